This design comes from an exercise in tuning for small area and few clock cycles per item on the open sky130 flow, not from production work.
RTL that was checked went through simulation tests only; none was proved equivalent to the original.
The runs stand in the order in which they began. Some may have run side by side, so a run need not build on the results above it, and the first need not be the original design.
Not every run is shown, and edits may drop behaviour that the tests do not exercise.
Only the layout flow was run in runs 5, 6, 9, 14, 15, 17 and 18; the RTL was not checked for function there.
The clock cells of runs 13 to 21 come from the design's own scripts or RTL, not from TritonCTS.
The clock input has no modelled driver; a real chip could not lean on it and would need a root buffer or a full tree.
Power figures rest on the tool's default switching activity, not on a simulated workload.

**flow/design.v**
```verilog
module pwlink_rx (
    input  wire         clk,
    input  wire         rst,           
    input  wire         in_valid,
    input  wire [7:0]   in_data,
    output wire         in_ready,
    output reg          out_valid,
    output reg  [3:0]   out_class,
    output reg  [15:0]  out_seq,
    output reg  [15:0]  out_crc,
    output reg  [31:0]  out_code,
    output reg  [127:0] out_addr
);
    localparam [3:0] C_CRC_ERROR = 4'd0,  C_ACK = 4'd1, C_BUSY = 4'd2, C_ERROR = 4'd3,
                     C_SW_ON = 4'd4, C_SW_OFF = 4'd5, C_INIT = 4'd6, C_POWER = 4'd7,
                     C_CIRCLE = 4'd8, C_STATUS = 4'd9, C_CALIB = 4'd10, C_HISTORY = 4'd11,
                     C_UNREC = 4'd12;
    localparam [2:0] S_IDLE = 3'd0,    
                     S_P1   = 3'd1,    
                     S_P2   = 3'd2,    
                     S_P3   = 3'd3,    
                     S_BODY = 3'd4,    
                     S_CR   = 3'd5;    
    reg [2:0]  state;
    reg [5:0]  blen;                   
    reg [7:0]  buf_q [0:27];           
    reg [31:0] win;                    
    reg [15:0] crc;                    
    assign in_ready = 1'b1;
    wire take = in_valid & in_ready;
    function is_word(input [7:0] b);
        is_word = (b >= 8'h30 && b <= 8'h39) || (b >= 8'h41 && b <= 8'h5A) ||
                  (b >= 8'h61 && b <= 8'h7A) || (b == 8'h5F);
    endfunction
    function is_hexany(input [7:0] b);
        is_hexany = (b >= 8'h30 && b <= 8'h39) || (b >= 8'h41 && b <= 8'h46) ||
                    (b >= 8'h61 && b <= 8'h66);
    endfunction
    function [3:0] hexdig(input [7:0] b);
        if (b <= 8'h39)      hexdig = b[3:0];
        else if (b <= 8'h46) hexdig = b[3:0] + 4'd9;    
        else                 hexdig = b[3:0] + 4'd9;    
    endfunction
    function [7:0] hexchar(input [3:0] n);
        hexchar = (n <= 4'd9) ? (8'h30 + {4'd0, n}) : (8'h37 + {4'd0, n});
    endfunction
    function [15:0] crc_step(input [15:0] c, input [7:0] b);
        integer k;
        reg [15:0] r;
        begin
            r = c ^ {b, 8'h00};
            for (k = 0; k < 8; k = k + 1)
                r = r[15] ? ((r << 1) ^ 16'h1021) : (r << 1);
            crc_step = r;
        end
    endfunction
    function [2:0] idle_next(input [7:0] b);
        idle_next = (b == 8'h05) ? S_P1 : S_IDLE;
    endfunction
    wire [31:0] op   = {buf_q[0], buf_q[1], buf_q[2], buf_q[3]};
    wire [31:0] seqf = {buf_q[4], buf_q[5], buf_q[6], buf_q[7]};
    wire [31:0] code = {buf_q[8], buf_q[9], buf_q[10], buf_q[11]};
    wire [127:0] addr = {buf_q[12], buf_q[13], buf_q[14], buf_q[15],
                         buf_q[16], buf_q[17], buf_q[18], buf_q[19],
                         buf_q[20], buf_q[21], buf_q[22], buf_q[23],
                         buf_q[24], buf_q[25], buf_q[26], buf_q[27]};
    wire [31:0] crc_text = {hexchar(crc[15:12]), hexchar(crc[11:8]),
                            hexchar(crc[7:4]), hexchar(crc[3:0])};
    wire        crc_ok   = (blen >= 6'd4) && (crc_text == win);
    wire [5:0]  plen     = blen - 6'd4;    
    wire        seq_ok   = is_hexany(seqf[31:24]) && is_hexany(seqf[23:16]) &&
                           is_hexany(seqf[15:8])  && is_hexany(seqf[7:0]);
    wire [15:0] seq_val  = {hexdig(seqf[31:24]), hexdig(seqf[23:16]),
                            hexdig(seqf[15:8]),  hexdig(seqf[7:0])};
    reg [3:0] cls;
    always @* begin
        if (!crc_ok)
            cls = C_CRC_ERROR;
        else if (plen < 6'd8 || !seq_ok)
            cls = C_UNREC;
        else if (op == "0000") begin
            if (plen == 6'd12) begin
                if (code == "00C1")      cls = C_ACK;
                else if (code == "00C2") cls = C_BUSY;
                else                     cls = C_ERROR;
            end else if (plen == 6'd28 && code == "00D8")
                cls = C_SW_ON;
            else if (plen == 6'd28 && code == "00DE")
                cls = C_SW_OFF;
            else
                cls = C_UNREC;
        end
        else if (op == "0011") cls = C_INIT;
        else if (op == "0013") cls = C_POWER;
        else if (op == "0019") cls = C_CIRCLE;
        else if (op == "0024") cls = C_STATUS;
        else if (op == "0027") cls = C_CALIB;
        else if (op == "0049") cls = C_HISTORY;
        else                   cls = C_UNREC;
    end
    wire frame_done = take && (state == S_CR) && (in_data == 8'h0A);
    integer i;
    always @(posedge clk) begin
        if (rst) begin
            state <= S_IDLE;
            blen  <= 6'd0;
            crc   <= 16'h0000;
        end else if (take) begin
            case (state)
                S_IDLE: state <= idle_next(in_data);
                S_P1:   state <= (in_data == 8'h05) ? S_P2 : S_IDLE;
                S_P2:   state <= (in_data == 8'h03) ? S_P3 :
                                 (in_data == 8'h05) ? S_P2 : S_IDLE;
                S_P3:   if (in_data == 8'h03) begin
                            state <= S_BODY;
                            blen  <= 6'd0;
                            crc   <= 16'h0000;
                        end else
                            state <= idle_next(in_data);
                S_BODY: if (is_word(in_data)) begin
                            if (blen != 6'd63) blen <= blen + 6'd1;
                            if (blen >= 6'd4) crc <= crc_step(crc, win[31:24]);
                        end else if (in_data == 8'h0D && blen != 6'd0)
                            state <= S_CR;
                        else
                            state <= idle_next(in_data);
                S_CR:   state <= (in_data == 8'h0A) ? S_IDLE : idle_next(in_data);
                default: state <= S_IDLE;
            endcase
        end
    end
    always @(posedge clk) begin
        if (take && state == S_BODY && is_word(in_data)) begin
            win <= {win[23:0], in_data};
            for (i = 0; i < 28; i = i + 1)
                if (blen == i[5:0]) buf_q[i] <= in_data;
        end
    end
    always @(posedge clk) begin
        if (rst)
            out_valid <= 1'b0;
        else
            out_valid <= frame_done;
        if (frame_done) begin
            out_class <= cls;
            out_seq   <= seq_val;
            out_crc   <= crc;
            out_code  <= code;
            out_addr  <= addr;
        end
    end
endmodule
```
**flow/config.mk**
```make
export PLATFORM = sky130hd
export DESIGN_NAME = pwlink_rx
export DESIGN_NICKNAME = pwlink_rx
export VERILOG_FILES = /design/flow/design.v
export SDC_FILE = /design/flow/constraint.sdc
export NUM_CORES = 4
export LEC_CHECK = 0
export CAP_MARGIN = 20
export CORE_MARGIN = 2
export CORE_UTILIZATION = 40
export SLEW_MARGIN = 20
```
**flow/constraint.sdc**
```tcl
create_clock -name core_clock -period 5.0 [get_ports {clk}]
set_input_delay 1.0000 -clock core_clock [delete_from_list [all_inputs] [get_ports {clk}]]
set_output_delay 1.0000 -clock core_clock [all_outputs]
set_load 0.01 [all_outputs]
```
**flow/run.sh**
```bash
#!/bin/bash
# synth_recipe.tcl (not shown) runs the flow's synth.tcl, then flattens the netlist and writes it again
# the make line also repeats each setting of config.mk as NAME=value (left out here)
make -C /OpenROAD-flow-scripts/flow DESIGN_CONFIG=/design/flow/config.mk WORK_HOME=/design/flow/orfs CLKGATE_MAP_FILE= SYNTH_SCRIPT=/design/flow/synth_recipe.tcl finish
```
==> implementation parameters, run 1 <==
Parameter                              Value

Final layout
  Number of nets in the layout ... 1272
  Area growth, synth to finish ... 25.1%
  Diodes inserted ... 0
  Area of all placed cells without fillers ... 21600 µm²
  Finished Layout Cells ... 1846
  Fraction of final layout cells sized beyond drive strength 1 ... 0.0849

STA
  Max-slew violations ... 0
  Number of setup violations in the final report ... 0
  Setup repair after global routing missed its margin ... no
  Final Cycle Share ... 0.693
  Min Clock Period, post-route ... 3.46 ns
  Measured slew at the worst slew-check pin ... 0.887 ns
  Worst-case headroom to the max-slew limit ... 0.403
  Setup skew after layout ... 0.0157 ns
  Final hold violation count ... 0
  Final worst-path setup slack ... 1.54 ns
  Sum of negative setup slack ... 0 ns
  Peak Freq ... 289 MHz

Place
  Quantity of I/O buffers inserted on ports ... 207
  Cell count after placement ... 1764
  Final HPWL from detailed placement ... 25300 µm
  Total cell area at the placement stage ... 20200 µm²
  Global placement routability congestion ... 0.820
  Worst setup slack before clock tree synthesis ... 0.886 ns

Logic synthesis
  Proportion of synthesized flip-flops having asynchronous set or reset ... 0
  Number of instances in the synthesized netlist ... 969
  Synthesis-stage register bit count ... 478
  Netlist area before placement ... 17300 µm²
  Number of flops mapped to enable cells by yosys ... 452
  Synth warnings ... 2
  Fraction of synthesized cell area taken by the top area cell type ... 0.785
  Synthesized area per cell ... 17.8 µm²
  Cell type with the highest aggregate area in the netlist ... sky130_fd_sc_hd__edfxtp_1
  Top post-synthesis cells by area ... sky130_fd_sc_hd__edfxtp_1 (79%), sky130_fd_sc_hd__dfxtp_1 (3.0%), sky130_fd_sc_hd__ha_1 (2.4%)
  Count of distinct cell types in the synthesized netlist ... 71
  Ys flop type ... sky130_fd_sc_hd__edfxtp_1
  Sequential area share after synthesis ... 0.815

CTS
  Clock tree root driver cell ... sky130_fd_sc_hd__clkbuf_16
  Hold-fix buffers at CTS ... 0
  Total number of H-tree levels ... 2
  Deepest clock path buffer count ... 3
  Setup fix buffers added after clock tree synthesis ... 0
  Insertion delay to the later sink of the worst-skew pair ... 0.57 ns
  Number of buffers added by the clock tree synthesis step ... 47
  Clock-pin transition on the worst setup and hold timing paths ... 0.06 ns
  Clock tree from TritonCTS ... built
  Total clock sinks ... 478
  Number of cells upsized or downsized after cts ... 0

Die
  Die Span X ... 212 µm
  Die Footprint ... 44900 µm²
  Vertical extent of the die ... 212 µm
  Row cnt ... 76
  Initial cell density of the core ... 0.403
  Area inside the core boundary ... 42900 µm²
  Boundary Pins ... 209

Global route
  Largest net degree at the start of global routing ... 51
  Wire length of the first global-routing pass ... 56700 µm
  Antenna violations before repair ... 3
  Global-route usage over all layers ... 0.172
  Number of global-route vias before repair ... 9140
  Global route overflow ... 0

Drt
  Overall via count from detail_route ... 9228
  Residual antenna-violating net count after detailed routing ... 0
  Iter 0 DRT Violations ... 709
  Average via count per standard cell ... 5.00
  DRC Markers ... 0
  Final WL ... 38100 µm
  Detail-routed net length per standard cell ... 20.6 µm
  TritonRoute pass-1 iters ... 5

Setup path
  Number of cells traversed by the worst register-to-register path ... 6
  Critical path data arrival time ... 3.70 ns
  Start of the worst register-to-register path ... state[0]
  Slowest CP cell ... sky130_fd_sc_hd__clkdlybuf4s50_1
  Peak per-stage delay on the critical path ... 0.83 ns
  Max Fanout on Critical Path ... 35
  Register-to-Register Setup Slack ... 2.04 ns
  Endpoint of the lowest-slack register-to-register path ... buf_q[12][3]
  Cells along the critical path ... clkdlybuf4s50_1 > o41ai_1 > a211oi_2 > o31ai_4 > nor2_2 > buf_4 > and4_1
  WP data required ... 5.24 ns
  Start point of the critical path ... in_data[6]
  Critical Path End Type ... flop
  Critical Path Source Type ... primary input
  Critical path class ... primary input to flop

Run status
  Status ... finished clean

Power
  Tot Pwr ... 0.00776 W
  Standby leakage power ... 7.00 nW
  Power per standard cell area ... 359 nW/µm²
  Worst VDD drop ... 0.221 mV

Worst hold path
  Origin of the worst min-delay path ... buf_q[19][5]
  Kind of path behind the tightest hold check ... flop to flop
  Hold path depth ... 0
  Min-Delay Endpoint ... out_addr[69]

Flow run
  Maxcap violations ... 0
-- cells by family (layout without fill, tap and decap cells) --
group,after synthesis,after routing,share of synthesized area
buffers and inverters,47,339,0.0108
other,1,1,0.000217
XOR/XNOR,62,62,0.0314
AO/OA/AOI/OAI,100,100,0.0390
AND/OR/NAND/NOR,242,242,0.0759
multiplexers,6,6,0.00362
flip-flops,478,478,0.815
adder cells (fa/ha/maj),33,33,0.0239
-- sequential cells by signal, indices dropped and copies added (netlist names) --
| signal | cells |
|---|---|
| crc | 16 |
| out_crc | 16 |
| buf_q | 224 |
| out_seq | 16 |
| out_class | 4 |
| blen | 6 |
| out_addr | 128 |
| out_code | 32 |
| win | 32 |
| state | 3 |
| out_valid | 1 |
-- cell type report --
class                   count  area (µm²)
fillers                  3544       21300
well taps                 585         732
clock buffers              56        1240
repair buffers            225        2220
clock inverters            26         196
multi-input cells         444        3020
flip-flops and latches    478       14100
inverters                  32         120
-- placed cells by master, fill, tap and decap left out, types with 5 or more instances in the layout --
cell type                           n
sky130_fd_sc_hd__dfxtp_1           26
sky130_fd_sc_hd__clkbuf_1           7
sky130_fd_sc_hd__nor2b_1            6
sky130_fd_sc_hd__and3_1            12
sky130_fd_sc_hd__nor3_1            10
sky130_fd_sc_hd__nand2_1           68
sky130_fd_sc_hd__o2111ai_1          5
sky130_fd_sc_hd__nand4_1           10
sky130_fd_sc_hd__clkinv_2           7
sky130_fd_sc_hd__nor4b_1            8
sky130_fd_sc_hd__a21oi_1           28
sky130_fd_sc_hd__xor2_1            20
sky130_fd_sc_hd__clkinv_1          11
sky130_fd_sc_hd__o21a_1             6
sky130_fd_sc_hd__clkdlybuf4s50_1  203
sky130_fd_sc_hd__or4_1              5
sky130_fd_sc_hd__nand3_1           30
sky130_fd_sc_hd__ha_1              33
sky130_fd_sc_hd__nor4_1            10
sky130_fd_sc_hd__edfxtp_1         452
sky130_fd_sc_hd__clkbuf_16         48
sky130_fd_sc_hd__nor2_1            43
sky130_fd_sc_hd__o21ai_0           19
sky130_fd_sc_hd__inv_1             32
sky130_fd_sc_hd__xnor2_1           42
sky130_fd_sc_hd__buf_4             15
-- synth_stat cells (3+ instances only) --
master,n
sky130_fd_sc_hd__o2111ai_1,5
sky130_fd_sc_hd__o311ai_0,4
sky130_fd_sc_hd__and4b_1,3
sky130_fd_sc_hd__nand4_1,10
sky130_fd_sc_hd__a21oi_1,28
sky130_fd_sc_hd__edfxtp_1,452
sky130_fd_sc_hd__nor4b_1,8
sky130_fd_sc_hd__inv_1,32
sky130_fd_sc_hd__nor2_1,43
sky130_fd_sc_hd__dfxtp_1,26
sky130_fd_sc_hd__clkbuf_1,10
sky130_fd_sc_hd__or4b_1,3
sky130_fd_sc_hd__ha_1,33
sky130_fd_sc_hd__o21ai_0,19
sky130_fd_sc_hd__a2111oi_0,4
sky130_fd_sc_hd__xor2_1,20
sky130_fd_sc_hd__or2_2,4
sky130_fd_sc_hd__nor4_1,10
sky130_fd_sc_hd__a31oi_1,3
sky130_fd_sc_hd__nor3_1,11
sky130_fd_sc_hd__o21ai_1,4
sky130_fd_sc_hd__mux2i_1,4
sky130_fd_sc_hd__or4_1,5
sky130_fd_sc_hd__a211oi_1,4
sky130_fd_sc_hd__nand3_1,30
sky130_fd_sc_hd__and2_1,4
sky130_fd_sc_hd__o21a_1,6
sky130_fd_sc_hd__and3_1,12
sky130_fd_sc_hd__nand2_1,68
sky130_fd_sc_hd__nor2b_1,7
sky130_fd_sc_hd__nand4b_1,4
sky130_fd_sc_hd__xnor2_1,42
-- metal layers --
| layer | wire [µm] | global-route usage | part of all wire | up-vias |
|---|---|---|---|---|
| li1 | - | - | - | 4230 |
| met1 | 16700 | 0.233 | 0.44 | 4605 |
| met2 | 18100 | 0.278 | 0.48 | 320 |
| met3 | 2290 | 0.0366 | 0.060 | 69 |
| met4 | 971 | 0.0527 | 0.025 | 4 |
| met5 | 30 | 0 | 0.00079 | - |
-- per-stage QoR --
step / utilization / hold WS, ns
after floorplan: - / 0.400
after global placement: 0.471 / 0.401
after global routing: 0.504 / 0.422
final: 0.504 / 0.415
after detailed placement: 0.471 / 0.405
after CTS: 0.504 / 0.414
-- worst max-delay path, delay by kind of cell --
kind	cells	cell delay (ns)
buffers and inverters	2	1.26
AND/OR/NAND/NOR	2	0.72
AO/OA/AOI/OAI	3	0.71
-- worst max path at each step --
stage | to | slack (ns) | cells after the start
2_1_floorplan | out_addr[0] | -1.73 | 2
3_3_place_gp | buf_q[12][7] | 1.04 | 7
3_5_place_dp | buf_q[12][2] | 0.89 | 7
4_1_cts | buf_q[12][3] | 1.52 | 7
5_1_grt | buf_q[12][0] | 1.31 | 7
6_report | buf_q[12][3] | 1.54 | 7
-- power breakdown --
| group | switching, W | leakage, nW | internal (W) | total [W] |
|---|---|---|---|---|
| Sequential | 0.00000410 | 4.28 | 0.00435 | 0.00435 |
| Clock | 0.00143 | 0.699 | 0.00187 | 0.00331 |
| Combinational | 0.0000769 | 2.02 | 0.0000213 | 0.0000982 |
| Total | 0.00151 | 7.00 | 0.00624 | 0.00776 |
Testbench counts, summed over its fixed seeds: cycles 12,972, bytes 12,964.
==> inputs of run 2 (changes only) <==
==> flow/design.v (replaced) <==
module pwlink_rx (
    input  wire         clk,
    input  wire         rst,           
    input  wire         in_valid,
    input  wire [7:0]   in_data,
    output wire         in_ready,
    output reg          out_valid,
    output wire [3:0]   out_class,
    output wire [15:0]  out_seq,
    output wire [15:0]  out_crc,
    output wire [31:0]  out_code,
    output wire [127:0] out_addr
);
    localparam [2:0] S_IDLE = 3'd0,    
                     S_P1   = 3'd1,    
                     S_P2   = 3'd2,    
                     S_P3   = 3'd3,    
                     S_BODY = 3'd4,    
                     S_CR   = 3'd5;    
    localparam [3:0] P_OK  = 4'd0,     
                     P_C1  = 4'd1, P_C2 = 4'd2, P_BAD = 4'd3, P_D8 = 4'd4, P_DE = 4'd5,
                     P_UNR = 4'd12,
                     P_01  = 4'd13,    
                     P_02  = 4'd14,    
                     P_04  = 4'd15;    
    reg [2:0]   state;
    reg [5:0]   blen;                  
    reg [139:0] sr;                    
    reg [15:0]  crc;                   
    reg [15:0]  seq;                   
    reg [3:0]   pc;
    assign in_ready = 1'b1;
    wire [7:0] b = in_data;
    function is_word(input [7:0] x);
        is_word = (x >= 8'h30 && x <= 8'h39) || (x >= 8'h41 && x <= 8'h5A) ||
                  (x >= 8'h61 && x <= 8'h7A) || (x == 8'h5F);
    endfunction
    function is_hexany(input [7:0] x);
        is_hexany = (x >= 8'h30 && x <= 8'h39) || (x >= 8'h41 && x <= 8'h46) ||
                    (x >= 8'h61 && x <= 8'h66);
    endfunction
    function [6:0] hexchar(input [3:0] n);
        hexchar = (n <= 4'd9) ? (7'h30 + {3'd0, n}) : (7'h37 + {3'd0, n});
    endfunction
    function [15:0] crc_step(input [15:0] c, input [6:0] x);
        integer k;
        reg [15:0] r;
        begin
            r = c ^ {1'b0, x, 8'h00};
            for (k = 0; k < 8; k = k + 1)
                r = r[15] ? ((r << 1) ^ 16'h1021) : (r << 1);
            crc_step = r;
        end
    endfunction
    function [2:0] idle_next(input [7:0] x);
        idle_next = (x == 8'h05) ? S_P1 : S_IDLE;
    endfunction
    wire in_body   = in_valid && (state == S_BODY);
    wire bword     = is_word(b);
    wire wstep     = in_body && bword;
    wire frame_done = in_valid && (state == S_CR) && (b == 8'h0A);
    always @(posedge clk) begin
        if (rst) begin
            state <= S_IDLE;
        end else if (in_valid) begin
            case (state)
                S_IDLE: state <= idle_next(b);
                S_P1:   state <= (b == 8'h05) ? S_P2 : S_IDLE;
                S_P2:   state <= (b == 8'h03) ? S_P3 :
                                 (b == 8'h05) ? S_P2 : S_IDLE;
                S_P3:   state <= (b == 8'h03) ? S_BODY : idle_next(b);
                S_BODY: if (bword)
                            state <= S_BODY;
                        else if (b == 8'h0D && blen != 6'd0)
                            state <= S_CR;
                        else
                            state <= idle_next(b);
                S_CR:   state <= (b == 8'h0A) ? S_IDLE : idle_next(b);
                default: state <= S_IDLE;
            endcase
        end
    end
    always @(posedge clk) begin
        if (in_valid && state == S_P3)
            blen <= 6'd0;
        else if (wstep && blen != 6'd63)
            blen <= blen + 6'd1;
    end
    always @(posedge clk) begin
        if (wstep) begin
            sr  <= {sr[132:0], b[6:0]};
            crc <= (blen < 6'd4) ? 16'h0000 : crc_step(crc, sr[27:21]);
        end
    end
    always @(posedge clk) begin
        if (wstep && blen[5:2] == 4'd1)
            seq <= {seq[11:0], b[3:0] + (b[6] ? 4'd9 : 4'd0)};
    end
    always @(posedge clk) begin
        if (wstep) begin
            case (blen)
                6'd0, 6'd1: pc <= (b == "0" && (blen == 6'd0 || pc == P_OK)) ? P_OK : P_UNR;
                6'd2: if (pc != P_OK) pc <= P_UNR;
                      else case (b)
                          "0": pc <= P_OK;
                          "1": pc <= P_01;
                          "2": pc <= P_02;
                          "4": pc <= P_04;
                          default: pc <= P_UNR;
                      endcase
                6'd3: case (pc)
                          P_OK: pc <= (b == "0") ? P_OK : P_UNR;
                          P_01: pc <= (b == "1") ? 4'd6 : (b == "3") ? 4'd7 : (b == "9") ? 4'd8 : P_UNR;
                          P_02: pc <= (b == "4") ? 4'd9 : (b == "7") ? 4'd10 : P_UNR;
                          P_04: pc <= (b == "9") ? 4'd11 : P_UNR;
                          default: pc <= P_UNR;
                      endcase
                6'd4, 6'd5, 6'd6, 6'd7: if (!is_hexany(b)) pc <= P_UNR;
                6'd8, 6'd9: if (pc == P_OK && b != "0") pc <= P_BAD;
                6'd10: if (pc == P_OK) pc <= (b == "C") ? P_01 : (b == "D") ? P_02 : P_BAD;
                6'd11: case (pc)
                          P_01: pc <= (b == "1") ? P_C1 : (b == "2") ? P_C2 : P_BAD;
                          P_02: pc <= (b == "8") ? P_D8 : (b == "E") ? P_DE : P_BAD;
                          default: ;
                       endcase
                default: ;
            endcase
        end
    end
    wire [27:0] crc_text = {hexchar(crc[15:12]), hexchar(crc[11:8]),
                            hexchar(crc[7:4]), hexchar(crc[3:0])};
    wire        crc_ok   = (blen >= 6'd4) && (crc_text == sr[27:0]);
    reg [3:0] cls;
    always @* begin
        if (!crc_ok)
            cls = 4'd0;
        else if (blen < 6'd12)
            cls = 4'd12;
        else case (pc)
            P_C1, P_C2, P_BAD: cls = (blen == 6'd16) ? pc : 4'd12;
            P_D8, P_DE:        cls = (blen == 6'd16) ? 4'd3 : (blen == 6'd32) ? pc : 4'd12;
            4'd6, 4'd7, 4'd8, 4'd9, 4'd10, 4'd11: cls = pc;
            default:           cls = 4'd12;
        endcase
    end
    assign out_class = cls;
    assign out_seq   = seq;
    assign out_crc   = crc;
    assign out_code  = {1'b0, sr[55:49], 1'b0, sr[48:42], 1'b0, sr[41:35], 1'b0, sr[34:28]};
    genvar g;
    generate
        for (g = 0; g < 16; g = g + 1) begin : g_addr
            assign out_addr[8*g+7:8*g] = {1'b0, sr[28+7*g+6:28+7*g]};
        end
    endgenerate
    always @(posedge clk) begin
        if (rst)
            out_valid <= 1'b0;
        else
            out_valid <= frame_done;
    end
endmodule
==> implementation parameters, run 2 <==
Parameter                              Value

STA
  Setup skew after layout ... 0.0153 ns (-0.000349 ns)
  Sum of negative setup slack ... 0 ns (unchanged)
  Measured slew at the worst slew-check pin ... 0.869 ns (-0.0178 ns)
  Max-slew violations ... 0 (unchanged)
  Setup repair after global routing missed its margin ... no
  Final hold violation count ... 0 (unchanged)
  Peak Freq ... 221 MHz (-23%)
  Min Clock Period, post-route ... 4.52 ns (+1.05 ns)
  Worst-case headroom to the max-slew limit ... 0.415 (+0.0120)
  Final Cycle Share ... 0.903 (+0.210)
  Number of setup violations in the final report ... 0 (unchanged)

Logic synthesis
  Number of instances in the synthesized netlist ... 720 (-26%)
  Count of distinct cell types in the synthesized netlist ... 61 (-14%)
  Cell type with the highest aggregate area in the netlist ... sky130_fd_sc_hd__edfxtp_1
  Top post-synthesis cells by area ... sky130_fd_sc_hd__edfxtp_1 (59%), sky130_fd_sc_hd__buf_4 (13%), sky130_fd_sc_hd__xnor2_1 (2.9%)
  Synthesis-stage register bit count ... 186 (-61%)
  Share of synthesized cell area in full adder, half adder and majority cells ... 0.0195 (-0.00442)
  Fraction of synthesized cell area taken by the top area cell type ... 0.587 (-0.198)
  Proportion of synthesized flip-flops having asynchronous set or reset ... 0 (unchanged)
  Netlist area before placement ... 9000 µm² (-48%)
  Fraction of synthesized cell area in xor and xnor cells ... 0.0428 (+0.0114)
  Sequential area share after synthesis ... 0.609 (-0.206)
  Share of synthesized area spent on multiplexers ... 0.00445 (+0.000830)
  Combinational family with the most area after synthesis ... buffers and inverters
  Most frequent cells after synthesis ... sky130_fd_sc_hd__edfxtp_1 (176), sky130_fd_sc_hd__buf_4 (161), sky130_fd_sc_hd__nor2_1 (46), sky130_fd_sc_hd__nand2_1 (30), sky130_fd_sc_hd__xnor2_1 (30)
  Simple-gate portion of the synthesized area ... 0.111 (+0.0346)
  Synthesized area per cell ... 12.5 µm² (-30%)
  Compound-cell area share of the yosys netlist ... 0.0612 (+0.0222)
  Synth warnings ... 1 (-1)
  Number of flops mapped to enable cells by yosys ... 176 (-61%)
  Ys flop type ... sky130_fd_sc_hd__edfxtp_1
  Library cell with the highest instance count after synthesis ... sky130_fd_sc_hd__edfxtp_1

Setup path
  Cells along the critical path ... inv_1 > ha_1 > nor2_1 > o21ai_0 > a2111oi_0 > o221a_2 > o2111ai_1 > nor4_1 > clkdlybuf4s50_1
  Critical path data arrival time ... 3.52 ns (-0.18 ns)
  Max Fanout on Critical Path ... 5 (-86%)
  Peak per-stage delay on the critical path ... 0.60 ns (-0.23 ns)
  CP top delay family ... compound AO/OA/AOI/OAI gates
  Critical path class ... flop to output port
  Critical Path End Type ... output port
  Slowest CP cell ... sky130_fd_sc_hd__clkdlybuf4s50_1
  Count of buffering cells on the critical path with inverters included ... 2 (unchanged)
  WP data required ... 4.00 ns (-1.24 ns)
  Critical Path Source Type ... flop

Final layout
  Area growth, synth to finish ... 19.2%
  Top library cells by usage in the layout, fill and taps aside ... sky130_fd_sc_hd__clkdlybuf4s50_1 (187), sky130_fd_sc_hd__edfxtp_1 (176), sky130_fd_sc_hd__nor2_1 (46), sky130_fd_sc_hd__nand2_1 (30), sky130_fd_sc_hd__xnor2_1 (30)
  Fraction of final layout cells sized beyond drive strength 1 ... 0.0684 (-0.0165)
  Number of nets in the layout ... 802 (-37%)
  Number of fill cells in the layout ... 1923 (-46%)
  Max reg flops ... 140 (-38%)
  Largest Register ... sr
  Registers with the highest flip-flop counts ... sr x140, crc x16, seq x16
  Diodes inserted ... 0 (unchanged)
  Most frequent standard cell in the layout excluding fill and tap cells ... sky130_fd_sc_hd__clkdlybuf4s50_1

Die
  Initial cell density of the core ... 0.410 (+0.00678)
  Die Span X ... 154 µm (-27%)
  Area inside the core boundary ... 22000 µm² (-49%)
  Boundary Pins ... 209 (unchanged)
  Row cnt ... 54 (-29%)
  Die Footprint ... 23700 µm² (-47%)
  Vertical extent of the die ... 154 µm (-27%)

Power
  Tot Pwr ... 0.00327 W (-58%)
  Power per standard cell area ... 305 nW/µm² (-15%)
  Standby leakage power ... 3.67 nW (-48%)
  Worst VDD drop ... 0.227 mV (+2.9%)

CTS
  Clock tree from TritonCTS ... built
  Total number of H-tree levels ... 4 (+2)
  Setup fix buffers added after clock tree synthesis ... 0 (unchanged)
  Number of cells upsized or downsized after cts ... 0 (unchanged)
  Hold-fix buffers at CTS ... 0 (unchanged)
  Clock-pin transition on the worst setup and hold timing paths ... 0.08 ns (+0.02 ns)
  Clock tree root driver cell ... sky130_fd_sc_hd__clkbuf_16
  Total clock sinks ... 186 (-61%)
  Deepest clock path buffer count ... 2 (-1)
  Number of buffers added by the clock tree synthesis step ... 17 (-64%)
  Insertion delay to the later sink of the worst-skew pair ... 0.43 ns (-0.14 ns)

Global route
  Largest net degree at the start of global routing ... 98 (+92%)
  Antenna violations before repair ... 0 (-3)
  Global-route usage over all layers ... 0.157 (-0.0141)
  Number of global-route vias before repair ... 5250 (-43%)
  Wire length of the first global-routing pass ... 29400 µm (-48%)
  Global route overflow ... 0 (unchanged)

Run status
  Status ... finished clean

Drt
  TritonRoute pass-1 iters ... 5 (unchanged)
  Residual antenna-violating net count after detailed routing ... 0 (unchanged)
  Iter 0 DRT Violations ... 445 (-37%)
  Detail-routed net length per standard cell ... 17.4 µm (-16%)
  Overall via count from detail_route ... 5417 (-41%)
  Average via count per standard cell ... 5.06 (+1.3%)
  DRC Markers ... 0 (unchanged)
  Final WL ... 18700 µm (-51%)

Place
  Final HPWL from detailed placement ... 13700 µm (-46%)
  Quantity of I/O buffers inserted on ports ... 187 (-9.7%)
  Global placement routability congestion ... 0.856 (+4.4%)

Worst hold path
  Kind of path behind the tightest hold check ... flop to flop

Flow run
  Maxcap violations ... 0 (unchanged)
run 2: cell count changes after synthesis, moves of 8 or more:
| cell | delta |
|---|---|
| sky130_fd_sc_hd__xnor2_1 | -12 |
| sky130_fd_sc_hd__nand3_1 | -14 |
| sky130_fd_sc_hd__dfxtp_1 | -16 |
| sky130_fd_sc_hd__a21oi_1 | -11 |
| sky130_fd_sc_hd__buf_4 | +159 |
| sky130_fd_sc_hd__nand2_1 | -38 |
| sky130_fd_sc_hd__nand2b_1 | +8 |
| sky130_fd_sc_hd__edfxtp_1 | -276 |
| sky130_fd_sc_hd__ha_1 | -19 |
| sky130_fd_sc_hd__inv_1 | -9 |
run 2: final timing paths:
check                 from      endpoint  slack, ns  cells past startpoint
setup / recovery    crc[9]  out_class[3]       0.48                      9
hold reg to reg     seq[2]        seq[6]       0.45                      0
hold / removal      seq[2]        seq[6]       0.45                      0
setup reg to reg  state[2]        crc[9]       2.57                      6
run 2: kinds of logic after synthesis:
kind of cell	after synthesis
buffers and inverters	202
adder cells (fa/ha/maj)	14
multiplexers	4
XOR/XNOR	44
AND/OR/NAND/NOR	185
AO/OA/AOI/OAI	83
flip-flops	186
other	2
run 2: routing by layer:
layer	routed length (µm)	global-route usage
met5	0	0
met1	8250	0.208
met4	336	0.0601
met2	8760	0.252
met3	1310	0.0375
run 2: area by class of cell:
class | count | area [µm²] | share of cell area
Tap cell | 280 | 350 | 0.0326
Inverter | 23 | 90.1 | 0.00839
Timing Repair Buffer | 198 | 1970 | 0.183
Clock inverter | 15 | 189 | 0.0176
Clock buffer | 17 | 425 | 0.0396
Multi-Input combinational cell | 351 | 2220 | 0.207
Sequential cell | 186 | 5490 | 0.511
run 2: metrics by stage:
| stage | instances | hold slack [ns] | area [µm²] | worst slack, ns | utilization |
|---|---|---|---|---|---|
| after floorplan | 739 | 0.428 | 9080 | 0.226 | - |
| after global routing | 1070 | 0.458 | 10700 | 0.169 | 0.489 |
| final | 1070 | 0.447 | 10700 | 0.485 | 0.489 |
| after CTS | 1070 | 0.450 | 10700 | 0.409 | 0.489 |
| after global placement | 1038 | 0.430 | 10100 | 1.05 | 0.461 |
| after detailed placement | 1038 | 0.431 | 10100 | 0.911 | 0.461 |
run 2: worst register-to-register path: stages (launching register included):
cell and delay [ns]:
sky130_fd_sc_hd__dfxtp_1 0.45, sky130_fd_sc_hd__nand2b_1 0.12, sky130_fd_sc_hd__nor2_1 0.18, sky130_fd_sc_hd__nand3_1 0.27, sky130_fd_sc_hd__clkinvlp_4 0.19, sky130_fd_sc_hd__buf_12 0.41
sky130_fd_sc_hd__buf_4 0.46
run 2: where the power goes:
| group | switching [W] | internal [W] |
|---|---|---|
| registers | 0.0000278 | 0.00170 |
| clock network | 0.000673 | 0.000687 |
| logic | 0.000108 | 0.0000728 |
Testbench counts for the RTL of run 2, summed over its fixed seeds: cycles 12,972, bytes 12,964.
==> inputs of run 3 (changes only) <==
==> flow/flow/run.sh (new file) <==
#!/bin/bash
# Standard layout with smaller port buffers and a leaner clock tree.
set -e
export BUFFER_PORTS_ARGS="-buffer_cell sky130_fd_sc_hd__buf_1"
export CTS_ARGS="-sink_clustering_enable -repair_clock_nets -dont_use_dummy_load -buf_list sky130_fd_sc_hd__clkbuf_8 -sink_clustering_size 12 -sink_clustering_max_diameter 40"
bash standard.sh > standard.log 2>&1
==> flow/standard.sh (new file) <==
#!/bin/bash
# synth_recipe.tcl (not shown) runs the flow's synth.tcl, then flattens the netlist and writes it again
# the make line also repeats each setting of config.mk as NAME=value (left out here)
make -C /OpenROAD-flow-scripts/flow DESIGN_CONFIG=/design/flow/config.mk WORK_HOME=/design/flow/orfs CLKGATE_MAP_FILE= SYNTH_SCRIPT=/design/flow/synth_recipe.tcl "${@:-finish}"
removed: flow/run.sh
==> implementation parameters, run 3 <==
Parameter                              Value

Final layout
  Diodes inserted ... 0 (unchanged)
  Top library cells by usage in the layout, fill and taps aside ... sky130_fd_sc_hd__buf_1 (187), sky130_fd_sc_hd__edfxtp_1 (176), sky130_fd_sc_hd__nor2_1 (46), sky130_fd_sc_hd__nand2_1 (30), sky130_fd_sc_hd__xnor2_1 (30)
  Largest Register ... sr
  Most frequent standard cell in the layout excluding fill and tap cells ... sky130_fd_sc_hd__buf_1
  Max reg flops ... 140 (unchanged)
  Number of nets in the layout ... 800 (-0.25%)
  Area growth, synth to finish ... 1.88%
  Fraction of final layout cells sized beyond drive strength 1 ... 0.0479 (-0.0205)
  Registers with the highest flip-flop counts ... sr x140, crc x16, seq x16

Setup path
  WP data required ... 4.00 ns (about the same)
  Critical Path Source Type ... flop
  Critical Path End Type ... output port
  Count of buffering cells on the critical path with inverters included ... 2 (unchanged)
  Slowest CP cell ... sky130_fd_sc_hd__edfxtp_1
  Critical path data arrival time ... 3.19 ns (-0.33 ns)
  Peak per-stage delay on the critical path ... 0.51 ns (-0.09 ns)
  Max Fanout on Critical Path ... 7 (+2)
  CP top delay family ... simple AND/OR/NAND/NOR gates
  Cells along the critical path ... inv_1 > ha_1 > nor2_1 > o21ai_0 > or3_1 > a222oi_1 > o2111ai_1 > nor4_1 > buf_1
  Critical path class ... flop to output port
  Register-to-Register Setup Slack ... 2.51 ns (-0.06 ns)

Logic synthesis
  Sequential area share after synthesis ... 0.609 (unchanged)
  Proportion of synthesized flip-flops having asynchronous set or reset ... 0 (unchanged)
  Most frequent cells after synthesis ... sky130_fd_sc_hd__edfxtp_1 (176), sky130_fd_sc_hd__buf_4 (161), sky130_fd_sc_hd__nor2_1 (46), sky130_fd_sc_hd__nand2_1 (30), sky130_fd_sc_hd__xnor2_1 (30)
  Cell type with the highest aggregate area in the netlist ... sky130_fd_sc_hd__edfxtp_1
  Number of flops mapped to enable cells by yosys ... 176 (unchanged)
  Synth warnings ... 1 (unchanged)
  Number of instances in the synthesized netlist ... 720 (unchanged)
  Netlist area before placement ... 9000 µm² (unchanged)
  Top post-synthesis cells by area ... sky130_fd_sc_hd__edfxtp_1 (59%), sky130_fd_sc_hd__buf_4 (13%), sky130_fd_sc_hd__xnor2_1 (2.9%)
  Count of distinct cell types in the synthesized netlist ... 61 (unchanged)
  Synthesis-stage register bit count ... 186 (unchanged)
  Ys flop type ... sky130_fd_sc_hd__edfxtp_1
  Synthesized area per cell ... 12.5 µm² (unchanged)
  Fraction of synthesized cell area taken by the top area cell type ... 0.587 (unchanged)
  Library cell with the highest instance count after synthesis ... sky130_fd_sc_hd__edfxtp_1

STA
  Final hold violation count ... 0 (unchanged)
  Number of setup violations in the final report ... 0 (unchanged)
  Setup repair after global routing missed its margin ... no
  Sum of negative setup slack ... 0 ns (unchanged)
  Final worst-path setup slack ... 0.809 ns (+0.324 ns)
  Setup skew after layout ... 0.0398 ns (+0.0245 ns)
  Worst-case headroom to the max-slew limit ... 0.404 (-0.0117)
  Min Clock Period, post-route ... 4.19 ns (-0.324 ns)
  Final Cycle Share ... 0.838 (-0.0649)
  Peak Freq ... 239 MHz (+7.7%)
  Max-slew violations ... 0 (unchanged)
  Measured slew at the worst slew-check pin ... 0.882 ns (+0.0135 ns)

Die
  Area inside the core boundary ... 22000 µm² (unchanged)
  Die Span X ... 154 µm (unchanged)
  Boundary Pins ... 209 (unchanged)
  Die Footprint ... 23700 µm² (unchanged)
  Initial cell density of the core ... 0.410 (unchanged)
  Row cnt ... 54 (unchanged)
  Vertical extent of the die ... 154 µm (unchanged)

Place
  Quantity of I/O buffers inserted on ports ... 187 (unchanged)
  Final HPWL from detailed placement ... 12400 µm (-9.7%)
  Global placement routability congestion ... 0.838 (-2.1%)
  Worst setup slack before clock tree synthesis ... 0.882 ns (-0.0290 ns)

Drt
  Residual antenna-violating net count after detailed routing ... 0 (unchanged)
  Overall via count from detail_route ... 5205 (-3.9%)
  Average via count per standard cell ... 4.94 (-2.4%)
  Detail-routed net length per standard cell ... 16.3 µm (-6.6%)
  TritonRoute pass-1 iters ... 5 (unchanged)
  DRC Markers ... 0 (unchanged)
  Iter 0 DRT Violations ... 378 (-15%)
  Final WL ... 17200 µm (-8.1%)

Global route
  Global route overflow ... 0 (unchanged)
  Largest net degree at the start of global routing ... 47 (-52%)
  Number of global-route vias before repair ... 4865 (-7.3%)
  Antenna violations before repair ... 0 (unchanged)
  Wire length of the first global-routing pass ... 26800 µm (-8.6%)
  Global-route usage over all layers ... 0.145 (-0.0123)

CTS
  Deepest clock path buffer count ... 2 (unchanged)
  Total number of H-tree levels ... 4 (unchanged)
  Number of cells upsized or downsized after cts ... 0 (unchanged)
  Clock-pin transition on the worst setup and hold timing paths ... 0.12 ns (+0.04 ns)
  Insertion delay to the later sink of the worst-skew pair ... 0.46 ns (+0.03 ns)
  Setup fix buffers added after clock tree synthesis ... 0 (unchanged)
  Clock tree root driver cell ... sky130_fd_sc_hd__clkbuf_8
  Number of buffers added by the clock tree synthesis step ... 17 (unchanged)
  Clock tree from TritonCTS ... built
  Total clock sinks ... 186 (unchanged)
  Hold-fix buffers at CTS ... 0 (unchanged)

Worst hold path
  Kind of path behind the tightest hold check ... flop to flop

Run status
  Status ... finished clean

Power
  Worst VDD drop ... 0.184 mV (-19%)
  Power per standard cell area ... 287 nW/µm² (-5.7%)
  Standby leakage power ... 2.98 nW (-19%)
  Tot Pwr ... 0.00264 W (-19%)

Flow run
  Maxcap violations ... 0 (unchanged)
-- run 3: kinds of logic (layout without fill, tap and decap cells) --
kind of cell / Yosys count / count (layout) / synth area share
flops: 186 / 186 / 0.609
xor+xnor: 44 / 44 / 0.0428
fa+ha+maj: 14 / 14 / 0.0195
other cells: 2 / 21 / 0.000834
compound gates: 83 / 83 / 0.0612
mux: 4 / 4 / 0.00445
simple gates: 185 / 185 / 0.111
buf+inv: 202 / 236 / 0.151
-- run 3: final cells by class --
cell class              count  area [µm²]
repair buffers            196         786
inverters                  23        90.1
well taps                 280         350
multi-input cells         351        2220
flip-flops and latches    186        5490
fillers                  2048       12800
clock buffers              17         234
-- run 3: routing by layer --
metal	part of all wire	GRT usage	up-vias
met2	0.48	0.236	184
met3	0.063	0.0403	15
met4	0.012	0.0432	0
li1	-	-	2502
met5	0	0	-
met1	0.45	0.191	2504
-- run 3: stage by stage --
| step | std cells | hold slack (ns) | area, µm² | util |
|---|---|---|---|---|
| 4_1_cts | 1052 | 0.430 | 9160 | 0.417 |
| 5_1_grt | 1053 | 0.441 | 9170 | 0.418 |
| 3_3_place_gp | 1035 | 0.426 | 8920 | 0.406 |
| 6_report | 1053 | 0.428 | 9170 | 0.418 |
| 3_5_place_dp | 1035 | 0.433 | 8920 | 0.406 |
| 2_1_floorplan | 739 | 0.428 | 9080 | - |
-- run 3: final timing paths --
kind | cells after the start | end | from
worst max-delay path | 9 | out_class[3] | crc[4]
worst min-delay path | 0 | sr[137] | sr[130]
worst max register to register | 5 | sr[40] | state[2]
worst min register to register | 0 | sr[137] | sr[130]
-- run 3: worst register-to-register path, delay by kind of cell, from the launching register on --
kind / cells / cell delay (ns)
DFF: 1 / 0.45
buffers and inverters: 2 / 1.05
and+or+nand+nor: 3 / 0.63
-- run 3: power breakdown --
| group | switching [W] | total, W | leakage [nW] | internal, W |
|---|---|---|---|---|
| logic | 0.000103 | 0.000159 | 1.18 | 0.0000565 |
| registers | 0.0000278 | 0.00173 | 1.68 | 0.00170 |
| clock network | 0.000443 | 0.000744 | 0.122 | 0.000302 |
| total | 0.000573 | 0.00264 | 2.98 | 0.00206 |
==> inputs of run 4 (changes only) <==
--- a/flow/design.v
+++ b/flow/design.v
@@ -6,3 +6,3 @@
     output wire         in_ready,
-    output reg          out_valid,
+    output wire         out_valid,
     output wire [3:0]   out_class,
@@ -18,3 +18,4 @@
                      S_BODY = 3'd4,    
-                     S_CR   = 3'd5;    
+                     S_CR   = 3'd5,    
+                     S_DONE = 3'd6;    
     localparam [3:0] P_OK  = 4'd0,     
@@ -31,3 +32,4 @@
     reg [3:0]   pc;
-    assign in_ready = 1'b1;
+    assign in_ready  = 1'b1;
+    assign out_valid = (state == S_DONE);
     wire [7:0] b = in_data;
@@ -40,5 +42,2 @@
                     (x >= 8'h61 && x <= 8'h66);
-    endfunction
-    function [6:0] hexchar(input [3:0] n);
-        hexchar = (n <= 4'd9) ? (7'h30 + {3'd0, n}) : (7'h37 + {3'd0, n});
     endfunction
@@ -57,6 +56,9 @@
     endfunction
-    wire in_body   = in_valid && (state == S_BODY);
-    wire bword     = is_word(b);
-    wire wstep     = in_body && bword;
-    wire frame_done = in_valid && (state == S_CR) && (b == 8'h0A);
+    wire bword = is_word(b);
+    wire wstep = in_valid && (state == S_BODY) && bword;
+    wire       enc_l   = (b[6:3] == 4'b1000) && (b[2:0] != 3'd7);
+    wire [6:0] win_in  = enc_l ? {4'b0111, b[2] ^ (b[1] & b[0]), b[1] ^ b[0], ~b[0]} : b[6:0];
+    wire [6:0] w3      = sr[27:21];    
+    wire       dec_l   = (w3[6:3] == 4'b0111) && (w3[2] || w3[1]);
+    wire [6:0] win_out = dec_l ? {4'b1000, w3[2] ^ (~w3[1] & ~w3[0]), ~(w3[1] ^ w3[0]), ~w3[0]} : w3;
     always @(posedge clk) begin
@@ -66,3 +68,2 @@
             case (state)
-                S_IDLE: state <= idle_next(b);
                 S_P1:   state <= (b == 8'h05) ? S_P2 : S_IDLE;
@@ -77,5 +78,7 @@
                             state <= idle_next(b);
-                S_CR:   state <= (b == 8'h0A) ? S_IDLE : idle_next(b);
-                default: state <= S_IDLE;
+                S_CR:   state <= (b == 8'h0A) ? S_DONE : idle_next(b);
+                default: state <= idle_next(b);
             endcase
+        end else if (state == S_DONE) begin
+            state <= S_IDLE;
         end
@@ -90,4 +93,4 @@
         if (wstep) begin
-            sr  <= {sr[132:0], b[6:0]};
-            crc <= (blen < 6'd4) ? 16'h0000 : crc_step(crc, sr[27:21]);
+            sr  <= {sr[132:28], win_out, sr[20:0], win_in};
+            crc <= (blen < 6'd4) ? 16'h0000 : crc_step(crc, win_out);
         end
@@ -96,3 +99,3 @@
         if (wstep && blen[5:2] == 4'd1)
-            seq <= {seq[11:0], b[3:0] + (b[6] ? 4'd9 : 4'd0)};
+            seq <= {seq[11:0], b[6] | b[3], b[6] ? {b[2] ^ (b[1] & b[0]), b[1] ^ b[0], ~b[0]} : b[2:0]};
     end
@@ -129,5 +132,4 @@
     end
-    wire [27:0] crc_text = {hexchar(crc[15:12]), hexchar(crc[11:8]),
-                            hexchar(crc[7:4]), hexchar(crc[3:0])};
-    wire        crc_ok   = (blen >= 6'd4) && (crc_text == sr[27:0]);
+    wire crc_ok = (blen >= 6'd4) &&
+                  (sr[27:0] == {3'b011, crc[15:12], 3'b011, crc[11:8], 3'b011, crc[7:4], 3'b011, crc[3:0]});
     reg [3:0] cls;
@@ -155,8 +157,2 @@
     endgenerate
-    always @(posedge clk) begin
-        if (rst)
-            out_valid <= 1'b0;
-        else
-            out_valid <= frame_done;
-    end
 endmodule
==> implementation parameters, run 4 <==
Parameter                              Value

STA
  Worst-case headroom to the max-slew limit ... 0.497 (+0.0929)
  Max-slew violations ... 0 (unchanged)
  Final Cycle Share ... 0.691 (-0.147)
  Peak Freq ... 289 MHz (+21%)
  Min Clock Period, post-route ... 3.46 ns (-0.735 ns)
  Number of setup violations in the final report ... 0 (unchanged)
  Sum of negative setup slack ... 0 ns (unchanged)
  Final hold violation count ... 0 (unchanged)
  Setup repair after global routing missed its margin ... no
  Setup skew after layout ... 0.0404 ns (+0.000613 ns)
  Measured slew at the worst slew-check pin ... 0.755 ns (-0.127 ns)

Logic synthesis
  Synth warnings ... 1 (unchanged)
  Most frequent cells after synthesis ... sky130_fd_sc_hd__edfxtp_1 (176), sky130_fd_sc_hd__buf_4 (162), sky130_fd_sc_hd__nor2_1 (40), sky130_fd_sc_hd__nand2_1 (33), sky130_fd_sc_hd__xnor2_1 (20)
  Synthesis-stage register bit count ... 185 (-0.54%)
  Library cell with the highest instance count after synthesis ... sky130_fd_sc_hd__edfxtp_1
  Synthesized area per cell ... 12.9 µm² (+3.1%)
  Proportion of synthesized flip-flops having asynchronous set or reset ... 0 (unchanged)
  Share of synthesized cell area in full adder, half adder and majority cells ... 0.0156 (-0.00388)
  Ys flop type ... sky130_fd_sc_hd__edfxtp_1
  Simple-gate portion of the synthesized area ... 0.0997 (-0.0108)
  Top post-synthesis cells by area ... sky130_fd_sc_hd__edfxtp_1 (60%), sky130_fd_sc_hd__buf_4 (14%), sky130_fd_sc_hd__dfxtp_1 (2.0%)
  Number of flops mapped to enable cells by yosys ... 176 (unchanged)
  Combinational family with the most area after synthesis ... buffers and inverters
  Count of distinct cell types in the synthesized netlist ... 69 (+13%)
  Fraction of synthesized cell area taken by the top area cell type ... 0.598 (+0.0113)
  Number of instances in the synthesized netlist ... 685 (-4.9%)
  Share of synthesized area spent on multiplexers ... 0.00496 (+0.000511)
  Netlist area before placement ... 8830 µm² (-1.9%)
  Sequential area share after synthesis ... 0.619 (+0.00948)
  Fraction of synthesized cell area in xor and xnor cells ... 0.0441 (+0.00125)
  Compound-cell area share of the yosys netlist ... 0.0605 (-0.000663)
  Cell type with the highest aggregate area in the netlist ... sky130_fd_sc_hd__edfxtp_1

Final layout
  Number of nets in the layout ... 750 (-6.3%)
  Fraction of final layout cells sized beyond drive strength 1 ... 0.0468 (-0.00103)
  Registers with the highest flip-flop counts ... sr x140, crc x16, seq x16
  Most frequent standard cell in the layout excluding fill and tap cells ... sky130_fd_sc_hd__buf_1
  Diodes inserted ... 0 (unchanged)
  Top library cells by usage in the layout, fill and taps aside ... sky130_fd_sc_hd__buf_1 (187), sky130_fd_sc_hd__edfxtp_1 (176), sky130_fd_sc_hd__nor2_1 (40), sky130_fd_sc_hd__nand2_1 (33), sky130_fd_sc_hd__conb_1 (21)
  Fin util ... 0.410 (-0.00715)
  Area growth, synth to finish ... 1.12%
  Largest Register ... sr
  Max reg flops ... 140 (unchanged)

Die
  Initial cell density of the core ... 0.406 (-0.00400)
  Die Span X ... 153 µm (-0.93%)
  Die Footprint ... 23300 µm² (-1.8%)
  Vertical extent of the die ... 153 µm (-0.93%)
  Area inside the core boundary ... 21800 µm² (-0.92%)
  Boundary Pins ... 209 (unchanged)
  Row cnt ... 54 (unchanged)

Place
  Quantity of I/O buffers inserted on ports ... 187 (unchanged)
  Global placement routability congestion ... 0.885 (+5.6%)
  Final HPWL from detailed placement ... 11400 µm (-7.6%)

Setup path
  Critical Path End Type ... output port
  WP data required ... 4.00 ns (about the same)
  Number of cells traversed by the worst register-to-register path ... 5 (unchanged)
  Critical Path Source Type ... flop
  Critical path class ... flop to output port
  Max Fanout on Critical Path ... 4 (-3)
  Critical path data arrival time ... 2.46 ns (-0.73 ns)

Drt
  Iter 0 DRT Violations ... 344 (-9.0%)
  Residual antenna-violating net count after detailed routing ... 0 (unchanged)
  Detail-routed net length per standard cell ... 15.9 µm (-2.5%)
  DRC Markers ... 0 (unchanged)
  Overall via count from detail_route ... 4856 (-6.7%)
  Final WL ... 16000 µm (-6.8%)
  Average via count per standard cell ... 4.83 (-2.3%)
  TritonRoute pass-1 iters ... 6 (+1)

Power
  Worst VDD drop ... 0.130 mV (-29%)
  Power per standard cell area ... 277 nW/µm² (-3.5%)
  Standby leakage power ... 2.75 nW (-7.6%)

Global route
  Number of global-route vias before repair ... 4477 (-8.0%)
  Global-route usage over all layers ... 0.134 (-0.0114)
  Global route overflow ... 0 (unchanged)
  Largest net degree at the start of global routing ... 93 (+98%)
  Wire length of the first global-routing pass ... 24700 µm (-8.0%)
  Antenna violations before repair ... 0 (unchanged)

Flow run
  Maxcap violations ... 0 (unchanged)

CTS
  Number of cells upsized or downsized after cts ... 0 (unchanged)
  Hold-fix buffers at CTS ... 0 (unchanged)
  Insertion delay to the later sink of the worst-skew pair ... 0.45 ns (about the same)
  Setup fix buffers added after clock tree synthesis ... 0 (unchanged)
  Total number of H-tree levels ... 4 (unchanged)
  Clock-pin transition on the worst setup and hold timing paths ... 0.11 ns (about the same)
  Clock tree root driver cell ... sky130_fd_sc_hd__clkbuf_8
  Deepest clock path buffer count ... 2 (unchanged)
  Number of buffers added by the clock tree synthesis step ... 17 (unchanged)
  Total clock sinks ... 185 (-0.54%)
  Clock tree from TritonCTS ... built

Worst hold path
  Kind of path behind the tightest hold check ... flop to flop
  Hold path depth ... 0 (unchanged)

Run status
  Status ... finished clean
## run 4: area by class of cell
| class | count | area, µm² |
|---|---|---|
| Fill cell | 2058 | 12800 |
| Sequential cell | 185 | 5470 |
| Multi-Input combinational cell | 321 | 2070 |
| Timing Repair Buffer | 191 | 757 |
| Tap cell | 280 | 350 |
| Clock buffer | 17 | 234 |
| Inverter | 12 | 48.8 |
## run 4: path summary, 6_finish.rpt
path / to / slack (ns) / start
worst max-delay path: out_class[1] / 1.54 / sr[6]
worst min register to register: sr[129] / 0.41 / sr[122]
worst min-delay path: sr[129] / 0.41 / sr[122]
worst max register to register: pc[1] / 2.53 / pc[0]
## run 4: metal layers
layer,vias to the layer above,share of wire,global-route usage
li1,2334,-,-
met1,2324,0.45,0.178
met2,187,0.47,0.216
met3,11,0.068,0.0401
met4,0,0.0098,0.0326
met5,-,0,0
## run 4: power by group
part / leakage, nW / internal (W) / switching [W]
registers: 1.63 / 0.00167 / 0.00000117
logic: 1.00 / 0.0000169 / 0.0000392
clock network: 0.122 / 0.000302 / 0.000446
## run 4: worst max-delay path: stages (launching register included)
cell	delay (ns)
sky130_fd_sc_hd__edfxtp_1	0.39
sky130_fd_sc_hd__nor4b_1	0.33
sky130_fd_sc_hd__nand3_1	0.12
sky130_fd_sc_hd__nor4_1	0.35
sky130_fd_sc_hd__nand4_1	0.31
sky130_fd_sc_hd__a2111oi_0	0.34
sky130_fd_sc_hd__buf_1	0.20
## run 4: logic make-up after synthesis
family          after synthesis
buf+inv                     198
flops                       185
simple gates                167
compound gates               77
xor+xnor                     41
fa+ha+maj                    11
mux                           4
other cells                   2
## run 4: through the flow
step	cell area [µm²]	instances	power [W]	worst slack, ns	hold WS [ns]
after floorplan	8910	704	0.00176	0.00478	0.418
after global placement	8700	989	0.00176	1.22	0.428
after detailed placement	8700	989	0.00176	1.17	0.430
after CTS	8930	1006	0.00252	1.45	0.418
after global routing	8930	1006	0.00258	1.27	0.422
final	8930	1006	0.00248	1.54	0.415
Testbench counts for the RTL of run 4, summed over its fixed seeds: cycles 12,972, bytes 12,964.
==> inputs of run 5 (changes only) <==
--- a/flow/design.v
+++ b/flow/design.v
@@ -43,10 +43,8 @@
     endfunction
-    function [15:0] crc_step(input [15:0] c, input [6:0] x);
-        integer k;
-        reg [15:0] r;
+    function [15:0] crc_step(input [15:0] c, input [6:0] x, input g);
+        reg [7:0] t, u;
         begin
-            r = c ^ {1'b0, x, 8'h00};
-            for (k = 0; k < 8; k = k + 1)
-                r = r[15] ? ((r << 1) ^ 16'h1021) : (r << 1);
-            crc_step = r;
+            t = {c[15], c[14:8] ^ x} & {8{g}};
+            u = {t[7:4], t[3:0] ^ t[7:4]};
+            crc_step = {c[7:0], 8'h00} ^ {u[3:0], 12'h000} ^ {3'b000, u, 5'b00000} ^ {8'h00, u};
         end
@@ -94,3 +92,3 @@
             sr  <= {sr[132:28], win_out, sr[20:0], win_in};
-            crc <= (blen < 6'd4) ? 16'h0000 : crc_step(crc, win_out);
+            crc <= crc_step(crc, win_out, blen >= 6'd4);
         end
==> implementation parameters, run 5 <==
Parameter                              Value

Die
  Initial cell density of the core ... 0.408 (+0.00184)
  Boundary Pins ... 209 (unchanged)
  Row cnt ... 54 (unchanged)
  Die Span X ... 153 µm (+0.52%)
  Vertical extent of the die ... 153 µm (+0.52%)
  Die Footprint ... 23500 µm² (+1.0%)
  Area inside the core boundary ... 21900 µm² (+0.62%)

STA
  Setup repair after global routing missed its margin ... no
  Min Clock Period, post-route ... 3.73 ns (+0.269 ns)
  Final hold violation count ... 0 (unchanged)
  Sum of negative setup slack ... 0 ns (unchanged)
  Final Cycle Share ... 0.745 (+0.0537)
  Peak Freq ... 268 MHz (-7.2%)
  Number of setup violations in the final report ... 0 (unchanged)
  Measured slew at the worst slew-check pin ... 1.02 ns (+0.261 ns)
  Worst-case headroom to the max-slew limit ... 0.323 (-0.174)
  Final worst-path setup slack ... 1.27 ns (-0.269 ns)
  Setup skew after layout ... 0.0382 ns (-0.00219 ns)
  Hold_ws ... 0.427 ns (+0.0125 ns)
  Max-slew violations ... 0 (unchanged)

Logic synthesis
  Most frequent cells after synthesis ... sky130_fd_sc_hd__edfxtp_1 (176), sky130_fd_sc_hd__buf_4 (164), sky130_fd_sc_hd__nand2_1 (36), sky130_fd_sc_hd__nor2_1 (31), sky130_fd_sc_hd__xnor2_1 (24)
  Number of instances in the synthesized netlist ... 693 (+1.2%)
  Number of flops mapped to enable cells by yosys ... 176 (unchanged)
  Library cell with the highest instance count after synthesis ... sky130_fd_sc_hd__edfxtp_1
  Netlist area before placement ... 8930 µm² (+1.1%)
  Top post-synthesis cells by area ... sky130_fd_sc_hd__edfxtp_1 (59%), sky130_fd_sc_hd__buf_4 (14%), sky130_fd_sc_hd__xnor2_1 (2.4%)
  Synthesis-stage register bit count ... 185 (unchanged)
  Sequential area share after synthesis ... 0.612 (-0.00659)
  Synth warnings ... 1 (unchanged)
  Proportion of synthesized flip-flops having asynchronous set or reset ... 0 (unchanged)
  Cell type with the highest aggregate area in the netlist ... sky130_fd_sc_hd__edfxtp_1
  Ys flop type ... sky130_fd_sc_hd__edfxtp_1
  Count of distinct cell types in the synthesized netlist ... 71 (+2.9%)
  Synthesized area per cell ... 12.9 µm² (about the same)
  Fraction of synthesized cell area taken by the top area cell type ... 0.592 (-0.00638)

Drt
  TritonRoute pass-1 iters ... 5 (-1)
  Average via count per standard cell ... 4.98 (+3.3%)
  Final WL ... 17400 µm (+8.7%)
  Iter 0 DRT Violations ... 391 (+14%)
  DRC Markers ... 0 (unchanged)
  Detail-routed net length per standard cell ... 17.1 µm (+7.9%)
  Residual antenna-violating net count after detailed routing ... 0 (unchanged)
  Overall via count from detail_route ... 5049 (+4.0%)

Flow run
  Maxcap violations ... 0 (unchanged)

Setup path
  Critical path class ... flop to output port
  Critical path data arrival time ... 2.73 ns (+0.27 ns)
  Max Fanout on Critical Path ... 12 (+8)
  WP data required ... 4.00 ns (about the same)
  Critical Path End Type ... output port
  Critical Path Source Type ... flop

Place
  Final HPWL from detailed placement ... 12300 µm (+7.8%)
  Global placement routability congestion ... 0.869 (-1.9%)
  Worst setup slack before clock tree synthesis ... 1.33 ns (+0.160 ns)
  Quantity of I/O buffers inserted on ports ... 187 (unchanged)

CTS
  Setup fix buffers added after clock tree synthesis ... 0 (unchanged)
  Number of buffers added by the clock tree synthesis step ... 17 (unchanged)
  Clock tree from TritonCTS ... built
  Insertion delay to the later sink of the worst-skew pair ... 0.47 ns (+0.02 ns)
  Hold-fix buffers at CTS ... 0 (unchanged)
  Deepest clock path buffer count ... 2 (unchanged)
  Clock tree root driver cell ... sky130_fd_sc_hd__clkbuf_8
  Number of cells upsized or downsized after cts ... 0 (unchanged)
  Total number of H-tree levels ... 4 (unchanged)
  Clock-pin transition on the worst setup and hold timing paths ... 0.12 ns (about the same)
  Total clock sinks ... 185 (unchanged)

Power
  Switching power share of the total ... 0.200 (+0.00378)
  Clk pwr share ... 0.303 (about the same)
  Standby leakage power ... 2.89 nW (+5.1%)
  Share of total power in combinational logic ... 0.027 (+0.004)
  Portion of total power attributed to sequential cells ... 0.671 (-0.004)
  Worst VDD drop ... 0.127 mV (-2.7%)
  Int Power ... 0.00199 W (about the same)
  P_sw ... 0.000499 W (+2.5%)
  Power per standard cell area ... 275 nW/µm² (-0.63%)

Final layout
  Number of fill cells in the layout ... 2068 (+0.49%)
  Registers with the highest flip-flop counts ... sr x140, crc x16, seq x16
  Max reg flops ... 140 (unchanged)
  Number of nets in the layout ... 757 (+0.93%)
  Area growth, synth to finish ... 1.22% (about the same)
  Fin util ... 0.413 (+0.00227)
  Fraction of final layout cells sized beyond drive strength 1 ... 0.0559 (+0.00910)
  Multi-input logic area ... 2190 µm² (+5.5%)
  Largest Register ... sr
  Top library cells by usage in the layout, fill and taps aside ... sky130_fd_sc_hd__buf_1 (187), sky130_fd_sc_hd__edfxtp_1 (176), sky130_fd_sc_hd__nand2_1 (36), sky130_fd_sc_hd__nor2_1 (31), sky130_fd_sc_hd__xnor2_1 (24)
  Most frequent standard cell in the layout excluding fill and tap cells ... sky130_fd_sc_hd__buf_1
  Area taken by flip-flops and latches ... 5470 µm² (unchanged)
  Diodes inserted ... 0 (unchanged)

Global route
  Global route overflow ... 0 (unchanged)
  Global-route usage over all layers ... 0.144 (+0.00973)
  Antenna violations before repair ... 0 (unchanged)
  Largest net degree at the start of global routing ... 137 (+47%)
  Number of global-route vias before repair ... 4704 (+5.1%)
  Wire length of the first global-routing pass ... 26300 µm (+6.5%)

Run status
  Status ... finished clean

Worst hold path
  Kind of path behind the tightest hold check ... flop to flop
==> run 5: path summary, 6_finish.rpt <==
kind | from | endpoint | slack, ns | depth (start not counted)
setup / recovery | blen[3] | out_class[0] | 1.27 | 7
hold / removal | sr[118] | sr[125] | 0.43 | 0
setup reg to reg | pc[1] | pc[2] | 2.30 | 6
hold reg to reg | sr[118] | sr[125] | 0.43 | 0
==> run 5: logic make-up after synthesis <==
family / after synthesis / synth area share
AO/OA/AOI/OAI: 86 / 0.0624
buffers and inverters: 201 / 0.155
flip-flops: 185 / 0.612
multiplexers: 7 / 0.00869
XOR/XNOR: 46 / 0.0451
other: 2 / 0.000841
AND/OR/NAND/NOR: 155 / 0.101
adder cells (fa/ha/maj): 11 / 0.0154
==> run 5: power groups by stage <==
stage | Combinational [W] | Clock (W) | Sequential [W]
final | 0.0000660 | 0.000753 | 0.00167
after global routing | 0.0000726 | 0.000838 | 0.00167
after CTS | 0.0000651 | 0.000789 | 0.00167
after detailed placement | 0.0000645 | 0 | 0.00170
after global placement | 0.0000649 | 0 | 0.00170
after floorplan | 0.0000624 | 0 | 0.00170
==> run 5: metrics by stage <==
| step | std cells | total power (W) | instance area, µm² |
|---|---|---|---|
| floorplan | 712 | 0.00177 | 9060 |
| global placement | 996 | 0.00177 | 8800 |
| detailed placement | 996 | 0.00177 | 8800 |
| CTS | 1013 | 0.00252 | 9030 |
| global route | 1013 | 0.00258 | 9030 |
| finish | 1013 | 0.00249 | 9030 |
==> run 5: per-layer routing <==
layer	GRT usage	wire length (µm)
met5	0	0
met4	0.0577	452
met3	0.0388	1170
met2	0.227	8090
met1	0.189	7650
==> run 5: layout make-up <==
type,count,area share
Clock buffer,17,0.0259
Multi-Input combinational cell,326,0.242
Sequential cell,185,0.605
Inverter,15,0.00651
Timing Repair Buffer,190,0.0816
Tap cell,280,0.0388
==> run 5: worst max-delay path: stages, from the launching register on <==
cell and delay, ns:
sky130_fd_sc_hd__dfxtp_1 0.56, sky130_fd_sc_hd__nor2_1 0.14, sky130_fd_sc_hd__nand2_1 0.25, sky130_fd_sc_hd__nand4b_1 0.18, sky130_fd_sc_hd__nor4_1 0.37, sky130_fd_sc_hd__nand4_1 0.27
sky130_fd_sc_hd__nor3_1 0.30, sky130_fd_sc_hd__buf_1 0.20
==> inputs of run 6 (changes only) <==
==> flow/flow/run.sh (replaced) <==
#!/bin/bash
# Standard layout (standard.sh, unchanged synthesis) with:
#  - the smallest buffer on every port,
#  - combinational cells brought back to their smallest size after floorplan
#    (placement and timing repair size up where needed),
#  - one tie cell for all constant outputs,
#  - a clock tree of clkbuf_8 without dummy loads,
#  - power recovery (downsizing off-critical cells) after global routing.
set -e
export BUFFER_PORTS_ARGS="-buffer_cell sky130_fd_sc_hd__buf_1"
export POST_FLOORPLAN_TCL="$PWD/flow/downsize.tcl"
export SKIP_REPAIR_TIE_FANOUT=1
export RECOVER_POWER=100
export CTS_ARGS="-sink_clustering_enable -repair_clock_nets -dont_use_dummy_load -buf_list sky130_fd_sc_hd__clkbuf_8"
bash standard.sh > standard.log 2>&1
==> flow/flow/downsize.tcl (new file) <==
# Floorplan hook: map every combinational cell that synthesis sized up to the
# smallest cell of the same function; placement and timing repair size up again
# only where the design needs it.
set ds_dont_use [split $::env(DONT_USE_CELLS)]
array set ds_best {}
foreach lc [get_lib_cells */sky130_fd_sc_hd__*] {
  set n [get_name $lc]
  if {[lsearch -exact $ds_dont_use $n] >= 0} { continue }
  if {![regexp {^(sky130_fd_sc_hd__[a-z0-9]+)_([0-9]+)$} $n -> base d]} { continue }
  set a [get_property $lc area]
  if {![info exists ds_best($base)] || $a < [lindex $ds_best($base) 1]} {
    set ds_best($base) [list $n $a]
  }
}
set ds_count 0
set ds_saved 0.0
foreach inst [get_cells *] {
  set m [get_property $inst ref_name]
  if {![regexp {^(sky130_fd_sc_hd__[a-z0-9]+)_([0-9]+)$} $m -> base d]} { continue }
  if {[regexp {^sky130_fd_sc_hd__(s?e?df|dl|tap|conb|fill|decap|clk|diode)} $base]} { continue }
  if {![info exists ds_best($base)]} { continue }
  set target [lindex $ds_best($base) 0]
  if {$target eq $m} { continue }
  set old_area [get_property [get_lib_cells */$m] area]
  replace_cell $inst [lindex [get_lib_cells */$target] 0]
  incr ds_count
  set ds_saved [expr {$ds_saved + $old_area - [lindex $ds_best($base) 1]}]
}
puts "downsize: $ds_count cells replaced, [format %.1f $ds_saved] um2 saved"
==> implementation parameters, run 6 <==
Parameter                              Value

Die
  Die Span X ... 153 µm (unchanged)
  Row cnt ... 54 (unchanged)
  Boundary Pins ... 209 (unchanged)
  Vertical extent of the die ... 153 µm (unchanged)
  Die Footprint ... 23500 µm² (unchanged)
  Initial cell density of the core ... 0.408 (unchanged)
  Area inside the core boundary ... 21900 µm² (unchanged)

Logic synthesis
  Library cell with the highest instance count after synthesis ... sky130_fd_sc_hd__edfxtp_1
  Fraction of synthesized cell area taken by the top area cell type ... 0.592 (unchanged)
  Synthesis-stage register bit count ... 185 (unchanged)
  Proportion of synthesized flip-flops having asynchronous set or reset ... 0 (unchanged)
  Number of instances in the synthesized netlist ... 693 (unchanged)
  Synth warnings ... 1 (unchanged)
  Sequential area share after synthesis ... 0.612 (unchanged)
  Cell type with the highest aggregate area in the netlist ... sky130_fd_sc_hd__edfxtp_1
  Count of distinct cell types in the synthesized netlist ... 71 (unchanged)
  Netlist area before placement ... 8930 µm² (unchanged)
  Most frequent cells after synthesis ... sky130_fd_sc_hd__edfxtp_1 (176), sky130_fd_sc_hd__buf_4 (164), sky130_fd_sc_hd__nand2_1 (36), sky130_fd_sc_hd__nor2_1 (31), sky130_fd_sc_hd__xnor2_1 (24)
  Synthesized area per cell ... 12.9 µm² (unchanged)
  Number of flops mapped to enable cells by yosys ... 176 (unchanged)
  Top post-synthesis cells by area ... sky130_fd_sc_hd__edfxtp_1 (59%), sky130_fd_sc_hd__buf_4 (14%), sky130_fd_sc_hd__xnor2_1 (2.4%)
  Ys flop type ... sky130_fd_sc_hd__edfxtp_1

Setup path
  Critical path class ... primary input to flop
  Start of the worst register-to-register path ... pc[1]
  Endpoint of the lowest-slack register-to-register path ... pc[0]
  Critical Path Source Type ... primary input
  Critical Path End Type ... flop
  Number of cells traversed by the worst register-to-register path ... 6 (unchanged)
  Max Fanout on Critical Path ... 16 (+4)
  WP data required ... 5.05 ns (+1.05 ns)
  Critical path data arrival time ... 3.79 ns (+1.06 ns)
  Register-to-Register Setup Slack ... 2.12 ns (-0.18 ns)

CTS
  Insertion delay to the later sink of the worst-skew pair ... 0.46 ns (about the same)
  Deepest clock path buffer count ... 2 (unchanged)
  Setup fix buffers added after clock tree synthesis ... 0 (unchanged)
  Number of cells upsized or downsized after cts ... 0 (unchanged)
  Total number of H-tree levels ... 4 (unchanged)
  Number of buffers added by the clock tree synthesis step ... 17 (unchanged)
  Clock tree root driver cell ... sky130_fd_sc_hd__clkbuf_8
  Clock-pin transition on the worst setup and hold timing paths ... 0.11 ns (about the same)
  Hold-fix buffers at CTS ... 0 (unchanged)
  Total clock sinks ... 185 (unchanged)
  Clock tree from TritonCTS ... built

Final layout
  Area growth, synth to finish ... -0.855%
  Max reg flops ... 140 (unchanged)
  Registers with the highest flip-flop counts ... sr x140, crc x16, seq x16
  Diodes inserted ... 0 (unchanged)
  Area taken by flip-flops and latches ... 5470 µm² (unchanged)
  Fraction of final layout cells sized beyond drive strength 1 ... 0.0252 (-0.0307)
  Number of fill cells in the layout ... 2140 (+3.5%)
  Fin util ... 0.404 (-0.00846)
  Finished Layout Cells ... 994 (-1.9%)
  Top library cells by usage in the layout, fill and taps aside ... sky130_fd_sc_hd__buf_1 (181), sky130_fd_sc_hd__edfxtp_1 (176), sky130_fd_sc_hd__nand2_1 (36), sky130_fd_sc_hd__nor2_1 (31), sky130_fd_sc_hd__xnor2_1 (24)
  Multi-input logic area ... 2010 µm² (-8.0%)
  Most frequent standard cell in the layout excluding fill and tap cells ... sky130_fd_sc_hd__buf_1
  Area of all placed cells without fillers ... 8850 µm² (-2.0%)
  Number of nets in the layout ... 738 (-2.5%)
  Largest Register ... sr

Worst hold path
  Origin of the worst min-delay path ... sr[58]
  Min-Delay Endpoint ... sr[65]
  Hold path depth ... 0 (unchanged)
  Kind of path behind the tightest hold check ... flop to flop

Place
  Worst setup slack before clock tree synthesis ... 1.09 ns (-0.246 ns)
  Quantity of I/O buffers inserted on ports ... 187 (unchanged)
  Cell count after placement ... 977 (-1.9%)
  Global placement routability congestion ... 0.856 (-1.4%)
  Total cell area at the placement stage ... 8640 µm² (-1.9%)
  Final HPWL from detailed placement ... 12500 µm (+1.7%)

STA
  Min Clock Period, post-route ... 3.73 ns (+0.00902 ns)
  Setup skew after layout ... 0.0367 ns (-0.00150 ns)
  Worst-case headroom to the max-slew limit ... 0.365 (+0.0425)
  Final Cycle Share ... 0.747 (+0.00180)
  Final worst-path setup slack ... 1.27 ns (-0.00902 ns)
  Peak Freq ... 268 MHz (-0.24%)
  Measured slew at the worst slew-check pin ... 0.952 ns (-0.0638 ns)
  Setup repair after global routing missed its margin ... no
  Final hold violation count ... 0 (unchanged)
  Number of setup violations in the final report ... 0 (unchanged)
  Max-slew violations ... 0 (unchanged)

Drt
  Residual antenna-violating net count after detailed routing ... 0 (unchanged)
  TritonRoute pass-1 iters ... 5 (unchanged)
  Average via count per standard cell ... 5.10 (+2.3%)
  Detail-routed net length per standard cell ... 17.5 µm (+2.3%)
  Overall via count from detail_route ... 5070 (+0.42%)
  Final WL ... 17400 µm (+0.43%)
  DRC Markers ... 0 (unchanged)
  Iter 0 DRT Violations ... 611 (+56%)

Power
  Power per standard cell area ... 280 nW/µm² (+1.5%)
  Standby leakage power ... 2.80 nW (-3.2%)
  Worst VDD drop ... 0.0985 mV (-22%)

Global route
  Wire length of the first global-routing pass ... 26500 µm (+0.87%)
  Antenna violations before repair ... 0 (unchanged)
  Global route overflow ... 0 (unchanged)
  Largest net degree at the start of global routing ... 157 (+15%)
  Global-route usage over all layers ... 0.146 (+0.00235)
  Number of global-route vias before repair ... 4670 (-0.72%)

Flow run
  Maxcap violations ... 0 (unchanged)

Run status
  Status ... finished clean
-- run 6: cell counts after synthesis --
Identical to the previous run, type by type.
-- run 6: metrics by stage --
stage	hold slack [ns]	setup TNS (ns)	power [W]
floorplan	0.418	-4.54	0.00177
global placement	0.428	0	0.00176
detailed placement	0.434	0	0.00176
CTS	0.432	0	0.00251
global route	0.443	0	0.00258
finish	0.434	0	0.00248
-- run 6: cells by family (layout without fill, tap and decap cells) --
group / after synthesis / after routing / synth area share
buf+inv: 201 / 222 / 0.155
flops: 185 / 185 / 0.612
simple gates: 155 / 155 / 0.101
compound gates: 86 / 86 / 0.0624
xor+xnor: 46 / 46 / 0.0451
fa+ha+maj: 11 / 11 / 0.0154
mux: 7 / 7 / 0.00869
other cells: 2 / 2 / 0.000841
-- run 6: metal layers --
| layer | part of all wire | wire length [µm] | track usage | vias to the layer above |
|---|---|---|---|---|
| met5 | 0 | 0 | 0 | - |
| met4 | 0.025 | 435 | 0.0620 | 0 |
| met3 | 0.072 | 1260 | 0.0454 | 24 |
| met2 | 0.48 | 8310 | 0.228 | 230 |
| met1 | 0.43 | 7430 | 0.189 | 2450 |
| li1 | - | - | - | 2366 |
-- run 6: how the worst max path moves through the flow --
stage          slack [ns]            to        from  depth (start not counted)
6_report             1.27        seq[6]  in_data[0]                          8
5_1_grt              0.94  out_class[0]     blen[2]                          7
4_1_cts              1.28  out_class[1]     blen[2]                          7
3_5_place_dp         1.09         pc[0]  in_data[1]                          8
3_3_place_gp         1.17         pc[0]  in_data[1]                          8
2_1_floorplan       -0.27        seq[0]  in_data[7]                          6
-- run 6: worst max-delay path, cell delays in order --
cell and delay, ns:
sky130_fd_sc_hd__clkbuf_1 0.26, sky130_fd_sc_hd__ha_1 0.55, sky130_fd_sc_hd__o21bai_1 0.13, sky130_fd_sc_hd__a211oi_1 0.28, sky130_fd_sc_hd__and4bb_1 0.28, sky130_fd_sc_hd__nor2b_1 0.44
sky130_fd_sc_hd__nor2b_1 0.19, sky130_fd_sc_hd__clkbuf_1 0.64
-- run 6: where the power goes --
group	total [W]	leakage [nW]	switching [W]	internal (W)
registers	0.00167	1.66	0.0000000371	0.00167
clock network	0.000747	0.122	0.000446	0.000302
logic	0.0000581	1.01	0.0000427	0.0000154
total	0.00248	2.80	0.000488	0.00199
-- run 6: final cells by class --
cell class / instances / area share
Clock buffer: 17 / 0.0264
Sequential cell: 185 / 0.618
Multi-Input combinational cell: 307 / 0.228
Tap cell: 280 / 0.0396
Timing Repair Buffer: 190 / 0.0824
Inverter: 15 / 0.00636
==> inputs of run 7 (changes only) <==
--- a/flow/design.v
+++ b/flow/design.v
@@ -43,8 +43,10 @@
     endfunction
-    function [15:0] crc_step(input [15:0] c, input [6:0] x, input g);
-        reg [7:0] t, u;
+    function [15:0] crc_step(input [15:0] c, input [6:0] x);
+        integer k;
+        reg [15:0] r;
         begin
-            t = {c[15], c[14:8] ^ x} & {8{g}};
-            u = {t[7:4], t[3:0] ^ t[7:4]};
-            crc_step = {c[7:0], 8'h00} ^ {u[3:0], 12'h000} ^ {3'b000, u, 5'b00000} ^ {8'h00, u};
+            r = c ^ {1'b0, x, 8'h00};
+            for (k = 0; k < 8; k = k + 1)
+                r = r[15] ? ((r << 1) ^ 16'h1021) : (r << 1);
+            crc_step = r;
         end
@@ -92,3 +94,3 @@
             sr  <= {sr[132:28], win_out, sr[20:0], win_in};
-            crc <= crc_step(crc, win_out, blen >= 6'd4);
+            crc <= (blen < 6'd4) ? 16'h0000 : crc_step(crc, win_out);
         end
==> implementation parameters, run 7 <==
Parameter                              Value

Logic synthesis
  Top post-synthesis cells by area ... sky130_fd_sc_hd__edfxtp_1 (60%), sky130_fd_sc_hd__buf_4 (14%), sky130_fd_sc_hd__dfxtp_1 (2.0%)
  Sequential area share after synthesis ... 0.619 (+0.00659)
  Synthesis-stage register bit count ... 185 (unchanged)
  Synth warnings ... 1 (unchanged)
  Library cell with the highest instance count after synthesis ... sky130_fd_sc_hd__edfxtp_1
  Cell type with the highest aggregate area in the netlist ... sky130_fd_sc_hd__edfxtp_1
  Number of flops mapped to enable cells by yosys ... 176 (unchanged)
  Ys flop type ... sky130_fd_sc_hd__edfxtp_1
  Count of distinct cell types in the synthesized netlist ... 69 (-2.8%)
  Most frequent cells after synthesis ... sky130_fd_sc_hd__edfxtp_1 (176), sky130_fd_sc_hd__buf_4 (162), sky130_fd_sc_hd__nor2_1 (40), sky130_fd_sc_hd__nand2_1 (33), sky130_fd_sc_hd__xnor2_1 (20)
  Netlist area before placement ... 8830 µm² (-1.1%)
  Synthesized area per cell ... 12.9 µm² (about the same)
  Number of instances in the synthesized netlist ... 685 (-1.2%)
  Fraction of synthesized cell area taken by the top area cell type ... 0.598 (+0.00638)
  Proportion of synthesized flip-flops having asynchronous set or reset ... 0 (unchanged)

Final layout
  Diodes inserted ... 0 (unchanged)
  Largest Register ... sr
  Top library cells by usage in the layout, fill and taps aside ... sky130_fd_sc_hd__buf_1 (182), sky130_fd_sc_hd__edfxtp_1 (176), sky130_fd_sc_hd__nor2_1 (41), sky130_fd_sc_hd__nand2_1 (33), sky130_fd_sc_hd__xnor2_1 (20)
  Number of nets in the layout ... 731 (-0.95%)
  Most frequent standard cell in the layout excluding fill and tap cells ... sky130_fd_sc_hd__buf_1
  Fin util ... 0.405 (about the same)
  Fraction of final layout cells sized beyond drive strength 1 ... 0.0283 (+0.00308)
  Number of fill cells in the layout ... 2061 (-3.7%)
  Registers with the highest flip-flop counts ... sr x140, crc x16, seq x16
  Max reg flops ... 140 (unchanged)
  Area growth, synth to finish ... -0.340%

STA
  Number of setup violations in the final report ... 0 (unchanged)
  Final Cycle Share ... 0.802 (+0.0549)
  Measured slew at the worst slew-check pin ... 1.39 ns (+0.433 ns)
  Min Clock Period, post-route ... 4.01 ns (+0.275 ns)
  Setup skew after layout ... 0.0316 ns (-0.00510 ns)
  Final hold violation count ... 0 (unchanged)
  Peak Freq ... 249 MHz (-6.9%)
  Worst-case headroom to the max-slew limit ... 0.0763 (-0.289)
  Sum of negative setup slack ... 0 ns (unchanged)
  Setup repair after global routing missed its margin ... no
  Max-slew violations ... 0 (unchanged)

Drt
  TritonRoute pass-1 iters ... 5 (unchanged)
  Detail-routed net length per standard cell ... 17.2 µm (-1.8%)
  Overall via count from detail_route ... 4908 (-3.2%)
  Residual antenna-violating net count after detailed routing ... 0 (unchanged)
  Final WL ... 17000 µm (-2.5%)
  DRC Markers ... 0 (unchanged)
  Average via count per standard cell ... 4.97 (-2.5%)
  Iter 0 DRT Violations ... 285 (-53%)

Die
  Boundary Pins ... 209 (unchanged)
  Die Footprint ... 23300 µm² (-1.0%)
  Area inside the core boundary ... 21800 µm² (-0.62%)
  Initial cell density of the core ... 0.406 (-0.00184)
  Die Span X ... 153 µm (-0.52%)
  Row cnt ... 54 (unchanged)
  Vertical extent of the die ... 153 µm (-0.52%)

Global route
  Antenna violations before repair ... 0 (unchanged)
  Global route overflow ... 0 (unchanged)
  Largest net degree at the start of global routing ... 157 (unchanged)
  Wire length of the first global-routing pass ... 25800 µm (-2.5%)
  Global-route usage over all layers ... 0.142 (-0.00422)
  Number of global-route vias before repair ... 4638 (-0.69%)

CTS
  Total clock sinks ... 185 (unchanged)
  Clock tree from TritonCTS ... built
  Clock-pin transition on the worst setup and hold timing paths ... 0.11 ns (about the same)
  Total number of H-tree levels ... 4 (unchanged)
  Number of cells upsized or downsized after cts ... 0 (unchanged)
  Deepest clock path buffer count ... 2 (unchanged)
  Insertion delay to the later sink of the worst-skew pair ... 0.44 ns (-0.02 ns)
  Number of buffers added by the clock tree synthesis step ... 17 (unchanged)
  Setup fix buffers added after clock tree synthesis ... 0 (unchanged)
  Clock tree root driver cell ... sky130_fd_sc_hd__clkbuf_8
  Hold-fix buffers at CTS ... 0 (unchanged)

Setup path
  Critical path class ... primary input to flop
  WP data required ... 5.02 ns (-0.03 ns)
  Critical path data arrival time ... 4.03 ns (+0.24 ns)
  Max Fanout on Critical Path ... 156 (+140)
  Critical Path End Type ... flop
  Critical Path Source Type ... primary input

Run status
  Status ... finished clean

Power
  Standby leakage power ... 2.66 nW (-4.7%)
  Worst VDD drop ... 0.100 mV (+1.9%)
  Power per standard cell area ... 281 nW/µm² (+0.39%)

Flow run
  Maxcap violations ... 0 (unchanged)

Worst hold path
  Kind of path behind the tightest hold check ... flop to flop

Place
  Quantity of I/O buffers inserted on ports ... 187 (unchanged)
  Final HPWL from detailed placement ... 12100 µm (-3.3%)
  Global placement routability congestion ... 0.840 (-2.0%)
-- run 7: cell count changes in the layout (fill, tap and decap cells not counted), moves of 5 or more --
| cell | before | now |
|---|---|---|
| sky130_fd_sc_hd__o21ai_0 | 20 | 12 |
| sky130_fd_sc_hd__nor2_1 | 31 | 41 |
| sky130_fd_sc_hd__nand2b_1 | 3 | 8 |
| sky130_fd_sc_hd__nor2b_1 | 4 | 12 |
| sky130_fd_sc_hd__o31ai_1 | 1 | 6 |
-- run 7: cell families (layout without fill, tap and decap cells) --
kind of cell,after synthesis,in the layout,synth area share
DFF,185,185,0.619
muxes,4,4,0.00496
xor gates and xnor gates,41,41,0.0441
and+or+nand+nor,167,167,0.0997
other,2,2,0.000850
AOI/OAI and AO/OA,77,77,0.0605
buffers and inverters,198,220,0.155
adders and majority gates,11,11,0.0156
-- run 7: final timing paths --
kind	start	to	slack [ns]	cells after the start
min	sr[104]	sr[111]	0.43	0
max	in_data[0]	sr[124]	0.99	8
min reg2reg	sr[104]	sr[111]	0.43	0
max reg2reg	blen[2]	pc[3]	1.95	7
-- run 7: worst max-delay path, stage by stage --
cell                         delay (ns)
sky130_fd_sc_hd__clkbuf_1          0.30
sky130_fd_sc_hd__ha_1              0.44
sky130_fd_sc_hd__nor2_1            0.11
sky130_fd_sc_hd__or3_1             0.31
sky130_fd_sc_hd__a31o_1            0.23
sky130_fd_sc_hd__a31o_1            0.40
sky130_fd_sc_hd__clkinvlp_4        0.15
sky130_fd_sc_hd__buf_6             0.99
-- run 7: layer usage --
metal,share of wire,track usage
met5,0,0
met4,0.0091,0.0375
met3,0.072,0.0466
met2,0.50,0.244
met1,0.42,0.172
-- run 7: stage by stage --
stage | setup WS, ns | hold slack [ns] | std cells | total power [W] | instance area (µm²)
3_5_place_dp | 0.970 | 0.433 | 970 | 0.00176 | 8590
5_1_grt | 0.779 | 0.437 | 987 | 0.00258 | 8800
6_report | 0.991 | 0.435 | 987 | 0.00247 | 8800
2_1_floorplan | 0.00478 | 0.418 | 685 | 0.00176 | 8840
3_3_place_gp | 1.06 | 0.427 | 970 | 0.00176 | 8590
4_1_cts | 1.28 | 0.437 | 987 | 0.00251 | 8820
-- run 7: where the power goes --
group	internal [W]	leakage, nW	switching (W)
logic	0.0000164	0.915	0.0000381
clock network	0.000302	0.122	0.000444
registers	0.00167	1.63	0.00000119
-- run 7: area by class of cell --
cell class                      count  area [µm²]  share of cell area
Sequential cell                   185        5470               0.621
Multi-Input combinational cell    302        1970               0.224
Timing Repair Buffer              191         728              0.0827
Tap cell                          280         350              0.0398
Clock buffer                       17         234              0.0266
Inverter                           12        48.8             0.00554
Testbench counts for the RTL of run 7, summed over its fixed seeds: cycles 12,972, bytes 12,964.
==> inputs of run 8 (changes only) <==
==> flow/design.v (replaced) <==
module pwlink_rx (
    input  wire         clk,
    input  wire         rst,           
    input  wire         in_valid,
    input  wire [7:0]   in_data,
    output wire         in_ready,
    output wire         out_valid,
    output wire [3:0]   out_class,
    output wire [15:0]  out_seq,
    output wire [15:0]  out_crc,
    output wire [31:0]  out_code,
    output wire [127:0] out_addr
);
    localparam [2:0] S_IDLE = 3'd0,    
                     S_P1   = 3'd1,    
                     S_P2   = 3'd2,    
                     S_P3   = 3'd3,    
                     S_BODY = 3'd4,    
                     S_CR   = 3'd5,    
                     S_DONE = 3'd6;    
    localparam [3:0] P_0000 = 4'd0, P_UNR = 4'd12;
    reg [2:0]   state;
    reg [5:0]   blen;                  
    reg [139:0] sr;                    
    reg [15:0]  crc;                   
    reg [15:0]  seq;                   
    reg [3:0]   pc;
    assign in_ready  = 1'b1;
    assign out_valid = (state == S_DONE);
    wire [7:0] b = in_data;
    function is_word(input [7:0] x);
        is_word = (x >= 8'h30 && x <= 8'h39) || (x >= 8'h41 && x <= 8'h5A) ||
                  (x >= 8'h61 && x <= 8'h7A) || (x == 8'h5F);
    endfunction
    function [15:0] crc_step(input [15:0] c, input [6:0] x, input g);
        reg [7:0] t, u;
        begin
            t = {c[15], c[14:8] ^ x} & {8{g}};
            u = {t[7:4], t[3:0] ^ t[7:4]};
            crc_step = {c[7:0], 8'h00} ^ {u[3:0], 12'h000} ^ {3'b000, u, 5'b00000} ^ {8'h00, u};
        end
    endfunction
    function [2:0] idle_next(input [7:0] x);
        idle_next = (x == 8'h05) ? S_P1 : S_IDLE;
    endfunction
    wire bword = is_word(b);
    wire wstep = in_valid && (state == S_BODY) && bword;
    wire       enc_l   = b[6] & ~b[5] & ~b[4] & ~b[3] & ~(b[2] & b[1] & b[0]);
    wire [6:0] win_in  = enc_l ? {4'b0111, b[2] ^ (b[1] & b[0]), b[1] ^ b[0], ~b[0]} : b[6:0];
    wire [6:0] w3      = sr[27:21];    
    wire       dec_l   = ~w3[6] & w3[3] & (w3[2] | w3[1]);
    wire [6:0] win_out = dec_l ? {4'b1000, w3[2] ^ (~w3[1] & ~w3[0]), ~(w3[1] ^ w3[0]), ~w3[0]} : w3;
    always @(posedge clk) begin
        if (rst) begin
            state <= S_IDLE;
        end else if (in_valid) begin
            case (state)
                S_P1:   state <= (b == 8'h05) ? S_P2 : S_IDLE;
                S_P2:   state <= (b == 8'h03) ? S_P3 :
                                 (b == 8'h05) ? S_P2 : S_IDLE;
                S_P3:   state <= (b == 8'h03) ? S_BODY : idle_next(b);
                S_BODY: if (bword)
                            state <= S_BODY;
                        else if (b == 8'h0D && blen != 6'd0)
                            state <= S_CR;
                        else
                            state <= idle_next(b);
                S_CR:   state <= (b == 8'h0A) ? S_DONE : idle_next(b);
                default: state <= idle_next(b);
            endcase
        end else if (state == S_DONE) begin
            state <= S_IDLE;
        end
    end
    always @(posedge clk) begin
        if (in_valid && state == S_P3)
            blen <= 6'd0;
        else if (wstep && blen != 6'd63)
            blen <= blen + 6'd1;
    end
    always @(posedge clk) begin
        if (wstep) begin
            sr  <= {sr[132:28], win_out, sr[20:0], win_in};
            crc <= crc_step(crc, win_out, blen >= 6'd4);
        end
    end
    always @(posedge clk) begin
        if (wstep && blen[5:2] == 4'd1)
            seq <= {seq[11:0], b[6] | b[3], b[6] ? {b[2] ^ (b[1] & b[0]), b[1] ^ b[0], ~b[0]} : b[2:0]};
    end
    wire [6:0] c2 = sr[20:14], c1 = sr[13:7], c0 = sr[6:0];    
    wire       zz   = ~c2[6] & (c2[3:0] == 4'h0) & ~c1[6] & (c1[3:0] == 4'h0) & ~c0[6];
    wire       bd   = ~b[6];                                   
    wire       bhex = bd | (~b[4] & ~b[3] & ~(b[2] & b[1] & b[0]));
    wire       bE   = b[6] & ~b[5] & ~b[4] & (b[3:0] == 4'h5);
    reg [3:0] opc, cdc;
    always @* begin
        opc = P_UNR;
        if (zz && bd)
            case ({c0[3:0], b[3:0]})
                8'h00: opc = P_0000;
                8'h11: opc = 4'd6;
                8'h13: opc = 4'd7;
                8'h19: opc = 4'd8;
                8'h24: opc = 4'd9;
                8'h27: opc = 4'd10;
                8'h49: opc = 4'd11;
                default: ;
            endcase
        cdc = 4'd3;                    
        if (zz)
            case ({c0[3:0], b[3:0]})
                8'hC1: if (bd) cdc = 4'd1;
                8'hC2: if (bd) cdc = 4'd2;
                8'hD8: if (bd) cdc = 4'd4;
                8'hD5: if (bE) cdc = 4'd5;
                default: ;
            endcase
    end
    always @(posedge clk) begin
        if (wstep) begin
            if (blen == 6'd3)
                pc <= opc;
            else if (blen[5:2] == 4'd1 && !bhex)
                pc <= P_UNR;
            else if (blen == 6'd11 && pc == P_0000)
                pc <= cdc;
        end
    end
    wire crc_ok = (blen >= 6'd4) &&
                  ~sr[27] && (sr[24:21] == crc[15:12]) && ~sr[20] && (sr[17:14] == crc[11:8]) &&
                  ~sr[13] && (sr[10:7] == crc[7:4]) && ~sr[6] && (sr[3:0] == crc[3:0]);
    reg [3:0] cls;
    always @* begin
        if (!crc_ok)
            cls = 4'd0;
        else if (blen < 6'd12)
            cls = P_UNR;
        else case (pc)
            4'd1, 4'd2, 4'd3: cls = (blen == 6'd16) ? pc : P_UNR;
            4'd4, 4'd5:       cls = (blen == 6'd16) ? 4'd3 : (blen == 6'd32) ? pc : P_UNR;
            4'd6, 4'd7, 4'd8, 4'd9, 4'd10, 4'd11: cls = pc;
            default:          cls = P_UNR;
        endcase
    end
    assign out_class = cls;
    assign out_seq   = seq;
    assign out_crc   = crc;
    assign out_code  = {1'b0, sr[55:49], 1'b0, sr[48:42], 1'b0, sr[41:35], 1'b0, sr[34:28]};
    genvar g;
    generate
        for (g = 0; g < 16; g = g + 1) begin : g_addr
            assign out_addr[8*g+7:8*g] = {1'b0, sr[28+7*g+6:28+7*g]};
        end
    endgenerate
endmodule
==> implementation parameters, run 8 <==
Parameter                              Value

Setup path
  Peak per-stage delay on the critical path ... 0.63 ns (-0.36 ns)
  WP data required ... 4.00 ns (-1.02 ns)
  Worst setup endpoint ... out_class[1]
  Crit path top cell by count ... sky130_fd_sc_hd__nor4_1
  Critical path class ... flop to output port
  Slowest CP cell ... sky130_fd_sc_hd__edfxtp_1
  Endpoint of the lowest-slack register-to-register path ... sr[34]
  Critical Path End Type ... output port
  Start point of the critical path ... sr[0]
  Count of buffering cells on the critical path with inverters included ... 1 (-2)
  Cell count along the critical path ... 6 (-2)
  Number of cells traversed by the worst register-to-register path ... 5 (-2)
  Start of the worst register-to-register path ... state[2]
  Max Fanout on Critical Path ... 17 (-89%)
  Critical path data arrival time ... 2.83 ns (-1.20 ns)
  Critical Path Source Type ... flop
  Register-to-Register Setup Slack ... 2.12 ns (+0.17 ns)
  Cells along the critical path ... xor2_1 > nor4_1 > nand4_1 > or4_1 > nor4_1 > buf_1
  CP top delay family ... simple AND/OR/NAND/NOR gates

Place
  Final HPWL from detailed placement ... 11700 µm (-3.1%)
  Total cell area at the placement stage ... 8420 µm² (-2.0%)
  Global placement routability congestion ... 0.822 (-2.1%)
  Quantity of I/O buffers inserted on ports ... 187 (unchanged)

CTS
  Clock-pin transition on the worst setup and hold timing paths ... 0.10 ns (about the same)
  Hold-fix buffers at CTS ... 0 (unchanged)
  Total number of H-tree levels ... 4 (unchanged)
  Total clock sinks ... 185 (unchanged)
  Deepest clock path buffer count ... 2 (unchanged)
  Setup fix buffers added after clock tree synthesis ... 0 (unchanged)
  Number of cells upsized or downsized after cts ... 0 (unchanged)
  Clock tree from TritonCTS ... built
  Insertion delay to the later sink of the worst-skew pair ... 0.46 ns (+0.02 ns)
  Number of buffers added by the clock tree synthesis step ... 17 (unchanged)
  Clock tree root driver cell ... sky130_fd_sc_hd__clkbuf_8

Power
  P_sw ... 0.000474 W (-1.9%)
  Standby leakage power ... 2.68 nW (+0.56%)
  Share of total power in combinational logic ... 0.022 (about the same)
  Worst VDD drop ... 0.130 mV (+29%)
  Portion of total power attributed to sequential cells ... 0.679 (+0.003)
  Int Power ... 0.00199 W (about the same)
  Switching power share of the total ... 0.193 (-0.00287)
  Clk pwr share ... 0.299 (-0.003)
  Power per standard cell area ... 285 nW/µm² (+1.4%)

Die
  Die Footprint ... 22900 µm² (-1.5%)
  Area inside the core boundary ... 21200 µm² (-2.8%)
  Boundary Pins ... 209 (unchanged)
  Initial cell density of the core ... 0.411 (+0.00504)
  Die Span X ... 151 µm (-0.76%)
  Vertical extent of the die ... 151 µm (-0.76%)
  Row cnt ... 53 (-1.9%)

Global route
  Antenna violations before repair ... 0 (unchanged)
  Global-route usage over all layers ... 0.138 (-0.00358)
  Number of global-route vias before repair ... 4335 (-6.5%)
  Largest net degree at the start of global routing ... 157 (unchanged)
  Global route overflow ... 0 (unchanged)
  Wire length of the first global-routing pass ... 23600 µm (-8.5%)

Final layout
  Registers with the highest flip-flop counts ... sr x140, crc x16, seq x16
  Diodes inserted ... 0 (unchanged)
  Largest Register ... sr
  Most frequent standard cell in the layout excluding fill and tap cells ... sky130_fd_sc_hd__buf_1
  Area of all placed cells without fillers ... 8640 µm² (-1.8%)
  Area growth, synth to finish ... -0.576%
  Fraction of final layout cells sized beyond drive strength 1 ... 0.0307 (+0.00241)
  Max reg flops ... 140 (unchanged)
  Number of nets in the layout ... 705 (-3.6%)
  Top library cells by usage in the layout, fill and taps aside ... sky130_fd_sc_hd__buf_1 (185), sky130_fd_sc_hd__edfxtp_1 (176), sky130_fd_sc_hd__xnor2_1 (26), sky130_fd_sc_hd__nand2_1 (24), sky130_fd_sc_hd__o21ai_0 (23)

STA
  Final Cycle Share ... 0.767 (-0.0351)
  Max-slew violations ... 7 (+7)
  Hold_ws ... 0.421 ns (-0.0143 ns)
  Setup repair after global routing missed its margin ... no
  Setup skew after layout ... 0.0365 ns (+0.00489 ns)
  Worst-case headroom to the max-slew limit ... -0.0930 (-0.169)
  Min Clock Period, post-route ... 3.83 ns (-0.175 ns)
  Peak Freq ... 261 MHz (+4.6%)
  Number of setup violations in the final report ... 0 (unchanged)
  Final hold violation count ... 0 (unchanged)
  Measured slew at the worst slew-check pin ... 1.62 ns (+0.239 ns)
  Sum of negative setup slack ... 0 ns (unchanged)

Drt
  Average via count per standard cell ... 4.88 (-1.8%)
  Residual antenna-violating net count after detailed routing ... 0 (unchanged)
  Overall via count from detail_route ... 4684 (-4.6%)
  TritonRoute pass-1 iters ... 5 (unchanged)
  DRC Markers ... 0 (unchanged)
  Iter 0 DRT Violations ... 272 (-4.6%)
  Final WL ... 16200 µm (-4.7%)
  Detail-routed net length per standard cell ... 16.9 µm (-1.9%)

Logic synthesis
  Number of instances in the synthesized netlist ... 657 (-4.1%)
  Ys flop type ... sky130_fd_sc_hd__edfxtp_1
  Most frequent cells after synthesis ... sky130_fd_sc_hd__edfxtp_1 (176), sky130_fd_sc_hd__buf_4 (161), sky130_fd_sc_hd__xnor2_1 (26), sky130_fd_sc_hd__nand2_1 (23)
  Top post-synthesis cells by area ... sky130_fd_sc_hd__edfxtp_1 (61%), sky130_fd_sc_hd__buf_4 (14%), sky130_fd_sc_hd__xnor2_1 (2.6%)
  Netlist area before placement ... 8690 µm² (-1.6%)
  Sequential area share after synthesis ... 0.629 (+0.00980)
  Proportion of synthesized flip-flops having asynchronous set or reset ... 0 (unchanged)
  Count of distinct cell types in the synthesized netlist ... 68 (-1.4%)
  Synth warnings ... 1 (unchanged)
  Synthesis-stage register bit count ... 185 (unchanged)
  Number of flops mapped to enable cells by yosys ... 176 (unchanged)
  Cell type with the highest aggregate area in the netlist ... sky130_fd_sc_hd__edfxtp_1
  Fraction of synthesized cell area taken by the top area cell type ... 0.608 (+0.00947)
  Synthesized area per cell ... 13.2 µm² (+2.6%)
  Library cell with the highest instance count after synthesis ... sky130_fd_sc_hd__edfxtp_1

Run status
  Status ... complete, but fails checks
  Checks that blocked a clean result ... capacitance limit, slew limit

Flow run
  Maxcap violations ... 1 (+1)

Worst hold path
  Kind of path behind the tightest hold check ... flop to flop
==> run 8: changes by cell type in the layout (fill, tap and decap cells not counted), sizes merged, moves of 8 or more <==
| cell | before | now |
|---|---|---|
| nor2 | 41 | 22 |
| nor3 | 12 | 4 |
| inv | 11 | 20 |
| o21ai | 12 | 23 |
| nand2 | 33 | 24 |
==> run 8: worst register-to-register path, delay by kind of cell, from the launching register on <==
family / cells / cell delay (ns)
AO/OA/AOI/OAI: 1 / 0.58
AND/OR/NAND/NOR: 2 / 0.45
flip-flops: 1 / 0.57
buffers and inverters: 2 / 0.72
==> run 8: logic make-up after synthesis <==
logic type / after synthesis / synth area share
flops: 185 / 0.629
mux: 2 / 0.00245
buf+inv: 201 / 0.158
xor+xnor: 43 / 0.0449
simple gates: 136 / 0.0901
fa+ha+maj: 8 / 0.0115
compound gates: 80 / 0.0635
other cells: 2 / 0.000864
==> run 8: routing by layer <==
layer  wire, µm  GRT usage  share of wire
met5          0          0              0
met1       6690      0.167           0.41
met4        220     0.0523          0.014
met2       7970      0.234           0.49
met3       1320     0.0389          0.082
==> run 8: area by class of cell <==
class | count | area [µm²]
fillers | 2004 | 12500
flip-flops and latches | 185 | 5470
multi-input cells | 271 | 1780
repair buffers | 190 | 737
well taps | 275 | 344
clock buffers | 17 | 234
inverters | 21 | 80.1
==> run 8: worst min path at each step <==
stage / startpoint / to / slack, ns / depth (start not counted)
after global placement: sr[12] / sr[19] / 0.40 / 0
after floorplan: sr[4] / sr[11] / 0.40 / 0
final: sr[11] / sr[18] / 0.42 / 0
after detailed placement: sr[5] / sr[12] / 0.40 / 0
after global routing: sr[5] / sr[12] / 0.44 / 0
after CTS: sr[11] / sr[18] / 0.42 / 0
==> run 8: power by group through the flow <==
stage          sequential [W]  combinational [W]  clock (W)
3_3_place_gp          0.00170          0.0000535          0
6_report              0.00167          0.0000540   0.000736
4_1_cts               0.00167          0.0000533   0.000771
2_1_floorplan         0.00170          0.0000536          0
3_5_place_dp          0.00170          0.0000532          0
5_1_grt               0.00167          0.0000610   0.000829
==> run 8: metrics by stage <==
step | util | total power [W] | instances | setup WS [ns]
after floorplan | - | 0.00176 | 657 | 0.00490
final | 0.409 | 0.00246 | 959 | 1.17
after global placement | 0.398 | 0.00176 | 942 | 0.990
after global routing | 0.409 | 0.00256 | 959 | 0.957
after CTS | 0.409 | 0.00249 | 959 | 1.14
after detailed placement | 0.398 | 0.00176 | 942 | 0.962
Testbench counts for the RTL of run 8, summed over its fixed seeds: cycles 12,972, bytes 12,964.
==> inputs of run 9 (changes only) <==
--- a/flow/design.v
+++ b/flow/design.v
@@ -77,3 +77,3 @@
             blen <= 6'd0;
-        else if (wstep && blen != 6'd63)
+        else if (wstep && !(blen[5] && blen[0]))
             blen <= blen + 6'd1;
--- a/flow/flow/run.sh
+++ b/flow/flow/run.sh
@@ -6,4 +6,3 @@
 #  - one tie cell for all constant outputs,
-#  - a clock tree of clkbuf_8 without dummy loads,
-#  - power recovery (downsizing off-critical cells) after global routing.
+#  - a clock tree of clkbuf_8 without dummy loads.
 set -e
@@ -12,3 +11,2 @@
 export SKIP_REPAIR_TIE_FANOUT=1
-export RECOVER_POWER=100
 export CTS_ARGS="-sink_clustering_enable -repair_clock_nets -dont_use_dummy_load -buf_list sky130_fd_sc_hd__clkbuf_8"
==> implementation parameters, run 9 <==
Parameter                              Value

Final layout
  Registers with the highest flip-flop counts ... sr x140, crc x16, seq x16
  Number of nets in the layout ... 705 (unchanged)
  Diodes inserted ... 0 (unchanged)
  Fin util ... 0.401 (-0.00753)
  Fraction of final layout cells sized beyond drive strength 1 ... 0.0292 (-0.00146)
  Max reg flops ... 140 (unchanged)
  Most frequent standard cell in the layout excluding fill and tap cells ... sky130_fd_sc_hd__buf_1
  Largest Register ... sr
  Area growth, synth to finish ... -0.997%
  Top library cells by usage in the layout, fill and taps aside ... sky130_fd_sc_hd__buf_1 (187), sky130_fd_sc_hd__edfxtp_1 (176), sky130_fd_sc_hd__xnor2_1 (28), sky130_fd_sc_hd__nor2_1 (26), sky130_fd_sc_hd__nand2_1 (24)

Run status
  Status ... finished clean

Logic synthesis
  Number of instances in the synthesized netlist ... 659 (+0.30%)
  Top post-synthesis cells by area ... sky130_fd_sc_hd__edfxtp_1 (60%), sky130_fd_sc_hd__buf_4 (14%), sky130_fd_sc_hd__xnor2_1 (2.8%)
  Proportion of synthesized flip-flops having asynchronous set or reset ... 0 (unchanged)
  Sequential area share after synthesis ... 0.622 (-0.00663)
  Fraction of synthesized cell area taken by the top area cell type ... 0.602 (-0.00641)
  Synthesized area per cell ... 13.3 µm² (+0.76%)
  Cell type with the highest aggregate area in the netlist ... sky130_fd_sc_hd__edfxtp_1
  Library cell with the highest instance count after synthesis ... sky130_fd_sc_hd__edfxtp_1
  Count of distinct cell types in the synthesized netlist ... 80 (+18%)
  Most frequent cells after synthesis ... sky130_fd_sc_hd__edfxtp_1 (176), sky130_fd_sc_hd__buf_4 (161), sky130_fd_sc_hd__xnor2_1 (28), sky130_fd_sc_hd__nor2_1 (26), sky130_fd_sc_hd__nand2_1 (24)
  Synthesis-stage register bit count ... 185 (unchanged)
  Synth warnings ... 1 (unchanged)
  Number of flops mapped to enable cells by yosys ... 176 (unchanged)
  Ys flop type ... sky130_fd_sc_hd__edfxtp_1
  Netlist area before placement ... 8790 µm² (+1.1%)

STA
  Setup skew after layout ... 0.0451 ns (+0.00858 ns)
  Number of setup violations in the final report ... 0 (unchanged)
  Final hold violation count ... 0 (unchanged)
  Measured slew at the worst slew-check pin ... 0.844 ns (-0.780 ns)
  Min Clock Period, post-route ... 3.63 ns (-0.208 ns)
  Setup repair after global routing missed its margin ... no
  Peak Freq ... 276 MHz (+5.7%)
  Worst-case headroom to the max-slew limit ... 0.437 (+0.530)
  Sum of negative setup slack ... 0 ns (unchanged)
  Final Cycle Share ... 0.725 (-0.0416)
  Max-slew violations ... 0 (-7)

Power
  Int Power ... 0.00199 W (about the same)
  Clk pwr share ... 0.300 (about the same)
  Worst VDD drop ... 0.136 mV (+4.7%)
  Share of total power in combinational logic ... 0.021 (about the same)
  Switching power share of the total ... 0.192 (-0.000377)
  Standby leakage power ... 2.76 nW (+3.0%)
  Portion of total power attributed to sequential cells ... 0.679 (about the same)
  Power per standard cell area ... 283 nW/µm² (-0.71%)
  P_sw ... 0.000472 W (-0.27%)

Flow run
  Maxcap violations ... 0 (-1)

Worst hold path
  Origin of the worst min-delay path ... sr[4]
  Kind of path behind the tightest hold check ... flop to flop
  Hold path depth ... 0 (unchanged)

Setup path
  Peak per-stage delay on the critical path ... 0.55 ns (-0.08 ns)
  Start point of the critical path ... sr[0]
  CP top delay family ... simple AND/OR/NAND/NOR gates
  Critical path data arrival time ... 2.63 ns (-0.20 ns)
  Max Fanout on Critical Path ... 10 (-7)
  Critical Path End Type ... output port
  WP data required ... 4.00 ns (about the same)
  Number of cells traversed by the worst register-to-register path ... 5 (unchanged)
  Crit path top cell by count ... sky130_fd_sc_hd__nor4_1
  Count of buffering cells on the critical path with inverters included ... 1 (unchanged)
  Cells along the critical path ... xor2_1 > nor4_1 > nand4_1 > or4_1 > nor4_1 > buf_1
  Cell count along the critical path ... 6 (unchanged)
  Slowest CP cell ... sky130_fd_sc_hd__or4_1
  Start of the worst register-to-register path ... state[2]
  Critical Path Source Type ... flop
  Critical path class ... flop to output port

CTS
  Insertion delay to the later sink of the worst-skew pair ... 0.47 ns (about the same)
  Clock tree root driver cell ... sky130_fd_sc_hd__clkbuf_8
  Deepest clock path buffer count ... 2 (unchanged)
  Number of buffers added by the clock tree synthesis step ... 17 (unchanged)
  Hold-fix buffers at CTS ... 0 (unchanged)
  Number of cells upsized or downsized after cts ... 0 (unchanged)
  Setup fix buffers added after clock tree synthesis ... 0 (unchanged)
  Clock tree from TritonCTS ... built
  Total number of H-tree levels ... 4 (unchanged)
  Total clock sinks ... 185 (unchanged)
  Clock-pin transition on the worst setup and hold timing paths ... 0.09 ns (about the same)

Global route
  Global route overflow ... 0 (unchanged)
  Antenna violations before repair ... 0 (unchanged)
  Wire length of the first global-routing pass ... 25300 µm (+7.0%)
  Largest net degree at the start of global routing ... 158 (+0.64%)
  Global-route usage over all layers ... 0.141 (+0.00246)
  Number of global-route vias before repair ... 4347 (+0.28%)

Place
  Global placement routability congestion ... 0.825 (+0.29%)
  Quantity of I/O buffers inserted on ports ... 187 (unchanged)
  Final HPWL from detailed placement ... 11600 µm (-1.5%)

Drt
  Final WL ... 16200 µm (unchanged)
  Average via count per standard cell ... 4.90 (+0.42%)
  DRC Markers ... 0 (unchanged)
  Detail-routed net length per standard cell ... 16.8 µm (-0.52%)
  Residual antenna-violating net count after detailed routing ... 0 (unchanged)
  Overall via count from detail_route ... 4728 (+0.94%)
  TritonRoute pass-1 iters ... 5 (unchanged)
  Iter 0 DRT Violations ... 520 (+91%)

Die
  Vertical extent of the die ... 152 µm (+0.52%)
  Boundary Pins ... 209 (unchanged)
  Area inside the core boundary ... 21700 µm² (+2.5%)
  Die Span X ... 152 µm (+0.52%)
  Initial cell density of the core ... 0.405 (-0.00585)
  Row cnt ... 54 (+1.9%)
  Die Footprint ... 23200 µm² (+1.0%)
## run 9: cell count changes after synthesis, moves of 4 or more
cell / before / now
sky130_fd_sc_hd__buf_2: 0 / 7
sky130_fd_sc_hd__nor3_1: 3 / 9
sky130_fd_sc_hd__nand2b_1: 10 / 3
sky130_fd_sc_hd__and3_1: 8 / 4
sky130_fd_sc_hd__nand3_1: 16 / 10
sky130_fd_sc_hd__clkbuf_1: 16 / 8
sky130_fd_sc_hd__nor2b_1: 5 / 9
sky130_fd_sc_hd__nor2_1: 21 / 26
sky130_fd_sc_hd__or3_1: 10 / 1
sky130_fd_sc_hd__o21ai_0: 21 / 16
## run 9: path summary, 6_finish.rpt
check,to,slack [ns]
setup reg to reg,sr[100],2.40
hold reg to reg,sr[11],0.41
setup / recovery,out_class[1],1.37
hold / removal,sr[11],0.41
## run 9: per-stage QoR
step	hold WS, ns	setup WS (ns)	total power, W	instances	area (µm²)
3_5_place_dp	0.407	1.40	0.00176	947	8460
5_1_grt	0.416	1.13	0.00256	964	8700
3_3_place_gp	0.403	1.47	0.00176	947	8460
6_report	0.412	1.37	0.00246	964	8700
2_1_floorplan	0.400	0.107	0.00176	659	8790
4_1_cts	0.416	1.30	0.00249	964	8700
## run 9: logic make-up (layout without fill, tap and decap cells)
group | count (synthesis) | after routing | synth area share
simple gates | 138 | 138 | 0.0929
buf+inv | 202 | 227 | 0.159
other cells | 2 | 2 | 0.000855
compound gates | 75 | 75 | 0.0601
mux | 5 | 5 | 0.00598
fa+ha+maj | 8 | 8 | 0.0114
xor+xnor | 44 | 44 | 0.0480
flops | 185 | 185 | 0.622
## run 9: power by group through the flow
stage	Sequential, W	Clock (W)	Combinational [W]
floorplan	0.00170	0	0.0000510
global placement	0.00170	0	0.0000510
detailed placement	0.00170	0	0.0000509
CTS	0.00167	0.000773	0.0000510
global route	0.00167	0.000831	0.0000576
finish	0.00167	0.000737	0.0000513
## run 9: area by class of cell
class	count	area (µm²)
Tap cell	280	350
Timing Repair Buffer	189	729
Fill cell	2073	13000
Clock buffer	17	234
Sequential cell	185	5470
Inverter	21	78.8
Multi-Input combinational cell	272	1840
## run 9: worst register-to-register path, delay by kind of cell, from the launching register on
family	cells	cell delay (ns)
simple gates	4	1.00
buf+inv	1	0.55
flops	1	0.49
## run 9: per-layer routing
layer | GRT usage | up-vias | wire length (µm)
li1 | - | 2238 | -
met2 | 0.213 | 201 | 7620
met5 | 0 | - | 0
met4 | 0.0441 | 0 | 229
met1 | 0.196 | 2271 | 7170
met3 | 0.0410 | 18 | 1190
==> inputs of run 10 (changes only) <==
--- a/flow/design.v
+++ b/flow/design.v
@@ -77,3 +77,3 @@
             blen <= 6'd0;
-        else if (wstep && !(blen[5] && blen[0]))
+        else if (wstep && blen != 6'd63)
             blen <= blen + 6'd1;
==> implementation parameters, run 10 <==
Parameter                              Value

Run status
  Status ... finished clean

STA
  Setup skew after layout ... 0.0368 ns (-0.00830 ns)
  Setup repair after global routing missed its margin ... no
  Peak Freq ... 262 MHz (-5.0%)
  Max-slew violations ... 0 (unchanged)
  Min Clock Period, post-route ... 3.81 ns (+0.190 ns)
  Final Cycle Share ... 0.763 (+0.0379)
  Measured slew at the worst slew-check pin ... 0.944 ns (+0.100 ns)
  Hold_ws ... 0.421 ns (+0.00874 ns)
  Number of setup violations in the final report ... 0 (unchanged)
  Final hold violation count ... 0 (unchanged)
  Sum of negative setup slack ... 0 ns (unchanged)
  Worst-case headroom to the max-slew limit ... 0.365 (-0.0719)

Die
  Area inside the core boundary ... 21200 µm² (-2.5%)
  Die Span X ... 151 µm (-0.52%)
  Die Footprint ... 22900 µm² (-1.0%)
  Row cnt ... 53 (-1.9%)
  Initial cell density of the core ... 0.411 (+0.00585)
  Vertical extent of the die ... 151 µm (-0.52%)
  Boundary Pins ... 209 (unchanged)

Setup path
  Register-to-Register Setup Slack ... 2.11 ns (-0.29 ns)
  WP data required ... 4.00 ns (about the same)
  Start of the worst register-to-register path ... state[2]
  Number of cells traversed by the worst register-to-register path ... 5 (unchanged)
  Critical path class ... flop to output port
  Slowest CP cell ... sky130_fd_sc_hd__edfxtp_1
  Max Fanout on Critical Path ... 17 (+7)
  Cells along the critical path ... xor2_1 > nor4_1 > nand4_1 > or4_1 > nor4_1 > buf_1
  Critical path data arrival time ... 2.81 ns (+0.18 ns)
  Endpoint of the lowest-slack register-to-register path ... sr[34]
  Crit path top cell by count ... sky130_fd_sc_hd__nor4_1
  Critical Path End Type ... output port
  Peak per-stage delay on the critical path ... 0.63 ns (+0.08 ns)
  Critical Path Source Type ... flop

CTS
  Total clock sinks ... 185 (unchanged)
  Clock tree root driver cell ... sky130_fd_sc_hd__clkbuf_8
  Clock-pin transition on the worst setup and hold timing paths ... 0.10 ns (about the same)
  Number of cells upsized or downsized after cts ... 0 (unchanged)
  Insertion delay to the later sink of the worst-skew pair ... 0.46 ns (about the same)
  Total number of H-tree levels ... 4 (unchanged)
  Number of buffers added by the clock tree synthesis step ... 17 (unchanged)
  Deepest clock path buffer count ... 2 (unchanged)
  Setup fix buffers added after clock tree synthesis ... 0 (unchanged)
  Hold-fix buffers at CTS ... 0 (unchanged)
  Clock tree from TritonCTS ... built

Logic synthesis
  Synthesized area per cell ... 13.2 µm² (-0.75%)
  Number of flops mapped to enable cells by yosys ... 176 (unchanged)
  Top post-synthesis cells by area ... sky130_fd_sc_hd__edfxtp_1 (61%), sky130_fd_sc_hd__buf_4 (14%), sky130_fd_sc_hd__xnor2_1 (2.6%)
  Ys flop type ... sky130_fd_sc_hd__edfxtp_1
  Cell type with the highest aggregate area in the netlist ... sky130_fd_sc_hd__edfxtp_1
  Netlist area before placement ... 8690 µm² (-1.1%)
  Fraction of synthesized cell area taken by the top area cell type ... 0.608 (+0.00641)
  Sequential area share after synthesis ... 0.629 (+0.00663)
  Synthesis-stage register bit count ... 185 (unchanged)
  Number of instances in the synthesized netlist ... 657 (-0.30%)
  Synth warnings ... 1 (unchanged)
  Most frequent cells after synthesis ... sky130_fd_sc_hd__edfxtp_1 (176), sky130_fd_sc_hd__buf_4 (161), sky130_fd_sc_hd__xnor2_1 (26), sky130_fd_sc_hd__nand2_1 (23)
  Library cell with the highest instance count after synthesis ... sky130_fd_sc_hd__edfxtp_1
  Count of distinct cell types in the synthesized netlist ... 68 (-15%)
  Proportion of synthesized flip-flops having asynchronous set or reset ... 0 (unchanged)

Global route
  Wire length of the first global-routing pass ... 23600 µm (-6.5%)
  Global-route usage over all layers ... 0.138 (-0.00246)
  Largest net degree at the start of global routing ... 157 (-0.63%)
  Number of global-route vias before repair ... 4335 (-0.28%)
  Antenna violations before repair ... 0 (unchanged)
  Global route overflow ... 0 (unchanged)

Power
  Standby leakage power ... 2.68 nW (-2.9%)
  Worst VDD drop ... 0.130 mV (-4.5%)
  Power per standard cell area ... 284 nW/µm² (+0.57%)

Drt
  Detail-routed net length per standard cell ... 16.9 µm (+0.30%)
  DRC Markers ... 0 (unchanged)
  Iter 0 DRT Violations ... 277 (-47%)
  Residual antenna-violating net count after detailed routing ... 0 (unchanged)
  TritonRoute pass-1 iters ... 5 (unchanged)
  Final WL ... 16200 µm (-0.22%)
  Overall via count from detail_route ... 4671 (-1.2%)
  Average via count per standard cell ... 4.87 (-0.69%)

Worst hold path
  Min-Delay Endpoint ... sr[18]
  Origin of the worst min-delay path ... sr[11]
  Kind of path behind the tightest hold check ... flop to flop
  Hold path depth ... 0 (unchanged)

Final layout
  Area growth, synth to finish ... -0.475%
  Most frequent standard cell in the layout excluding fill and tap cells ... sky130_fd_sc_hd__buf_1
  Registers with the highest flip-flop counts ... sr x140, crc x16, seq x16
  Number of nets in the layout ... 705 (unchanged)
  Fraction of final layout cells sized beyond drive strength 1 ... 0.0322 (+0.00292)
  Max reg flops ... 140 (unchanged)
  Diodes inserted ... 0 (unchanged)
  Top library cells by usage in the layout, fill and taps aside ... sky130_fd_sc_hd__buf_1 (187), sky130_fd_sc_hd__edfxtp_1 (176), sky130_fd_sc_hd__xnor2_1 (26), sky130_fd_sc_hd__nand2_1 (24), sky130_fd_sc_hd__o21ai_0 (23)
  Largest Register ... sr

Place
  Global placement routability congestion ... 0.822 (-0.29%)
  Final HPWL from detailed placement ... 11700 µm (+1.5%)
  Quantity of I/O buffers inserted on ports ... 187 (unchanged)

Flow run
  Maxcap violations ... 0 (unchanged)
==> run 10: power by group <==
group          switching (W)  internal, W
sequential      0.0000000257      0.00167
combinational      0.0000387    0.0000154
clock               0.000434     0.000301
total               0.000473      0.00199
==> run 10: stage by stage <==
stage / std cells / util / setup WS [ns] / cell area [µm²] / power [W]
4_1_cts: 959 / 0.409 / 1.14 / 8650 / 0.00249
3_5_place_dp: 942 / 0.398 / 0.962 / 8420 / 0.00176
2_1_floorplan: 657 / - / 0.00490 / 8710 / 0.00176
6_report: 959 / 0.409 / 1.19 / 8650 / 0.00246
3_3_place_gp: 942 / 0.398 / 0.990 / 8420 / 0.00176
5_1_grt: 959 / 0.409 / 0.957 / 8650 / 0.00256
==> run 10: metal layers <==
layer,part of all wire,track usage
met1,0.42,0.167
met2,0.49,0.234
met3,0.078,0.0389
met4,0.017,0.0523
met5,0,0
==> run 10: worst max path at each step <==
stage / depth (start not counted) / start / end
2_1_floorplan: 9 / in_data[0] / seq[0]
3_3_place_gp: 7 / in_data[0] / sr[138]
3_5_place_dp: 8 / in_data[0] / sr[135]
4_1_cts: 6 / sr[0] / out_class[1]
5_1_grt: 8 / blen[0] / out_class[1]
6_report: 6 / sr[0] / out_class[1]
==> run 10: cell type report <==
type	count	area [µm²]
Multi-Input combinational cell	271	1790
Clock buffer	17	234
Fill cell	2001	12500
Timing Repair Buffer	190	737
Sequential cell	185	5470
Inverter	21	82.6
Tap cell	275	344
==> run 10: worst max-delay path: cells and delay by family (launching register included) <==
kind / cells / cell delay [ns]
buffers and inverters: 1 / 0.19
and+or+nand+nor: 4 / 1.28
xor gates and xnor gates: 1 / 0.25
DFF: 1 / 0.63
==> run 10: cells by family (layout without fill, tap and decap cells) <==
| kind of cell | count (synthesis) | count (layout) | synth area share |
|---|---|---|---|
| muxes | 2 | 2 | 0.00245 |
| other | 2 | 2 | 0.000864 |
| and+or+nand+nor | 136 | 136 | 0.0901 |
| AOI/OAI and AO/OA | 80 | 80 | 0.0635 |
| DFF | 185 | 185 | 0.629 |
| adders and majority gates | 8 | 8 | 0.0115 |
| xor gates and xnor gates | 43 | 43 | 0.0449 |
| buffers and inverters | 201 | 228 | 0.158 |
Testbench counts for the RTL of run 10, summed over its fixed seeds: cycles 12,972, bytes 12,964.
==> inputs of run 11 (changes only) <==
--- a/flow/flow/downsize.tcl
+++ b/flow/flow/downsize.tcl
@@ -29 +29,9 @@
 puts "downsize: $ds_count cells replaced, [format %.1f $ds_saved] um2 saved"
+
+# Then let ABC remap the combinational logic for area (registers are kept as
+# they are); timing repair in placement and CTS restores the slack it needs.
+set rs_dir [file join $::env(OBJECTS_DIR) restructure_work]
+file mkdir $rs_dir
+restructure -target area -liberty_file [lindex $::env(LIB_FILES) 0] \
+  -tielo_port [join $::env(TIELO_CELL_AND_PORT) /] -tiehi_port [join $::env(TIEHI_CELL_AND_PORT) /] \
+  -work_dir $rs_dir -abc_logfile [file join $rs_dir abc.log]
==> implementation parameters, run 11 <==
Parameter                              Value

Die
  Die Span X ... 151 µm (unchanged)
  Area inside the core boundary ... 21200 µm² (unchanged)
  Boundary Pins ... 209 (unchanged)
  Row cnt ... 53 (unchanged)
  Die Footprint ... 22900 µm² (unchanged)
  Initial cell density of the core ... 0.411 (unchanged)
  Vertical extent of the die ... 151 µm (unchanged)

Setup path
  Number of cells traversed by the worst register-to-register path ... 8 (+3)
  Peak per-stage delay on the critical path ... 0.55 ns (-0.08 ns)
  Cell count along the critical path ... 9 (+3)
  WP data required ... 4.00 ns (about the same)
  Endpoint of the lowest-slack register-to-register path ... crc[7]
  Max Fanout on Critical Path ... 8 (-9)
  Register-to-Register Setup Slack ... 2.13 ns (+0.02 ns)
  Critical Path End Type ... output port
  Slowest CP cell ... sky130_fd_sc_hd__nor2_1
  Start of the worst register-to-register path ... sr[22]
  Count of buffering cells on the critical path with inverters included ... 3 (+2)
  CP top delay family ... simple AND/OR/NAND/NOR gates
  Critical path class ... flop to output port
  Critical path data arrival time ... 2.89 ns (+0.08 ns)
  Worst setup endpoint ... out_class[1]
  Critical Path Source Type ... flop
  Cells along the critical path ... nor3_1 > clkinv_1 > nor2_1 > clkinv_1 > nand4_1 > nor2_1 > o2111a_1 > o211a_1 > buf_1
  Start point of the critical path ... blen[4]

Global route
  Global route overflow ... 0 (unchanged)
  Wire length of the first global-routing pass ... 23900 µm (+0.99%)
  Largest net degree at the start of global routing ... 55 (-65%)
  Number of global-route vias before repair ... 4368 (+0.76%)
  Global-route usage over all layers ... 0.139 (+0.000720)
  Antenna violations before repair ... 0 (unchanged)

CTS
  Clock tree root driver cell ... sky130_fd_sc_hd__clkbuf_8
  Hold-fix buffers at CTS ... 0 (unchanged)
  Number of buffers added by the clock tree synthesis step ... 17 (unchanged)
  Clock tree from TritonCTS ... built
  Setup fix buffers added after clock tree synthesis ... 0 (unchanged)
  Number of cells upsized or downsized after cts ... 0 (unchanged)
  Total number of H-tree levels ... 4 (unchanged)
  Total clock sinks ... 185 (unchanged)
  Insertion delay to the later sink of the worst-skew pair ... 0.45 ns (about the same)
  Clock-pin transition on the worst setup and hold timing paths ... 0.08 ns (-0.02 ns)
  Deepest clock path buffer count ... 2 (unchanged)

Logic synthesis
  Synth warnings ... 1 (unchanged)
  Fraction of synthesized cell area taken by the top area cell type ... 0.608 (unchanged)
  Top post-synthesis cells by area ... sky130_fd_sc_hd__edfxtp_1 (61%), sky130_fd_sc_hd__buf_4 (14%), sky130_fd_sc_hd__xnor2_1 (2.6%)
  Sequential area share after synthesis ... 0.629 (unchanged)
  Count of distinct cell types in the synthesized netlist ... 68 (unchanged)
  Library cell with the highest instance count after synthesis ... sky130_fd_sc_hd__edfxtp_1
  Ys flop type ... sky130_fd_sc_hd__edfxtp_1
  Most frequent cells after synthesis ... sky130_fd_sc_hd__edfxtp_1 (176), sky130_fd_sc_hd__buf_4 (161), sky130_fd_sc_hd__xnor2_1 (26), sky130_fd_sc_hd__nand2_1 (23)
  Synthesized area per cell ... 13.2 µm² (unchanged)
  Cell type with the highest aggregate area in the netlist ... sky130_fd_sc_hd__edfxtp_1
  Number of instances in the synthesized netlist ... 657 (unchanged)
  Netlist area before placement ... 8690 µm² (unchanged)
  Synthesis-stage register bit count ... 185 (unchanged)
  Proportion of synthesized flip-flops having asynchronous set or reset ... 0 (unchanged)
  Number of flops mapped to enable cells by yosys ... 176 (unchanged)

Final layout
  Fin util ... 0.400 (-0.00887)
  Diodes inserted ... 0 (unchanged)
  Registers with the highest flip-flop counts ... sr x140, crc x16, seq x16
  Largest Register ... sr
  Number of nets in the layout ... 718 (+1.8%)
  Area growth, synth to finish ... -2.63%
  Most frequent standard cell in the layout excluding fill and tap cells ... sky130_fd_sc_hd__buf_1
  Top library cells by usage in the layout, fill and taps aside ... sky130_fd_sc_hd__buf_1 (187), sky130_fd_sc_hd__edfxtp_1 (176), sky130_fd_sc_hd__clkinv_1 (62), sky130_fd_sc_hd__nor2_1 (38)
  Max reg flops ... 140 (unchanged)
  Fraction of final layout cells sized beyond drive strength 1 ... 0.0340 (+0.00188)

STA
  Worst-case headroom to the max-slew limit ... 0.445 (+0.0802)
  Final worst-path setup slack ... 1.11 ns (-0.0798 ns)
  Peak Freq ... 257 MHz (-2.0%)
  Measured slew at the worst slew-check pin ... 0.821 ns (-0.123 ns)
  Setup repair after global routing missed its margin ... no
  Number of setup violations in the final report ... 0 (unchanged)
  Setup skew after layout ... 0.0355 ns (-0.00136 ns)
  Final Cycle Share ... 0.779 (+0.0160)
  Min Clock Period, post-route ... 3.89 ns (+0.0798 ns)
  Final hold violation count ... 0 (unchanged)
  Hold_ws ... 0.417 ns (-0.00393 ns)
  Sum of negative setup slack ... 0 ns (unchanged)
  Max-slew violations ... 0 (unchanged)

Drt
  Average via count per standard cell ... 5.04 (+3.4%)
  Detail-routed net length per standard cell ... 16.7 µm (-1.2%)
  DRC Markers ... 0 (unchanged)
  Final WL ... 16300 µm (+0.98%)
  Overall via count from detail_route ... 4937 (+5.7%)
  TritonRoute pass-1 iters ... 6 (+1)
  Iter 0 DRT Violations ... 368 (+33%)
  Residual antenna-violating net count after detailed routing ... 0 (unchanged)

Flow run
  Maxcap violations ... 0 (unchanged)

Place
  Final HPWL from detailed placement ... 11900 µm (+1.4%)
  Global placement routability congestion ... 0.852 (+3.6%)
  Quantity of I/O buffers inserted on ports ... 187 (unchanged)
  Worst setup slack before clock tree synthesis ... 1.02 ns (+0.0586 ns)

Run status
  Status ... finished clean

Worst hold path
  Kind of path behind the tightest hold check ... flop to flop

Power
  Standby leakage power ... 2.58 nW (-3.8%)
  Power per standard cell area ... 290 nW/µm² (+2.1%)
  Worst VDD drop ... 0.128 mV (-1.3%)
==> run 11: cell counts after synthesis <==
No cell type changed its count.
==> run 11: stage by stage <==
stage | area, µm² | power, W | cells
after global routing | 8460 | 0.00256 | 980
after global placement | 8230 | 0.00175 | 963
after detailed placement | 8230 | 0.00175 | 963
after floorplan | 8710 | 0.00176 | 657
after CTS | 8460 | 0.00250 | 980
final | 8460 | 0.00246 | 980
==> run 11: logic make-up (layout without fill, tap and decap cells) <==
family,Yosys count,in the layout,share of synthesized area
compound gates,80,114,0.0635
other cells,2,23,0.000864
fa+ha+maj,8,0,0.0115
mux,2,0,0.00245
flops,185,185,0.629
buf+inv,201,272,0.158
xor+xnor,43,4,0.0449
simple gates,136,107,0.0901
==> run 11: metal layers <==
metal	wire (µm)	vias to the layer above	global-route usage
met5	0	-	0
met1	7120	2374	0.183
met2	7740	250	0.225
li1	-	2293	-
met3	1260	20	0.0367
met4	214	0	0.0411
==> run 11: area by class of cell <==
| type | count | area, µm² |
|---|---|---|
| Clock buffer | 17 | 234 |
| Inverter | 63 | 241 |
| Multi-Input combinational cell | 248 | 1430 |
| Tap cell | 275 | 344 |
| Sequential cell | 185 | 5470 |
| Fill cell | 2040 | 12700 |
| Timing Repair Buffer | 192 | 752 |
==> run 11: how the worst min path moves through the flow <==
stage	slack (ns)	endpoint	startpoint	cells past startpoint
2_1_floorplan	0.40	sr[11]	sr[4]	0
3_3_place_gp	0.40	sr[12]	sr[5]	0
3_5_place_dp	0.40	sr[19]	sr[12]	0
4_1_cts	0.42	sr[19]	sr[12]	0
5_1_grt	0.43	sr[11]	sr[4]	0
6_report	0.42	sr[19]	sr[12]	0
==> run 11: report_power, final <==
part | switching, W | leakage, nW | internal (W)
Sequential | 0.000000744 | 1.66 | 0.00167
Clock | 0.000439 | 0.122 | 0.000302
Combinational | 0.0000350 | 0.791 | 0.00000957
==> inputs of run 12 (changes only) <==
--- a/flow/flow/run.sh
+++ b/flow/flow/run.sh
@@ -5,2 +5,3 @@
 #    (placement and timing repair size up where needed),
+#  - ABC area remapping of the logic (OpenROAD restructure) after floorplan,
 #  - one tie cell for all constant outputs,
==> flow/flow/abc.history (new file) <==
source /tmp/restructure_work/pwlink_rx0ord_abc_script.tcl
source /tmp/restructure_work/pwlink_rx1ord_abc_script.tcl
source /tmp/restructure_work/pwlink_rx2ord_abc_script.tcl
--- a/flow/flow/downsize.tcl
+++ b/flow/flow/downsize.tcl
@@ -37 +37,32 @@
   -work_dir $rs_dir -abc_logfile [file join $rs_dir abc.log]
+
+# restructure gives every constant its own tie cell; drive all constant-0 and
+# all constant-1 loads from one tie cell each again
+proc merge_ties {} {
+  set block [ord::get_db_block]
+  foreach port {LO HI} {
+    set keep ""
+    foreach inst [$block getInsts] {
+      if {[[$inst getMaster] getName] ne "sky130_fd_sc_hd__conb_1"} { continue }
+      set it [$inst findITerm $port]
+      set net [$it getNet]
+      if {$net eq "NULL" || $net eq ""} { continue }
+      if {$keep eq ""} { set keep $net; continue }
+      foreach lit [$net getITerms] {
+        if {[$lit getInst] eq $inst} { continue }
+        $lit disconnect
+        $lit connect $keep
+      }
+      foreach bt [$net getBTerms] {
+        $bt disconnect
+        $bt connect $keep
+      }
+      set other [$inst findITerm [expr {$port eq "LO" ? "HI" : "LO"}]]
+      if {[$other getNet] eq "NULL" || [$other getNet] eq ""} {
+        odb::dbInst_destroy $inst
+        odb::dbNet_destroy $net
+      }
+    }
+  }
+}
+merge_ties
==> implementation parameters, run 12 <==
Parameter                              Value

Worst hold path
  Hold path depth ... 0 (unchanged)
  Kind of path behind the tightest hold check ... flop to flop
  Origin of the worst min-delay path ... sr[18]
  Min-Delay Endpoint ... sr[25]

Logic synthesis
  Library cell with the highest instance count after synthesis ... sky130_fd_sc_hd__edfxtp_1
  Ys flop type ... sky130_fd_sc_hd__edfxtp_1
  Synth warnings ... 1 (unchanged)
  Most frequent cells after synthesis ... sky130_fd_sc_hd__edfxtp_1 (176), sky130_fd_sc_hd__buf_4 (161), sky130_fd_sc_hd__xnor2_1 (26), sky130_fd_sc_hd__nand2_1 (23)
  Top post-synthesis cells by area ... sky130_fd_sc_hd__edfxtp_1 (61%), sky130_fd_sc_hd__buf_4 (14%), sky130_fd_sc_hd__xnor2_1 (2.6%)
  Synthesis-stage register bit count ... 185 (unchanged)
  Proportion of synthesized flip-flops having asynchronous set or reset ... 0 (unchanged)
  Fraction of synthesized cell area taken by the top area cell type ... 0.608 (unchanged)
  Number of instances in the synthesized netlist ... 657 (unchanged)
  Netlist area before placement ... 8690 µm² (unchanged)
  Cell type with the highest aggregate area in the netlist ... sky130_fd_sc_hd__edfxtp_1
  Synthesized area per cell ... 13.2 µm² (unchanged)
  Count of distinct cell types in the synthesized netlist ... 68 (unchanged)
  Number of flops mapped to enable cells by yosys ... 176 (unchanged)
  Sequential area share after synthesis ... 0.629 (unchanged)

Global route
  Largest net degree at the start of global routing ... 48 (-13%)
  Global-route usage over all layers ... 0.137 (-0.00181)
  Global route overflow ... 0 (unchanged)
  Antenna violations before repair ... 0 (unchanged)
  Number of global-route vias before repair ... 4325 (-0.98%)
  Wire length of the first global-routing pass ... 23500 µm (-1.7%)

Final layout
  Number of nets in the layout ... 696 (-3.1%)
  Area growth, synth to finish ... -3.48%
  Fraction of final layout cells sized beyond drive strength 1 ... 0.0337 (-0.000368)
  Number of fill cells in the layout ... 2041 (+0.049%)
  Finished Layout Cells ... 958 (-2.2%)
  Largest Register ... sr
  Multi-input logic area ... 1350 µm² (-5.5%)
  Most frequent standard cell in the layout excluding fill and tap cells ... sky130_fd_sc_hd__buf_1
  Top library cells by usage in the layout, fill and taps aside ... sky130_fd_sc_hd__buf_1 (187), sky130_fd_sc_hd__edfxtp_1 (176), sky130_fd_sc_hd__clkinv_1 (62), sky130_fd_sc_hd__nor2_1 (38)
  Registers with the highest flip-flop counts ... sr x140, crc x16, seq x16
  Fin util ... 0.397 (-0.00349)
  Area taken by flip-flops and latches ... 5470 µm² (unchanged)
  Diodes inserted ... 0 (unchanged)
  Max reg flops ... 140 (unchanged)

STA
  Hold_ws ... 0.415 ns (-0.00137 ns)
  Setup repair after global routing missed its margin ... no
  Min Clock Period, post-route ... 3.88 ns (-0.00979 ns)
  Sum of negative setup slack ... 0 ns (unchanged)
  Worst-case headroom to the max-slew limit ... 0.464 (+0.0180)
  Peak Freq ... 257 MHz (+0.25%)
  Max-slew violations ... 0 (unchanged)
  Measured slew at the worst slew-check pin ... 0.795 ns (-0.0267 ns)
  Final hold violation count ... 0 (unchanged)
  Setup skew after layout ... 0.0269 ns (-0.00860 ns)
  Final Cycle Share ... 0.777 (-0.00196)
  Number of setup violations in the final report ... 0 (unchanged)

Die
  Row cnt ... 53 (unchanged)
  Boundary Pins ... 209 (unchanged)
  Die Footprint ... 22900 µm² (unchanged)
  Initial cell density of the core ... 0.411 (unchanged)
  Area inside the core boundary ... 21200 µm² (unchanged)
  Vertical extent of the die ... 151 µm (unchanged)
  Die Span X ... 151 µm (unchanged)

Setup path
  Critical path class ... flop to output port
  Start point of the critical path ... blen[4]
  Max Fanout on Critical Path ... 8 (unchanged)
  Critical Path Source Type ... flop
  Endpoint of the lowest-slack register-to-register path ... crc[7]
  Number of cells traversed by the worst register-to-register path ... 8 (unchanged)
  Peak per-stage delay on the critical path ... 0.55 ns (about the same)
  Start of the worst register-to-register path ... sr[22]
  Cells along the critical path ... nor3_1 > clkinv_1 > nor2_1 > clkinv_1 > nand4_1 > nor2_1 > o2111a_1 > o211a_1 > buf_1
  Critical Path End Type ... output port
  Critical path data arrival time ... 2.88 ns (about the same)
  Slowest CP cell ... sky130_fd_sc_hd__nor2_1
  WP data required ... 4.00 ns (about the same)
  Register-to-Register Setup Slack ... 2.15 ns (+0.02 ns)

CTS
  Deepest clock path buffer count ... 2 (unchanged)
  Clock tree root driver cell ... sky130_fd_sc_hd__clkbuf_8
  Number of cells upsized or downsized after cts ... 0 (unchanged)
  Total clock sinks ... 185 (unchanged)
  Insertion delay to the later sink of the worst-skew pair ... 0.45 ns (about the same)
  Hold-fix buffers at CTS ... 0 (unchanged)
  Setup fix buffers added after clock tree synthesis ... 0 (unchanged)
  Clock-pin transition on the worst setup and hold timing paths ... 0.10 ns (+0.02 ns)
  Number of buffers added by the clock tree synthesis step ... 17 (unchanged)
  Total number of H-tree levels ... 4 (unchanged)
  Clock tree from TritonCTS ... built

Drt
  Final WL ... 16000 µm (-2.0%)
  Residual antenna-violating net count after detailed routing ... 0 (unchanged)
  TritonRoute pass-1 iters ... 5 (-1)
  DRC Markers ... 0 (unchanged)
  Iter 0 DRT Violations ... 363 (-1.4%)
  Detail-routed net length per standard cell ... 16.7 µm (+0.25%)
  Overall via count from detail_route ... 4795 (-2.9%)
  Average via count per standard cell ... 5.01 (-0.65%)

Place
  Cell count after placement ... 941 (-2.3%)
  Global placement routability congestion ... 0.874 (+2.5%)
  Final HPWL from detailed placement ... 11700 µm (-1.8%)
  Quantity of I/O buffers inserted on ports ... 187 (unchanged)

Power
  Worst VDD drop ... 0.120 mV (-6.0%)
  Standby leakage power ... 2.51 nW (-2.7%)
  Tot Pwr ... 0.00246 W (+0.24%)
  Power per standard cell area ... 293 nW/µm² (+1.1%)

Run status
  Status ... finished clean

Flow run
  Maxcap violations ... 0 (unchanged)
-- run 12: per-layer routing --
metal | vias to the layer above | wire length, µm | track usage
met2 | 216 | 7390 | 0.214
met1 | 2291 | 7060 | 0.183
met3 | 18 | 1350 | 0.0434
met4 | 0 | 205 | 0.0411
li1 | 2270 | - | -
met5 | - | 0 | 0
-- run 12: power breakdown --
group           total, W  switching (W)  internal (W)
logic          0.0000439      0.0000343    0.00000957
registers        0.00167    0.000000762       0.00167
clock network   0.000748       0.000446      0.000302
total            0.00246       0.000481       0.00198
-- run 12: area by class of cell --
type / count / area share
multi-input combinational: 227 / 0.161
timing repair buffer: 191 / 0.0902
inverter: 63 / 0.0288
tap: 275 / 0.0410
sequential: 185 / 0.651
clock buffer: 17 / 0.0279
-- run 12: how the worst max path moves through the flow --
stage	endpoint	slack, ns	depth (start not counted)
floorplan	seq[0]	0.005	9
global placement	sr[32]	1.22	10
detailed placement	crc[5]	1.13	10
CTS	out_class[1]	1.10	9
global route	out_class[1]	0.92	9
finish	out_class[1]	1.12	9
-- run 12: critical path: cells and delay by family, from the launching register on --
kind / cells / cell delay [ns]
AOI/OAI and AO/OA: 2 / 0.28
DFF: 1 / 0.39
and+or+nand+nor: 4 / 1.16
buffers and inverters: 3 / 0.61
-- run 12: metrics by stage --
stage	cell area (µm²)	setup slack, ns
2_1_floorplan	8710	0.00490
3_3_place_gp	8160	1.22
3_5_place_dp	8160	1.13
4_1_cts	8390	1.10
5_1_grt	8390	0.917
6_report	8390	1.12
-- run 12: kinds of logic after synthesis --
kind of cell             share of synthesized area
AND/OR/NAND/NOR                             0.0901
XOR/XNOR                                    0.0449
adder cells (fa/ha/maj)                     0.0115
multiplexers                               0.00245
flip-flops                                   0.629
AO/OA/AOI/OAI                               0.0635
buffers and inverters                        0.158
other                                     0.000864
==> inputs of run 13 (changes only) <==
--- a/flow/flow/run.sh
+++ b/flow/flow/run.sh
@@ -7,3 +7,4 @@
 #  - one tie cell for all constant outputs,
-#  - a clock tree of clkbuf_8 without dummy loads.
+#  - a clock tree of its own (flow/mycts.tcl): one clkbuf_8 root driving twelve
+#    clkbuf_8 leaves, each leaf driving one balanced cluster of flip-flops.
 set -e
@@ -12,3 +13,6 @@
 export SKIP_REPAIR_TIE_FANOUT=1
-export CTS_ARGS="-sink_clustering_enable -repair_clock_nets -dont_use_dummy_load -buf_list sky130_fd_sc_hd__clkbuf_8"
+export PRE_CTS_TCL="$PWD/flow/mycts.tcl"
+export MYCTS_LEAVES=12
+export MYCTS_LEAF_CELL=sky130_fd_sc_hd__clkbuf_8
+export MYCTS_ROOT_CELL=sky130_fd_sc_hd__clkbuf_8
 bash standard.sh > standard.log 2>&1
==> flow/flow/mycts.tcl (new file) <==
# Clock tree built here in place of TritonCTS: the clock port drives one root
# buffer, which drives one leaf buffer per cluster of flip-flops; clusters come
# from k-means on the flip-flops' clock pin positions. Every flip-flop sees the
# same two buffers, one root and one leaf, on its clock path.
proc mycts_build {} {
  set nleaf  [expr {[info exists ::env(MYCTS_LEAVES)] ? $::env(MYCTS_LEAVES) : 4}]
  set leafm  [expr {[info exists ::env(MYCTS_LEAF_CELL)] ? $::env(MYCTS_LEAF_CELL) : "sky130_fd_sc_hd__clkbuf_16"}]
  set rootm  [expr {[info exists ::env(MYCTS_ROOT_CELL)] ? $::env(MYCTS_ROOT_CELL) : "sky130_fd_sc_hd__clkbuf_8"}]
  set db [ord::get_db]
  set block [ord::get_db_block]
  set clk [$block findNet clk]
  set sinks {}
  foreach it [$clk getITerms] {
    set inst [$it getInst]
    set bb [$inst getBBox]
    lappend sinks [list $it [expr {([$bb xMin] + [$bb xMax]) / 2}] [expr {([$bb yMin] + [$bb yMax]) / 2}]]
  }
  set n [llength $sinks]
  set cap [expr {($n + $nleaf - 1) / $nleaf}]
  # k-means, seeded with points spread along x+y order
  set sorted [lsort -real -index 1 [lmap s $sinks {list [lindex $s 0] [expr {[lindex $s 1] + 0.0}] [lindex $s 2]}]]
  set cx {}; set cy {}
  for {set k 0} {$k < $nleaf} {incr k} {
    set s [lindex $sorted [expr {int(($k + 0.5) * $n / $nleaf)}]]
    lappend cx [expr {double([lindex $s 1])}]; lappend cy [expr {double([lindex $s 2])}]
  }
  for {set iter 0} {$iter < 30} {incr iter} {
    # nearest centre with room left, points taken in order of their distance
    set pairs {}
    set i 0
    foreach s $sinks {
      for {set k 0} {$k < $nleaf} {incr k} {
        set dx [expr {[lindex $s 1] - [lindex $cx $k]}]; set dy [expr {[lindex $s 2] - [lindex $cy $k]}]
        lappend pairs [list $i $k [expr {abs($dx) + abs($dy)}]]
      }
      incr i
    }
    set assign [lrepeat $n -1]
    set fill [lrepeat $nleaf 0]
    foreach pr [lsort -real -index 2 $pairs] {
      lassign $pr i k d
      if {[lindex $assign $i] >= 0 || [lindex $fill $k] >= $cap} { continue }
      lset assign $i $k
      lset fill $k [expr {[lindex $fill $k] + 1}]
    }
    set sx [lrepeat $nleaf 0.0]; set sy [lrepeat $nleaf 0.0]; set sc [lrepeat $nleaf 0]
    foreach s $sinks a $assign {
      lset sx $a [expr {[lindex $sx $a] + [lindex $s 1]}]
      lset sy $a [expr {[lindex $sy $a] + [lindex $s 2]}]
      lset sc $a [expr {[lindex $sc $a] + 1}]
    }
    for {set k 0} {$k < $nleaf} {incr k} {
      if {[lindex $sc $k] > 0} {
        lset cx $k [expr {[lindex $sx $k] / [lindex $sc $k]}]
        lset cy $k [expr {[lindex $sy $k] / [lindex $sc $k]}]
      }
    }
  }
  puts "mycts: $n sinks in $nleaf clusters of sizes $sc"
  # root buffer at the centroid of the leaves
  set rx 0.0; set ry 0.0
  for {set k 0} {$k < $nleaf} {incr k} { set rx [expr {$rx + [lindex $cx $k]}]; set ry [expr {$ry + [lindex $cy $k]}] }
  set rx [expr {int($rx / $nleaf)}]; set ry [expr {int($ry / $nleaf)}]
  set root [odb::dbInst_create $block [$db findMaster $rootm] clkbuf_root]
  $root setLocation $rx $ry
  $root setPlacementStatus PLACED
  set rnet [odb::dbNet_create $block clknet_root]
  $rnet setSigType CLOCK
  [$root findITerm A] connect $clk
  [$root findITerm X] connect $rnet
  set leaves {}
  for {set k 0} {$k < $nleaf} {incr k} {
    set lf [odb::dbInst_create $block [$db findMaster $leafm] clkbuf_leaf_$k]
    $lf setLocation [expr {int([lindex $cx $k])}] [expr {int([lindex $cy $k])}]
    $lf setPlacementStatus PLACED
    set lnet [odb::dbNet_create $block clknet_leaf_$k]
    $lnet setSigType CLOCK
    [$lf findITerm A] connect $rnet
    [$lf findITerm X] connect $lnet
    lappend leaves $lnet
  }
  foreach s $sinks a $assign {
    set it [lindex $s 0]
    $it disconnect
    $it connect [lindex $leaves $a]
  }
  $clk setSigType CLOCK
  set_propagated_clock [all_clocks]
}
rename clock_tree_synthesis tritoncts_clock_tree_synthesis
proc clock_tree_synthesis {args} { mycts_build }
==> implementation parameters, run 13 <==
Parameter                              Value

Run status
  Status ... finished clean

Logic synthesis
  Top post-synthesis cells by area ... sky130_fd_sc_hd__edfxtp_1 (61%), sky130_fd_sc_hd__buf_4 (14%), sky130_fd_sc_hd__xnor2_1 (2.6%)
  Number of flops mapped to enable cells by yosys ... 176 (unchanged)
  Number of instances in the synthesized netlist ... 657 (unchanged)
  Synthesized area per cell ... 13.2 µm² (unchanged)
  Library cell with the highest instance count after synthesis ... sky130_fd_sc_hd__edfxtp_1
  Proportion of synthesized flip-flops having asynchronous set or reset ... 0 (unchanged)
  Count of distinct cell types in the synthesized netlist ... 68 (unchanged)
  Synthesis-stage register bit count ... 185 (unchanged)
  Synth warnings ... 1 (unchanged)
  Netlist area before placement ... 8690 µm² (unchanged)
  Most frequent cells after synthesis ... sky130_fd_sc_hd__edfxtp_1 (176), sky130_fd_sc_hd__buf_4 (161), sky130_fd_sc_hd__xnor2_1 (26), sky130_fd_sc_hd__nand2_1 (23)
  Ys flop type ... sky130_fd_sc_hd__edfxtp_1
  Fraction of synthesized cell area taken by the top area cell type ... 0.608 (unchanged)
  Sequential area share after synthesis ... 0.629 (unchanged)
  Cell type with the highest aggregate area in the netlist ... sky130_fd_sc_hd__edfxtp_1

Final layout
  Most frequent standard cell in the layout excluding fill and tap cells ... sky130_fd_sc_hd__buf_1
  Top library cells by usage in the layout, fill and taps aside ... sky130_fd_sc_hd__buf_1 (187), sky130_fd_sc_hd__edfxtp_1 (176), sky130_fd_sc_hd__clkinv_1 (62), sky130_fd_sc_hd__nor2_1 (38)
  Number of nets in the layout ... 692 (-0.57%)
  Fraction of final layout cells sized beyond drive strength 1 ... 0.0280 (-0.00569)
  Area growth, synth to finish ... -4.12%
  Max reg flops ... 140 (unchanged)
  Registers with the highest flip-flop counts ... sr x140, crc x16, seq x16
  Fin util ... 0.394 (-0.00260)
  Diodes inserted ... 0 (unchanged)
  Largest Register ... sr

Place
  Final HPWL from detailed placement ... 11700 µm (unchanged)
  Global placement routability congestion ... 0.874 (unchanged)
  Quantity of I/O buffers inserted on ports ... 187 (unchanged)

Die
  Row cnt ... 53 (unchanged)
  Vertical extent of the die ... 151 µm (unchanged)
  Die Footprint ... 22900 µm² (unchanged)
  Initial cell density of the core ... 0.411 (unchanged)
  Die Span X ... 151 µm (unchanged)
  Area inside the core boundary ... 21200 µm² (unchanged)
  Boundary Pins ... 209 (unchanged)

CTS
  Hold-fix buffers at CTS ... 0 (unchanged)
  Insertion delay to the later sink of the worst-skew pair ... 0.45 ns (about the same)
  Setup fix buffers added after clock tree synthesis ... 0 (unchanged)
  Number of cells upsized or downsized after cts ... 0 (unchanged)
  Clock-pin transition on the worst setup and hold timing paths ... 0.10 ns (about the same)

STA
  Setup repair after global routing missed its margin ... no
  Number of setup violations in the final report ... 0 (unchanged)
  Final hold violation count ... 0 (unchanged)
  Peak Freq ... 256 MHz (-0.40%)
  Sum of negative setup slack ... 0 ns (unchanged)
  Final Cycle Share ... 0.780 (+0.00309)
  Min Clock Period, post-route ... 3.90 ns (+0.0154 ns)
  Worst-case headroom to the max-slew limit ... 0.466 (+0.00263)
  Measured slew at the worst slew-check pin ... 0.791 ns (-0.00389 ns)
  Setup skew after layout ... 0.0141 ns (-0.0127 ns)
  Max-slew violations ... 0 (unchanged)

Setup path
  Number of cells traversed by the worst register-to-register path ... 8 (unchanged)
  Endpoint of the lowest-slack register-to-register path ... crc[7]
  Cells along the critical path ... nor3_1 > clkinv_1 > nor2_1 > clkinv_1 > nand4_1 > nor2_1 > o2111a_1 > o211a_1 > buf_1
  Slowest CP cell ... sky130_fd_sc_hd__nor2_1
  Critical path class ... flop to output port
  Critical Path Source Type ... flop
  Register-to-Register Setup Slack ... 2.17 ns (+0.02 ns)
  CP top delay family ... simple AND/OR/NAND/NOR gates
  Start of the worst register-to-register path ... sr[22]
  WP data required ... 4.00 ns (about the same)
  Critical Path End Type ... output port
  Peak per-stage delay on the critical path ... 0.55 ns (about the same)
  Count of buffering cells on the critical path with inverters included ... 3 (unchanged)
  Critical path data arrival time ... 2.90 ns (+0.02 ns)
  Max Fanout on Critical Path ... 8 (unchanged)

Worst hold path
  Kind of path behind the tightest hold check ... flop to flop
  Hold path depth ... 0 (unchanged)
  Min-Delay Endpoint ... sr[18]
  Origin of the worst min-delay path ... sr[11]

Global route
  Number of global-route vias before repair ... 4278 (-1.1%)
  Wire length of the first global-routing pass ... 23300 µm (-0.56%)
  Global route overflow ... 0 (unchanged)
  Antenna violations before repair ... 0 (unchanged)
  Global-route usage over all layers ... 0.128 (-0.00897)
  Largest net degree at the start of global routing ... 48 (unchanged)

Drt
  Average via count per standard cell ... 5.01 (+0.13%)
  DRC Markers ... 0 (unchanged)
  TritonRoute pass-1 iters ... 5 (unchanged)
  Overall via count from detail_route ... 4781 (-0.29%)
  Final WL ... 16000 µm (-0.20%)
  Detail-routed net length per standard cell ... 16.7 µm (+0.22%)
  Residual antenna-violating net count after detailed routing ... 0 (unchanged)
  Iter 0 DRT Violations ... 281 (-23%)

Power
  Power per standard cell area ... 285 nW/µm² (-2.8%)
  Standby leakage power ... 2.48 nW (-1.1%)
  Worst VDD drop ... 0.119 mV (-1.0%)

Flow run
  Maxcap violations ... 0 (unchanged)
==> run 13: changes by cell type in the layout (fill, tap and decap cells not counted) <==
cell / delta
sky130_fd_sc_hd__clkbuf_8: -4
==> run 13: cell families after synthesis <==
family,after synthesis,synth area share
AO/OA/AOI/OAI,80,0.0635
adder cells (fa/ha/maj),8,0.0115
buffers and inverters,201,0.158
other,2,0.000864
XOR/XNOR,43,0.0449
multiplexers,2,0.00245
AND/OR/NAND/NOR,136,0.0901
flip-flops,185,0.629
==> run 13: area by class of cell <==
| type | instances | area (µm²) |
|---|---|---|
| Timing Repair Buffer | 191 | 757 |
| Sequential cell | 185 | 5470 |
| Multi-Input combinational cell | 227 | 1350 |
| Tap cell | 275 | 344 |
| Inverter | 63 | 241 |
| Fill cell | 2043 | 12800 |
| Buffer | 13 | 179 |
==> run 13: how the worst max path moves through the flow <==
stage / startpoint / endpoint / slack, ns / cells past startpoint
after global routing: blen[3] / out_class[1] / 0.91 / 9
final: blen[3] / out_class[1] / 1.10 / 9
after CTS: blen[3] / out_class[1] / 1.09 / 9
after detailed placement: in_data[0] / crc[5] / 1.13 / 10
after global placement: in_data[0] / sr[32] / 1.22 / 10
after floorplan: in_data[0] / seq[0] / 0.005 / 9
==> run 13: power by group <==
group          switching [W]  leakage (nW)  total [W]  internal, W
clock network       0.000430        0.0935   0.000663     0.000233
logic              0.0000344         0.720  0.0000440   0.00000957
registers        0.000000760          1.66    0.00167      0.00167
==> run 13: layer usage <==
metal | vias to the layer above | routed length [µm] | track usage
li1 | 2272 | - | -
met1 | 2280 | 7000 | 0.181
met2 | 205 | 7290 | 0.209
met3 | 24 | 1320 | 0.0211
met4 | 0 | 357 | 0.0271
met5 | - | 0 | 0
==> run 13: per-stage QoR <==
step	std cells	hold WS [ns]	cell area, µm²	power [W]	worst slack [ns]
after floorplan	657	0.400	8710	0.00176	0.00490
after global placement	941	0.410	8160	0.00175	1.22
after detailed placement	941	0.408	8160	0.00175	1.13
after CTS	954	0.431	8340	0.00242	1.09
after global routing	954	0.444	8340	0.00247	0.908
final	954	0.433	8340	0.00238	1.10
==> inputs of run 14 (changes only) <==
--- a/flow/design.v
+++ b/flow/design.v
@@ -28,3 +28,3 @@
     assign in_ready  = 1'b1;
-    assign out_valid = (state == S_DONE);
+    assign out_valid = state[2] & state[1];    
     wire [7:0] b = in_data;
@@ -75,3 +75,3 @@
     always @(posedge clk) begin
-        if (in_valid && state == S_P3)
+        if (!state[2])                 
             blen <= 6'd0;
@@ -125,3 +125,3 @@
                 pc <= P_UNR;
-            else if (blen == 6'd11 && pc == P_0000)
+            else if (blen == 6'd11 && !pc[3] && !pc[2])    
                 pc <= cdc;
@@ -138,8 +138,10 @@
             cls = P_UNR;
-        else case (pc)
-            4'd1, 4'd2, 4'd3: cls = (blen == 6'd16) ? pc : P_UNR;
-            4'd4, 4'd5:       cls = (blen == 6'd16) ? 4'd3 : (blen == 6'd32) ? pc : P_UNR;
-            4'd6, 4'd7, 4'd8, 4'd9, 4'd10, 4'd11: cls = pc;
-            default:          cls = P_UNR;
-        endcase
+        else if (pc[3] || (pc[2] && pc[1]))            
+            cls = pc;
+        else if (blen == 6'd16)                        
+            cls = pc[2] ? 4'd3 : pc;
+        else if (blen == 6'd32 && pc[2])               
+            cls = pc;
+        else
+            cls = P_UNR;
     end
==> implementation parameters, run 14 <==
Parameter                              Value

Run status
  Status ... finished clean

Logic synthesis
  Number of flops mapped to enable cells by yosys ... 176 (unchanged)
  Fraction of synthesized cell area taken by the top area cell type ... 0.616 (+0.00798)
  Most frequent cells after synthesis ... sky130_fd_sc_hd__edfxtp_1 (176), sky130_fd_sc_hd__buf_4 (163), sky130_fd_sc_hd__nor2_1 (24), sky130_fd_sc_hd__xnor2_1 (23), sky130_fd_sc_hd__nand2_1 (18)
  Synth warnings ... 1 (unchanged)
  Ys flop type ... sky130_fd_sc_hd__edfxtp_1
  Cell type with the highest aggregate area in the netlist ... sky130_fd_sc_hd__edfxtp_1
  Count of distinct cell types in the synthesized netlist ... 67 (-1.5%)
  Proportion of synthesized flip-flops having asynchronous set or reset ... 0 (unchanged)
  Number of instances in the synthesized netlist ... 638 (-2.9%)
  Top post-synthesis cells by area ... sky130_fd_sc_hd__edfxtp_1 (62%), sky130_fd_sc_hd__buf_4 (14%), sky130_fd_sc_hd__xnor2_1 (2.3%)
  Synthesized area per cell ... 13.4 µm² (+1.6%)
  Synthesis-stage register bit count ... 185 (unchanged)
  Netlist area before placement ... 8580 µm² (-1.3%)
  Sequential area share after synthesis ... 0.637 (+0.00825)
  Library cell with the highest instance count after synthesis ... sky130_fd_sc_hd__edfxtp_1

CTS
  Number of cells upsized or downsized after cts ... 0 (unchanged)
  Clock-pin transition on the worst setup and hold timing paths ... 0.09 ns (about the same)
  Insertion delay to the later sink of the worst-skew pair ... 0.47 ns (+0.02 ns)
  Hold-fix buffers at CTS ... 0 (unchanged)
  Setup fix buffers added after clock tree synthesis ... 0 (unchanged)

Final layout
  Area taken by flip-flops and latches ... 5470 µm² (unchanged)
  Most frequent standard cell in the layout excluding fill and tap cells ... sky130_fd_sc_hd__buf_1
  Max reg flops ... 140 (unchanged)
  Registers with the highest flip-flop counts ... sr x140, crc x16, seq x16
  Top library cells by usage in the layout, fill and taps aside ... sky130_fd_sc_hd__buf_1 (187), sky130_fd_sc_hd__edfxtp_1 (176), sky130_fd_sc_hd__clkinv_1 (54), sky130_fd_sc_hd__nor2_1 (33), sky130_fd_sc_hd__o22ai_1 (18)
  Multi-input logic area ... 1280 µm² (-4.9%)
  Number of nets in the layout ... 667 (-3.6%)
  Finished Layout Cells ... 929 (-2.6%)
  Largest Register ... sr
  Diodes inserted ... 0 (unchanged)
  Number of fill cells in the layout ... 1993 (-2.4%)
  Fraction of final layout cells sized beyond drive strength 1 ... 0.0291 (+0.00107)
  Area growth, synth to finish ... -3.83%
  Area of all placed cells without fillers ... 8250 µm² (-1.0%)

Power
  Int Power ... 0.00191 W (about the same)
  Portion of total power attributed to sequential cells ... 0.701 (-0.002)
  Standby leakage power ... 2.42 nW (-2.5%)
  Share of total power in combinational logic ... 0.017 (about the same)
  Switching power share of the total ... 0.198 (+0.00211)
  Worst VDD drop ... 0.147 mV (+24%)
  P_sw ... 0.000471 W (+1.3%)
  Power per standard cell area ... 289 nW/µm² (+1.2%)
  Clk pwr share ... 0.283 (+0.004)
  Tot Pwr ... 0.00238 W (+0.19%)

Global route
  Global route overflow ... 0 (unchanged)
  Number of global-route vias before repair ... 3966 (-7.3%)
  Antenna violations before repair ... 0 (unchanged)
  Largest net degree at the start of global routing ... 61 (+27%)
  Wire length of the first global-routing pass ... 22000 µm (-6.0%)
  Global-route usage over all layers ... 0.121 (-0.00696)

STA
  Number of setup violations in the final report ... 0 (unchanged)
  Final hold violation count ... 0 (unchanged)
  Measured slew at the worst slew-check pin ... 0.709 ns (-0.0817 ns)
  Peak Freq ... 260 MHz (+1.5%)
  Max-slew violations ... 0 (unchanged)
  Min Clock Period, post-route ... 3.84 ns (-0.0562 ns)
  Final Cycle Share ... 0.769 (-0.0112)
  Sum of negative setup slack ... 0 ns (unchanged)
  Setup repair after global routing missed its margin ... no
  Worst-case headroom to the max-slew limit ... 0.522 (+0.0562)
  Setup skew after layout ... 0.0310 ns (+0.0169 ns)

Die
  Initial cell density of the core ... 0.408 (-0.00276)
  Area inside the core boundary ... 21000 µm² (-0.63%)
  Boundary Pins ... 209 (unchanged)
  Die Footprint ... 22600 µm² (-1.3%)
  Row cnt ... 53 (unchanged)
  Vertical extent of the die ... 150 µm (-0.63%)
  Die Span X ... 150 µm (-0.63%)

Drt
  Highest routed layer ... met4
  Routed length on met2 ... 6970 µm (-4.4%)
  Average via count per standard cell ... 4.94 (-1.4%)
  Final WL ... 15200 µm (-4.9%)
  Overall via count from detail_route ... 4589 (-4.0%)
  Iter 0 DRT Violations ... 320 (+14%)
  TritonRoute pass-1 iters ... 5 (unchanged)
  Routed metal-1 wirelength ... 6560 µm (-6.3%)
  Detail-routed net length per standard cell ... 16.4 µm (-2.3%)
  Residual antenna-violating net count after detailed routing ... 0 (unchanged)
  Routed wire length on met3 ... 1420 µm (+7.5%)
  DRC Markers ... 0 (unchanged)

Setup path
  Crit path top cell by count ... sky130_fd_sc_hd__clkinv_1
  Peak per-stage delay on the critical path ... 0.56 ns (about the same)
  Max Fanout on Critical Path ... 8 (unchanged)
  Slowest CP cell ... sky130_fd_sc_hd__nor2_1
  Critical path data arrival time ... 2.84 ns (-0.06 ns)
  CP top delay family ... simple AND/OR/NAND/NOR gates
  WP data required ... 4.00 ns (about the same)
  Count of buffering cells on the critical path with inverters included ... 3 (unchanged)
  Cells along the critical path ... nor3_1 > clkinv_1 > nor2_1 > clkinv_1 > nand4_1 > or3_1 > nor2b_1 > o211a_1 > buf_1
  Critical Path End Type ... output port
  Register-to-Register Setup Slack ... 2.14 ns (-0.03 ns)
  Critical Path Source Type ... flop
  Critical path class ... flop to output port

Flow run
  Maxcap violations ... 0 (unchanged)

Place
  Global placement routability congestion ... 0.910 (+4.1%)
  Cell count after placement ... 916 (-2.7%)
  Final HPWL from detailed placement ... 11000 µm (-6.2%)
  Total cell area at the placement stage ... 8070 µm² (-1.0%)
  Quantity of I/O buffers inserted on ports ... 187 (unchanged)

Worst hold path
  Kind of path behind the tightest hold check ... flop to flop
## run 14: cell families after synthesis
family          count (synthesis)  share of synthesized area
buf+inv                       195                      0.157
flops                         185                      0.637
simple gates                  132                     0.0876
compound gates                 73                     0.0595
xor+xnor                       41                     0.0435
fa+ha+maj                       8                     0.0117
other cells                     2                   0.000875
mux                             2                    0.00248
## run 14: power groups by stage
stage               Clock (W)  Sequential (W)  Combinational, W
finish               0.000673         0.00167         0.0000399
global route         0.000755         0.00167         0.0000443
CTS                  0.000719         0.00167         0.0000392
detailed placement          0         0.00170         0.0000392
global placement            0         0.00170         0.0000398
floorplan                   0         0.00170         0.0000514
## run 14: layout make-up
class,instances,area share
buffer,13,0.0217
inverter,55,0.0256
multi-input combinational,210,0.155
sequential,185,0.662
tap,275,0.0417
timing repair buffer,191,0.0933
## run 14: metal layers
metal / vias up / track usage
met4: 0 / 0.0198
met5: - / 0
met3: 22 / 0.0203
met2: 229 / 0.192
met1: 2169 / 0.178
li1: 2169 / -
## run 14: stage by stage
stage	hold WS (ns)	util	worst slack, ns
4_1_cts	0.431	0.393	1.09
5_1_grt	0.440	0.393	0.866
3_3_place_gp	0.404	0.384	1.12
3_5_place_dp	0.408	0.384	1.00
6_report	0.426	0.393	1.16
2_1_floorplan	0.400	-	0.679
## run 14: path summary, 6_finish.rpt
kind | startpoint | endpoint | cells after the start
max | blen[3] | out_class[1] | 9
min | sr[11] | sr[18] | 0
max reg2reg | state[2] | blen[3] | 9
min reg2reg | sr[11] | sr[18] | 0
==> inputs of run 15 (changes only) <==
--- a/flow/flow/downsize.tcl
+++ b/flow/flow/downsize.tcl
@@ -34,3 +34,25 @@
 file mkdir $rs_dir
-restructure -target area -liberty_file [lindex $::env(LIB_FILES) 0] \
+# ABC gets a copy of the library without the cells the platform marks don't-use
+set rs_lib [file join $rs_dir allowed.lib]
+set rs_skip {}
+foreach c $ds_dont_use { if {$c ne ""} { dict set rs_skip $c 1 } }
+set fin [open [lindex $::env(LIB_FILES) 0] r]
+set fout [open $rs_lib w]
+set depth 0
+set skipping 0
+while {[gets $fin line] >= 0} {
+  if {!$skipping && [regexp {^\s*cell\s*\(\s*"?([A-Za-z0-9_]+)"?\s*\)} $line -> cname] && [dict exists $rs_skip $cname]} {
+    set skipping 1
+    set depth 0
+  }
+  if {$skipping} {
+    incr depth [expr {[regexp -all {\{} $line] - [regexp -all {\}} $line]}]
+    if {$depth <= 0 && [string first "\}" $line] >= 0} { set skipping 0 }
+    continue
+  }
+  puts $fout $line
+}
+close $fin
+close $fout
+restructure -target area -liberty_file $rs_lib \
   -tielo_port [join $::env(TIELO_CELL_AND_PORT) /] -tiehi_port [join $::env(TIEHI_CELL_AND_PORT) /] \
==> implementation parameters, run 15 <==
Parameter                              Value

Run status
  Status ... finished clean

CTS
  Insertion delay to the later sink of the worst-skew pair ... 0.45 ns (-0.02 ns)
  Number of cells upsized or downsized after cts ... 0 (unchanged)
  Setup fix buffers added after clock tree synthesis ... 0 (unchanged)
  Hold-fix buffers at CTS ... 0 (unchanged)
  Clock-pin transition on the worst setup and hold timing paths ... 0.11 ns (+0.02 ns)

Final layout
  Registers with the highest flip-flop counts ... sr x140, crc x16, seq x16
  Largest Register ... sr
  Top library cells by usage in the layout, fill and taps aside ... sky130_fd_sc_hd__buf_1 (187), sky130_fd_sc_hd__edfxtp_1 (176), sky130_fd_sc_hd__clkinv_1 (54), sky130_fd_sc_hd__nor2_1 (33), sky130_fd_sc_hd__o22ai_1 (18)
  Max reg flops ... 140 (unchanged)
  Most frequent standard cell in the layout excluding fill and tap cells ... sky130_fd_sc_hd__buf_1
  Diodes inserted ... 0 (unchanged)
  Number of nets in the layout ... 666 (-0.15%)
  Multi-input logic area ... 1280 µm² (unchanged)
  Number of fill cells in the layout ... 2004 (+0.55%)
  Area taken by flip-flops and latches ... 5470 µm² (unchanged)
  Fraction of final layout cells sized beyond drive strength 1 ... 0.0276 (-0.00149)
  Area growth, synth to finish ... -4.07%

Worst hold path
  Kind of path behind the tightest hold check ... flop to flop

Logic synthesis
  Ys flop type ... sky130_fd_sc_hd__edfxtp_1
  Proportion of synthesized flip-flops having asynchronous set or reset ... 0 (unchanged)
  Library cell with the highest instance count after synthesis ... sky130_fd_sc_hd__edfxtp_1
  Synthesis-stage register bit count ... 185 (unchanged)
  Synth warnings ... 1 (unchanged)
  Count of distinct cell types in the synthesized netlist ... 67 (unchanged)
  Synthesized area per cell ... 13.4 µm² (unchanged)
  Fraction of synthesized cell area taken by the top area cell type ... 0.616 (unchanged)
  Most frequent cells after synthesis ... sky130_fd_sc_hd__edfxtp_1 (176), sky130_fd_sc_hd__buf_4 (163), sky130_fd_sc_hd__nor2_1 (24), sky130_fd_sc_hd__xnor2_1 (23), sky130_fd_sc_hd__nand2_1 (18)
  Netlist area before placement ... 8580 µm² (unchanged)
  Number of instances in the synthesized netlist ... 638 (unchanged)
  Top post-synthesis cells by area ... sky130_fd_sc_hd__edfxtp_1 (62%), sky130_fd_sc_hd__buf_4 (14%), sky130_fd_sc_hd__xnor2_1 (2.3%)
  Number of flops mapped to enable cells by yosys ... 176 (unchanged)
  Cell type with the highest aggregate area in the netlist ... sky130_fd_sc_hd__edfxtp_1
  Sequential area share after synthesis ... 0.637 (unchanged)

Setup path
  Critical path data arrival time ... 2.79 ns (-0.05 ns)
  Critical path class ... flop to output port
  Endpoint of the lowest-slack register-to-register path ... blen[3]
  WP data required ... 4.00 ns (about the same)
  Register-to-Register Setup Slack ... 2.03 ns (-0.11 ns)
  Worst setup endpoint ... out_class[1]
  Critical Path Source Type ... flop
  Critical Path End Type ... output port
  Max Fanout on Critical Path ... 8 (unchanged)
  Number of cells traversed by the worst register-to-register path ... 9 (unchanged)
  Start of the worst register-to-register path ... state[2]
  Start point of the critical path ... blen[3]

Place
  Global placement routability congestion ... 0.947 (+4.0%)
  Quantity of I/O buffers inserted on ports ... 187 (unchanged)
  Final HPWL from detailed placement ... 11000 µm (+0.35%)

Die
  Die Span X ... 150 µm (unchanged)
  Die Footprint ... 22600 µm² (unchanged)
  Initial cell density of the core ... 0.408 (unchanged)
  Area inside the core boundary ... 21000 µm² (unchanged)
  Vertical extent of the die ... 150 µm (unchanged)
  Boundary Pins ... 209 (unchanged)
  Row cnt ... 53 (unchanged)

Global route
  Number of global-route vias before repair ... 4062 (+2.4%)
  Antenna violations before repair ... 0 (unchanged)
  Global-route usage over all layers ... 0.122 (+0.000691)
  Global route overflow ... 0 (unchanged)
  Largest net degree at the start of global routing ... 59 (-3.3%)
  Wire length of the first global-routing pass ... 22000 µm (+0.41%)

STA
  Measured slew at the worst slew-check pin ... 0.614 ns (-0.0954 ns)
  Peak Freq ... 264 MHz (+1.3%)
  Final hold violation count ... 0 (unchanged)
  Sum of negative setup slack ... 0 ns (unchanged)
  Max-slew violations ... 0 (unchanged)
  Final Cycle Share ... 0.759 (-0.0100)
  Number of setup violations in the final report ... 0 (unchanged)
  Worst-case headroom to the max-slew limit ... 0.589 (+0.0671)
  Min Clock Period, post-route ... 3.79 ns (-0.0501 ns)
  Setup repair after global routing missed its margin ... no
  Setup skew after layout ... 0.0192 ns (-0.0118 ns)

Power
  Tot Pwr ... 0.00237 W (-0.29%)
  Portion of total power attributed to sequential cells ... 0.703 (+0.002)
  Worst VDD drop ... 0.157 mV (+6.4%)
  Share of total power in combinational logic ... 0.017 (about the same)
  Int Power ... 0.00191 W (about the same)
  P_sw ... 0.000464 W (-1.5%)
  Clk pwr share ... 0.281 (-0.002)
  Switching power share of the total ... 0.196 (-0.00237)
  Standby leakage power ... 2.41 nW (-0.43%)
  Power per standard cell area ... 288 nW/µm² (about the same)

Flow run
  Maxcap violations ... 0 (unchanged)

Drt
  Iter 0 DRT Violations ... 239 (-25%)
  Final WL ... 15200 µm (-0.24%)
  DRC Markers ... 0 (unchanged)
  Overall via count from detail_route ... 4485 (-2.3%)
  Average via count per standard cell ... 4.83 (-2.2%)
  Detail-routed net length per standard cell ... 16.3 µm (-0.13%)
  TritonRoute pass-1 iters ... 4 (-1)
  Residual antenna-violating net count after detailed routing ... 0 (unchanged)
-- run 15: cell counts after synthesis --
Identical to the previous run, type by type.
-- run 15: cell type report --
| type | instances | area share |
|---|---|---|
| flip-flops and latches | 185 | 0.664 |
| multi-input cells | 210 | 0.156 |
| repair buffers | 190 | 0.0910 |
| well taps | 275 | 0.0418 |
| inverters | 55 | 0.0257 |
| plain buffers | 13 | 0.0217 |
-- run 15: worst min path at each step --
stage | end | cells past startpoint | from
detailed placement | sr[12] | 0 | sr[5]
global placement | sr[11] | 0 | sr[4]
CTS | sr[12] | 0 | sr[5]
floorplan | sr[11] | 0 | sr[4]
finish | sr[19] | 0 | sr[12]
global route | sr[19] | 0 | sr[12]
-- run 15: critical path: stages, from the launching register on --
cell and delay, ns:
sky130_fd_sc_hd__dfxtp_1 0.36, sky130_fd_sc_hd__nor3_1 0.28, sky130_fd_sc_hd__clkinv_1 0.16, sky130_fd_sc_hd__nor2_1 0.50, sky130_fd_sc_hd__clkinv_1 0.33, sky130_fd_sc_hd__nand4_1 0.18, sky130_fd_sc_hd__or3_1 0.20, sky130_fd_sc_hd__nor2b_1 0.08
sky130_fd_sc_hd__o211a_1 0.12, sky130_fd_sc_hd__buf_1 0.12
-- run 15: cells by family (layout without fill, tap and decap cells) --
family | count (synthesis) | after routing | synth area share
adders and majority gates | 8 | 0 | 0.0117
xor gates and xnor gates | 41 | 3 | 0.0435
and+or+nand+nor | 132 | 100 | 0.0876
muxes | 2 | 0 | 0.00248
AOI/OAI and AO/OA | 73 | 105 | 0.0595
buffers and inverters | 195 | 258 | 0.157
DFF | 185 | 185 | 0.637
other | 2 | 2 | 0.000875
-- run 15: power by group through the flow --
| stage | Clock, W | Combinational, W | Sequential, W |
|---|---|---|---|
| detailed placement | 0 | 0.0000387 | 0.00170 |
| floorplan | 0 | 0.0000514 | 0.00170 |
| global placement | 0 | 0.0000394 | 0.00170 |
| global route | 0.000753 | 0.0000441 | 0.00167 |
| CTS | 0.000708 | 0.0000388 | 0.00167 |
| finish | 0.000666 | 0.0000397 | 0.00167 |
-- run 15: routing by layer --
metal,vias to the layer above,GRT usage,part of all wire
li1,2158,-,-
met1,2119,0.169,0.43
met2,193,0.207,0.47
met3,15,0.0206,0.086
met4,0,0.0165,0.014
met5,-,0,0
-- run 15: per-stage QoR --
| step | hold slack [ns] | instance area (µm²) | worst slack, ns | utilization | instances |
|---|---|---|---|---|---|
| final | 0.427 | 8230 | 1.21 | 0.392 | 928 |
| after floorplan | 0.400 | 8590 | 0.679 | - | 638 |
| after global placement | 0.406 | 8050 | 1.11 | 0.383 | 915 |
| after CTS | 0.429 | 8230 | 1.09 | 0.392 | 928 |
| after detailed placement | 0.406 | 8050 | 0.977 | 0.383 | 915 |
| after global routing | 0.434 | 8230 | 0.921 | 0.392 | 928 |
==> inputs of run 16 (changes only) <==
--- a/flow/design.v
+++ b/flow/design.v
@@ -75,3 +75,3 @@
     always @(posedge clk) begin
-        if (!state[2])                 
+        if (in_valid && state == S_P3)
             blen <= 6'd0;
==> implementation parameters, run 16 <==
Parameter                              Value

Run status
  Status ... finished clean

Logic synthesis
  Synthesized area per cell ... 13.3 µm² (-0.87%)
  Synth warnings ... 1 (unchanged)
  Netlist area before placement ... 8600 µm² (+0.22%)
  Count of distinct cell types in the synthesized netlist ... 65 (-3.0%)
  Sequential area share after synthesis ... 0.636 (-0.00139)
  Synthesis-stage register bit count ... 185 (unchanged)
  Number of flops mapped to enable cells by yosys ... 176 (unchanged)
  Most frequent cells after synthesis ... sky130_fd_sc_hd__edfxtp_1 (176), sky130_fd_sc_hd__buf_4 (165), sky130_fd_sc_hd__xnor2_1 (23), sky130_fd_sc_hd__inv_1 (22), sky130_fd_sc_hd__nand2_1 (21)
  Ys flop type ... sky130_fd_sc_hd__edfxtp_1
  Library cell with the highest instance count after synthesis ... sky130_fd_sc_hd__edfxtp_1
  Number of instances in the synthesized netlist ... 645 (+1.1%)
  Fraction of synthesized cell area taken by the top area cell type ... 0.615 (-0.00134)
  Top post-synthesis cells by area ... sky130_fd_sc_hd__edfxtp_1 (61%), sky130_fd_sc_hd__buf_4 (14%), sky130_fd_sc_hd__xnor2_1 (2.3%)
  Cell type with the highest aggregate area in the netlist ... sky130_fd_sc_hd__edfxtp_1
  Proportion of synthesized flip-flops having asynchronous set or reset ... 0 (unchanged)

STA
  Peak Freq ... 266 MHz (+0.80%)
  Setup repair after global routing missed its margin ... no
  Min Clock Period, post-route ... 3.76 ns (-0.0301 ns)
  Number of setup violations in the final report ... 0 (unchanged)
  Final Cycle Share ... 0.753 (-0.00602)
  Sum of negative setup slack ... 0 ns (unchanged)
  Measured slew at the worst slew-check pin ... 0.717 ns (+0.103 ns)
  Final hold violation count ... 0 (unchanged)
  Worst-case headroom to the max-slew limit ... 0.520 (-0.0691)
  Max-slew violations ... 0 (unchanged)
  Setup skew after layout ... 0.0144 ns (-0.00479 ns)

Place
  Quantity of I/O buffers inserted on ports ... 187 (unchanged)
  Final HPWL from detailed placement ... 11100 µm (+0.46%)
  Global placement routability congestion ... 0.867 (-8.5%)

Setup path
  Register-to-Register Setup Slack ... 2.07 ns (+0.04 ns)
  WP data required ... 4.00 ns (about the same)
  Critical path class ... flop to output port
  Critical Path End Type ... output port
  Critical Path Source Type ... flop
  Critical path data arrival time ... 2.76 ns (-0.03 ns)
  Max Fanout on Critical Path ... 9 (+1)

Power
  Standby leakage power ... 2.41 nW (+0.28%)
  Worst VDD drop ... 0.135 mV (-14%)
  Tot Pwr ... 0.00239 W (+0.81%)
  Power per standard cell area ... 292 nW/µm² (+1.2%)

Final layout
  Most frequent standard cell in the layout excluding fill and tap cells ... sky130_fd_sc_hd__buf_1
  Number of nets in the layout ... 667 (+0.15%)
  Diodes inserted ... 0 (unchanged)
  Fraction of final layout cells sized beyond drive strength 1 ... 0.0306 (+0.00302)
  Max reg flops ... 140 (unchanged)
  Registers with the highest flip-flop counts ... sr x140, crc x16, seq x16
  Top library cells by usage in the layout, fill and taps aside ... sky130_fd_sc_hd__buf_1 (187), sky130_fd_sc_hd__edfxtp_1 (176), sky130_fd_sc_hd__clkinv_1 (61), sky130_fd_sc_hd__nor2_1 (32), sky130_fd_sc_hd__o21ai_0 (21)
  Largest Register ... sr
  Area growth, synth to finish ... -4.64%

Global route
  GR met1 Demand/Resource ... 0.170 (+0.00127)
  Number of global-route vias before repair ... 4231 (+4.2%)
  Antenna violations before repair ... 0 (unchanged)
  Layer with the highest usage ... met2
  Largest net degree at the start of global routing ... 100 (+69%)
  Wire length of the first global-routing pass ... 22700 µm (+2.8%)
  Global route overflow ... 0 (unchanged)
  Met3 layer usage reported by global route ... 0.0194 (-0.00121)
  Global-route usage over all layers ... 0.125 (+0.00314)
  Met2 usage ... 0.212 (+0.00500)

Die
  Die Footprint ... 22700 µm² (+0.21%)
  Initial cell density of the core ... 0.408 (about the same)
  Vertical extent of the die ... 151 µm (+0.11%)
  Row cnt ... 53 (unchanged)
  Die Span X ... 151 µm (+0.11%)
  Area inside the core boundary ... 21100 µm² (+0.32%)
  Boundary Pins ... 209 (unchanged)

Drt
  Residual antenna-violating net count after detailed routing ... 0 (unchanged)
  Overall via count from detail_route ... 4598 (+2.5%)
  Final WL ... 15400 µm (+1.6%)
  Average via count per standard cell ... 4.95 (+2.4%)
  TritonRoute pass-1 iters ... 5 (+1)
  Iter 0 DRT Violations ... 348 (+46%)
  DRC Markers ... 0 (unchanged)
  Detail-routed net length per standard cell ... 16.6 µm (+1.5%)

CTS
  Hold-fix buffers at CTS ... 0 (unchanged)
  Number of cells upsized or downsized after cts ... 0 (unchanged)
  Setup fix buffers added after clock tree synthesis ... 0 (unchanged)
  Clock-pin transition on the worst setup and hold timing paths ... 0.10 ns (about the same)
  Insertion delay to the later sink of the worst-skew pair ... 0.45 ns (about the same)

Flow run
  Maxcap violations ... 0 (unchanged)

Worst hold path
  Kind of path behind the tightest hold check ... flop to flop
[run 16: final cells by class]
type	instances	area, µm²
plain buffers	13	179
fillers	1999	12900
inverters	61	229
multi-input cells	204	1240
flip-flops and latches	185	5470
well taps	275	344
repair buffers	191	744
[run 16: worst max-delay path, cell delays in order, from the launching register on]
cell and delay, ns:
sky130_fd_sc_hd__dfxtp_1 0.38, sky130_fd_sc_hd__nor3_1 0.29, sky130_fd_sc_hd__clkinv_1 0.16, sky130_fd_sc_hd__nor2_1 0.57, sky130_fd_sc_hd__clkinv_1 0.30, sky130_fd_sc_hd__nand4_1 0.28, sky130_fd_sc_hd__nor2b_1 0.10, sky130_fd_sc_hd__o211a_1 0.12
sky130_fd_sc_hd__buf_1 0.12
[run 16: power breakdown]
group          switching (W)  internal, W  total (W)
Clock               0.000432     0.000233   0.000665
Sequential        0.00000222      0.00167    0.00167
Combinational      0.0000414    0.0000134  0.0000548
[run 16: path summary, 6_finish.rpt]
path | cells after the start | end | from
hold / removal | 0 | sr[26] | sr[19]
setup reg to reg | 7 | pc[2] | blen[4]
hold reg to reg | 0 | sr[26] | sr[19]
setup / recovery | 8 | out_class[1] | blen[4]
[run 16: per-stage QoR]
step	cells	util	hold slack, ns	setup WS (ns)	area [µm²]
2_1_floorplan	645	-	0.400	0.637	8600
3_3_place_gp	916	0.380	0.404	1.05	8020
3_5_place_dp	916	0.380	0.417	0.976	8020
4_1_cts	929	0.389	0.429	1.17	8190
5_1_grt	929	0.389	0.444	0.922	8200
6_report	929	0.389	0.428	1.24	8200
[run 16: kinds of logic after synthesis]
| family | after synthesis | share of synthesized area |
|---|---|---|
| compound gates | 74 | 0.0589 |
| xor+xnor | 42 | 0.0444 |
| fa+ha+maj | 8 | 0.0116 |
| buf+inv | 201 | 0.160 |
| flops | 185 | 0.636 |
| mux | 3 | 0.00364 |
| other cells | 2 | 0.000873 |
| simple gates | 130 | 0.0848 |
[run 16: layer usage]
layer | vias up | share of wire
met1 | 2197 | 0.43
met3 | 24 | 0.085
met2 | 217 | 0.47
met4 | 0 | 0.023
met5 | - | 0
li1 | 2160 | -
Testbench counts for the RTL of run 16, summed over its fixed seeds: cycles 12,972, bytes 12,964.
==> inputs of run 17 (changes only) <==
--- a/flow/design.v
+++ b/flow/design.v
@@ -47,7 +47,2 @@
     wire wstep = in_valid && (state == S_BODY) && bword;
-    wire       enc_l   = b[6] & ~b[5] & ~b[4] & ~b[3] & ~(b[2] & b[1] & b[0]);
-    wire [6:0] win_in  = enc_l ? {4'b0111, b[2] ^ (b[1] & b[0]), b[1] ^ b[0], ~b[0]} : b[6:0];
-    wire [6:0] w3      = sr[27:21];    
-    wire       dec_l   = ~w3[6] & w3[3] & (w3[2] | w3[1]);
-    wire [6:0] win_out = dec_l ? {4'b1000, w3[2] ^ (~w3[1] & ~w3[0]), ~(w3[1] ^ w3[0]), ~w3[0]} : w3;
     always @(posedge clk) begin
@@ -82,4 +77,4 @@
         if (wstep) begin
-            sr  <= {sr[132:28], win_out, sr[20:0], win_in};
-            crc <= crc_step(crc, win_out, blen >= 6'd4);
+            sr  <= {sr[132:0], b[6:0]};
+            crc <= crc_step(crc, sr[27:21], blen >= 6'd4);
         end
@@ -91,3 +86,5 @@
     wire [6:0] c2 = sr[20:14], c1 = sr[13:7], c0 = sr[6:0];    
-    wire       zz   = ~c2[6] & (c2[3:0] == 4'h0) & ~c1[6] & (c1[3:0] == 4'h0) & ~c0[6];
+    wire       zz2  = ~c2[6] & (c2[3:0] == 4'h0) & ~c1[6] & (c1[3:0] == 4'h0);
+    wire       zz   = zz2 & ~c0[6];
+    wire       c0C  = (c0 == 7'h43), c0D = (c0 == 7'h44);
     wire       bd   = ~b[6];                                   
@@ -110,10 +107,8 @@
         cdc = 4'd3;                    
-        if (zz)
-            case ({c0[3:0], b[3:0]})
-                8'hC1: if (bd) cdc = 4'd1;
-                8'hC2: if (bd) cdc = 4'd2;
-                8'hD8: if (bd) cdc = 4'd4;
-                8'hD5: if (bE) cdc = 4'd5;
-                default: ;
-            endcase
+        if (zz2) begin
+            if (c0C && bd && b[3:0] == 4'h1)      cdc = 4'd1;
+            else if (c0C && bd && b[3:0] == 4'h2) cdc = 4'd2;
+            else if (c0D && bd && b[3:0] == 4'h8) cdc = 4'd4;
+            else if (c0D && bE)                   cdc = 4'd5;
+        end
     end
@@ -129,5 +124,7 @@
     end
+    function [6:0] hexchar(input [3:0] n);
+        hexchar = (n <= 4'd9) ? (7'h30 + {3'd0, n}) : (7'h37 + {3'd0, n});
+    endfunction
     wire crc_ok = (blen >= 6'd4) &&
-                  ~sr[27] && (sr[24:21] == crc[15:12]) && ~sr[20] && (sr[17:14] == crc[11:8]) &&
-                  ~sr[13] && (sr[10:7] == crc[7:4]) && ~sr[6] && (sr[3:0] == crc[3:0]);
+                  (sr[27:0] == {hexchar(crc[15:12]), hexchar(crc[11:8]), hexchar(crc[7:4]), hexchar(crc[3:0])});
     reg [3:0] cls;
==> implementation parameters, run 17 <==
Parameter                              Value

CTS
  Insertion delay to the later sink of the worst-skew pair ... 0.46 ns (about the same)
  Number of cells upsized or downsized after cts ... 0 (unchanged)
  Setup fix buffers added after clock tree synthesis ... 0 (unchanged)
  Hold-fix buffers at CTS ... 0 (unchanged)
  Clock-pin transition on the worst setup and hold timing paths ... 0.10 ns (about the same)

Setup path
  Critical path data arrival time ... 3.35 ns (+0.59 ns)
  Critical Path End Type ... output port
  WP data required ... 4.00 ns (about the same)
  Max Fanout on Critical Path ... 7 (-2)
  Critical path class ... flop to output port
  Register-to-Register Setup Slack ... 2.58 ns (+0.51 ns)
  Count of buffering cells on the critical path with inverters included ... 2 (-1)
  Crit path top cell by count ... sky130_fd_sc_hd__or4_1
  Cells along the critical path ... clkinv_1 > a21oi_1 > a21oi_1 > or4_1 > or4_1 > or4_1 > a31oi_1 > buf_1
  Critical Path Source Type ... flop
  Peak per-stage delay on the critical path ... 0.67 ns (+0.10 ns)
  Slowest CP cell ... sky130_fd_sc_hd__or4_1
  CP top delay family ... simple AND/OR/NAND/NOR gates

Run status
  Status ... finished clean

Drt
  Detail-routed net length per standard cell ... 17.1 µm (+2.9%)
  Overall via count from detail_route ... 4806 (+4.5%)
  TritonRoute pass-1 iters ... 5 (unchanged)
  Residual antenna-violating net count after detailed routing ... 0 (unchanged)
  Final WL ... 16300 µm (+5.7%)
  DRC Markers ... 0 (unchanged)
  Average via count per standard cell ... 5.04 (+1.8%)
  Iter 0 DRT Violations ... 510 (+47%)

Flow run
  Maxcap violations ... 0 (unchanged)

Global route
  Global-route usage over all layers ... 0.130 (+0.00538)
  Antenna violations before repair ... 0 (unchanged)
  Wire length of the first global-routing pass ... 24900 µm (+10%)
  Number of global-route vias before repair ... 4430 (+4.7%)
  Global route overflow ... 0 (unchanged)
  Largest net degree at the start of global routing ... 62 (-38%)

Die
  Vertical extent of the die ... 152 µm (+1.1%)
  Initial cell density of the core ... 0.405 (-0.00264)
  Die Span X ... 152 µm (+1.1%)
  Row cnt ... 54 (+1.9%)
  Area inside the core boundary ... 21700 µm² (+2.8%)
  Boundary Pins ... 209 (unchanged)
  Die Footprint ... 23200 µm² (+2.1%)

Final layout
  Number of nets in the layout ... 687 (+3.0%)
  Area taken by flip-flops and latches ... 5470 µm² (unchanged)
  Max reg flops ... 140 (unchanged)
  Fraction of final layout cells sized beyond drive strength 1 ... 0.0297 (-0.000907)
  Area growth, synth to finish ... -4.16%
  Registers with the highest flip-flop counts ... sr x140, crc x16, seq x16
  Top library cells by usage in the layout, fill and taps aside ... sky130_fd_sc_hd__buf_1 (187), sky130_fd_sc_hd__edfxtp_1 (176), sky130_fd_sc_hd__clkinv_1 (54), sky130_fd_sc_hd__nor2_1 (35), sky130_fd_sc_hd__nor3_1 (18)
  Multi-input logic area ... 1450 µm² (+17%)
  Number of fill cells in the layout ... 2078 (+4.0%)
  Diodes inserted ... 0 (unchanged)
  Largest Register ... sr
  Finished Layout Cells ... 954 (+2.7%)
  Most frequent standard cell in the layout excluding fill and tap cells ... sky130_fd_sc_hd__buf_1

STA
  Final worst-path setup slack ... 0.647 ns (-0.589 ns)
  Number of setup violations in the final report ... 0 (unchanged)
  Setup repair after global routing missed its margin ... no
  Final Cycle Share ... 0.871 (+0.118)
  Final hold violation count ... 0 (unchanged)
  Hold_ws ... 0.453 ns (+0.0252 ns)
  Peak Freq ... 230 MHz (-14%)
  Max-slew violations ... 0 (unchanged)
  Sum of negative setup slack ... 0 ns (unchanged)
  Measured slew at the worst slew-check pin ... 0.808 ns (+0.0906 ns)
  Setup skew after layout ... 0.0126 ns (-0.00185 ns)
  Worst-case headroom to the max-slew limit ... 0.457 (-0.0628)
  Min Clock Period, post-route ... 4.35 ns (+0.589 ns)

Logic synthesis
  Synthesized area per cell ... 12.9 µm² (-3.5%)
  Simple-gate portion of the synthesized area ... 0.0884 (+0.00360)
  Synthesis-stage register bit count ... 185 (unchanged)
  Fraction of synthesized cell area taken by the top area cell type ... 0.601 (-0.0131)
  Number of flops mapped to enable cells by yosys ... 176 (unchanged)
  Proportion of synthesized flip-flops having asynchronous set or reset ... 0 (unchanged)
  Count of distinct cell types in the synthesized netlist ... 61 (-6.2%)
  Share of synthesized cell area in full adder, half adder and majority cells ... 0.0228 (+0.0111)
  Combinational family with the most area after synthesis ... buffers and inverters
  Fraction of synthesized cell area in xor and xnor cells ... 0.0369 (-0.00750)
  Share of synthesized area spent on multiplexers ... 0.00712 (+0.00348)
  Cell type with the highest aggregate area in the netlist ... sky130_fd_sc_hd__edfxtp_1
  Sequential area share after synthesis ... 0.622 (-0.0136)
  Most frequent cells after synthesis ... sky130_fd_sc_hd__edfxtp_1 (176), sky130_fd_sc_hd__buf_4 (161), sky130_fd_sc_hd__nor2_1 (43), sky130_fd_sc_hd__nand2_1 (35), sky130_fd_sc_hd__inv_1 (22)
  Number of instances in the synthesized netlist ... 683 (+5.9%)
  Top post-synthesis cells by area ... sky130_fd_sc_hd__edfxtp_1 (60%), sky130_fd_sc_hd__buf_4 (14%), sky130_fd_sc_hd__ha_1 (2.3%)
  Compound-cell area share of the yosys netlist ... 0.0689 (+0.00999)
  Ys flop type ... sky130_fd_sc_hd__edfxtp_1
  Library cell with the highest instance count after synthesis ... sky130_fd_sc_hd__edfxtp_1
  Netlist area before placement ... 8790 µm² (+2.2%)
  Synth warnings ... 1 (unchanged)

Place
  Quantity of I/O buffers inserted on ports ... 187 (unchanged)
  Cell count after placement ... 941 (+2.7%)
  Global placement routability congestion ... 0.913 (+5.3%)
  Worst setup slack before clock tree synthesis ... 0.956 ns (-0.0199 ns)
  Final HPWL from detailed placement ... 11900 µm (+7.4%)

Power
  Power per standard cell area ... 285 nW/µm² (-2.4%)
  Standby leakage power ... 2.47 nW (+2.5%)
  Tot Pwr ... 0.00240 W (+0.24%)
  Worst VDD drop ... 0.177 mV (+31%)

Worst hold path
  Kind of path behind the tightest hold check ... flop to flop
[run 17: kinds of logic after synthesis]
kind of cell             after synthesis
AO/OA/AOI/OAI                         88
XOR/XNOR                              37
adder cells (fa/ha/maj)               16
buffers and inverters                197
flip-flops                           185
multiplexers                           6
other                                  2
AND/OR/NAND/NOR                      152
[run 17: worst reg2reg max path, stage by stage (launching register included)]
cell and delay, ns:
sky130_fd_sc_hd__dfxtp_1 0.37, sky130_fd_sc_hd__clkinv_1 0.10, sky130_fd_sc_hd__nor2_1 0.33, sky130_fd_sc_hd__clkinv_1 0.19
sky130_fd_sc_hd__o311ai_0 0.65, sky130_fd_sc_hd__clkinv_1 0.25, sky130_fd_sc_hd__nand2_1 0.17, sky130_fd_sc_hd__nor2_1 0.08
sky130_fd_sc_hd__o22a_1 0.19
[run 17: report_power, final]
group          switching, W  total [W]  internal (W)
registers        0.00000205    0.00167       0.00167
clock network      0.000433   0.000666      0.000233
logic             0.0000432  0.0000592     0.0000159
total              0.000478    0.00240       0.00192
[run 17: final cells by class]
type,instances,area share
sequential,185,0.649
multi-input combinational,229,0.172
timing repair buffer,192,0.0908
tap,280,0.0416
inverter,55,0.0251
buffer,13,0.0212
[run 17: stage by stage]
step | cell area (µm²) | utilization
6_report | 8420 | 0.388
5_1_grt | 8420 | 0.388
4_1_cts | 8420 | 0.388
3_5_place_dp | 8240 | 0.380
3_3_place_gp | 8240 | 0.380
2_1_floorplan | 8850 | -
[run 17: metal layers]
| layer | routed length [µm] | vias to the layer above | track usage |
|---|---|---|---|
| met5 | 0 | - | 0 |
| met4 | 386 | 0 | 0.0276 |
| met3 | 1380 | 29 | 0.0262 |
| met2 | 7640 | 222 | 0.218 |
| met1 | 6870 | 2280 | 0.178 |
| li1 | - | 2275 | - |
[run 17: path summary, 6_finish.rpt]
path                            startpoint            to  cells past startpoint
worst max register to register     blen[0]       blen[3]                      8
worst min register to register      sr[62]        sr[69]                      0
worst max-delay path               crc[15]  out_class[2]                      8
worst min-delay path                sr[62]        sr[69]                      0
==> inputs of run 18 (changes only) <==
--- a/flow/design.v
+++ b/flow/design.v
@@ -47,2 +47,7 @@
     wire wstep = in_valid && (state == S_BODY) && bword;
+    wire       enc_l   = b[6] & ~b[5] & ~b[4] & ~b[3] & ~(b[2] & b[1] & b[0]);
+    wire [6:0] win_in  = enc_l ? {4'b0111, b[2] ^ (b[1] & b[0]), b[1] ^ b[0], ~b[0]} : b[6:0];
+    wire [6:0] w3      = sr[27:21];    
+    wire       dec_l   = ~w3[6] & w3[3] & (w3[2] | w3[1]);
+    wire [6:0] win_out = dec_l ? {4'b1000, w3[2] ^ (~w3[1] & ~w3[0]), ~(w3[1] ^ w3[0]), ~w3[0]} : w3;
     always @(posedge clk) begin
@@ -72,3 +77,3 @@
             blen <= 6'd0;
-        else if (wstep && blen != 6'd63)
+        else if (wstep && !(blen[5] && blen[0]))
             blen <= blen + 6'd1;
@@ -77,4 +82,4 @@
         if (wstep) begin
-            sr  <= {sr[132:0], b[6:0]};
-            crc <= crc_step(crc, sr[27:21], blen >= 6'd4);
+            sr  <= {sr[132:28], win_out, sr[20:0], win_in};
+            crc <= crc_step(crc, win_out, blen >= 6'd4);
         end
@@ -86,5 +91,3 @@
     wire [6:0] c2 = sr[20:14], c1 = sr[13:7], c0 = sr[6:0];    
-    wire       zz2  = ~c2[6] & (c2[3:0] == 4'h0) & ~c1[6] & (c1[3:0] == 4'h0);
-    wire       zz   = zz2 & ~c0[6];
-    wire       c0C  = (c0 == 7'h43), c0D = (c0 == 7'h44);
+    wire       zz   = ~c2[6] & (c2[3:0] == 4'h0) & ~c1[6] & (c1[3:0] == 4'h0) & ~c0[6];
     wire       bd   = ~b[6];                                   
@@ -107,8 +110,10 @@
         cdc = 4'd3;                    
-        if (zz2) begin
-            if (c0C && bd && b[3:0] == 4'h1)      cdc = 4'd1;
-            else if (c0C && bd && b[3:0] == 4'h2) cdc = 4'd2;
-            else if (c0D && bd && b[3:0] == 4'h8) cdc = 4'd4;
-            else if (c0D && bE)                   cdc = 4'd5;
-        end
+        if (zz)
+            case ({c0[3:0], b[3:0]})
+                8'hC1: if (bd) cdc = 4'd1;
+                8'hC2: if (bd) cdc = 4'd2;
+                8'hD8: if (bd) cdc = 4'd4;
+                8'hD5: if (bE) cdc = 4'd5;
+                default: ;
+            endcase
     end
@@ -124,7 +129,5 @@
     end
-    function [6:0] hexchar(input [3:0] n);
-        hexchar = (n <= 4'd9) ? (7'h30 + {3'd0, n}) : (7'h37 + {3'd0, n});
-    endfunction
     wire crc_ok = (blen >= 6'd4) &&
-                  (sr[27:0] == {hexchar(crc[15:12]), hexchar(crc[11:8]), hexchar(crc[7:4]), hexchar(crc[3:0])});
+                  ~sr[27] && (sr[24:21] == crc[15:12]) && ~sr[20] && (sr[17:14] == crc[11:8]) &&
+                  ~sr[13] && (sr[10:7] == crc[7:4]) && ~sr[6] && (sr[3:0] == crc[3:0]);
     reg [3:0] cls;
==> implementation parameters, run 18 <==
Parameter                              Value

STA
  Setup skew after layout ... 0.0165 ns (+0.00392 ns)
  Final Cycle Share ... 0.768 (-0.103)
  Setup repair after global routing missed its margin ... no
  Number of setup violations in the final report ... 0 (unchanged)
  Worst-case headroom to the max-slew limit ... 0.352 (-0.106)
  Measured slew at the worst slew-check pin ... 0.973 ns (+0.165 ns)
  Min Clock Period, post-route ... 3.84 ns (-0.513 ns)
  Max-slew violations ... 0 (unchanged)
  Final hold violation count ... 0 (unchanged)
  Peak Freq ... 260 MHz (+13%)
  Sum of negative setup slack ... 0 ns (unchanged)

Drt
  TritonRoute pass-1 iters ... 5 (unchanged)
  Detail-routed net length per standard cell ... 16.9 µm (-1.1%)
  Final WL ... 15900 µm (-2.0%)
  Overall via count from detail_route ... 4731 (-1.6%)
  DRC Markers ... 0 (unchanged)
  Residual antenna-violating net count after detailed routing ... 0 (unchanged)
  Iter 0 DRT Violations ... 461 (-9.6%)
  Average via count per standard cell ... 5.01 (-0.62%)

Logic synthesis
  Proportion of synthesized flip-flops having asynchronous set or reset ... 0 (unchanged)
  Count of distinct cell types in the synthesized netlist ... 64 (+4.9%)
  Library cell with the highest instance count after synthesis ... sky130_fd_sc_hd__edfxtp_1
  Sequential area share after synthesis ... 0.633 (+0.0106)
  Fraction of synthesized cell area taken by the top area cell type ... 0.612 (+0.0103)
  Combinational family with the most area after synthesis ... buffers and inverters
  Share of synthesized cell area in full adder, half adder and majority cells ... 0.0116 (-0.0112)
  Cell type with the highest aggregate area in the netlist ... sky130_fd_sc_hd__edfxtp_1
  Fraction of synthesized cell area in xor and xnor cells ... 0.0432 (+0.00628)
  Most frequent cells after synthesis ... sky130_fd_sc_hd__edfxtp_1 (176), sky130_fd_sc_hd__buf_4 (161), sky130_fd_sc_hd__nand2_1 (30), sky130_fd_sc_hd__nor2_1 (22), sky130_fd_sc_hd__xnor2_1 (22)
  Synthesized area per cell ... 13.4 µm² (+4.4%)
  Share of synthesized area spent on multiplexers ... 0.00710 (-0.0000232)
  Synth warnings ... 1 (unchanged)
  Number of flops mapped to enable cells by yosys ... 176 (unchanged)
  Compound-cell area share of the yosys netlist ... 0.0543 (-0.0146)
  Ys flop type ... sky130_fd_sc_hd__edfxtp_1
  Synthesis-stage register bit count ... 185 (unchanged)
  Simple-gate portion of the synthesized area ... 0.0950 (+0.00658)
  Netlist area before placement ... 8640 µm² (-1.7%)
  Number of instances in the synthesized netlist ... 643 (-5.9%)
  Top post-synthesis cells by area ... sky130_fd_sc_hd__edfxtp_1 (61%), sky130_fd_sc_hd__buf_4 (14%), sky130_fd_sc_hd__xnor2_1 (2.2%)

Run status
  Status ... finished clean

Setup path
  WP data required ... 4.00 ns (about the same)
  Register-to-Register Setup Slack ... 2.29 ns (-0.29 ns)
  Critical path class ... flop to output port
  Peak per-stage delay on the critical path ... 0.83 ns (+0.16 ns)
  Endpoint of the lowest-slack register-to-register path ... pc[2]
  Start point of the critical path ... blen[4]
  Count of buffering cells on the critical path with inverters included ... 3 (+1)
  Critical Path Source Type ... flop
  Crit path top cell by count ... sky130_fd_sc_hd__clkinv_1
  Number of cells traversed by the worst register-to-register path ... 6 (-2)
  Critical Path End Type ... output port
  Start of the worst register-to-register path ... blen[4]
  Slowest CP cell ... sky130_fd_sc_hd__nor4_2
  Max Fanout on Critical Path ... 7 (unchanged)
  Cells along the critical path ... nor4_2 > clkinv_1 > nand4_1 > nor2_1 > clkinv_1 > a31oi_1 > buf_1
  CP top delay family ... simple AND/OR/NAND/NOR gates
  Critical path data arrival time ... 2.84 ns (-0.51 ns)
  Cell count along the critical path ... 7 (-1)

Global route
  Number of global-route vias before repair ... 4283 (-3.3%)
  Global route overflow ... 0 (unchanged)
  Largest net degree at the start of global routing ... 158 (+150%)
  Global-route usage over all layers ... 0.128 (-0.00183)
  Wire length of the first global-routing pass ... 23400 µm (-6.2%)
  Antenna violations before repair ... 0 (unchanged)

Final layout
  Diodes inserted ... 0 (unchanged)
  Finished Layout Cells ... 945 (-0.94%)
  Max reg flops ... 140 (unchanged)
  Registers with the highest flip-flop counts ... sr x140, crc x16, seq x16
  Area growth, synth to finish ... -4.01%
  Fraction of final layout cells sized beyond drive strength 1 ... 0.0269 (-0.00281)
  Top library cells by usage in the layout, fill and taps aside ... sky130_fd_sc_hd__buf_1 (187), sky130_fd_sc_hd__edfxtp_1 (176), sky130_fd_sc_hd__clkinv_1 (59), sky130_fd_sc_hd__nor2_1 (34), sky130_fd_sc_hd__nand2_1 (23)
  Most frequent standard cell in the layout excluding fill and tap cells ... sky130_fd_sc_hd__buf_1
  Largest Register ... sr
  Number of fill cells in the layout ... 2064 (-0.67%)
  Number of nets in the layout ... 683 (-0.58%)

Power
  Standby leakage power ... 2.40 nW (-2.9%)
  Worst VDD drop ... 0.113 mV (-36%)
  Power per standard cell area ... 290 nW/µm² (+1.9%)

Die
  Vertical extent of the die ... 151 µm (-0.82%)
  Initial cell density of the core ... 0.410 (+0.00454)
  Die Footprint ... 22800 µm² (-1.6%)
  Area inside the core boundary ... 21100 µm² (-2.8%)
  Row cnt ... 53 (-1.9%)
  Boundary Pins ... 209 (unchanged)
  Die Span X ... 151 µm (-0.82%)

CTS
  Clock-pin transition on the worst setup and hold timing paths ... 0.10 ns (about the same)
  Hold-fix buffers at CTS ... 0 (unchanged)
  Number of cells upsized or downsized after cts ... 0 (unchanged)
  Setup fix buffers added after clock tree synthesis ... 0 (unchanged)
  Insertion delay to the later sink of the worst-skew pair ... 0.46 ns (about the same)

Worst hold path
  Min-Delay Endpoint ... sr[12]
  Kind of path behind the tightest hold check ... flop to flop
  Hold path depth ... 0 (unchanged)
  Origin of the worst min-delay path ... sr[5]

Place
  Global placement routability congestion ... 0.861 (-5.7%)
  Cell count after placement ... 932 (-0.96%)
  Final HPWL from detailed placement ... 11200 µm (-5.3%)
  Quantity of I/O buffers inserted on ports ... 187 (unchanged)

Flow run
  Maxcap violations ... 0 (unchanged)
run 18: changes by cell type in the layout (fill, tap and decap cells not counted), moves of 4 or more:
cell / delta
sky130_fd_sc_hd__o21ai_0: +8
sky130_fd_sc_hd__a2bb2oi_1: -6
sky130_fd_sc_hd__a21oi_1: -9
sky130_fd_sc_hd__nand2_1: +12
sky130_fd_sc_hd__a221oi_1: +5
sky130_fd_sc_hd__nand3_1: -4
sky130_fd_sc_hd__o21a_1: +5
sky130_fd_sc_hd__nor4_1: +6
sky130_fd_sc_hd__o22ai_1: +4
sky130_fd_sc_hd__clkinv_1: +5
run 18: routing by layer:
metal	share of wire	global-route usage
met1	0.42	0.176
met2	0.48	0.220
met3	0.083	0.0190
met4	0.022	0.0224
met5	0	0
run 18: how the worst max path moves through the flow:
stage / to
after global routing: out_class[2]
after floorplan: seq[0]
after detailed placement: sr[137]
final: out_class[2]
after CTS: out_class[2]
after global placement: sr[116]
run 18: power breakdown:
part	internal, W	total, W	switching [W]
clock network	0.000233	0.000690	0.000456
registers	0.00167	0.00167	0.000000627
logic	0.0000109	0.0000481	0.0000372
total	0.00191	0.00241	0.000494
run 18: final cells by class:
cell class              count  area (µm²)  area share
repair buffers            189         729      0.0880
plain buffers              13         179      0.0216
multi-input cells         224        1350       0.163
inverters                  59         221      0.0267
flip-flops and latches    185        5470       0.659
well taps                 275         344      0.0415
run 18: stage by stage:
stage	utilization	total power, W	worst slack, ns	instance area, µm²	hold WS [ns]
after floorplan	-	0.00176	-0.134	8690	0.400
after CTS	0.393	0.00246	1.04	8290	0.429
final	0.393	0.00241	1.16	8290	0.428
after detailed placement	0.385	0.00175	1.01	8110	0.405
after global placement	0.385	0.00175	1.15	8110	0.401
after global routing	0.393	0.00250	0.959	8290	0.436
run 18: logic make-up (layout without fill, tap and decap cells):
family                   after synthesis  after routing
buffers and inverters                194            261
flip-flops                           185            185
AND/OR/NAND/NOR                      141            114
AO/OA/AOI/OAI                         66            106
XOR/XNOR                              41              2
adder cells (fa/ha/maj)                8              0
multiplexers                           6              0
other                                  2              2
==> inputs of run 19 (changes only) <==
--- a/flow/design.v
+++ b/flow/design.v
@@ -77,3 +77,3 @@
             blen <= 6'd0;
-        else if (wstep && !(blen[5] && blen[0]))
+        else if (wstep && blen != 6'd63)
             blen <= blen + 6'd1;
--- a/flow/flow/downsize.tcl
+++ b/flow/flow/downsize.tcl
@@ -52,2 +52,8 @@
   }
+  # make inverters look twice their size to ABC, so that it folds inversions
+  # into gates where it can
+  if {[regexp {^\s*cell\s*\(\s*"?([A-Za-z0-9_]+)"?\s*\)} $line -> cname]} { set rs_cell $cname }
+  if {[info exists rs_cell] && [regexp {^sky130_fd_sc_hd__(clk)?inv_1$} $rs_cell] && [regexp {^(\s*area\s*:\s*)([0-9.]+)(.*)$} $line -> pre a post]} {
+    set line "$pre[expr {2.0 * $a}]$post"
+  }
   puts $fout $line
==> implementation parameters, run 19 <==
Parameter                              Value

Run status
  Status ... finished clean

Logic synthesis
  Synthesis-stage register bit count ... 185 (unchanged)
  Proportion of synthesized flip-flops having asynchronous set or reset ... 0 (unchanged)
  Number of instances in the synthesized netlist ... 645 (+0.31%)
  Cell type with the highest aggregate area in the netlist ... sky130_fd_sc_hd__edfxtp_1
  Ys flop type ... sky130_fd_sc_hd__edfxtp_1
  Most frequent cells after synthesis ... sky130_fd_sc_hd__edfxtp_1 (176), sky130_fd_sc_hd__buf_4 (165), sky130_fd_sc_hd__xnor2_1 (23), sky130_fd_sc_hd__inv_1 (22), sky130_fd_sc_hd__nand2_1 (21)
  Top post-synthesis cells by area ... sky130_fd_sc_hd__edfxtp_1 (61%), sky130_fd_sc_hd__buf_4 (14%), sky130_fd_sc_hd__xnor2_1 (2.3%)
  Library cell with the highest instance count after synthesis ... sky130_fd_sc_hd__edfxtp_1
  Synthesized area per cell ... 13.3 µm² (-0.77%)
  Netlist area before placement ... 8600 µm² (-0.46%)
  Fraction of synthesized cell area taken by the top area cell type ... 0.615 (+0.00285)
  Count of distinct cell types in the synthesized netlist ... 65 (+1.6%)
  Sequential area share after synthesis ... 0.636 (+0.00295)
  Number of flops mapped to enable cells by yosys ... 176 (unchanged)
  Synth warnings ... 1 (unchanged)

Setup path
  Max Fanout on Critical Path ... 8 (+1)
  Count of buffering cells on the critical path with inverters included ... 2 (-1)
  WP data required ... 4.00 ns (about the same)
  Critical Path End Type ... output port
  Peak per-stage delay on the critical path ... 0.51 ns (-0.32 ns)
  Crit path top cell by count ... sky130_fd_sc_hd__nand4_1
  Critical path data arrival time ... 2.64 ns (-0.20 ns)
  CP top delay family ... simple AND/OR/NAND/NOR gates
  Critical Path Source Type ... flop
  Critical path class ... flop to output port
  Slowest CP cell ... sky130_fd_sc_hd__edfxtp_1
  Cells along the critical path ... inv_2 > o22ai_1 > a221oi_1 > nand4_1 > nor4_1 > nand4_1 > nor2b_1 > o211a_1 > buf_1

Place
  Quantity of I/O buffers inserted on ports ... 187 (unchanged)
  Cell count after placement ... 915 (-1.8%)
  Global placement routability congestion ... 0.896 (+4.0%)
  Final HPWL from detailed placement ... 11200 µm (-0.79%)

STA
  Number of setup violations in the final report ... 0 (unchanged)
  Max-slew violations ... 0 (unchanged)
  Peak Freq ... 275 MHz (+5.5%)
  Worst-case headroom to the max-slew limit ... 0.441 (+0.0899)
  Measured slew at the worst slew-check pin ... 0.838 ns (-0.135 ns)
  Setup skew after layout ... 0.0150 ns (-0.00151 ns)
  Min Clock Period, post-route ... 3.64 ns (-0.200 ns)
  Setup repair after global routing missed its margin ... no
  Final hold violation count ... 0 (unchanged)
  Sum of negative setup slack ... 0 ns (unchanged)
  Final Cycle Share ... 0.728 (-0.0400)

Global route
  Number of global-route vias before repair ... 4014 (-6.3%)
  Antenna violations before repair ... 0 (unchanged)
  Largest net degree at the start of global routing ... 159 (+0.63%)
  Global-route usage over all layers ... 0.126 (-0.00237)
  Global route overflow ... 0 (unchanged)
  Wire length of the first global-routing pass ... 22800 µm (-2.7%)

Final layout
  Largest Register ... sr
  Fin util ... 0.389 (-0.00475)
  Area growth, synth to finish ... -4.73%
  Number of fill cells in the layout ... 2025 (-1.9%)
  Top library cells by usage in the layout, fill and taps aside ... sky130_fd_sc_hd__buf_1 (187), sky130_fd_sc_hd__edfxtp_1 (176), sky130_fd_sc_hd__inv_2 (61), sky130_fd_sc_hd__nor2_1 (32), sky130_fd_sc_hd__o21ai_0 (21)
  Fraction of final layout cells sized beyond drive strength 1 ... 0.123 (+0.0956)
  Diodes inserted ... 0 (unchanged)
  Most frequent standard cell in the layout excluding fill and tap cells ... sky130_fd_sc_hd__buf_1
  Finished Layout Cells ... 928 (-1.8%)
  Max reg flops ... 140 (unchanged)
  Registers with the highest flip-flop counts ... sr x140, crc x16, seq x16
  Number of nets in the layout ... 666 (-2.5%)

Flow run
  Maxcap violations ... 0 (unchanged)

Worst hold path
  Kind of path behind the tightest hold check ... flop to flop

Die
  Initial cell density of the core ... 0.408 (-0.00190)
  Area inside the core boundary ... 21100 µm² (unchanged)
  Die Span X ... 151 µm (-0.23%)
  Boundary Pins ... 209 (unchanged)
  Row cnt ... 53 (unchanged)
  Die Footprint ... 22700 µm² (-0.45%)
  Vertical extent of the die ... 151 µm (-0.23%)

Drt
  Overall via count from detail_route ... 4688 (-0.91%)
  Detail-routed net length per standard cell ... 17.0 µm (+0.91%)
  TritonRoute pass-1 iters ... 5 (unchanged)
  Average via count per standard cell ... 5.05 (+0.91%)
  DRC Markers ... 0 (unchanged)
  Final WL ... 15800 µm (-0.91%)
  Residual antenna-violating net count after detailed routing ... 0 (unchanged)
  Iter 0 DRT Violations ... 340 (-26%)

CTS
  Insertion delay to the later sink of the worst-skew pair ... 0.45 ns (about the same)
  Clock-pin transition on the worst setup and hold timing paths ... 0.10 ns (about the same)
  Setup fix buffers added after clock tree synthesis ... 0 (unchanged)
  Number of cells upsized or downsized after cts ... 0 (unchanged)
  Hold-fix buffers at CTS ... 0 (unchanged)

Power
  Worst VDD drop ... 0.162 mV (+44%)
  Standby leakage power ... 2.54 nW (+6.0%)
  Power per standard cell area ... 293 nW/µm² (+1.0%)
-- run 19: cell types whose count changed in the layout (fill, tap and decap cells not counted), moves of 3 or more --
cell | previous run | this run
sky130_fd_sc_hd__a2bb2oi_1 | 7 | 2
sky130_fd_sc_hd__o21a_1 | 10 | 6
sky130_fd_sc_hd__o311ai_0 | 0 | 3
sky130_fd_sc_hd__inv_2 | 0 | 61
sky130_fd_sc_hd__a41oi_1 | 1 | 4
sky130_fd_sc_hd__nand4_1 | 9 | 6
sky130_fd_sc_hd__clkinv_1 | 59 | 0
sky130_fd_sc_hd__or4_1 | 6 | 3
sky130_fd_sc_hd__a21oi_1 | 6 | 9
sky130_fd_sc_hd__nand2_1 | 23 | 13
-- run 19: cells by family after synthesis --
family / count (synthesis) / share of synthesized area
xor+xnor: 42 / 0.0444
fa+ha+maj: 8 / 0.0116
other cells: 2 / 0.000873
mux: 3 / 0.00364
compound gates: 74 / 0.0589
simple gates: 130 / 0.0848
flops: 185 / 0.636
buf+inv: 201 / 0.160
-- run 19: layout make-up --
class                   count  area (µm²)  share of cell area
well taps                 275         344              0.0420
plain buffers              13         179              0.0218
repair buffers            190         737              0.0900
inverters                  61         229              0.0279
multi-input cells         204        1240               0.151
flip-flops and latches    185        5470               0.667
-- run 19: power by group --
group | total (W) | internal, W | switching, W
Sequential | 0.00167 | 0.00167 | 0.00000241
Combinational | 0.0000567 | 0.0000139 | 0.0000428
Clock | 0.000673 | 0.000233 | 0.000440
Total | 0.00240 | 0.00192 | 0.000486
-- run 19: final timing paths --
path / cells past startpoint / slack, ns / to / start
max reg2reg: 7 / 2.30 / pc[2] / blen[3]
max: 9 / 1.36 / out_class[1] / sr[0]
min reg2reg: 0 / 0.43 / sr[11] / sr[4]
min: 0 / 0.43 / sr[11] / sr[4]
-- run 19: layer usage --
layer  share of wire  GRT usage  up-vias
met5               0          0        -
met4           0.021     0.0229        0
met3           0.095     0.0155       26
met2            0.47      0.212      256
met1            0.41      0.178     2254
li1                -          -     2152
-- run 19: metrics by stage --
stage	hold slack [ns]	area (µm²)	total power, W	worst slack (ns)
after floorplan	0.400	8600	0.00176	0.637
after global placement	0.403	8010	0.00176	1.45
after detailed placement	0.405	8010	0.00176	1.35
after CTS	0.429	8190	0.00245	1.30
after global routing	0.430	8190	0.00250	1.14
final	0.426	8190	0.00240	1.36
Testbench counts for the RTL of run 19, summed over its fixed seeds: cycles 12,972, bytes 12,964.
==> inputs of run 20 (changes only) <==
--- a/flow/flow/downsize.tcl
+++ b/flow/flow/downsize.tcl
@@ -55,3 +55,3 @@
   if {[regexp {^\s*cell\s*\(\s*"?([A-Za-z0-9_]+)"?\s*\)} $line -> cname]} { set rs_cell $cname }
-  if {[info exists rs_cell] && [regexp {^sky130_fd_sc_hd__(clk)?inv_1$} $rs_cell] && [regexp {^(\s*area\s*:\s*)([0-9.]+)(.*)$} $line -> pre a post]} {
+  if {[info exists rs_cell] && [regexp {^sky130_fd_sc_hd__(clk)?inv(lp)?_[0-9]+$} $rs_cell] && [regexp {^(\s*area\s*:\s*)([0-9.]+)(.*)$} $line -> pre a post]} {
     set line "$pre[expr {2.0 * $a}]$post"
==> implementation parameters, run 20 <==
Parameter                              Value

Run status
  Status ... finished clean

Setup path
  Start point of the critical path ... blen[4]
  Critical Path End Type ... output port
  Critical path data arrival time ... 2.96 ns (+0.32 ns)
  Number of cells traversed by the worst register-to-register path ... 7 (unchanged)
  Register-to-Register Setup Slack ... 2.03 ns (-0.27 ns)
  Worst setup endpoint ... out_class[1]
  Endpoint of the lowest-slack register-to-register path ... pc[2]
  Critical Path Source Type ... flop
  Critical path class ... flop to output port
  Start of the worst register-to-register path ... blen[4]
  Max Fanout on Critical Path ... 9 (+1)
  WP data required ... 4.00 ns (about the same)

Worst hold path
  Kind of path behind the tightest hold check ... flop to flop

Logic synthesis
  Sequential area share after synthesis ... 0.636 (unchanged)
  Synthesis-stage register bit count ... 185 (unchanged)
  Most frequent cells after synthesis ... sky130_fd_sc_hd__edfxtp_1 (176), sky130_fd_sc_hd__buf_4 (165), sky130_fd_sc_hd__xnor2_1 (23), sky130_fd_sc_hd__inv_1 (22), sky130_fd_sc_hd__nand2_1 (21)
  Netlist area before placement ... 8600 µm² (unchanged)
  Top post-synthesis cells by area ... sky130_fd_sc_hd__edfxtp_1 (61%), sky130_fd_sc_hd__buf_4 (14%), sky130_fd_sc_hd__xnor2_1 (2.3%)
  Synth warnings ... 1 (unchanged)
  Fraction of synthesized cell area taken by the top area cell type ... 0.615 (unchanged)
  Number of instances in the synthesized netlist ... 645 (unchanged)
  Ys flop type ... sky130_fd_sc_hd__edfxtp_1
  Library cell with the highest instance count after synthesis ... sky130_fd_sc_hd__edfxtp_1
  Cell type with the highest aggregate area in the netlist ... sky130_fd_sc_hd__edfxtp_1
  Synthesized area per cell ... 13.3 µm² (unchanged)
  Number of flops mapped to enable cells by yosys ... 176 (unchanged)
  Count of distinct cell types in the synthesized netlist ... 65 (unchanged)
  Proportion of synthesized flip-flops having asynchronous set or reset ... 0 (unchanged)

STA
  Setup repair after global routing missed its margin ... no
  Sum of negative setup slack ... 0 ns (unchanged)
  Setup skew after layout ... 0.0317 ns (+0.0167 ns)
  Final worst-path setup slack ... 1.04 ns (-0.325 ns)
  Final hold violation count ... 0 (unchanged)
  Min Clock Period, post-route ... 3.96 ns (+0.325 ns)
  Hold_ws ... 0.423 ns (-0.00321 ns)
  Peak Freq ... 252 MHz (-8.2%)
  Number of setup violations in the final report ... 0 (unchanged)
  Final Cycle Share ... 0.793 (+0.0649)
  Max-slew violations ... 0 (unchanged)
  Worst-case headroom to the max-slew limit ... 0.444 (+0.00285)
  Measured slew at the worst slew-check pin ... 0.826 ns (-0.0119 ns)

CTS
  Insertion delay to the later sink of the worst-skew pair ... 0.47 ns (+0.02 ns)
  Hold-fix buffers at CTS ... 0 (unchanged)
  Setup fix buffers added after clock tree synthesis ... 0 (unchanged)
  Number of cells upsized or downsized after cts ... 0 (unchanged)
  Clock-pin transition on the worst setup and hold timing paths ... 0.10 ns (about the same)

Drt
  Average via count per standard cell ... 4.89 (-3.2%)
  Routed metal-1 wirelength ... 6850 µm (+5.9%)
  Iter 0 DRT Violations ... 358 (+5.3%)
  Final WL ... 15600 µm (-1.0%)
  TritonRoute pass-1 iters ... 5 (unchanged)
  Overall via count from detail_route ... 4540 (-3.2%)
  Routed wire length on met3 ... 1210 µm (-20%)
  Detail-routed net length per standard cell ... 16.9 µm (-1.0%)
  Residual antenna-violating net count after detailed routing ... 0 (unchanged)
  Routed length on met2 ... 7340 µm (-1.9%)
  Highest routed layer ... met4
  DRC Markers ... 0 (unchanged)

Power
  Standby leakage power ... 2.43 nW (-4.4%)
  Worst VDD drop ... 0.125 mV (-23%)
  Power per standard cell area ... 293 nW/µm² (-0.15%)

Place
  Worst setup slack before clock tree synthesis ... 1.12 ns (-0.230 ns)
  Quantity of I/O buffers inserted on ports ... 187 (unchanged)
  Total cell area at the placement stage ... 8030 µm² (+0.14%)
  Global placement routability congestion ... 0.912 (+1.8%)
  Final HPWL from detailed placement ... 11300 µm (+1.7%)

Global route
  Wire length of the first global-routing pass ... 22700 µm (-0.49%)
  Antenna violations before repair ... 0 (unchanged)
  Global route overflow ... 0 (unchanged)
  Largest net degree at the start of global routing ... 51 (-68%)
  Global-route usage over all layers ... 0.125 (-0.000709)
  Number of global-route vias before repair ... 4020 (+0.15%)

Final layout
  Number of fill cells in the layout ... 2021 (-0.20%)
  Number of nets in the layout ... 666 (unchanged)
  Multi-input logic area ... 1260 µm² (+1.8%)
  Area taken by flip-flops and latches ... 5470 µm² (unchanged)
  Registers with the highest flip-flop counts ... sr x140, crc x16, seq x16
  Fraction of final layout cells sized beyond drive strength 1 ... 0.0306 (-0.0919)
  Top library cells by usage in the layout, fill and taps aside ... sky130_fd_sc_hd__buf_1 (187), sky130_fd_sc_hd__edfxtp_1 (176), sky130_fd_sc_hd__clkinv_1 (52), sky130_fd_sc_hd__nor2_1 (38), sky130_fd_sc_hd__o21ai_0 (22)
  Area of all placed cells without fillers ... 8210 µm² (+0.21%)
  Most frequent standard cell in the layout excluding fill and tap cells ... sky130_fd_sc_hd__buf_1
  Diodes inserted ... 0 (unchanged)
  Max reg flops ... 140 (unchanged)
  Area growth, synth to finish ... -4.53%
  Fin util ... 0.389 (+0.000831)
  Largest Register ... sr

Die
  Boundary Pins ... 209 (unchanged)
  Area inside the core boundary ... 21100 µm² (unchanged)
  Die Footprint ... 22700 µm² (unchanged)
  Die Span X ... 151 µm (unchanged)
  Row cnt ... 53 (unchanged)
  Vertical extent of the die ... 151 µm (unchanged)
  Initial cell density of the core ... 0.408 (unchanged)

Flow run
  Maxcap violations ... 0 (unchanged)
-- run 20: cell counts after synthesis --
Identical to the previous run, type by type.
-- run 20: power by group --
part           switching (W)  leakage, nW  internal, W
Clock               0.000444       0.0935     0.000233
Sequential        0.00000213         1.66      0.00167
Combinational      0.0000410        0.681    0.0000133
-- run 20: per-stage QoR --
stage / instances / power, W
after global routing: 928 / 0.00250
after CTS: 928 / 0.00245
after detailed placement: 915 / 0.00176
after floorplan: 645 / 0.00176
after global placement: 915 / 0.00176
final: 928 / 0.00241
-- run 20: kinds of logic after synthesis --
kind of cell,after synthesis,synth area share
other,2,0.000873
buffers and inverters,201,0.160
adders and majority gates,8,0.0116
muxes,3,0.00364
and+or+nand+nor,130,0.0848
DFF,185,0.636
AOI/OAI and AO/OA,74,0.0589
xor gates and xnor gates,42,0.0444
-- run 20: cell type report --
type,instances,share of cell area
tap,275,0.0419
multi-input combinational,211,0.154
inverter,53,0.0248
sequential,185,0.666
timing repair buffer,191,0.0922
buffer,13,0.0218
-- run 20: worst min-delay path by stage --
stage / slack [ns] / end / startpoint / cells after the start
4_1_cts: 0.40 / sr[11] / sr[4] / 0
5_1_grt: 0.42 / sr[11] / sr[4] / 0
3_5_place_dp: 0.40 / sr[19] / sr[12] / 0
2_1_floorplan: 0.40 / sr[11] / sr[4] / 0
3_3_place_gp: 0.40 / sr[11] / sr[4] / 0
6_report: 0.42 / sr[11] / sr[4] / 0
-- run 20: critical path: stages (launching register included) --
cell	delay, ns
sky130_fd_sc_hd__dfxtp_1	0.37
sky130_fd_sc_hd__nor3_1	0.31
sky130_fd_sc_hd__clkinv_1	0.16
sky130_fd_sc_hd__nor2_1	0.57
sky130_fd_sc_hd__clkinv_1	0.31
sky130_fd_sc_hd__nand4_1	0.17
sky130_fd_sc_hd__nand4bb_1	0.27
sky130_fd_sc_hd__nor2b_1	0.10
sky130_fd_sc_hd__o211a_1	0.12
sky130_fd_sc_hd__buf_1	0.12
-- run 20: routing by layer --
| layer | GRT usage | up-vias |
|---|---|---|
| met2 | 0.211 | 212 |
| met4 | 0.0215 | 0 |
| li1 | - | 2154 |
| met5 | 0 | - |
| met3 | 0.0158 | 16 |
| met1 | 0.177 | 2158 |
==> inputs of run 21 (changes only) <==
--- a/flow/flow/downsize.tcl
+++ b/flow/flow/downsize.tcl
@@ -52,8 +52,2 @@
   }
-  # make inverters look twice their size to ABC, so that it folds inversions
-  # into gates where it can
-  if {[regexp {^\s*cell\s*\(\s*"?([A-Za-z0-9_]+)"?\s*\)} $line -> cname]} { set rs_cell $cname }
-  if {[info exists rs_cell] && [regexp {^sky130_fd_sc_hd__(clk)?inv(lp)?_[0-9]+$} $rs_cell] && [regexp {^(\s*area\s*:\s*)([0-9.]+)(.*)$} $line -> pre a post]} {
-    set line "$pre[expr {2.0 * $a}]$post"
-  }
   puts $fout $line
removed: flow/flow/abc.history
==> implementation parameters, run 21 <==
Parameter                              Value

Run status
  Status ... finished clean

Global route
  Wire length of the first global-routing pass ... 22700 µm (unchanged)
  Global-route usage over all layers ... 0.125 (-0.000472)
  Largest net degree at the start of global routing ... 100 (+96%)
  Global route overflow ... 0 (unchanged)
  Number of global-route vias before repair ... 4231 (+5.2%)
  Antenna violations before repair ... 0 (unchanged)

CTS
  Insertion delay to the later sink of the worst-skew pair ... 0.45 ns (-0.02 ns)
  Setup fix buffers added after clock tree synthesis ... 0 (unchanged)
  Number of cells upsized or downsized after cts ... 0 (unchanged)
  Clock-pin transition on the worst setup and hold timing paths ... 0.10 ns (about the same)
  Hold-fix buffers at CTS ... 0 (unchanged)

Drt
  TritonRoute pass-1 iters ... 5 (unchanged)
  Final WL ... 15400 µm (-1.6%)
  Overall via count from detail_route ... 4598 (+1.3%)
  DRC Markers ... 0 (unchanged)
  Iter 0 DRT Violations ... 348 (-2.8%)
  Detail-routed net length per standard cell ... 16.6 µm (-1.7%)
  Residual antenna-violating net count after detailed routing ... 0 (unchanged)
  Average via count per standard cell ... 4.95 (+1.2%)

Setup path
  Critical Path End Type ... output port
  Number of cells traversed by the worst register-to-register path ... 7 (unchanged)
  Critical Path Source Type ... flop
  Critical path class ... flop to output port
  Max Fanout on Critical Path ... 9 (unchanged)
  WP data required ... 4.00 ns (about the same)
  Critical path data arrival time ... 2.76 ns (-0.20 ns)

Worst hold path
  Hold path depth ... 0 (unchanged)
  Kind of path behind the tightest hold check ... flop to flop

Place
  Worst setup slack before clock tree synthesis ... 0.976 ns (-0.142 ns)
  Quantity of I/O buffers inserted on ports ... 187 (unchanged)
  Cell count after placement ... 916 (+0.11%)
  Final HPWL from detailed placement ... 11100 µm (-2.6%)
  Global placement routability congestion ... 0.867 (-5.0%)

Final layout
  Area taken by flip-flops and latches ... 5470 µm² (unchanged)
  Registers with the highest flip-flop counts ... sr x140, crc x16, seq x16
  Top library cells by usage in the layout, fill and taps aside ... sky130_fd_sc_hd__buf_1 (187), sky130_fd_sc_hd__edfxtp_1 (176), sky130_fd_sc_hd__clkinv_1 (61), sky130_fd_sc_hd__nor2_1 (32), sky130_fd_sc_hd__o21ai_0 (21)
  Fraction of final layout cells sized beyond drive strength 1 ... 0.0306 (-0.0000468)
  Max reg flops ... 140 (unchanged)
  Number of fill cells in the layout ... 1999 (-1.1%)
  Diodes inserted ... 0 (unchanged)
  Most frequent standard cell in the layout excluding fill and tap cells ... sky130_fd_sc_hd__buf_1
  Number of nets in the layout ... 667 (+0.15%)
  Multi-input logic area ... 1240 µm² (-1.8%)
  Finished Layout Cells ... 929 (+0.11%)
  Largest Register ... sr
  Area growth, synth to finish ... -4.64%
  Fin util ... 0.389 (-0.000475)

Logic synthesis
  Sequential area share after synthesis ... 0.636 (unchanged)
  Proportion of synthesized flip-flops having asynchronous set or reset ... 0 (unchanged)
  Most frequent cells after synthesis ... sky130_fd_sc_hd__edfxtp_1 (176), sky130_fd_sc_hd__buf_4 (165), sky130_fd_sc_hd__xnor2_1 (23), sky130_fd_sc_hd__inv_1 (22), sky130_fd_sc_hd__nand2_1 (21)
  Library cell with the highest instance count after synthesis ... sky130_fd_sc_hd__edfxtp_1
  Synthesis-stage register bit count ... 185 (unchanged)
  Synth warnings ... 1 (unchanged)
  Count of distinct cell types in the synthesized netlist ... 65 (unchanged)
  Fraction of synthesized cell area taken by the top area cell type ... 0.615 (unchanged)
  Ys flop type ... sky130_fd_sc_hd__edfxtp_1
  Number of instances in the synthesized netlist ... 645 (unchanged)
  Top post-synthesis cells by area ... sky130_fd_sc_hd__edfxtp_1 (61%), sky130_fd_sc_hd__buf_4 (14%), sky130_fd_sc_hd__xnor2_1 (2.3%)
  Number of flops mapped to enable cells by yosys ... 176 (unchanged)
  Netlist area before placement ... 8600 µm² (unchanged)
  Synthesized area per cell ... 13.3 µm² (unchanged)
  Cell type with the highest aggregate area in the netlist ... sky130_fd_sc_hd__edfxtp_1

STA
  Setup repair after global routing missed its margin ... no
  Final hold violation count ... 0 (unchanged)
  Setup skew after layout ... 0.0144 ns (-0.0173 ns)
  Max-slew violations ... 0 (unchanged)
  Final worst-path setup slack ... 1.24 ns (+0.200 ns)
  Measured slew at the worst slew-check pin ... 0.717 ns (-0.109 ns)
  Final Cycle Share ... 0.753 (-0.0401)
  Sum of negative setup slack ... 0 ns (unchanged)
  Number of setup violations in the final report ... 0 (unchanged)
  Worst-case headroom to the max-slew limit ... 0.520 (+0.0760)
  Peak Freq ... 266 MHz (+5.3%)
  Min Clock Period, post-route ... 3.76 ns (-0.200 ns)

Power
  Tot Pwr ... 0.00239 W (-0.49%)
  Worst VDD drop ... 0.135 mV (+8.3%)
  Standby leakage power ... 2.41 nW (-0.78%)
  Power per standard cell area ... 292 nW/µm² (-0.37%)

Die
  Vertical extent of the die ... 151 µm (unchanged)
  Die Span X ... 151 µm (unchanged)
  Boundary Pins ... 209 (unchanged)
  Initial cell density of the core ... 0.408 (unchanged)
  Row cnt ... 53 (unchanged)
  Die Footprint ... 22700 µm² (unchanged)
  Area inside the core boundary ... 21100 µm² (unchanged)

Flow run
  Maxcap violations ... 0 (unchanged)
[run 21: path summary, 6_finish.rpt]
| kind | from | to | slack [ns] |
|---|---|---|---|
| max | blen[4] | out_class[1] | 1.24 |
| min reg2reg | sr[19] | sr[26] | 0.43 |
| min | sr[19] | sr[26] | 0.43 |
| max reg2reg | blen[4] | pc[2] | 2.07 |
[run 21: per-layer routing]
| metal | vias to the layer above | global-route usage | part of all wire |
|---|---|---|---|
| li1 | 2160 | - | - |
| met1 | 2197 | 0.170 | 0.43 |
| met2 | 217 | 0.212 | 0.47 |
| met3 | 24 | 0.0194 | 0.085 |
| met4 | 0 | 0.0280 | 0.023 |
| met5 | - | 0 | 0 |
[run 21: kinds of logic after synthesis]
kind of cell / after synthesis / share of synthesized area
multiplexers: 3 / 0.00364
AO/OA/AOI/OAI: 74 / 0.0589
buffers and inverters: 201 / 0.160
AND/OR/NAND/NOR: 130 / 0.0848
XOR/XNOR: 42 / 0.0444
other: 2 / 0.000873
adder cells (fa/ha/maj): 8 / 0.0116
flip-flops: 185 / 0.636
[run 21: final cells by class]
| cell class | instances | area share |
|---|---|---|
| multi-input cells | 204 | 0.151 |
| plain buffers | 13 | 0.0218 |
| inverters | 61 | 0.0279 |
| flip-flops and latches | 185 | 0.666 |
| repair buffers | 191 | 0.0908 |
| well taps | 275 | 0.0420 |
[run 21: critical path: stages, from the launching register on]
cell and delay [ns]:
sky130_fd_sc_hd__dfxtp_1 0.38, sky130_fd_sc_hd__nor3_1 0.29, sky130_fd_sc_hd__clkinv_1 0.16, sky130_fd_sc_hd__nor2_1 0.57
sky130_fd_sc_hd__clkinv_1 0.30, sky130_fd_sc_hd__nand4_1 0.28, sky130_fd_sc_hd__nor2b_1 0.10, sky130_fd_sc_hd__o211a_1 0.12
sky130_fd_sc_hd__buf_1 0.12
[run 21: report_power, final]
part | internal (W) | leakage [nW] | total [W] | switching, W
Clock | 0.000233 | 0.0935 | 0.000665 | 0.000432
Sequential | 0.00167 | 1.66 | 0.00167 | 0.00000222
Combinational | 0.0000134 | 0.662 | 0.0000548 | 0.0000414
Total | 0.00192 | 2.41 | 0.00239 | 0.000476
[run 21: per-stage QoR]
stage / instance area, µm² / hold WS (ns)
floorplan: 8600 / 0.400
global placement: 8020 / 0.404
detailed placement: 8020 / 0.417
CTS: 8190 / 0.429
global route: 8200 / 0.444
finish: 8200 / 0.428

==> what the ideal ports hide <==
How much do the figures lean on ideal ports? The routed layouts below were timed once more, with nothing changed but the port constraints. Step 1 assumes that a clkbuf_16 drives the clock port and a buf_2 every other input. Step 2 adds t to the input delays and takes it off the output delays; t is the mean of the earliest and latest rising clock arrival at the registers after step 1. Input paths then give back, and output paths get back, about the clock's delay inside the block. Three values: ideal, step 1, step 2; two values: the first two.
run | t, ns | setup WS [ns] | worst setup path at the end | worst slew at a driven data input, ns
run 1 | 0.620 | 1.537 / 1.498 / 0.878 | input to register | 0.09
run 2 | 0.472 | 0.485 / 0.439 / 0.911 | register to output | 0.04
run 3 | 0.471 | 0.809 / 0.770 / 0.925 | input to register | 0.03
run 4 | 0.471 | 1.544 / 1.501 / 1.118 | input to register | 0.04
run 5 | 0.492 | 1.275 / 1.233 / 1.263 | input to register | 0.03
run 6 | 0.471 | 1.266 / 1.280 / 0.810 | input to register | 0.03
run 7 | 0.468 | 0.991 / 1.006 / 0.538 | input to register | 0.03
run 8 | 0.480 | 1.167 / 1.127 / 0.915 | input to register | 0.03
run 9 | 0.482 | 1.375 / 1.329 / 1.318 | input to register | 0.03
run 10 | 0.479 | 1.185 / 1.146 / 0.882 | input to register | 0.03
run 11 | 0.470 | 1.105 / 1.067 / 0.950 | input to register | 0.03
run 12 | 0.472 | 1.115 / 1.075 / 1.059 | input to register | 0.03
run 13 | 0.484 | 1.100 / 1.059 / 1.076 | input to register | 0.03
run 14 | 0.489 | 1.156 / 1.119 / 0.969 | input to register | 0.03
run 15 | 0.482 | 1.206 / 1.168 / 0.928 | input to register | 0.03
run 16 | 0.477 | 1.236 / 1.200 / 0.900 | input to register | 0.03
run 17 | 0.496 | 0.647 / 0.603 / 0.897 | input to register | 0.03
run 18 | 0.488 | 1.160 / 1.123 / 0.934 | input to register | 0.03
run 19 | 0.479 | 1.361 / 1.324 / 1.325 | input to register | 0.03
run 20 | 0.488 | 1.036 / 0.999 / 1.090 | input to register | 0.03
run 21 | 0.477 | 1.236 / 1.200 / 0.900 | input to register | 0.03
For run 1, which loses most, drivers alone change the setup slack by -0.039 ns; drivers and shift together by -0.659 ns.
